This is an optimization exercise on Yosys and OpenROAD, whose aim is small area, a short achievable clock period and few clock cycles per item, not a production implementation.
The RTL was checked by simulation tests, not by an equivalence proof against the original design.
The runs stand in the order in which they began. Some may have run side by side, so a run need not build on the results above it, and the first need not be the original design.
Not every run is shown, and edits may drop behaviour that the tests do not exercise.

===== flow/design.v =====
module sfn_mont (
    input  wire        clk,
    input  wire        rst,
    input  wire        go,
    input  wire        short,
    input  wire        a_r,
    input  wire        b_r,
    input  wire [30:0] a_in,
    input  wire [30:0] b_in,
    input  wire [30:0] q,
    input  wire [32:0] q3,       
    input  wire [3:0]  qp,       
    output wire        rv,
    output wire [30:0] r
);
    reg [30:0] A;
    reg [31:0] B;        
    reg [31:0] Sh, Ch;
    reg [3:0]  tl;       
    reg [2:0]  tc;       
    reg [3:0]  cnt;
    reg        act, rvr;
    assign rv = rvr;
    function [3:0] mtab(input [6:0] i);
        case (i)
        7'd0: mtab = 4'd0;
        7'd1: mtab = 4'd1;
        7'd2: mtab = 4'd2;
        7'd3: mtab = 4'd3;
        7'd4: mtab = 4'd4;
        7'd5: mtab = 4'd5;
        7'd6: mtab = 4'd6;
        7'd7: mtab = 4'd7;
        7'd8: mtab = 4'd8;
        7'd9: mtab = 4'd9;
        7'd10: mtab = 4'd10;
        7'd11: mtab = 4'd11;
        7'd12: mtab = 4'd12;
        7'd13: mtab = 4'd13;
        7'd14: mtab = 4'd14;
        7'd15: mtab = 4'd15;
        7'd16: mtab = 4'd0;
        7'd17: mtab = 4'd3;
        7'd18: mtab = 4'd6;
        7'd19: mtab = 4'd9;
        7'd20: mtab = 4'd12;
        7'd21: mtab = 4'd15;
        7'd22: mtab = 4'd2;
        7'd23: mtab = 4'd5;
        7'd24: mtab = 4'd8;
        7'd25: mtab = 4'd11;
        7'd26: mtab = 4'd14;
        7'd27: mtab = 4'd1;
        7'd28: mtab = 4'd4;
        7'd29: mtab = 4'd7;
        7'd30: mtab = 4'd10;
        7'd31: mtab = 4'd13;
        7'd32: mtab = 4'd0;
        7'd33: mtab = 4'd5;
        7'd34: mtab = 4'd10;
        7'd35: mtab = 4'd15;
        7'd36: mtab = 4'd4;
        7'd37: mtab = 4'd9;
        7'd38: mtab = 4'd14;
        7'd39: mtab = 4'd3;
        7'd40: mtab = 4'd8;
        7'd41: mtab = 4'd13;
        7'd42: mtab = 4'd2;
        7'd43: mtab = 4'd7;
        7'd44: mtab = 4'd12;
        7'd45: mtab = 4'd1;
        7'd46: mtab = 4'd6;
        7'd47: mtab = 4'd11;
        7'd48: mtab = 4'd0;
        7'd49: mtab = 4'd7;
        7'd50: mtab = 4'd14;
        7'd51: mtab = 4'd5;
        7'd52: mtab = 4'd12;
        7'd53: mtab = 4'd3;
        7'd54: mtab = 4'd10;
        7'd55: mtab = 4'd1;
        7'd56: mtab = 4'd8;
        7'd57: mtab = 4'd15;
        7'd58: mtab = 4'd6;
        7'd59: mtab = 4'd13;
        7'd60: mtab = 4'd4;
        7'd61: mtab = 4'd11;
        7'd62: mtab = 4'd2;
        7'd63: mtab = 4'd9;
        7'd64: mtab = 4'd0;
        7'd65: mtab = 4'd9;
        7'd66: mtab = 4'd2;
        7'd67: mtab = 4'd11;
        7'd68: mtab = 4'd4;
        7'd69: mtab = 4'd13;
        7'd70: mtab = 4'd6;
        7'd71: mtab = 4'd15;
        7'd72: mtab = 4'd8;
        7'd73: mtab = 4'd1;
        7'd74: mtab = 4'd10;
        7'd75: mtab = 4'd3;
        7'd76: mtab = 4'd12;
        7'd77: mtab = 4'd5;
        7'd78: mtab = 4'd14;
        7'd79: mtab = 4'd7;
        7'd80: mtab = 4'd0;
        7'd81: mtab = 4'd11;
        7'd82: mtab = 4'd6;
        7'd83: mtab = 4'd1;
        7'd84: mtab = 4'd12;
        7'd85: mtab = 4'd7;
        7'd86: mtab = 4'd2;
        7'd87: mtab = 4'd13;
        7'd88: mtab = 4'd8;
        7'd89: mtab = 4'd3;
        7'd90: mtab = 4'd14;
        7'd91: mtab = 4'd9;
        7'd92: mtab = 4'd4;
        7'd93: mtab = 4'd15;
        7'd94: mtab = 4'd10;
        7'd95: mtab = 4'd5;
        7'd96: mtab = 4'd0;
        7'd97: mtab = 4'd13;
        7'd98: mtab = 4'd10;
        7'd99: mtab = 4'd7;
        7'd100: mtab = 4'd4;
        7'd101: mtab = 4'd1;
        7'd102: mtab = 4'd14;
        7'd103: mtab = 4'd11;
        7'd104: mtab = 4'd8;
        7'd105: mtab = 4'd5;
        7'd106: mtab = 4'd2;
        7'd107: mtab = 4'd15;
        7'd108: mtab = 4'd12;
        7'd109: mtab = 4'd9;
        7'd110: mtab = 4'd6;
        7'd111: mtab = 4'd3;
        7'd112: mtab = 4'd0;
        7'd113: mtab = 4'd15;
        7'd114: mtab = 4'd14;
        7'd115: mtab = 4'd13;
        7'd116: mtab = 4'd12;
        7'd117: mtab = 4'd11;
        7'd118: mtab = 4'd10;
        7'd119: mtab = 4'd9;
        7'd120: mtab = 4'd8;
        7'd121: mtab = 4'd7;
        7'd122: mtab = 4'd6;
        7'd123: mtab = 4'd5;
        7'd124: mtab = 4'd4;
        7'd125: mtab = 4'd3;
        7'd126: mtab = 4'd2;
        7'd127: mtab = 4'd1;
        default: mtab = 4'd0;
        endcase
    endfunction
    function [1:0] ltab(input [6:0] i);
        case (i)
        7'd0: ltab = 2'd0;
        7'd1: ltab = 2'd1;
        7'd2: ltab = 2'd1;
        7'd3: ltab = 2'd1;
        7'd4: ltab = 2'd1;
        7'd5: ltab = 2'd1;
        7'd6: ltab = 2'd1;
        7'd7: ltab = 2'd1;
        7'd8: ltab = 2'd1;
        7'd9: ltab = 2'd1;
        7'd10: ltab = 2'd1;
        7'd11: ltab = 2'd1;
        7'd12: ltab = 2'd1;
        7'd13: ltab = 2'd1;
        7'd14: ltab = 2'd1;
        7'd15: ltab = 2'd1;
        7'd16: ltab = 2'd0;
        7'd17: ltab = 2'd1;
        7'd18: ltab = 2'd1;
        7'd19: ltab = 2'd1;
        7'd20: ltab = 2'd1;
        7'd21: ltab = 2'd1;
        7'd22: ltab = 2'd1;
        7'd23: ltab = 2'd1;
        7'd24: ltab = 2'd1;
        7'd25: ltab = 2'd1;
        7'd26: ltab = 2'd1;
        7'd27: ltab = 2'd2;
        7'd28: ltab = 2'd1;
        7'd29: ltab = 2'd1;
        7'd30: ltab = 2'd2;
        7'd31: ltab = 2'd2;
        7'd32: ltab = 2'd0;
        7'd33: ltab = 2'd1;
        7'd34: ltab = 2'd1;
        7'd35: ltab = 2'd1;
        7'd36: ltab = 2'd1;
        7'd37: ltab = 2'd2;
        7'd38: ltab = 2'd1;
        7'd39: ltab = 2'd1;
        7'd40: ltab = 2'd1;
        7'd41: ltab = 2'd2;
        7'd42: ltab = 2'd2;
        7'd43: ltab = 2'd1;
        7'd44: ltab = 2'd1;
        7'd45: ltab = 2'd2;
        7'd46: ltab = 2'd2;
        7'd47: ltab = 2'd2;
        7'd48: ltab = 2'd0;
        7'd49: ltab = 2'd1;
        7'd50: ltab = 2'd1;
        7'd51: ltab = 2'd1;
        7'd52: ltab = 2'd1;
        7'd53: ltab = 2'd1;
        7'd54: ltab = 2'd2;
        7'd55: ltab = 2'd1;
        7'd56: ltab = 2'd1;
        7'd57: ltab = 2'd1;
        7'd58: ltab = 2'd2;
        7'd59: ltab = 2'd1;
        7'd60: ltab = 2'd1;
        7'd61: ltab = 2'd2;
        7'd62: ltab = 2'd2;
        7'd63: ltab = 2'd2;
        7'd64: ltab = 2'd0;
        7'd65: ltab = 2'd1;
        7'd66: ltab = 2'd1;
        7'd67: ltab = 2'd1;
        7'd68: ltab = 2'd1;
        7'd69: ltab = 2'd1;
        7'd70: ltab = 2'd1;
        7'd71: ltab = 2'd1;
        7'd72: ltab = 2'd1;
        7'd73: ltab = 2'd2;
        7'd74: ltab = 2'd1;
        7'd75: ltab = 2'd2;
        7'd76: ltab = 2'd1;
        7'd77: ltab = 2'd2;
        7'd78: ltab = 2'd1;
        7'd79: ltab = 2'd2;
        7'd80: ltab = 2'd0;
        7'd81: ltab = 2'd1;
        7'd82: ltab = 2'd1;
        7'd83: ltab = 2'd1;
        7'd84: ltab = 2'd1;
        7'd85: ltab = 2'd1;
        7'd86: ltab = 2'd1;
        7'd87: ltab = 2'd1;
        7'd88: ltab = 2'd1;
        7'd89: ltab = 2'd2;
        7'd90: ltab = 2'd1;
        7'd91: ltab = 2'd1;
        7'd92: ltab = 2'd1;
        7'd93: ltab = 2'd2;
        7'd94: ltab = 2'd2;
        7'd95: ltab = 2'd1;
        7'd96: ltab = 2'd0;
        7'd97: ltab = 2'd1;
        7'd98: ltab = 2'd1;
        7'd99: ltab = 2'd1;
        7'd100: ltab = 2'd1;
        7'd101: ltab = 2'd1;
        7'd102: ltab = 2'd1;
        7'd103: ltab = 2'd2;
        7'd104: ltab = 2'd1;
        7'd105: ltab = 2'd1;
        7'd106: ltab = 2'd2;
        7'd107: ltab = 2'd2;
        7'd108: ltab = 2'd1;
        7'd109: ltab = 2'd2;
        7'd110: ltab = 2'd2;
        7'd111: ltab = 2'd2;
        7'd112: ltab = 2'd0;
        7'd113: ltab = 2'd1;
        7'd114: ltab = 2'd1;
        7'd115: ltab = 2'd1;
        7'd116: ltab = 2'd1;
        7'd117: ltab = 2'd2;
        7'd118: ltab = 2'd2;
        7'd119: ltab = 2'd2;
        7'd120: ltab = 2'd1;
        7'd121: ltab = 2'd2;
        7'd122: ltab = 2'd2;
        7'd123: ltab = 2'd2;
        7'd124: ltab = 2'd1;
        7'd125: ltab = 2'd2;
        7'd126: ltab = 2'd2;
        7'd127: ltab = 2'd2;
        default: ltab = 2'd0;
        endcase
    endfunction
    function [35:0] sel4(input [1:0] s, input [35:0] x1, input [35:0] x3);
        case (s)
        2'd0:    sel4 = 36'd0;
        2'd1:    sel4 = x1;
        2'd2:    sel4 = {x1[34:0], 1'b0};
        default: sel4 = x3;
        endcase
    endfunction
    function [35:0] csx(input [35:0] a, input [35:0] b, input [35:0] c);
        csx = a ^ b ^ c;
    endfunction
    function [35:0] csc(input [35:0] a, input [35:0] b, input [35:0] c);
        csc = {(a[34:0] & b[34:0]) | (a[34:0] & c[34:0]) | (b[34:0] & c[34:0]), 1'b0};
    endfunction
    wire [35:0] v0 = {Sh, tl}, v1 = {Ch, tc, 1'b0};
    wire [35:0] nq  = ~{5'd0, q};
    wire [35:0] rs = v0 + v1;                           
    wire [35:0] bx = csx(v0, v1, nq), bc = csc(v0, v1, nq) | 36'd1;
    wire [35:0] rm = bx + bc;                           
    wire        use_s = rm[35];
    assign r = use_s ? rs[30:0] : rm[30:0];
    wire [30:0] an  = a_r ? r  : a_in;
    wire [31:0] bn  = short ? 32'd1 : (b_r ? rs[31:0] : {1'b0, b_in});
    wire [4:0]  tt  = {1'b0, tl} + {1'b0, tc, 1'b0};
    wire [3:0]  t   = tt[3:0];
    wire        co  = tt[4];
    wire [3:0]  m   = mtab({qp[3:1], t});
    wire [1:0]  lc  = ltab({q[3:1], t});
    wire [35:0] Qw  = {5'd0, q}, Q3w = {3'd0, q3};
    wire [35:0] pm0 = sel4(m[1:0], Qw, Q3w);
    wire [35:0] pm1s = sel4(m[3:2], Qw, Q3w);
    wire [35:0] pm1 = {pm1s[33:0], 2'b00};
    wire [35:0] Aw  = {5'd0, A};
    wire [35:0] p0  = Aw & {36{B[0]}};
    wire [35:0] p1  = {Aw[34:0], 1'b0} & {36{B[1]}};
    wire [35:0] p2  = {Aw[33:0], 2'b0} & {36{B[2]}};
    wire [35:0] p3  = {Aw[32:0], 3'b0} & {36{B[3]}};
    wire [35:0] e0  = {4'd0, Sh}, e1 = {4'd0, Ch};
    wire [35:0] f0  = {4'd0, pm0[35:4]}, f1 = {4'd0, pm1[35:4]};
    wire [35:0] k1x = csx(e0, e1, p0),    k1c = csc(e0, e1, p0) | {35'd0, co};
    wire [35:0] k2x = csx(p1, p2, p3),    k2c = csc(p1, p2, p3);
    wire [35:0] k3x = csx(k1x, k1c, k2x), k3c = csc(k1x, k1c, k2x);
    wire [35:0] k4x = csx(k3x, k3c, k2c), k4c = csc(k3x, k3c, k2c);
    wire [35:0] k4d = k4c | {35'd0, lc[0] | lc[1]};
    wire [35:0] k5x = csx(k4x, k4d, f0),  k5c = csc(k4x, k4d, f0) | {35'd0, lc[1]};
    wire [35:0] X   = csx(k5x, k5c, f1),  Y   = csc(k5x, k5c, f1);
    always @(posedge clk) begin
        if (rst) begin
            act <= 1'b0;
            rvr <= 1'b0;
        end else if (go) begin
            A   <= an;
            B   <= bn;
            Sh  <= 32'd0;
            Ch  <= 32'd0;
            tl  <= 4'd0;
            tc  <= 3'd0;
            cnt <= short ? 4'd5 : 4'd9;
            act <= 1'b1;
            rvr <= 1'b0;
        end else if (act) begin
            Sh  <= X[35:4];
            Ch  <= Y[35:4];
            tl  <= X[3:0];
            tc  <= Y[3:1];
            B   <= {4'd0, B[31:4]};
            cnt <= cnt - 4'd1;
            if (cnt == 4'd1) begin
                act <= 1'b0;
                rvr <= 1'b1;
            end
        end
    end
endmodule
module sfn_fau (
    input  wire        clk,
    input  wire        rst,       
    input  wire        start,     
    input  wire [7:0]  opc,
    input  wire [30:0] q,         
    input  wire [31:0] a0,
    input  wire [31:0] a1,
    input  wire [31:0] b0,
    input  wire [31:0] b1,
    output wire        ready,
    output reg         done,
    output reg  [3:0]  err,
    output wire [30:0] res0,
    output wire [30:0] res1
);
    localparam [7:0] OP_FADD  = 8'h10, OP_FSUB  = 8'h11, OP_FMUL   = 8'h12,
                     OP_FINV  = 8'h13, OP_FSQRT = 8'h14,
                     OP_F2ADD = 8'h20, OP_F2SUB = 8'h21, OP_F2MUL  = 8'h22,
                     OP_F2INV = 8'h23, OP_F2SQRT= 8'h24, OP_F2NEG  = 8'h25;
    localparam [3:0] E_NOTINV = 4'd2, E_UNSUPMOD = 4'd3, E_NONCANON = 4'd4,
                     E_NOTSQ  = 4'd5, E_ILLEGAL  = 4'd6;
    localparam [5:0]
        S_IDLE = 6'd0,  S_CHK  = 6'd1,  S_F2B  = 6'd2,
        S_FM1  = 6'd3,  S_FM2  = 6'd4,  S_FM3  = 6'd5,
        S_KM1  = 6'd6,  S_KM2  = 6'd7,  S_KM3  = 6'd8,  S_KM4  = 6'd9,
        S_KM5  = 6'd10, S_KM6  = 6'd11, S_KM7  = 6'd12, S_KM8  = 6'd13,
        S_KM9  = 6'd14,
        S_I1   = 6'd15, S_I2   = 6'd16, S_I3   = 6'd17, S_I4   = 6'd18,
        S_I5   = 6'd19, S_I6   = 6'd20, S_I7   = 6'd21, S_I8   = 6'd22,
        S_GW   = 6'd23, S_GR   = 6'd24,
        S_SQ0  = 6'd25, S_POW  = 6'd26, S_SQ1  = 6'd27, S_SQ2  = 6'd28,
        S_R5   = 6'd29, S_R6   = 6'd30, S_R7   = 6'd31, S_R8   = 6'd32,
        S_R8B  = 6'd33, S_R8C  = 6'd34, S_R9   = 6'd35, S_R10  = 6'd36;
    reg [5:0]  st, pret, gret;
    reg        rdy;
    reg [7:0]  op;
    reg [30:0] qr;
    reg [32:0] q3r;
    reg [3:0]  qpr;
    reg [31:0] x0, x1, x2, x3;
    reg [4:0]  tbr;              
    assign ready = rdy;
    assign res0  = x0[30:0];
    assign res1  = x1[30:0];
    wire [30:0] w0 = x0[30:0], w1 = x1[30:0], w2 = x2[30:0], w3 = x3[30:0];
    function [3:0] qpf(input [3:0] qq);
        case (qq[3:1])
        3'd0: qpf = 4'd15;   
        3'd1: qpf = 4'd5;    
        3'd2: qpf = 4'd3;    
        3'd3: qpf = 4'd9;    
        3'd4: qpf = 4'd7;    
        3'd5: qpf = 4'd13;   
        3'd6: qpf = 4'd11;   
        default: qpf = 4'd1;  
        endcase
    endfunction
    function [4:0] topbit(input [31:0] x);    
        integer i;
        begin
            topbit = 5'd0;
            for (i = 0; i < 32; i = i + 1)
                if (x[i]) topbit = i[4:0];
        end
    endfunction
    wire [31:0] qp1 = {1'b0, qr} + 32'd1;     
    wire is_fp1  = (op == OP_FADD) || (op == OP_FSUB) || (op == OP_FMUL) ||
                   (op == OP_FINV) || (op == OP_FSQRT);
    wire is_fp2  = (op == OP_F2ADD) || (op == OP_F2SUB) || (op == OP_F2MUL) ||
                   (op == OP_F2INV) || (op == OP_F2SQRT) || (op == OP_F2NEG);
    wire two_op  = (op == OP_FADD) || (op == OP_FSUB) || (op == OP_FMUL) ||
                   (op == OP_F2ADD) || (op == OP_F2SUB) || (op == OP_F2MUL);
    wire need_q3 = is_fp2 || (op == OP_FSQRT);
    wire [31:0] qw = {1'b0, qr};
    wire noncanon = (x0 >= qw) || (two_op && (x2 >= qw)) ||
                    (is_fp2 && (x1 >= qw)) || (is_fp2 && two_op && (x3 >= qw));
    wire chk_ill = !is_fp1 && !is_fp2;
    wire chk_uns = need_q3 && (qr[1:0] != 2'b11);
    wire x0z = (x0 == 32'd0);
    wire x1z = (x1 == 32'd0);
    wire x2z = (x2 == 32'd0);
    reg         mgo, mshort, ma_r, mb_r;
    reg  [2:0]  ma_sel, mb_sel;   
    wire        mrv;
    wire [30:0] mr;
    reg  [30:0] u, v;
    reg  [30:0] ma_in, mb_in;
    always @* begin
        case (ma_sel)
        3'd0:    ma_in = w0;
        3'd1:    ma_in = w1;
        3'd2:    ma_in = w2;
        3'd3:    ma_in = w3;
        default: ma_in = u;
        endcase
        case (mb_sel)
        3'd0:    mb_in = w0;
        3'd1:    mb_in = w1;
        3'd2:    mb_in = w2;
        3'd3:    mb_in = w3;
        default: mb_in = u;
        endcase
    end
    sfn_mont u_mul (
        .clk(clk), .rst(rst), .go(mgo), .short(mshort), .a_r(ma_r), .b_r(mb_r),
        .a_in(ma_in), .b_in(mb_in), .q(qr), .q3(q3r), .qp(qpr),
        .rv(mrv), .r(mr)
    );
    reg  [2:0]  al_t;             
    reg  [1:0]  al_o;
    reg  [1:0]  al_s;             
    reg  [1:0]  al_k;
    reg  [30:0] aT, aO;
    always @* begin
        case (al_t)
        3'd0:    aT = w0;
        3'd1:    aT = w1;
        3'd2:    aT = w2;
        3'd3:    aT = w3;
        default: aT = 31'd0;
        endcase
        case (al_o)
        2'd0:    aO = w0;
        2'd1:    aO = w1;
        2'd2:    aO = w2;
        default: aO = w3;
        endcase
    end
    wire        a_pl = (al_s == 2'd1);
    wire        a_mi = (al_s == 2'd2);
    wire [1:0]  vlo  = aT[1:0] + (a_pl ? aO[1:0] : 2'd0) - (a_mi ? aO[1:0] : 2'd0);
    wire [1:0]  vq   = vlo * qr[1:0];
    wire [1:0]  cneg = 2'd0 - vq;
    wire [1:0]  c0   = (al_k == 2'd0) ? 2'd0 : (al_k == 2'd1) ? {1'b0, cneg[0]} : cneg;
    wire [35:0] aTw  = {5'd0, aT};
    wire [35:0] aOw  = a_pl ? {5'd0, aO} : a_mi ? ~{5'd0, aO} : 36'd0;
    wire [35:0] c0q  = (c0 == 2'd0) ? 36'd0 : (c0 == 2'd1) ? {5'd0, qr} :
                       (c0 == 2'd2) ? {4'd0, qr, 1'b0} : {3'd0, q3r};
    wire [35:0] kq   = (al_k == 2'd0) ? {5'd0, qr} : (al_k == 2'd1) ? {4'd0, qr, 1'b0} : {3'd0, qr, 2'b0};
    wire [35:0] kqs  = a_mi ? kq : ~kq;         
    wire [35:0] n0   = aTw + aOw + c0q + {35'd0, a_mi};
    wire [35:0] n1   = aTw + aOw + c0q + kqs + 36'd1;
    wire        usen1 = a_mi ? n0[35] : (a_pl ? ~n1[35] : 1'b0);
    wire [35:0] nsel = usen1 ? n1 : n0;
    wire [30:0] alu  = (al_k == 2'd0) ? nsel[30:0] : (al_k == 2'd1) ? nsel[31:1] : nsel[32:2];
    localparam [1:0] G_OFF = 2'd0, G_DIV = 2'd1, G_JAC = 2'd2, G_DBL = 2'd3;
    reg  [1:0]  gm;
    reg         jt, jo;           
    reg         cv, ct, cs;       
    reg  [1:0]  ck;
    reg  [5:0]  gcnt;
    reg         gsel;             
    wire        u1 = (u == 31'd1), v1 = (v == 31'd1), uz = (u == 31'd0);
    wire        gstop = u1 || v1 || uz;
    wire [31:0] duv = {1'b0, u} - {1'b0, v};
    wire [31:0] dvu = {1'b0, v} - {1'b0, u};
    wire        ue = ~u[0], ve = ~v[0];
    wire [1:0]  ku = u[1] ? 2'd1 : 2'd2;
    wire [1:0]  kv = v[1] ? 2'd1 : 2'd2;
    wire [1:0]  kd = (u[1] ^ v[1]) ? 2'd1 : 2'd2;
    wire        v35 = (v[2:0] == 3'd3) || (v[2:0] == 3'd5);
    wire        u35 = (u[2:0] == 3'd3) || (u[2:0] == 3'd5);
    wire        uv33 = u[1] & v[1];
    wire        ugt = ~duv[31];
    wire [31:0] dsh = ugt ? duv : dvu;
    wire [30:0] dres = (kd == 2'd1) ? dsh[31:1] : {1'b0, dsh[31:2]};
    wire [32:0] d1 = {1'b0, u, 1'b0} - {2'b0, qr};
    wire [30:0] u2 = d1[32] ? {u[29:0], 1'b0} : d1[30:0];
    wire [32:0] d2 = {1'b0, u2, 1'b0} - {2'b0, qr};
    wire [30:0] u4 = d2[32] ? {u2[29:0], 1'b0} : d2[30:0];
    wire        dbl_done = (gm == G_DBL) && (gcnt == 6'd0);
    wire        jdone = (gm == G_JAC) && gstop;
    wire        jsq   = uz || !jt;
    wire [4:0]  qtop = topbit({1'b0, qr});                   
    wire [6:0]  ndbl = 7'd64 - {2'b0, qtop};                 
    wire [30:0] dbl0 = ndbl[0] ? (31'd1 << (qtop - 5'd1)) : (31'd1 << qtop);
    wire [5:0]  dcyc = ndbl[6:1] + {5'd0, ndbl[0]};
    reg         g_div, g_jac, g_dbl;      
    reg         g_off;
    reg  [1:0]  g_src;                    
    reg  [4:0]  pi;
    reg         psq, ebit, pbase, prib;
    reg  [1:0]  jact;                     
    wire [4:0]  pim1 = pi - 5'd1;
    wire [4:0]  tbm1 = tbr - 5'd1;
    wire [31:0] esh  = qp1 >> 2;
    reg         p_start;                  
    reg         p_b;                      
    reg  [5:0]  p_ret;
    reg  [1:0]  p_jact;
    reg  [5:0]  nst;
    reg         d_done;
    reg  [3:0]  d_err;
    reg  [2:0]  wx0, wx1, wx2, wx3;       
    reg         set_gret;
    reg  [5:0]  n_gret;
    always @* begin
        nst = st; d_done = 1'b0; d_err = 4'd0;
        wx0 = 3'd0; wx1 = 3'd0; wx2 = 3'd0; wx3 = 3'd0;
        mgo = 1'b0; mshort = 1'b0; ma_r = 1'b0; mb_r = 1'b0; ma_sel = 3'd0; mb_sel = 3'd0;
        al_t = 3'd0; al_o = 2'd0; al_s = 2'd0; al_k = 2'd0;
        g_div = 1'b0; g_jac = 1'b0; g_dbl = 1'b0; g_off = 1'b0; g_src = 2'd0;
        p_start = 1'b0; p_b = 1'b0; p_ret = S_IDLE; p_jact = 2'd0;
        set_gret = 1'b0; n_gret = S_IDLE;
        if (gm == G_DIV && cv) begin
            al_t = ct ? 3'd3 : 3'd2;
            al_o = ct ? 2'd2 : 2'd3;
            al_s = cs ? 2'd2 : 2'd0;
            al_k = ck;
            if (ct) wx3 = 3'd1; else wx2 = 3'd1;
        end
        case (st)
        S_IDLE: ;
        S_CHK: begin
            if (chk_ill) begin
                d_err = E_ILLEGAL; d_done = 1'b1; nst = S_IDLE;
            end else if (chk_uns) begin
                d_err = E_UNSUPMOD; d_done = 1'b1; nst = S_IDLE;
            end else if (noncanon) begin
                d_err = E_NONCANON; d_done = 1'b1; nst = S_IDLE;
            end else begin
                case (op)
                OP_FADD, OP_F2ADD: begin
                    al_t = 3'd0; al_o = 2'd2; al_s = 2'd1; wx0 = 3'd1;
                    if (op == OP_FADD) begin d_done = 1'b1; nst = S_IDLE; end
                    else nst = S_F2B;
                end
                OP_FSUB, OP_F2SUB: begin
                    al_t = 3'd0; al_o = 2'd2; al_s = 2'd2; wx0 = 3'd1;
                    if (op == OP_FSUB) begin d_done = 1'b1; nst = S_IDLE; end
                    else nst = S_F2B;
                end
                OP_F2NEG: begin
                    al_t = 3'd4; al_o = 2'd0; al_s = 2'd2; wx0 = 3'd1; nst = S_F2B;
                end
                OP_FMUL: begin
                    mgo = 1'b1; ma_sel = 3'd0; mb_sel = 3'd2; g_dbl = 1'b1; nst = S_FM1;
                end
                OP_F2MUL: begin
                    mgo = 1'b1; ma_sel = 3'd0; mb_sel = 3'd2; g_dbl = 1'b1;
                    al_t = 3'd0; al_o = 2'd1; al_s = 2'd1; wx0 = 3'd1;     
                    nst = S_KM1;
                end
                OP_FINV: begin
                    if (x0z) begin
                        d_err = E_NOTINV; d_done = 1'b1; nst = S_IDLE;
                    end else begin
                        g_div = 1'b1; g_src = 2'd0; wx2 = 3'd4; wx3 = 3'd3;
                        set_gret = 1'b1; n_gret = S_GR; nst = S_GW;
                    end
                end
                OP_F2INV: begin
                    mgo = 1'b1; ma_sel = 3'd0; mb_sel = 3'd0; nst = S_I1;
                end
                OP_F2SQRT: begin
                    if (x1z) nst = S_SQ0;
                    else begin
                        mgo = 1'b1; ma_sel = 3'd0; mb_sel = 3'd0; nst = S_I1;
                    end
                end
                default: nst = S_SQ0;    
                endcase
            end
        end
        S_F2B: begin
            al_t = (op == OP_F2NEG) ? 3'd4 : 3'd1;
            al_o = (op == OP_F2NEG) ? 2'd1 : 2'd3;
            al_s = (op == OP_F2ADD) ? 2'd1 : 2'd2;
            wx1 = 3'd1; d_done = 1'b1; nst = S_IDLE;
        end
        S_FM1: if (mrv) begin wx0 = 3'd2; nst = S_FM2; end
        S_FM2: if (dbl_done) begin
            mgo = 1'b1; ma_sel = 3'd0; mb_sel = 3'd4; nst = S_FM3;
        end
        S_FM3: if (mrv) begin wx0 = 3'd2; d_done = 1'b1; nst = S_IDLE; end
        S_KM1: begin al_t = 3'd2; al_o = 2'd3; al_s = 2'd1; wx2 = 3'd1; nst = S_KM2; end   
        S_KM2: if (mrv) begin
            mgo = 1'b1; ma_sel = 3'd1; mb_sel = 3'd3; wx1 = 3'd2; nst = S_KM3;              
        end
        S_KM3: if (mrv) begin
            mgo = 1'b1; ma_sel = 3'd0; mb_sel = 3'd2; wx3 = 3'd2; nst = S_KM4;              
        end
        S_KM4: begin al_t = 3'd1; al_o = 2'd3; al_s = 2'd2; wx0 = 3'd1; nst = S_KM5; end   
        S_KM5: begin al_t = 3'd1; al_o = 2'd3; al_s = 2'd1; wx2 = 3'd1; nst = S_KM6; end   
        S_KM6: if (mrv && dbl_done) begin
            mgo = 1'b1; ma_sel = 3'd0; mb_sel = 3'd4; wx1 = 3'd2; nst = S_KM7;              
        end
        S_KM7: begin al_t = 3'd1; al_o = 2'd2; al_s = 2'd2; wx1 = 3'd1; nst = S_KM8; end   
        S_KM8: if (mrv) begin
            mgo = 1'b1; ma_sel = 3'd1; mb_sel = 3'd4; wx0 = 3'd2; nst = S_KM9;
        end
        S_KM9: if (mrv) begin wx1 = 3'd2; d_done = 1'b1; nst = S_IDLE; end
        S_I1: if (mrv) begin
            mgo = 1'b1; ma_sel = 3'd1; mb_sel = 3'd1; wx2 = 3'd2; nst = S_I2;
        end
        S_I2: if (mrv) begin wx3 = 3'd2; nst = S_I3; end
        S_I3: begin al_t = 3'd2; al_o = 2'd3; al_s = 2'd1; wx2 = 3'd1; nst = S_I4; end
        S_I4: begin
            if (op == OP_F2INV) begin
                if (x2z) begin
                    d_err = E_NOTINV; d_done = 1'b1; nst = S_IDLE;
                end else begin
                    g_div = 1'b1; g_src = 2'd1; wx2 = 3'd4; wx3 = 3'd3;
                    set_gret = 1'b1; n_gret = S_I5; nst = S_GW;
                end
            end else begin
                g_jac = 1'b1; g_src = 2'd1;
                p_start = 1'b1; p_b = 1'b1; p_ret = S_R5; p_jact = 2'd1;
            end
        end
        S_I5: begin
            mgo = 1'b1; ma_sel = 3'd0; mb_sel = gsel ? 3'd3 : 3'd2; nst = S_I6;
        end
        S_I6: if (mrv) begin
            mgo = 1'b1; ma_sel = 3'd1; mb_sel = gsel ? 3'd3 : 3'd2; wx0 = 3'd2; nst = S_I7;
        end
        S_I7: if (mrv) begin wx1 = 3'd2; nst = S_I8; end
        S_I8: begin al_t = 3'd4; al_o = 2'd1; al_s = 2'd2; wx1 = 3'd1; d_done = 1'b1; nst = S_IDLE; end
        S_GW: if (gstop) nst = gret;
        S_GR: begin
            al_t = gsel ? 3'd3 : 3'd2; wx0 = 3'd1; d_done = 1'b1; nst = S_IDLE;
        end
        S_SQ0: begin
            g_jac = 1'b1; g_src = 2'd0;
            p_start = 1'b1; p_b = 1'b0; p_ret = S_SQ1;
            p_jact = (op == OP_FSQRT) ? 2'd1 : 2'd0;
        end
        S_SQ1: begin
            mgo = 1'b1; mshort = 1'b1; ma_r = !prib; ma_sel = 3'd0; nst = S_SQ2;
        end
        S_SQ2: if (mrv && (gm != G_JAC || jdone)) begin
            if (op == OP_FSQRT) begin
                if (jsq) wx0 = 3'd2; else d_err = E_NOTSQ;
            end else begin
                if (jsq) begin wx0 = 3'd2; wx1 = 3'd3; end
                else      begin wx0 = 3'd3; wx1 = 3'd2; end
            end
            d_done = 1'b1; nst = S_IDLE;
        end
        S_POW: begin
            if (jdone && !jsq && jact == 2'd1) begin
                d_err = E_NOTSQ; d_done = 1'b1; nst = S_IDLE;
            end else if (jdone && !jsq && jact == 2'd2) begin
                nst = S_R8;
            end else if (mrv) begin
                if (psq && ebit) begin
                    mgo = 1'b1; ma_r = 1'b1; mb_sel = pbase ? 3'd2 : 3'd0;
                end else if (pi != 5'd0) begin
                    mgo = 1'b1; ma_r = 1'b1; mb_r = 1'b1;
                end else
                    nst = pret;
            end
        end
        S_R5: if (gm != G_JAC || jdone) begin
            if (!jsq) begin
                d_err = E_NOTSQ; d_done = 1'b1; nst = S_IDLE;
            end else begin
                if (prib) begin al_t = 3'd2; wx3 = 3'd1; end else wx3 = 3'd2;        
                nst = S_R6;
            end
        end
        S_R6: begin al_t = 3'd3; al_o = 2'd0; al_s = 2'd2; al_k = 2'd1; wx2 = 3'd1; nst = S_R7; end
        S_R7: begin
            g_jac = 1'b1; g_src = 2'd1;
            p_start = 1'b1; p_b = 1'b1; p_ret = S_R9; p_jact = 2'd2;
        end
        S_R8: begin g_off = 1'b1; al_t = 3'd0; al_o = 2'd3; al_s = 2'd1; wx2 = 3'd1; nst = S_R8B; end   
        S_R8B: begin al_t = 3'd4; al_o = 2'd2; al_s = 2'd2; al_k = 2'd1; wx2 = 3'd1; nst = S_R8C; end
        S_R8C: begin p_start = 1'b1; p_b = 1'b1; p_ret = S_R9; p_jact = 2'd0; end
        S_R9: begin
            if (gm == G_JAC && !jdone) ;                  
            else if (gm == G_JAC && !jsq) nst = S_R8;
            else begin
                mgo = 1'b1; mshort = 1'b1; ma_r = !prib; ma_sel = 3'd2;
                al_t = 3'd1; al_s = 2'd0; al_k = 2'd1; wx2 = 3'd1;                        
                nst = S_R10;
            end
        end
        S_R10: if (mrv) begin
            wx1 = 3'd2; wx3 = 3'd3; g_div = 1'b1; g_src = 2'd2;
            set_gret = 1'b1; n_gret = S_GR; nst = S_GW;
        end
        default: nst = S_IDLE;
        endcase
        if (p_start) begin
            if (tbr != 5'd0) begin
                mgo = 1'b1; ma_sel = p_b ? 3'd2 : 3'd0; mb_sel = p_b ? 3'd2 : 3'd0;
                nst = S_POW;
            end else
                nst = p_ret;
        end
    end
    function [31:0] wsel(input [2:0] s, input [31:0] old, input [30:0] a, input [30:0] m);
        case (s)
        3'd1:    wsel = {1'b0, a};
        3'd2:    wsel = {1'b0, m};
        3'd3:    wsel = 32'd0;
        3'd4:    wsel = 32'd1;
        default: wsel = old;
        endcase
    endfunction
    always @(posedge clk) begin
        if (rst) begin
            st   <= S_IDLE;
            rdy  <= 1'b1;
            done <= 1'b0;
            gm   <= G_OFF;
            cv   <= 1'b0;
        end else begin
            done <= d_done;
            if (d_done) err <= d_err;
            if (st == S_IDLE) begin
                if (start) begin
                    op  <= opc; qr <= q; qpr <= qpf(q[3:0]);
                    x0  <= a0; x1 <= a1; x2 <= b0; x3 <= b1;
                    rdy <= 1'b0;
                    st  <= S_CHK;
                end
            end else begin
                st  <= nst;
                if (d_done) rdy <= 1'b1;
                x0 <= wsel(wx0, x0, alu, mr);
                x1 <= wsel(wx1, x1, alu, mr);
                x2 <= wsel(wx2, x2, alu, mr);
                x3 <= wsel(wx3, x3, alu, mr);
            end
            if (st == S_CHK) begin
                q3r <= {2'b00, qr} + {1'b0, qr, 1'b0};
                tbr <= topbit(qp1) - 5'd2;
            end
            if (set_gret) gret <= n_gret;
            if (p_start) begin
                pbase <= p_b;
                jact  <= p_jact;
                pret  <= p_ret;
                prib  <= (tbr == 5'd0);
                pi    <= tbm1;
                ebit  <= esh[tbm1];
                psq   <= 1'b1;
            end else if (st == S_POW && mrv && !(jdone && !jsq && jact != 2'd0)) begin
                if (psq && ebit)
                    psq <= 1'b0;
                else if (pi != 5'd0) begin
                    pi   <= pim1;
                    ebit <= esh[pim1];
                    psq  <= 1'b1;
                end
            end
            if (g_div || g_jac) begin
                gm <= g_div ? G_DIV : G_JAC;
                u  <= (g_src == 2'd0) ? w0 : (g_src == 2'd1) ? w2 : mr;
                v  <= qr;
                jt <= 1'b0; jo <= 1'b0; cv <= 1'b0;
            end else if (g_off) begin
                gm   <= G_OFF;
            end else if (g_dbl) begin
                gm   <= G_DBL;
                u    <= dbl0;
                gcnt <= dcyc;
            end else if (gm == G_DBL) begin
                if (gcnt != 6'd0) begin
                    u    <= u4;
                    gcnt <= gcnt - 6'd1;
                end
            end else if (gm == G_DIV || gm == G_JAC) begin
                if (gstop) begin
                    cv   <= 1'b0;
                    gsel <= !u1;
                end else begin
                    cv <= (gm == G_DIV);
                    if (ue) begin
                        u  <= (ku == 2'd1) ? u >> 1 : u >> 2;
                        ct <= 1'b0; cs <= 1'b0; ck <= ku;
                        if (ku == 2'd1 && v35) jt <= ~jt;
                    end else if (ve) begin
                        v  <= (kv == 2'd1) ? v >> 1 : v >> 2;
                        ct <= 1'b1; cs <= 1'b0; ck <= kv;
                        if (kv == 2'd1 && u35) jt <= ~jt;
                    end else if (ugt) begin
                        u  <= dres;
                        ct <= 1'b0; cs <= 1'b1; ck <= kd;
                        jo <= 1'b0;
                        jt <= jt ^ (jo & uv33) ^ ((kd == 2'd1) & v35);
                    end else begin
                        v  <= dres;
                        ct <= 1'b1; cs <= 1'b1; ck <= kd;
                        jo <= 1'b1;
                        jt <= jt ^ (~jo & uv33) ^ ((kd == 2'd1) & u35);
                    end
                end
            end
        end
    end
endmodule

===== flow/run.sh =====
#!/bin/bash
# synth_recipe.tcl (not shown) runs the flow's synth.tcl, then flattens the netlist and writes it again
# the make line also repeats each setting of config.mk as NAME=value (left out here)
make -C /OpenROAD-flow-scripts/flow DESIGN_CONFIG=/design/flow/config.mk WORK_HOME=/design/flow/orfs CLKGATE_MAP_FILE= SYNTH_SCRIPT=/design/flow/synth_recipe.tcl finish

===== flow/config.mk =====
export PLATFORM = sky130hd
export DESIGN_NAME = sfn_fau
export DESIGN_NICKNAME = sfn_fau
export VERILOG_FILES = /design/flow/design.v
export SDC_FILE = /design/flow/constraint.sdc
export NUM_CORES = 8
export LEC_CHECK = 0
export CAP_MARGIN = 20
export CORE_MARGIN = 2
export CORE_UTILIZATION = 35
export SLEW_MARGIN = 20

===== flow/constraint.sdc =====
create_clock -name core_clock -period 11.0 [get_ports {clk}]
set_input_delay 2.2000 -clock core_clock [delete_from_list [all_inputs] [get_ports {clk}]]
set_output_delay 2.2000 -clock core_clock [all_outputs]
set_load 0.01 [all_outputs]

==> results of run 1 <==
## state kept, by name, indices dropped and copies added, names as in the netlist, 32 cells and up
register  count
x2           32
x3           32
x0           32
u_mul.Ch     32
u_mul.B      32
q3r          33
x1           32
## per-stage QoR
stage	setup WS (ns)	TNS (ns)	cells	area (um2)	utilization [%]
finish	-0.790	-80.16	10187	73900	44.4
global route	-1.01	-111.13	10166	73900	44.3
CTS	-0.701	-73.59	10126	72300	43.4
detailed placement	-1.68	-194.95	9994	69500	41.7
global placement	-1.78	-207.97	9993	69500	41.7
floorplan	-0.281	-27.95	7073	58900	-
## layout make-up
type,instances,area [um2]
tap,2204,2760
sequential,455,13500
clock inverter,41,362
antenna,26,65.1
multi-input combinational,5606,43300
clock buffer,68,1510
timing repair buffer,1238,10300
inverter,549,2120
fill,16550,92700
## cell families after synthesis
logic type | after synthesis | share of synthesized area (%)
AO/OA/AOI/OAI | 2033 | 22.8
flip-flops | 455 | 23.1
other | 1 | 0.00640
multiplexers | 351 | 6.23
adder cells (fa/ha/maj) | 721 | 18.6
buffers and inverters | 1012 | 6.99
AND/OR/NAND/NOR | 2168 | 17.3
XOR/XNOR | 332 | 4.99
## cells in the mapped netlist, types with 24 or more instances
cell	n
nor3_1	116
a31oi_1	89
buf_1	44
o211ai_1	36
edfxtp_1	442
xor2_1	95
o221ai_1	95
and2_1	192
xnor2_1	236
nor2b_1	90
nand2_1	693
a222oi_1	29
o21a_1	52
o21bai_1	42
fa_1	250
mux2_2	24
ha_1	470
nand4_1	52
mux2i_1	307
buf_4	66
nor2_1	605
or3_1	36
nand3_1	124
and3_1	65
o22ai_1	86
clkbuf_1	343
a21o_1	95
o21ai_0	411
a221oi_1	81
a21boi_0	29
nand2b_1	72
nor4_1	57
a22oi_1	52
inv_1	545
a21oi_1	557
a211oi_1	123
o31ai_1	28
## path summary, 6_finish.rpt
kind,cells past startpoint,to,slack (ns),from
max,53,x1[4],-0.79,x3[30]
min,1,rdy,0.47,rdy
max reg2reg,53,x1[4],-0.79,x3[30]
min reg2reg,1,rdy,0.47,rdy
## worst max-delay path: cells and delay by family (launching register included)
| family | cells | cell delay [ns] |
|---|---|---|
| AND/OR/NAND/NOR | 7 | 1.64 |
| XOR/XNOR | 3 | 0.60 |
| buffers and inverters | 10 | 1.54 |
| adder cells (fa/ha/maj) | 6 | 1.86 |
| AO/OA/AOI/OAI | 24 | 4.79 |
| multiplexers | 3 | 0.46 |
| flip-flops | 1 | 0.52 |
## per-layer routing
metal,vias up,share of wire (%),global-route usage (%)
li1,27288,-,-
met1,30725,39,48.2
met2,4025,40,52.9
met3,898,12,11.5
met4,30,8.4,25.6
met5,-,0.059,0
## cells in the final DEF (no fill, tap or decap), types with 36 or more instances in the layout
master	n
o211ai_1	36
xnor2_1	229
nor3_1	103
nand2b_1	72
a31oi_1	81
o221ai_1	65
ha_1	436
and2_1	191
a21o_1	95
nand4_1	52
a211oi_1	116
a22oi_1	47
o21bai_1	41
inv_1	521
clkdlybuf4s50_1	236
a21oi_1	520
nand2_1	681
clkbuf_16	60
nor2_1	584
fa_1	249
edfxtp_1	442
o21ai_0	370
mux2i_1	278
a221oi_1	67
xor2_1	93
o22ai_1	79
nand3_1	119
and3_1	59
o21ai_1	37
buf_4	950
nor2b_1	89
o21a_1	52
nor4_1	51
## what timing repair did
item,CTS,global route
setup buffers,29,36
gates cloned,3,1
pin swaps,49,83
endpoints found under the setup margin,124,124
gates resized for setup,122,238
==> impl_results.md, run 1 <==
* Status: finished with violations
* Blocking Checks: setup timing
* CTS Buf Count at between 50 and 60
* Yosys top cell area share at roughly 23%
* Kind of critical path: reg -> reg
* Final slew viol count at 0
* Cell row count at 150
* Die width at a little over 400 um
* Max incr delay on CP at between 0.5 and 0.6 ns
* CTS root buf: clkbuf_16
* Vias in the first global route at approximately 60000
* Post-Syn Area per Cell at 8.28 um2
* Drt via density at between 6 and 7
* Critical Path RT at 11.40 ns
* Sequential cell area fraction in the yosys report at approximately 23%
* DRC violations left at 0
* Worst clock skew at ~0.055 ns
* F_max at roughly 85 MHz
* Syn. warnings at 2
* Post-synth EDFFs at about 440
* Slowest-stage cell, CP: edfxtp_1
* Fraction of layout cells with a size suffix above 1 at a little under a fifth
* Largest net degree at the start of global routing at 86
* Clock slew at the register clock pins of the worst setup and hold paths at about 0.070 ns
* Clock Sinks at 455
* PortBufs at roughly 240
* HP Class: reg -> reg
* GRT Overall Usage at 37.3%
* Top_reg_cell synth: edfxtp_1
* Register bit total from synthesis at ~460
* Ranking of synthesized cells by area: edfxtp_1 (23%), ha_1 (10%), fa_1 (8.5%)
* Layout Nets at 8798
* Routed len/inst at 32.2 um
* Min Tclk post-route at roughly 12 ns
* CTS tree: done
* Final setup viols at about 120
* H-tree depth at 2
* Hold buffer count at CTS at 0
* Routed vias at around 63000
* Syn Inst Count at slightly above 7000
* Final Cycle Share at 107%
* Synth cell types at a little over 100
* Startpoint Class: flop
* Cell Area, Synth at 0.0586 mm2
* Tightest hold margin at roughly 0.47 ns
* Drt first-iter violations at 8274
* Final Hold Violating Endpoints at 0
* Layout overhead on the synthesized area at 26.3%
* Remaining antenna violation count at 0
* Worst-Skew Late Latency at 0.73 ns
* Initial Util at roughly a third
* Drt total wl at about 330 mm
* Worst relative slew slack at under 10%
* Routability cong. at about 1.1
* IO Pins at 238
* Post-DP HPWL at 260 mm
* Die area at ~0.17 mm2
* CP most frequent cell: a21oi_2
* Worst-margin pin slew at 1.35 ns
* Final setup margin at -0.790 ns
* Synth async-reset ratio at 0%
* Max-cap violations at 0
* 1st-pass router iterations at 9
* RSZ-0062 raised after global routing: yes
* Crit path DAT at 12.19 ns
* Gr ovfl total at 0
* Syn_nets at 7963
* Area leader, netlist: edfxtp_1
* Die Height at between 400 and 500 um
* Antenna violations before repair at between 40 and 50
* Core footprint at around 0.17 mm2
* CP Capture Type: flop
* Clock Path Buffers at 3
* CP Max Fanout at 8
* First-pass GRT wire length at between 400 and 500 mm
Testbench counts, summed over its fixed seeds: cycles 111,279, ops 1,600.
Power of run 1 is not shown: the default activity estimate is doubtful for this run.
==> run 2: changes to the inputs <==
--- a/flow/design.v
+++ b/flow/design.v
@@ -385,15 +385,18 @@
                      E_NOTSQ  = 4'd5, E_ILLEGAL  = 4'd6;
     localparam [5:0]
-        S_IDLE = 6'd0,  S_CHK  = 6'd1,  S_F2B  = 6'd2,
-        S_FM1  = 6'd3,  S_FM2  = 6'd4,  S_FM3  = 6'd5,
-        S_KM1  = 6'd6,  S_KM2  = 6'd7,  S_KM3  = 6'd8,  S_KM4  = 6'd9,
-        S_KM5  = 6'd10, S_KM6  = 6'd11, S_KM7  = 6'd12, S_KM8  = 6'd13,
-        S_KM9  = 6'd14,
-        S_I1   = 6'd15, S_I2   = 6'd16, S_I3   = 6'd17, S_I4   = 6'd18,
-        S_I5   = 6'd19, S_I6   = 6'd20, S_I7   = 6'd21, S_I8   = 6'd22,
-        S_GW   = 6'd23, S_GR   = 6'd24,
-        S_SQ0  = 6'd25, S_POW  = 6'd26, S_SQ1  = 6'd27, S_SQ2  = 6'd28,
-        S_R5   = 6'd29, S_R6   = 6'd30, S_R7   = 6'd31, S_R8   = 6'd32,
-        S_R8B  = 6'd33, S_R8C  = 6'd34, S_R9   = 6'd35, S_R10  = 6'd36;
+        S_IDLE = 6'd0,  S_CHK  = 6'd1,  S_WR0  = 6'd2,
+        S_WR1  = 6'd4,
+        S_FM1  = 6'd5,  S_FM2  = 6'd6,  S_FM3  = 6'd7,
+        S_KM1  = 6'd8,  S_KM1B = 6'd9,  S_KM2  = 6'd10, S_KM3  = 6'd11,
+        S_KM4  = 6'd12, S_KM5  = 6'd13, S_KM5B = 6'd14, S_KM6  = 6'd15,
+        S_KM7  = 6'd16, S_KM7B = 6'd17, S_KM8  = 6'd18, S_KM9  = 6'd19,
+        S_I1   = 6'd20, S_I2   = 6'd21, S_I3   = 6'd22, S_I3B  = 6'd23,
+        S_I4   = 6'd24, S_I5   = 6'd25, S_I6   = 6'd26, S_I7   = 6'd27,
+        S_I8   = 6'd28,
+        S_GW   = 6'd29, S_GR   = 6'd30,
+        S_SQ0  = 6'd31, S_POW  = 6'd32, S_SQ1  = 6'd33, S_SQ2  = 6'd34,
+        S_R5   = 6'd35, S_R6   = 6'd36, S_R6B  = 6'd37, S_R6C  = 6'd38,
+        S_R7   = 6'd39, S_R8   = 6'd40, S_R8B  = 6'd41, S_R8C  = 6'd42,
+        S_R9   = 6'd43, S_R9B  = 6'd44, S_R10  = 6'd45;
     reg [5:0]  st, pret, gret;
     reg        rdy;
@@ -403,5 +406,7 @@
     reg [3:0]  qpr;
     reg [31:0] x0, x1, x2, x3;
+    reg [30:0] ar;               
     reg [4:0]  tbr;              
+    reg [4:0]  qtop;             
     assign ready = rdy;
     assign res0  = x0[30:0];
@@ -443,5 +448,5 @@
     wire x0z = (x0 == 32'd0);
     wire x1z = (x1 == 32'd0);
-    wire x2z = (x2 == 32'd0);
+    wire arz = (ar == 31'd0);
     reg         mgo, mshort, ma_r, mb_r;
     reg  [2:0]  ma_sel, mb_sel;   
@@ -471,46 +476,41 @@
         .rv(mrv), .r(mr)
     );
-    reg  [2:0]  al_t;             
-    reg  [1:0]  al_o;
-    reg  [1:0]  al_s;             
-    reg  [1:0]  al_k;
-    reg  [30:0] aT, aO;
+    reg  [6:0]  fr;
+    wire [2:0]  f_t = fr[6:4];
+    wire [1:0]  f_o = fr[3:2];
+    wire        f_add = (fr[1:0] == 2'd1), f_sub = (fr[1:0] == 2'd2), f_hlv = (fr[1:0] == 2'd3);
+    reg  [30:0] fT, fO;
     always @* begin
-        case (al_t)
-        3'd0:    aT = w0;
-        3'd1:    aT = w1;
-        3'd2:    aT = w2;
-        3'd3:    aT = w3;
-        default: aT = 31'd0;
+        case (f_t)
+        3'd0:    fT = w0;
+        3'd1:    fT = w1;
+        3'd2:    fT = w2;
+        3'd3:    fT = w3;
+        3'd5:    fT = ar;
+        default: fT = 31'd0;
         endcase
-        case (al_o)
-        2'd0:    aO = w0;
-        2'd1:    aO = w1;
-        2'd2:    aO = w2;
-        default: aO = w3;
+        case (f_o)
+        2'd0:    fO = w0;
+        2'd1:    fO = w1;
+        2'd2:    fO = w2;
+        default: fO = w3;
         endcase
     end
-    wire        a_pl = (al_s == 2'd1);
-    wire        a_mi = (al_s == 2'd2);
-    wire [1:0]  vlo  = aT[1:0] + (a_pl ? aO[1:0] : 2'd0) - (a_mi ? aO[1:0] : 2'd0);
-    wire [1:0]  vq   = vlo * qr[1:0];
-    wire [1:0]  cneg = 2'd0 - vq;
-    wire [1:0]  c0   = (al_k == 2'd0) ? 2'd0 : (al_k == 2'd1) ? {1'b0, cneg[0]} : cneg;
-    wire [35:0] aTw  = {5'd0, aT};
-    wire [35:0] aOw  = a_pl ? {5'd0, aO} : a_mi ? ~{5'd0, aO} : 36'd0;
-    wire [35:0] c0q  = (c0 == 2'd0) ? 36'd0 : (c0 == 2'd1) ? {5'd0, qr} :
-                       (c0 == 2'd2) ? {4'd0, qr, 1'b0} : {3'd0, q3r};
-    wire [35:0] kq   = (al_k == 2'd0) ? {5'd0, qr} : (al_k == 2'd1) ? {4'd0, qr, 1'b0} : {3'd0, qr, 2'b0};
-    wire [35:0] kqs  = a_mi ? kq : ~kq;         
-    wire [35:0] n0   = aTw + aOw + c0q + {35'd0, a_mi};
-    wire [35:0] n1   = aTw + aOw + c0q + kqs + 36'd1;
-    wire        usen1 = a_mi ? n0[35] : (a_pl ? ~n1[35] : 1'b0);
-    wire [35:0] nsel = usen1 ? n1 : n0;
-    wire [30:0] alu  = (al_k == 2'd0) ? nsel[30:0] : (al_k == 2'd1) ? nsel[31:1] : nsel[32:2];
+    wire [33:0] fTw = {3'd0, fT};
+    wire [33:0] fOw = f_add ? {3'd0, fO} : f_sub ? ~{3'd0, fO} :
+                      (f_hlv && fT[0]) ? {3'd0, qr} : 34'd0;
+    wire [33:0] fWw = f_add ? ~{3'd0, qr} : {3'd0, qr};
+    wire [33:0] fx  = fTw ^ fOw ^ fWw;
+    wire [33:0] fy  = {(fTw[32:0] & fOw[32:0]) | (fTw[32:0] & fWw[32:0]) | (fOw[32:0] & fWw[32:0]), 1'b1};
+    wire [33:0] fx0 = fTw ^ fOw;
+    wire [33:0] fy0 = {fTw[32:0] & fOw[32:0], f_sub};
+    wire [33:0] fn0 = fx0 + fy0;                         
+    wire [33:0] fn1 = fx + fy;                           
+    wire        f_use1 = f_add ? ~fn1[33] : (f_sub & fn0[33]);
+    wire [30:0] fres = f_hlv ? fn0[31:1] : (f_use1 ? fn1[30:0] : fn0[30:0]);
     localparam [1:0] G_OFF = 2'd0, G_DIV = 2'd1, G_JAC = 2'd2, G_DBL = 2'd3;
     reg  [1:0]  gm;
     reg         jt, jo;           
     reg         cv, ct, cs;       
-    reg  [1:0]  ck;
     reg  [5:0]  gcnt;
     reg         gsel;             
@@ -520,7 +520,8 @@
     wire [31:0] dvu = {1'b0, v} - {1'b0, u};
     wire        ue = ~u[0], ve = ~v[0];
-    wire [1:0]  ku = u[1] ? 2'd1 : 2'd2;
-    wire [1:0]  kv = v[1] ? 2'd1 : 2'd2;
-    wire [1:0]  kd = (u[1] ^ v[1]) ? 2'd1 : 2'd2;
+    wire        gd = (gm == G_DIV);        
+    wire        ku2 = ~u[1] & ~gd;          
+    wire        kv2 = ~v[1] & ~gd;
+    wire        kd2 = ~(u[1] ^ v[1]) & ~gd;
     wire        v35 = (v[2:0] == 3'd3) || (v[2:0] == 3'd5);
     wire        u35 = (u[2:0] == 3'd3) || (u[2:0] == 3'd5);
@@ -528,18 +529,32 @@
     wire        ugt = ~duv[31];
     wire [31:0] dsh = ugt ? duv : dvu;
-    wire [30:0] dres = (kd == 2'd1) ? dsh[31:1] : {1'b0, dsh[31:2]};
-    wire [32:0] d1 = {1'b0, u, 1'b0} - {2'b0, qr};
-    wire [30:0] u2 = d1[32] ? {u[29:0], 1'b0} : d1[30:0];
-    wire [32:0] d2 = {1'b0, u2, 1'b0} - {2'b0, qr};
-    wire [30:0] u4 = d2[32] ? {u2[29:0], 1'b0} : d2[30:0];
+    wire [30:0] dres = kd2 ? {1'b0, dsh[31:2]} : dsh[31:1];
+    wire [33:0] u4w = {1'b0, u, 2'b00};
+    wire [33:0] e1 = u4w - {3'b0, qr};
+    wire [33:0] e2 = u4w - {2'b0, qr, 1'b0};
+    wire [33:0] e3 = u4w - {1'b0, q3r};
+    wire [30:0] u4 = !e3[33] ? e3[30:0] : !e2[33] ? e2[30:0] : !e1[33] ? e1[30:0] : u4w[30:0];
     wire        dbl_done = (gm == G_DBL) && (gcnt == 6'd0);
     wire        jdone = (gm == G_JAC) && gstop;
     wire        jsq   = uz || !jt;
-    wire [4:0]  qtop = topbit({1'b0, qr});                   
+    reg         dgo;
     wire [6:0]  ndbl = 7'd64 - {2'b0, qtop};                 
     wire [30:0] dbl0 = ndbl[0] ? (31'd1 << (qtop - 5'd1)) : (31'd1 << qtop);
     wire [5:0]  dcyc = ndbl[6:1] + {5'd0, ndbl[0]};
-    reg         g_div, g_jac, g_dbl;      
-    reg         g_off;
+    wire [30:0] cTv = ct ? w3 : w2;
+    wire [30:0] cO = ct ? w2 : w3;
+    wire        cc0 = cTv[0] ^ (cs & cO[0]);
+    wire [33:0] cTw = {3'd0, cTv};
+    wire [33:0] cOw = cs ? ~{3'd0, cO} : 34'd0;
+    wire [33:0] cQ0 = cc0 ? {3'd0, qr} : 34'd0;
+    wire [33:0] cQ1 = cc0 ? {1'b0, q3r} : {2'd0, qr, 1'b0};
+    wire [33:0] cx0 = cTw ^ cOw ^ cQ0;
+    wire [33:0] cy0 = {(cTw[32:0] & cOw[32:0]) | (cTw[32:0] & cQ0[32:0]) | (cOw[32:0] & cQ0[32:0]), cs};
+    wire [33:0] cx1 = cTw ^ cOw ^ cQ1;
+    wire [33:0] cy1 = {(cTw[32:0] & cOw[32:0]) | (cTw[32:0] & cQ1[32:0]) | (cOw[32:0] & cQ1[32:0]), cs};
+    wire [33:0] cn0 = cx0 + cy0;
+    wire [33:0] cn1 = cx1 + cy1;
+    wire [30:0] cres = cn0[33] ? cn1[31:1] : cn0[31:1];
+    reg         g_div, g_jac, g_off;
     reg  [1:0]  g_src;                    
     reg  [4:0]  pi;
@@ -549,8 +564,29 @@
     wire [4:0]  tbm1 = tbr - 5'd1;
     wire [31:0] esh  = qp1 >> 2;
-    reg         p_start;                  
+    reg         p_start;
     reg         p_b;                      
     reg  [5:0]  p_ret;
     reg  [1:0]  p_jact;
+    function [6:0] fuc(input [5:0] ns, input [7:0] o);
+        case (ns)
+        S_CHK:  fuc = (o == OP_FADD || o == OP_F2ADD) ? {3'd0, 2'd2, 2'd1} :
+                      (o == OP_FSUB || o == OP_F2SUB) ? {3'd0, 2'd2, 2'd2} :
+                      (o == OP_F2NEG)                 ? {3'd4, 2'd0, 2'd2} :
+                                                        {3'd0, 2'd1, 2'd1};   
+        S_WR0:  fuc = (o == OP_F2NEG) ? {3'd4, 2'd1, 2'd2} :
+                      (o == OP_F2ADD) ? {3'd1, 2'd3, 2'd1} : {3'd1, 2'd3, 2'd2};
+        S_KM1:  fuc = {3'd2, 2'd3, 2'd1};      
+        S_KM4:  fuc = {3'd1, 2'd3, 2'd2};      
+        S_KM5:  fuc = {3'd1, 2'd3, 2'd1};      
+        S_KM7:  fuc = {3'd1, 2'd2, 2'd2};      
+        S_I3:   fuc = {3'd2, 2'd3, 2'd1};      
+        S_I8:   fuc = {3'd4, 2'd1, 2'd2};      
+        S_R6:   fuc = {3'd3, 2'd0, 2'd2};      
+        S_R6B:  fuc = {3'd5, 2'd0, 2'd3};      
+        S_R8:   fuc = {3'd2, 2'd3, 2'd2};      
+        S_R9:   fuc = {3'd1, 2'd0, 2'd3};      
+        default: fuc = 7'd0;
+        endcase
+    endfunction
     reg  [5:0]  nst;
     reg         d_done;
@@ -563,14 +599,9 @@
         wx0 = 3'd0; wx1 = 3'd0; wx2 = 3'd0; wx3 = 3'd0;
         mgo = 1'b0; mshort = 1'b0; ma_r = 1'b0; mb_r = 1'b0; ma_sel = 3'd0; mb_sel = 3'd0;
-        al_t = 3'd0; al_o = 2'd0; al_s = 2'd0; al_k = 2'd0;
-        g_div = 1'b0; g_jac = 1'b0; g_dbl = 1'b0; g_off = 1'b0; g_src = 2'd0;
+        g_div = 1'b0; g_jac = 1'b0; g_off = 1'b0; g_src = 2'd0;
         p_start = 1'b0; p_b = 1'b0; p_ret = S_IDLE; p_jact = 2'd0;
         set_gret = 1'b0; n_gret = S_IDLE;
-        if (gm == G_DIV && cv) begin
-            al_t = ct ? 3'd3 : 3'd2;
-            al_o = ct ? 2'd2 : 2'd3;
-            al_s = cs ? 2'd2 : 2'd0;
-            al_k = ck;
-            if (ct) wx3 = 3'd1; else wx2 = 3'd1;
+        if (gd && cv) begin
+            if (ct) wx3 = 3'd5; else wx2 = 3'd5;
         end
         case (st)
@@ -585,24 +616,10 @@
             end else begin
                 case (op)
-                OP_FADD, OP_F2ADD: begin
-                    al_t = 3'd0; al_o = 2'd2; al_s = 2'd1; wx0 = 3'd1;
-                    if (op == OP_FADD) begin d_done = 1'b1; nst = S_IDLE; end
-                    else nst = S_F2B;
-                end
-                OP_FSUB, OP_F2SUB: begin
-                    al_t = 3'd0; al_o = 2'd2; al_s = 2'd2; wx0 = 3'd1;
-                    if (op == OP_FSUB) begin d_done = 1'b1; nst = S_IDLE; end
-                    else nst = S_F2B;
-                end
-                OP_F2NEG: begin
-                    al_t = 3'd4; al_o = 2'd0; al_s = 2'd2; wx0 = 3'd1; nst = S_F2B;
-                end
+                OP_FADD, OP_FSUB, OP_F2ADD, OP_F2SUB, OP_F2NEG: nst = S_WR0;
                 OP_FMUL: begin
-                    mgo = 1'b1; ma_sel = 3'd0; mb_sel = 3'd2; g_dbl = 1'b1; nst = S_FM1;
+                    mgo = 1'b1; ma_sel = 3'd0; mb_sel = 3'd2; nst = S_FM1;
                 end
                 OP_F2MUL: begin
-                    mgo = 1'b1; ma_sel = 3'd0; mb_sel = 3'd2; g_dbl = 1'b1;
-                    al_t = 3'd0; al_o = 2'd1; al_s = 2'd1; wx0 = 3'd1;     
-                    nst = S_KM1;
+                    mgo = 1'b1; ma_sel = 3'd0; mb_sel = 3'd2; nst = S_KM1;
                 end
                 OP_FINV: begin
@@ -627,10 +644,10 @@
             end
         end
-        S_F2B: begin
-            al_t = (op == OP_F2NEG) ? 3'd4 : 3'd1;
-            al_o = (op == OP_F2NEG) ? 2'd1 : 2'd3;
-            al_s = (op == OP_F2ADD) ? 2'd1 : 2'd2;
-            wx1 = 3'd1; d_done = 1'b1; nst = S_IDLE;
+        S_WR0: begin
+            wx0 = 3'd1;
+            if (op == OP_FADD || op == OP_FSUB) begin d_done = 1'b1; nst = S_IDLE; end
+            else nst = S_WR1;
         end
+        S_WR1: begin wx1 = 3'd1; d_done = 1'b1; nst = S_IDLE; end
         S_FM1: if (mrv) begin wx0 = 3'd2; nst = S_FM2; end
         S_FM2: if (dbl_done) begin
@@ -638,5 +655,6 @@
         end
         S_FM3: if (mrv) begin wx0 = 3'd2; d_done = 1'b1; nst = S_IDLE; end
-        S_KM1: begin al_t = 3'd2; al_o = 2'd3; al_s = 2'd1; wx2 = 3'd1; nst = S_KM2; end   
+        S_KM1:  begin wx0 = 3'd1; nst = S_KM1B; end                                       
+        S_KM1B: begin wx2 = 3'd1; nst = S_KM2; end                                        
         S_KM2: if (mrv) begin
             mgo = 1'b1; ma_sel = 3'd1; mb_sel = 3'd3; wx1 = 3'd2; nst = S_KM3;              
@@ -645,10 +663,12 @@
             mgo = 1'b1; ma_sel = 3'd0; mb_sel = 3'd2; wx3 = 3'd2; nst = S_KM4;              
         end
-        S_KM4: begin al_t = 3'd1; al_o = 2'd3; al_s = 2'd2; wx0 = 3'd1; nst = S_KM5; end   
-        S_KM5: begin al_t = 3'd1; al_o = 2'd3; al_s = 2'd1; wx2 = 3'd1; nst = S_KM6; end   
+        S_KM4:  nst = S_KM5;                                                              
+        S_KM5:  begin wx0 = 3'd1; nst = S_KM5B; end                                       
+        S_KM5B: begin wx2 = 3'd1; nst = S_KM6; end
         S_KM6: if (mrv && dbl_done) begin
             mgo = 1'b1; ma_sel = 3'd0; mb_sel = 3'd4; wx1 = 3'd2; nst = S_KM7;              
         end
-        S_KM7: begin al_t = 3'd1; al_o = 2'd2; al_s = 2'd2; wx1 = 3'd1; nst = S_KM8; end   
+        S_KM7:  nst = S_KM7B;                                                             
+        S_KM7B: begin wx1 = 3'd1; nst = S_KM8; end
         S_KM8: if (mrv) begin
             mgo = 1'b1; ma_sel = 3'd1; mb_sel = 3'd4; wx0 = 3'd2; nst = S_KM9;
@@ -659,8 +679,8 @@
         end
         S_I2: if (mrv) begin wx3 = 3'd2; nst = S_I3; end
-        S_I3: begin al_t = 3'd2; al_o = 2'd3; al_s = 2'd1; wx2 = 3'd1; nst = S_I4; end
-        S_I4: begin
+        S_I3: nst = S_I3B;
+        S_I3B: begin
             if (op == OP_F2INV) begin
-                if (x2z) begin
+                if (arz) begin
                     d_err = E_NOTINV; d_done = 1'b1; nst = S_IDLE;
                 end else begin
@@ -669,8 +689,11 @@
                 end
             end else begin
-                g_jac = 1'b1; g_src = 2'd1;
-                p_start = 1'b1; p_b = 1'b1; p_ret = S_R5; p_jact = 2'd1;
+                wx2 = 3'd1; nst = S_I4;
             end
         end
+        S_I4: begin    
+            g_jac = 1'b1; g_src = 2'd3;
+            p_start = 1'b1; p_b = 1'b1; p_ret = S_R5; p_jact = 2'd1;
+        end
         S_I5: begin
             mgo = 1'b1; ma_sel = 3'd0; mb_sel = gsel ? 3'd3 : 3'd2; nst = S_I6;
@@ -680,8 +703,8 @@
         end
         S_I7: if (mrv) begin wx1 = 3'd2; nst = S_I8; end
-        S_I8: begin al_t = 3'd4; al_o = 2'd1; al_s = 2'd2; wx1 = 3'd1; d_done = 1'b1; nst = S_IDLE; end
+        S_I8: nst = S_WR1;                                                                
         S_GW: if (gstop) nst = gret;
         S_GR: begin
-            al_t = gsel ? 3'd3 : 3'd2; wx0 = 3'd1; d_done = 1'b1; nst = S_IDLE;
+            wx0 = gsel ? 3'd7 : 3'd6; d_done = 1'b1; nst = S_IDLE;
         end
         S_SQ0: begin
@@ -693,10 +716,10 @@
             mgo = 1'b1; mshort = 1'b1; ma_r = !prib; ma_sel = 3'd0; nst = S_SQ2;
         end
-        S_SQ2: if (mrv && (gm != G_JAC || jdone)) begin
+        S_SQ2: if (mrv && jdone) begin
             if (op == OP_FSQRT) begin
                 if (jsq) wx0 = 3'd2; else d_err = E_NOTSQ;
             end else begin
                 if (jsq) begin wx0 = 3'd2; wx1 = 3'd3; end
-                else      begin wx0 = 3'd3; wx1 = 3'd2; end
+                else     begin wx0 = 3'd3; wx1 = 3'd2; end
             end
             d_done = 1'b1; nst = S_IDLE;
@@ -716,19 +739,20 @@
             end
         end
-        S_R5: if (gm != G_JAC || jdone) begin
+        S_R5: if (jdone) begin
             if (!jsq) begin
                 d_err = E_NOTSQ; d_done = 1'b1; nst = S_IDLE;
             end else begin
-                if (prib) begin al_t = 3'd2; wx3 = 3'd1; end else wx3 = 3'd2;        
-                nst = S_R6;
+                wx3 = prib ? 3'd6 : 3'd2; nst = S_R6;                                       
             end
         end
-        S_R6: begin al_t = 3'd3; al_o = 2'd0; al_s = 2'd2; al_k = 2'd1; wx2 = 3'd1; nst = S_R7; end
+        S_R6:  nst = S_R6B;                                                               
+        S_R6B: nst = S_R6C;                                                               
+        S_R6C: begin wx2 = 3'd1; nst = S_R7; end                                          
         S_R7: begin
-            g_jac = 1'b1; g_src = 2'd1;
+            g_jac = 1'b1; g_src = 2'd3;
             p_start = 1'b1; p_b = 1'b1; p_ret = S_R9; p_jact = 2'd2;
         end
-        S_R8: begin g_off = 1'b1; al_t = 3'd0; al_o = 2'd3; al_s = 2'd1; wx2 = 3'd1; nst = S_R8B; end   
-        S_R8B: begin al_t = 3'd4; al_o = 2'd2; al_s = 2'd2; al_k = 2'd1; wx2 = 3'd1; nst = S_R8C; end
+        S_R8:  begin g_off = 1'b1; nst = S_R8B; end                                       
+        S_R8B: begin wx2 = 3'd1; nst = S_R8C; end
         S_R8C: begin p_start = 1'b1; p_b = 1'b1; p_ret = S_R9; p_jact = 2'd0; end
         S_R9: begin
@@ -736,9 +760,8 @@
             else if (gm == G_JAC && !jsq) nst = S_R8;
             else begin
-                mgo = 1'b1; mshort = 1'b1; ma_r = !prib; ma_sel = 3'd2;
-                al_t = 3'd1; al_s = 2'd0; al_k = 2'd1; wx2 = 3'd1;                        
-                nst = S_R10;
+                mgo = 1'b1; mshort = 1'b1; ma_r = !prib; ma_sel = 3'd2; nst = S_R9B;      
             end
         end
+        S_R9B: begin wx2 = 3'd1; nst = S_R10; end                                         
         S_R10: if (mrv) begin
             wx1 = 3'd2; wx3 = 3'd3; g_div = 1'b1; g_src = 2'd2;
@@ -755,5 +778,6 @@
         end
     end
-    function [31:0] wsel(input [2:0] s, input [31:0] old, input [30:0] a, input [30:0] m);
+    function [31:0] wsel(input [2:0] s, input [31:0] old, input [30:0] a,
+                         input [30:0] m, input [30:0] c, input [31:0] y2, input [31:0] y3);
         case (s)
         3'd1:    wsel = {1'b0, a};
@@ -761,8 +785,12 @@
         3'd3:    wsel = 32'd0;
         3'd4:    wsel = 32'd1;
+        3'd5:    wsel = {1'b0, c};
+        3'd6:    wsel = y2;
+        3'd7:    wsel = y3;
         default: wsel = old;
         endcase
     endfunction
     always @(posedge clk) begin
+        ar <= fres;
         if (rst) begin
             st   <= S_IDLE;
@@ -771,7 +799,9 @@
             gm   <= G_OFF;
             cv   <= 1'b0;
+            dgo  <= 1'b0;
         end else begin
             done <= d_done;
             if (d_done) err <= d_err;
+            fr <= fuc((st == S_IDLE) ? S_CHK : nst, (st == S_IDLE) ? opc : op);
             if (st == S_IDLE) begin
                 if (start) begin
@@ -784,12 +814,14 @@
                 st  <= nst;
                 if (d_done) rdy <= 1'b1;
-                x0 <= wsel(wx0, x0, alu, mr);
-                x1 <= wsel(wx1, x1, alu, mr);
-                x2 <= wsel(wx2, x2, alu, mr);
-                x3 <= wsel(wx3, x3, alu, mr);
+                x0 <= wsel(wx0, x0, ar, mr, cres, x2, x3);
+                x1 <= wsel(wx1, x1, ar, mr, cres, x2, x3);
+                x2 <= wsel(wx2, x2, ar, mr, cres, x2, x3);
+                x3 <= wsel(wx3, x3, ar, mr, cres, x2, x3);
             end
+            dgo <= (st == S_CHK) && (op == OP_FMUL || op == OP_F2MUL);
             if (st == S_CHK) begin
-                q3r <= {2'b00, qr} + {1'b0, qr, 1'b0};
-                tbr <= topbit(qp1) - 5'd2;
+                qtop <= topbit({1'b0, qr});
+                q3r  <= {2'b00, qr} + {1'b0, qr, 1'b0};
+                tbr  <= topbit(qp1) - 5'd2;
             end
             if (set_gret) gret <= n_gret;
@@ -813,10 +845,10 @@
             if (g_div || g_jac) begin
                 gm <= g_div ? G_DIV : G_JAC;
-                u  <= (g_src == 2'd0) ? w0 : (g_src == 2'd1) ? w2 : mr;
+                u  <= (g_src == 2'd0) ? w0 : (g_src == 2'd1) ? ar : (g_src == 2'd2) ? mr : w2;
                 v  <= qr;
                 jt <= 1'b0; jo <= 1'b0; cv <= 1'b0;
             end else if (g_off) begin
-                gm   <= G_OFF;
-            end else if (g_dbl) begin
+                gm <= G_OFF;
+            end else if (dgo) begin
                 gm   <= G_DBL;
                 u    <= dbl0;
@@ -832,23 +864,23 @@
                     gsel <= !u1;
                 end else begin
-                    cv <= (gm == G_DIV);
+                    cv <= gd;
                     if (ue) begin
-                        u  <= (ku == 2'd1) ? u >> 1 : u >> 2;
-                        ct <= 1'b0; cs <= 1'b0; ck <= ku;
-                        if (ku == 2'd1 && v35) jt <= ~jt;
+                        u  <= ku2 ? u >> 2 : u >> 1;
+                        ct <= 1'b0; cs <= 1'b0;
+                        if (!ku2 && v35) jt <= ~jt;
                     end else if (ve) begin
-                        v  <= (kv == 2'd1) ? v >> 1 : v >> 2;
-                        ct <= 1'b1; cs <= 1'b0; ck <= kv;
-                        if (kv == 2'd1 && u35) jt <= ~jt;
+                        v  <= kv2 ? v >> 2 : v >> 1;
+                        ct <= 1'b1; cs <= 1'b0;
+                        if (!kv2 && u35) jt <= ~jt;
                     end else if (ugt) begin
                         u  <= dres;
-                        ct <= 1'b0; cs <= 1'b1; ck <= kd;
+                        ct <= 1'b0; cs <= 1'b1;
                         jo <= 1'b0;
-                        jt <= jt ^ (jo & uv33) ^ ((kd == 2'd1) & v35);
+                        jt <= jt ^ (jo & uv33) ^ (!kd2 & v35);
                     end else begin
                         v  <= dres;
-                        ct <= 1'b1; cs <= 1'b1; ck <= kd;
+                        ct <= 1'b1; cs <= 1'b1;
                         jo <= 1'b1;
-                        jt <= jt ^ (~jo & uv33) ^ ((kd == 2'd1) & u35);
+                        jt <= jt ^ (~jo & uv33) ^ (!kd2 & u35);
                     end
                 end
==> run 2 against run 1 <==
  * Now clean on timing, DRC and antenna
  * Clock skew is 0.0030 ns higher
  * Global-route usage is 2.7 points higher
  * Synthesized cell count is 16% higher
  * Cell area is 3.6% higher
  * Maximum frequency is 47% higher
  * Worst setup slack better by 3.8 ns
  * Highest routed layer unchanged
==> impl_results.md, run 2 <==
* Clock Path Buffers at 3 (unchanged)
* Post-DP HPWL at 307 mm (+18%)
* Slowest-stage cell, CP: nor2_2
* Cell row count at 161 (+7.3%)
* Area leader, netlist: edfxtp_1
* Final Hold Violating Endpoints at 0 (unchanged)
* Most used routing layer: met2
* CTS Buf Count at 74 (+28%)
* Worst-Skew Late Latency at 0.76 ns (+0.03 ns)
* Remaining antenna violation count at 0 (unchanged)
* HP Class: reg -> reg
* Post-Syn Area per Cell at 8.29 um2 (+0.12%)
* Syn Inst Count at 8208 (+16%)
* Tightest hold margin at 0.481 ns (+0.00740 ns)
* Core footprint at 0.193 mm2 (+16%)
* Most frequent cells in the layout: nand2_1 (712), a21oi_1 (702), inv_1 (668), ha_1 (592), o21ai_0 (575)
* Top_reg_cell synth: edfxtp_1
* Drt total wl at 408 mm (+25%)
* Routing usage on met2 at 56.1% (+3.2 points)
* Routed len/inst at 37.3 um (+16%)
* CP Capture Type: flop
* Worst relative slew slack at 10.2% (+0.58 points)
* Non-filler instance count after layout at 10949 (+7.5%)
* Initial Util at 35.3% (+0.16 points)
* Crit path DAT at 8.49 ns (-3.70 ns)
* CP top delay family: compound AO/OA/AOI/OAI gates
* TNS Setup at 0 ns (+80.16 ns)
* Footprint of the multi-input gates at 0.0491 mm2 (+13%)
* Drt via density at 6.59 (+6.6%)
* Ranking of synthesized cells by area: edfxtp_1 (20%), ha_1 (11%), fa_1 (9.2%)
* Top cells by count, synth: nand2_1 (712), a21oi_1 (710), inv_1 (668)
* Worst-path cell chain: buf_4 > nor3_1 > a311oi_4 > buf_4 > and2_1 > fa_1 > ha_1 > a21oi_1 > a21boi_0 > a311o_1 > a21oi_1 > o21ai_1 > a221oi_2 > o211ai_1 > and3_1 > nor2_2 > mux2i_1 > o22ai_1 > mux2_2
* Sequential cell area fraction in the yosys report at 21.2% (-1.9 points)
* Kind of critical path: reg -> reg
* CP Max Fanout at 63 (+55)
* CTS root buf: clkbuf_16
* Routed vias at 72140 (+15%)
* Met3 GRT Util at 15.9% (+4.4 points)
* Die width at 445 um (+7.7%)
* Largest net degree at the start of global routing at 131 (+52%)
* Routability cong. at 1.10 (+1.8%)
* Vias in the first global route at 66761 (+12%)
* Most frequent cell after synthesis: nand2_1
* GRT Overall Usage at 40.0% (+2.7 points)
* Synth async-reset ratio at 0% (unchanged)
* Final Cycle Share at 72.8% (-34 points)
* Yosys top cell area share at 19.9% (-2.8 points)
* Min Tclk post-route at 8.00 ns (-3.79 ns)
* Syn_nets at 9285 (+17%)
* Final slew viol count at 0 (unchanged)
* Top reg by flops: q3r
* RSZ-0062 raised after global routing: no
* Gr ovfl total at 0 (unchanged)
* Filler cell count at 19350 (+17%)
* Max-cap violations at 0 (unchanged)
* Layout Nets at 9379 (+6.6%)
* Startpoint Class: flop
* Commonest non-fill, non-tap cell in the layout: nand2_1
* 1st-pass router iterations at 7 (-2)
* PortBufs at 236 (unchanged)
* DRC violations left at 0 (unchanged)
* Critical Path RT at 11.48 ns (+0.08 ns)
* Post-CTS Setup Bufs at 0 (-100%)
* Clock Sinks at 495 (+8.8%)
* Max reg flops at 33 (unchanged)
* Crit path buf inv count at 2 (-8)
* Seq. cell area at 0.0144 mm2 (+6.5%)
* Worst clock skew at 0.0579 ns (+0.00298 ns)
* Synth cell types at 112 (+8.7%)
* CTS tree: done
* Die area at 0.198 mm2 (+16%)
* Post-CTS resize count at 0 (-100%)
* Max incr delay on CP at 0.94 ns (+0.42 ns)
* First-pass GRT wire length at 551 mm (+22%)
* Post-synth EDFFs at 450 (+1.8%)
* Global Route met1 Usage at 47.9% (-0.32 points)
* Placed Cells at 10749 (+7.6%)
* Final core occ at 39.7% (-4.6 points)
* H-tree depth at 3 (+1)
* Cell Area, Synth at 0.0680 mm2 (+16%)
* Register bit total from synthesis at 495 (+8.8%)
* Hold buffer count at CTS at 0 (unchanged)
* Clock slew at the register clock pins of the worst setup and hold paths at 0.06 ns (about the same)
* F_max at 125 MHz (+47%)
* Fraction of layout cells with a size suffix above 1 at 7.76% (-11 points)
* Status: finished clean
* Syn. warnings at 2 (unchanged)
* Die Height at 445 um (+7.7%)
* Layout overhead on the synthesized area at 12.6%
* Final setup viols at 0 (-100%)
* Drt first-iter violations at 10634 (+29%)
* Worst-margin pin slew at 1.35 ns (-0.00545 ns)
* IO Pins at 238 (unchanged)
* Antenna violations before repair at 59 (+37%)
run 2: path summary, 6_finish.rpt:
path | start | end | slack, ns | cells past startpoint
worst max register to register | ct | x2[27] | 3.00 | 19
worst min register to register | rdy | rdy | 0.48 | 2
worst max-delay path | ct | x2[27] | 3.00 | 19
worst min-delay path | rdy | rdy | 0.48 | 2
run 2: cell families after synthesis:
family / Yosys count / share of synthesized area (%)
XOR/XNOR: 386 / 4.97
buffers and inverters: 1208 / 7.14
adder cells (fa/ha/maj): 908 / 20.2
AO/OA/AOI/OAI: 2562 / 24.2
AND/OR/NAND/NOR: 2189 / 15.3
flip-flops: 495 / 21.2
multiplexers: 459 / 7.06
other: 1 / 0.00551
run 2: worst reg2reg max path, delay by kind of cell (launching register included):
kind            cells  cell delay, ns
simple gates        4            1.87
compound gates      9            2.30
mux                 2            0.65
buf+inv             2            1.56
fa+ha+maj           2            0.78
flops               1            0.58
run 2: area by class of cell:
class | count | area share, %
Multi-Input combinational cell | 6505 | 64.1
Timing Repair Buffer | 551 | 6.24
Tap cell | 2526 | 4.13
Sequential cell | 495 | 18.8
Antenna cell | 63 | 0.206
Clock inverter | 42 | 0.537
Inverter | 675 | 3.31
Clock buffer | 92 | 2.63
run 2: per-layer routing:
| metal | vias up | wire length, um |
|---|---|---|
| met2 | 5582 | 164000 |
| met5 | - | 799 |
| li1 | 29954 | - |
| met1 | 35020 | 150000 |
| met3 | 1538 | 54200 |
| met4 | 46 | 39100 |
run 2: metrics by stage:
| stage | cell area, um2 | setup WS, ns |
|---|---|---|
| 2_1_floorplan | 68000 | 5.13 |
| 3_3_place_gp | 73900 | 3.21 |
| 3_5_place_dp | 73900 | 3.06 |
| 4_1_cts | 76400 | 3.02 |
| 5_1_grt | 76400 | 2.80 |
| 6_report | 76600 | 3.00 |
Testbench counts for the RTL of run 2, summed over its fixed seeds: cycles 115,737, ops 1,600.
Power of run 2 is not shown: the default activity estimate is doubtful for this run.
==> run 3: changes to the inputs <==
--- a/flow/design.v
+++ b/flow/design.v
@@ -385,18 +385,18 @@
                      E_NOTSQ  = 4'd5, E_ILLEGAL  = 4'd6;
     localparam [5:0]
-        S_IDLE = 6'd0,  S_CHK  = 6'd1,  S_WR0  = 6'd2,
-        S_WR1  = 6'd4,
-        S_FM1  = 6'd5,  S_FM2  = 6'd6,  S_FM3  = 6'd7,
-        S_KM1  = 6'd8,  S_KM1B = 6'd9,  S_KM2  = 6'd10, S_KM3  = 6'd11,
-        S_KM4  = 6'd12, S_KM5  = 6'd13, S_KM5B = 6'd14, S_KM6  = 6'd15,
-        S_KM7  = 6'd16, S_KM7B = 6'd17, S_KM8  = 6'd18, S_KM9  = 6'd19,
-        S_I1   = 6'd20, S_I2   = 6'd21, S_I3   = 6'd22, S_I3B  = 6'd23,
-        S_I4   = 6'd24, S_I5   = 6'd25, S_I6   = 6'd26, S_I7   = 6'd27,
-        S_I8   = 6'd28,
-        S_GW   = 6'd29, S_GR   = 6'd30,
-        S_SQ0  = 6'd31, S_POW  = 6'd32, S_SQ1  = 6'd33, S_SQ2  = 6'd34,
-        S_R5   = 6'd35, S_R6   = 6'd36, S_R6B  = 6'd37, S_R6C  = 6'd38,
-        S_R7   = 6'd39, S_R8   = 6'd40, S_R8B  = 6'd41, S_R8C  = 6'd42,
-        S_R9   = 6'd43, S_R9B  = 6'd44, S_R10  = 6'd45;
+        S_IDLE = 6'd0,  S_CHK  = 6'd1,  S_WR0  = 6'd2,  S_WR1  = 6'd3,
+        S_FM1  = 6'd4,  S_FM2  = 6'd5,  S_FM3  = 6'd6,
+        S_KM1  = 6'd7,  S_KM1B = 6'd8,  S_KM2  = 6'd9,  S_KM3  = 6'd10,
+        S_KM4  = 6'd11, S_KM5  = 6'd12, S_KM5B = 6'd13, S_KM6  = 6'd14,
+        S_KM7  = 6'd15, S_KM7B = 6'd16, S_KM8  = 6'd17, S_KM9  = 6'd18,
+        S_I1   = 6'd19, S_I2   = 6'd20, S_I3   = 6'd21, S_I3B  = 6'd22,
+        S_I4   = 6'd23, S_I5   = 6'd24, S_I6   = 6'd25, S_I7   = 6'd26,
+        S_I8   = 6'd27,
+        S_GW   = 6'd28, S_GM   = 6'd29, S_GMW  = 6'd30, S_FX0  = 6'd31,
+        S_FX1  = 6'd32,
+        S_SQ0  = 6'd33, S_POW  = 6'd34, S_SQ1  = 6'd35, S_SQ2  = 6'd36,
+        S_R5   = 6'd37, S_R6   = 6'd38, S_R6B  = 6'd39, S_R6C  = 6'd40,
+        S_R7   = 6'd41, S_R8   = 6'd42, S_R8B  = 6'd43, S_R8C  = 6'd44,
+        S_R9   = 6'd45, S_R10  = 6'd46, S_FIN  = 6'd47;
     reg [5:0]  st, pret, gret;
     reg        rdy;
@@ -407,4 +407,6 @@
     reg [31:0] x0, x1, x2, x3;
     reg [30:0] ar;               
+    reg [30:0] z;                
+    reg [5:0]  zsk;              
     reg [4:0]  tbr;              
     reg [4:0]  qtop;             
@@ -468,5 +470,6 @@
         3'd2:    mb_in = w2;
         3'd3:    mb_in = w3;
-        default: mb_in = u;
+        3'd4:    mb_in = u;
+        default: mb_in = z;
         endcase
     end
@@ -478,6 +481,6 @@
     reg  [6:0]  fr;
     wire [2:0]  f_t = fr[6:4];
-    wire [1:0]  f_o = fr[3:2];
-    wire        f_add = (fr[1:0] == 2'd1), f_sub = (fr[1:0] == 2'd2), f_hlv = (fr[1:0] == 2'd3);
+    wire [2:0]  f_o = fr[3:1];
+    wire        f_sub = fr[0];
     reg  [30:0] fT, fO;
     always @* begin
@@ -491,26 +494,26 @@
         endcase
         case (f_o)
-        2'd0:    fO = w0;
-        2'd1:    fO = w1;
-        2'd2:    fO = w2;
-        default: fO = w3;
+        3'd0:    fO = w0;
+        3'd1:    fO = w1;
+        3'd2:    fO = w2;
+        3'd3:    fO = w3;
+        3'd5:    fO = ar;
+        default: fO = 31'd0;
         endcase
     end
     wire [33:0] fTw = {3'd0, fT};
-    wire [33:0] fOw = f_add ? {3'd0, fO} : f_sub ? ~{3'd0, fO} :
-                      (f_hlv && fT[0]) ? {3'd0, qr} : 34'd0;
-    wire [33:0] fWw = f_add ? ~{3'd0, qr} : {3'd0, qr};
-    wire [33:0] fx  = fTw ^ fOw ^ fWw;
-    wire [33:0] fy  = {(fTw[32:0] & fOw[32:0]) | (fTw[32:0] & fWw[32:0]) | (fOw[32:0] & fWw[32:0]), 1'b1};
+    wire [33:0] fOw = f_sub ? ~{3'd0, fO} : {3'd0, fO};
+    wire [33:0] fQ  = f_sub ? {3'd0, qr} : ~{3'd0, qr};
     wire [33:0] fx0 = fTw ^ fOw;
     wire [33:0] fy0 = {fTw[32:0] & fOw[32:0], f_sub};
+    wire [33:0] fx1 = fTw ^ fOw ^ fQ;
+    wire [33:0] fy1 = {(fTw[32:0] & fOw[32:0]) | (fTw[32:0] & fQ[32:0]) | (fOw[32:0] & fQ[32:0]), 1'b1};
     wire [33:0] fn0 = fx0 + fy0;                         
-    wire [33:0] fn1 = fx + fy;                           
-    wire        f_use1 = f_add ? ~fn1[33] : (f_sub & fn0[33]);
-    wire [30:0] fres = f_hlv ? fn0[31:1] : (f_use1 ? fn1[30:0] : fn0[30:0]);
+    wire [33:0] fn1 = fx1 + fy1;                         
+    wire        f_use1 = f_sub ? fn0[33] : ~fn1[33];
+    wire [30:0] fres = f_use1 ? fn1[30:0] : fn0[30:0];
     localparam [1:0] G_OFF = 2'd0, G_DIV = 2'd1, G_JAC = 2'd2, G_DBL = 2'd3;
     reg  [1:0]  gm;
     reg         jt, jo;           
-    reg         cv, ct, cs;       
     reg  [5:0]  gcnt;
     reg         gsel;             
@@ -530,4 +533,10 @@
     wire [31:0] dsh = ugt ? duv : dvu;
     wire [30:0] dres = kd2 ? {1'b0, dsh[31:2]} : dsh[31:1];
+    wire        gstep = (gm == G_DIV || gm == G_JAC) && !gstop;
+    wire [30:0] csum = w2 + w3;
+    reg         zin_ar;
+    wire [30:0] hzi = zin_ar ? ar : z;
+    wire [31:0] hzs = {1'b0, hzi} + (hzi[0] ? {1'b0, qr} : 32'd0);
+    wire [30:0] hz  = hzs[31:1];
     wire [33:0] u4w = {1'b0, u, 2'b00};
     wire [33:0] e1 = u4w - {3'b0, qr};
@@ -542,20 +551,7 @@
     wire [30:0] dbl0 = ndbl[0] ? (31'd1 << (qtop - 5'd1)) : (31'd1 << qtop);
     wire [5:0]  dcyc = ndbl[6:1] + {5'd0, ndbl[0]};
-    wire [30:0] cTv = ct ? w3 : w2;
-    wire [30:0] cO = ct ? w2 : w3;
-    wire        cc0 = cTv[0] ^ (cs & cO[0]);
-    wire [33:0] cTw = {3'd0, cTv};
-    wire [33:0] cOw = cs ? ~{3'd0, cO} : 34'd0;
-    wire [33:0] cQ0 = cc0 ? {3'd0, qr} : 34'd0;
-    wire [33:0] cQ1 = cc0 ? {1'b0, q3r} : {2'd0, qr, 1'b0};
-    wire [33:0] cx0 = cTw ^ cOw ^ cQ0;
-    wire [33:0] cy0 = {(cTw[32:0] & cOw[32:0]) | (cTw[32:0] & cQ0[32:0]) | (cOw[32:0] & cQ0[32:0]), cs};
-    wire [33:0] cx1 = cTw ^ cOw ^ cQ1;
-    wire [33:0] cy1 = {(cTw[32:0] & cOw[32:0]) | (cTw[32:0] & cQ1[32:0]) | (cOw[32:0] & cQ1[32:0]), cs};
-    wire [33:0] cn0 = cx0 + cy0;
-    wire [33:0] cn1 = cx1 + cy1;
-    wire [30:0] cres = cn0[33] ? cn1[31:1] : cn0[31:1];
     reg         g_div, g_jac, g_off;
     reg  [1:0]  g_src;                    
+    reg         g_za1;                    
     reg  [4:0]  pi;
     reg         psq, ebit, pbase, prib;
@@ -568,22 +564,24 @@
     reg  [5:0]  p_ret;
     reg  [1:0]  p_jact;
-    function [6:0] fuc(input [5:0] ns, input [7:0] o);
+    reg         fxd;                      
+    reg  [5:0]  fret;
+    function [6:0] fuc(input [5:0] ns, input [7:0] o, input fd, input gs);
         case (ns)
-        S_CHK:  fuc = (o == OP_FADD || o == OP_F2ADD) ? {3'd0, 2'd2, 2'd1} :
-                      (o == OP_FSUB || o == OP_F2SUB) ? {3'd0, 2'd2, 2'd2} :
-                      (o == OP_F2NEG)                 ? {3'd4, 2'd0, 2'd2} :
-                                                        {3'd0, 2'd1, 2'd1};   
-        S_WR0:  fuc = (o == OP_F2NEG) ? {3'd4, 2'd1, 2'd2} :
-                      (o == OP_F2ADD) ? {3'd1, 2'd3, 2'd1} : {3'd1, 2'd3, 2'd2};
-        S_KM1:  fuc = {3'd2, 2'd3, 2'd1};      
-        S_KM4:  fuc = {3'd1, 2'd3, 2'd2};      
-        S_KM5:  fuc = {3'd1, 2'd3, 2'd1};      
-        S_KM7:  fuc = {3'd1, 2'd2, 2'd2};      
-        S_I3:   fuc = {3'd2, 2'd3, 2'd1};      
-        S_I8:   fuc = {3'd4, 2'd1, 2'd2};      
-        S_R6:   fuc = {3'd3, 2'd0, 2'd2};      
-        S_R6B:  fuc = {3'd5, 2'd0, 2'd3};      
-        S_R8:   fuc = {3'd2, 2'd3, 2'd2};      
-        S_R9:   fuc = {3'd1, 2'd0, 2'd3};      
+        S_CHK:  fuc = (o == OP_FADD || o == OP_F2ADD) ? {3'd0, 3'd2, 1'b0} :
+                      (o == OP_FSUB || o == OP_F2SUB) ? {3'd0, 3'd2, 1'b1} :
+                      (o == OP_F2NEG)                 ? {3'd4, 3'd0, 1'b1} :
+                                                        {3'd0, 3'd1, 1'b0};   
+        S_WR0:  fuc = (o == OP_F2NEG) ? {3'd4, 3'd1, 1'b1} :
+                      (o == OP_F2ADD) ? {3'd1, 3'd3, 1'b0} : {3'd1, 3'd3, 1'b1};
+        S_KM1:  fuc = {3'd2, 3'd3, 1'b0};      
+        S_KM4:  fuc = {3'd1, 3'd3, 1'b1};      
+        S_KM5:  fuc = {3'd1, 3'd3, 1'b0};      
+        S_KM7:  fuc = {3'd1, 3'd2, 1'b1};      
+        S_I3:   fuc = {3'd2, 3'd3, 1'b0};      
+        S_I8:   fuc = {3'd4, 3'd1, 1'b1};      
+        S_R6:   fuc = {3'd3, 3'd0, 1'b1};      
+        S_R8:   fuc = {3'd2, 3'd3, 1'b1};      
+        S_FX0:  fuc = gs ? {3'd4, {1'b0, fd, 1'b0}, 1'b1} : {{1'b0, fd, 1'b0}, 3'd4, 1'b0};   
+        S_FX1:  fuc = {3'd5, 3'd5, 1'b0};      
         default: fuc = 7'd0;
         endcase
@@ -592,16 +590,22 @@
     reg         d_done;
     reg  [3:0]  d_err;
-    reg  [2:0]  wx0, wx1, wx2, wx3;       
-    reg         set_gret;
-    reg  [5:0]  n_gret;
+    reg  [2:0]  wx0, wx1, wx2, wx3;
+    reg         set_gret, set_fx;
+    reg  [5:0]  n_gret, n_fret;
+    reg         n_fxd;
     always @* begin
         nst = st; d_done = 1'b0; d_err = 4'd0;
         wx0 = 3'd0; wx1 = 3'd0; wx2 = 3'd0; wx3 = 3'd0;
         mgo = 1'b0; mshort = 1'b0; ma_r = 1'b0; mb_r = 1'b0; ma_sel = 3'd0; mb_sel = 3'd0;
-        g_div = 1'b0; g_jac = 1'b0; g_off = 1'b0; g_src = 2'd0;
+        g_div = 1'b0; g_jac = 1'b0; g_off = 1'b0; g_src = 2'd0; g_za1 = 1'b0;
         p_start = 1'b0; p_b = 1'b0; p_ret = S_IDLE; p_jact = 2'd0;
         set_gret = 1'b0; n_gret = S_IDLE;
-        if (gd && cv) begin
-            if (ct) wx3 = 3'd5; else wx2 = 3'd5;
+        set_fx = 1'b0; n_fret = S_IDLE; n_fxd = 1'b0;
+        zin_ar = 1'b0;
+        if (gd && gstep) begin
+            if (ue)        wx2 = 3'd6;                        
+            else if (ve)   wx3 = 3'd6;                        
+            else if (ugt)  begin wx3 = 3'd5; wx2 = 3'd6; end  
+            else           begin wx2 = 3'd5; wx3 = 3'd6; end  
         end
         case (st)
@@ -627,6 +631,7 @@
                         d_err = E_NOTINV; d_done = 1'b1; nst = S_IDLE;
                     end else begin
-                        g_div = 1'b1; g_src = 2'd0; wx2 = 3'd4; wx3 = 3'd3;
-                        set_gret = 1'b1; n_gret = S_GR; nst = S_GW;
+                        g_div = 1'b1; g_src = 2'd0;
+                        set_gret = 1'b1; n_gret = S_FIN; nst = S_GW;
+                        set_fx = 1'b1; n_fret = S_FIN; n_fxd = 1'b0;
                     end
                 end
@@ -650,4 +655,5 @@
         end
         S_WR1: begin wx1 = 3'd1; d_done = 1'b1; nst = S_IDLE; end
+        S_FIN: begin d_done = 1'b1; nst = S_IDLE; end
         S_FM1: if (mrv) begin wx0 = 3'd2; nst = S_FM2; end
         S_FM2: if (dbl_done) begin
@@ -685,6 +691,7 @@
                     d_err = E_NOTINV; d_done = 1'b1; nst = S_IDLE;
                 end else begin
-                    g_div = 1'b1; g_src = 2'd1; wx2 = 3'd4; wx3 = 3'd3;
+                    g_div = 1'b1; g_src = 2'd1;
                     set_gret = 1'b1; n_gret = S_I5; nst = S_GW;
+                    set_fx = 1'b1; n_fret = S_I5; n_fxd = 1'b1;
                 end
             end else begin
@@ -697,14 +704,25 @@
         end
         S_I5: begin
-            mgo = 1'b1; ma_sel = 3'd0; mb_sel = gsel ? 3'd3 : 3'd2; nst = S_I6;
+            mgo = 1'b1; ma_sel = 3'd0; mb_sel = 3'd2; nst = S_I6;
         end
         S_I6: if (mrv) begin
-            mgo = 1'b1; ma_sel = 3'd1; mb_sel = gsel ? 3'd3 : 3'd2; wx0 = 3'd2; nst = S_I7;
+            mgo = 1'b1; ma_sel = 3'd1; mb_sel = 3'd2; wx0 = 3'd2; nst = S_I7;
         end
         S_I7: if (mrv) begin wx1 = 3'd2; nst = S_I8; end
         S_I8: nst = S_WR1;                                                                
-        S_GW: if (gstop) nst = gret;
-        S_GR: begin
-            wx0 = gsel ? 3'd7 : 3'd6; d_done = 1'b1; nst = S_IDLE;
+        S_GW: if (gstop) nst = S_GM;
+        S_GM: begin
+            mgo = 1'b1; ma_sel = gsel ? 3'd2 : 3'd3; mb_sel = 3'd5; nst = S_GMW;
+        end
+        S_GMW: if (mrv) begin
+            if (fxd) wx2 = 3'd2; else wx0 = 3'd2;
+            nst = (gsel || zsk != 6'd0) ? S_FX0 : gret;
+        end
+        S_FX0: nst = S_FX1;                                                               
+        S_FX1: begin
+            if (zsk == 6'd0) begin
+                if (fxd) wx2 = 3'd1; else wx0 = 3'd1;
+                nst = fret;
+            end
         end
         S_SQ0: begin
@@ -743,10 +761,11 @@
                 d_err = E_NOTSQ; d_done = 1'b1; nst = S_IDLE;
             end else begin
-                wx3 = prib ? 3'd6 : 3'd2; nst = S_R6;                                       
+                if (prib) wx3 = 3'd3; else wx3 = 3'd2;                                    
+                nst = S_R6;
             end
         end
         S_R6:  nst = S_R6B;                                                               
-        S_R6B: nst = S_R6C;                                                               
-        S_R6C: begin wx2 = 3'd1; nst = S_R7; end                                          
+        S_R6B: begin zin_ar = 1'b1; nst = S_R6C; end                                      
+        S_R6C: begin wx2 = 3'd4; nst = S_R7; end                                          
         S_R7: begin
             g_jac = 1'b1; g_src = 2'd3;
@@ -760,11 +779,11 @@
             else if (gm == G_JAC && !jsq) nst = S_R8;
             else begin
-                mgo = 1'b1; mshort = 1'b1; ma_r = !prib; ma_sel = 3'd2; nst = S_R9B;      
+                mgo = 1'b1; mshort = 1'b1; ma_r = !prib; ma_sel = 3'd2; nst = S_R10;
             end
         end
-        S_R9B: begin wx2 = 3'd1; nst = S_R10; end                                         
-        S_R10: if (mrv) begin
-            wx1 = 3'd2; wx3 = 3'd3; g_div = 1'b1; g_src = 2'd2;
-            set_gret = 1'b1; n_gret = S_GR; nst = S_GW;
+        S_R10: if (mrv) begin     
+            wx1 = 3'd2; g_div = 1'b1; g_src = 2'd2; g_za1 = 1'b1;
+            set_gret = 1'b1; n_gret = S_FIN; nst = S_GW;
+            set_fx = 1'b1; n_fret = S_FIN; n_fxd = 1'b0;
         end
         default: nst = S_IDLE;
@@ -777,18 +796,8 @@
                 nst = p_ret;
         end
+        if (g_div) begin
+            wx2 = 3'd3; wx3 = 3'd4;
+        end
     end
-    function [31:0] wsel(input [2:0] s, input [31:0] old, input [30:0] a,
-                         input [30:0] m, input [30:0] c, input [31:0] y2, input [31:0] y3);
-        case (s)
-        3'd1:    wsel = {1'b0, a};
-        3'd2:    wsel = {1'b0, m};
-        3'd3:    wsel = 32'd0;
-        3'd4:    wsel = 32'd1;
-        3'd5:    wsel = {1'b0, c};
-        3'd6:    wsel = y2;
-        3'd7:    wsel = y3;
-        default: wsel = old;
-        endcase
-    endfunction
     always @(posedge clk) begin
         ar <= fres;
@@ -798,10 +807,10 @@
             done <= 1'b0;
             gm   <= G_OFF;
-            cv   <= 1'b0;
             dgo  <= 1'b0;
         end else begin
             done <= d_done;
             if (d_done) err <= d_err;
-            fr <= fuc((st == S_IDLE) ? S_CHK : nst, (st == S_IDLE) ? opc : op);
+            fr <= fuc((st == S_IDLE) ? S_CHK : nst, (st == S_IDLE) ? opc : op,
+                      set_fx ? n_fxd : fxd, (st == S_GW) ? !u1 : gsel);
             if (st == S_IDLE) begin
                 if (start) begin
@@ -814,8 +823,34 @@
                 st  <= nst;
                 if (d_done) rdy <= 1'b1;
-                x0 <= wsel(wx0, x0, ar, mr, cres, x2, x3);
-                x1 <= wsel(wx1, x1, ar, mr, cres, x2, x3);
-                x2 <= wsel(wx2, x2, ar, mr, cres, x2, x3);
-                x3 <= wsel(wx3, x3, ar, mr, cres, x2, x3);
+                case (wx0)
+                3'd1: x0 <= {1'b0, ar};
+                3'd2: x0 <= {1'b0, mr};
+                3'd3: x0 <= 32'd0;
+                default: ;
+                endcase
+                case (wx1)
+                3'd1: x1 <= {1'b0, ar};
+                3'd2: x1 <= {1'b0, mr};
+                3'd3: x1 <= 32'd0;
+                default: ;
+                endcase
+                case (wx2)
+                3'd1: x2 <= {1'b0, ar};
+                3'd2: x2 <= {1'b0, mr};
+                3'd3: x2 <= 32'd0;
+                3'd4: x2 <= {1'b0, z};
+                3'd5: x2 <= {1'b0, csum};
+                3'd6: x2 <= {x2[30:0], 1'b0};
+                default: ;
+                endcase
+                case (wx3)
+                3'd1: x3 <= {1'b0, ar};
+                3'd2: x3 <= {1'b0, mr};
+                3'd3: x3 <= x2;
+                3'd4: x3 <= 32'd1;
+                3'd5: x3 <= {1'b0, csum};
+                3'd6: x3 <= {x3[30:0], 1'b0};
+                default: ;
+                endcase
             end
             dgo <= (st == S_CHK) && (op == OP_FMUL || op == OP_F2MUL);
@@ -826,4 +861,16 @@
             end
             if (set_gret) gret <= n_gret;
+            if (set_fx) begin fret <= n_fret; fxd <= n_fxd; end
+            if (g_div) begin
+                z   <= g_za1 ? w1 : 31'd1;
+                zsk <= g_za1 ? 6'd31 : 6'd32;
+            end else if (zin_ar) begin
+                z   <= hz;
+            end else if (gd && gstep) begin
+                if (zsk != 6'd0) zsk <= zsk - 6'd1;
+                else             z   <= hz;
+            end else if (st == S_FX1 && zsk != 6'd0) begin
+                zsk <= zsk - 6'd1;
+            end
             if (p_start) begin
                 pbase <= p_b;
@@ -847,5 +894,5 @@
                 u  <= (g_src == 2'd0) ? w0 : (g_src == 2'd1) ? ar : (g_src == 2'd2) ? mr : w2;
                 v  <= qr;
-                jt <= 1'b0; jo <= 1'b0; cv <= 1'b0;
+                jt <= 1'b0; jo <= 1'b0;
             end else if (g_off) begin
                 gm <= G_OFF;
@@ -861,24 +908,18 @@
             end else if (gm == G_DIV || gm == G_JAC) begin
                 if (gstop) begin
-                    cv   <= 1'b0;
                     gsel <= !u1;
                 end else begin
-                    cv <= gd;
                     if (ue) begin
                         u  <= ku2 ? u >> 2 : u >> 1;
-                        ct <= 1'b0; cs <= 1'b0;
                         if (!ku2 && v35) jt <= ~jt;
                     end else if (ve) begin
                         v  <= kv2 ? v >> 2 : v >> 1;
-                        ct <= 1'b1; cs <= 1'b0;
                         if (!kv2 && u35) jt <= ~jt;
                     end else if (ugt) begin
                         u  <= dres;
-                        ct <= 1'b0; cs <= 1'b1;
                         jo <= 1'b0;
                         jt <= jt ^ (jo & uv33) ^ (!kd2 & v35);
                     end else begin
                         v  <= dres;
-                        ct <= 1'b1; cs <= 1'b1;
                         jo <= 1'b1;
                         jt <= jt ^ (~jo & uv33) ^ (!kd2 & u35);
--- a/flow/config.mk
+++ b/flow/config.mk
@@ -6,6 +6,8 @@
 export NUM_CORES = 8
 export LEC_CHECK = 0
+export ABC_CLOCK_PERIOD_IN_PS = 5000
 export CAP_MARGIN = 20
 export CORE_MARGIN = 2
 export CORE_UTILIZATION = 35
+export SETUP_SLACK_MARGIN = 5
 export SLEW_MARGIN = 20
==> run 3 against run 2 <==
  * Still clean on timing, DRC and antenna
  * Synthesized cell count down 0.77%
  * Sequential cell count up 36
  * Clock skew up 0.0034 ns
  * First-iteration DRC count down 13%
  * Global-route usage down 6.8 points
  * Clock-buffer cell count down 6
  * Critical path depth down 4
  * Routed wire length down 17%
  * Synthesized area down 1.4%
  * Worst setup slack better by 1.8 ns
  * Cell area down 1.1%
  * Critical endpoint is now u_mul.B[12]
  * Highest routed layer unchanged
==> impl_results.md, run 3 <==
* Status: finished clean
* Final slew viol count at 0 (unchanged)
* Filler cell count at 19320 (-0.16%)
* Most frequent cell after synthesis: nand2_1
* Cell Area, Synth at 0.0671 mm2 (-1.4%)
* Die width at 442 um (-0.70%)
* Die Height at 442 um (-0.70%)
* Drt via density at 6.37 (-3.4%)
* Kind of critical path: reg -> reg
* CTS Buf Count at 77 (+4.1%)
* Max reg flops at 33 (unchanged)
* Worst relative slew slack at 14.2% (+4.0 points)
* Area leader, netlist: edfxtp_1
* Drt total wl at 339 mm (-17%)
* Synth cell types at 101 (-9.8%)
* Post-Syn Area per Cell at 8.24 um2 (-0.64%)
* Clock slew at the register clock pins of the worst setup and hold paths at 0.06 ns (about the same)
* Worst clock skew at 0.0612 ns (+0.00336 ns)
* Crit path DAT at 6.67 ns (-1.82 ns)
* IO Pins at 238 (unchanged)
* Commonest non-fill, non-tap cell in the layout: nand2_1
* Layout Nets at 9218 (-1.7%)
* Routability cong. at 1.03 (-6.1%)
* Clock Path Buffers at 3 (unchanged)
* CTS tree: done
* Initial Util at 35.2% (-0.055 points)
* DRC violations left at 0 (unchanged)
* Die area at 0.195 mm2 (-1.4%)
* Max-cap violations at 0 (unchanged)
* Routed vias at 68764 (-4.7%)
* Layout overhead on the synthesized area at 12.9%
* Yosys top cell area share at 21.8% (+1.9 points)
* First-pass GRT wire length at 476 mm (-14%)
* H-tree depth at 3 (unchanged)
* RSZ-0062 raised after global routing: yes
* Post-DP HPWL at 264 mm (-14%)
* Synth async-reset ratio at 0% (unchanged)
* Syn_nets at 9155 (-1.4%)
* Worst-Skew Late Latency at 0.76 ns (about the same)
* GRT Overall Usage at 33.2% (-6.8 points)
* Startpoint Class: flop
* Top_reg_cell synth: edfxtp_1
* Final Cycle Share at 56.3% (-16 points)
* Drt first-iter violations at 9295 (-13%)
* 1st-pass router iterations at 8 (+1)
* Post-synth EDFFs at 487 (+8.2%)
* Final setup viols at 0 (unchanged)
* F_max at 161 MHz (+29%)
* Clock Sinks at 531 (+7.3%)
* Critical Path RT at 11.48 ns (about the same)
* HP Class: reg -> reg
* Cell row count at 160 (-0.62%)
* Fraction of layout cells with a size suffix above 1 at 7.64% (-0.12 points)
* Top cells by count, synth: nand2_1 (791), o21ai_0 (672), a21oi_1 (634)
* PortBufs at 236 (unchanged)
* CP Max Fanout at 33 (-48%)
* Vias in the first global route at 65588 (-1.8%)
* Min Tclk post-route at 6.19 ns (-1.81 ns)
* Sequential cell area fraction in the yosys report at 23.1% (+1.9 points)
* Syn. warnings at 2 (unchanged)
* CTS root buf: clkbuf_16
* Largest net degree at the start of global routing at 107 (-18%)
* TNS Setup at 0 ns (unchanged)
* Final Hold Violating Endpoints at 0 (unchanged)
* Syn Inst Count at 8145 (-0.77%)
* Register bit total from synthesis at 531 (+7.3%)
* Routed len/inst at 31.4 um (-16%)
* Gr ovfl total at 0 (unchanged)
* CP Capture Type: flop
* Top reg by flops: q3r
* Worst-margin pin slew at 1.28 ns (-0.0682 ns)
* Most frequent cells in the layout: nand2_1 (790), o21ai_0 (657), a21oi_1 (626), nor2_1 (602), ha_1 (586)
* Ranking of synthesized cells by area: edfxtp_1 (22%), ha_1 (11%), fa_1 (7.5%)
* Remaining antenna violation count at 0 (unchanged)
* Antenna violations before repair at 31 (-47%)
* Hold buffer count at CTS at 0 (unchanged)
* Core footprint at 0.190 mm2 (-1.2%)
[run 3: cell count changes in the layout (fill, tap and decap cells not counted), moves of 76 or more]
cell      previous run  this run
o21ai_0            575       657
mux2i_1            368       208
a21oi_1            702       626
a222oi_1             5        87
nand2_1            712       790
inv_1              668       514
[run 3: area by class of cell]
type | instances | area, um2 | share of cell area [%]
clock inverters | 56 | 603 | 0.796
repair buffers | 526 | 4640 | 6.12
diodes | 19 | 47.5 | 0.0628
inverters | 535 | 2040 | 2.69
well taps | 2511 | 3140 | 4.15
multi-input cells | 6537 | 47800 | 63.0
flip-flops and latches | 531 | 15500 | 20.5
clock buffers | 86 | 2010 | 2.65
[run 3: worst paths after layout]
kind | slack (ns) | cells past startpoint | end | from
min | 0.51 | 2 | rdy | rdy
max | 4.81 | 15 | u_mul.B[12] | v[22]
max reg2reg | 4.81 | 15 | u_mul.B[12] | v[22]
min reg2reg | 0.51 | 2 | rdy | rdy
[run 3: what timing repair did]
| item | in CTS | in global routing |
|---|---|---|
| setup buffers | 21 | 40 |
| cloned | 0 | 2 |
| pin swaps | 2 | 8 |
| setup endpoints to repair | 400 | 205 |
| gates resized for setup | 41 | 36 |
| hold endpoints to repair | 0 | 0 |
[run 3: cells by family after synthesis]
group                      share of synthesized area, %
AOI/OAI and AO/OA                                  24.7
and+or+nand+nor                                    17.4
buffers and inverters                              6.45
adders and majority gates                          18.5
DFF                                                23.1
xor gates and xnor gates                           5.43
muxes                                              4.37
other                                           0.00559
[run 3: critical path: stages, from the launching register on]
cell,delay [ns]
edfxtp_1,0.48
nor4_1,0.49
nand4_1,0.45
nor2_1,0.66
mux2i_1,0.33
o311ai_0,0.51
buf_4,0.21
nor2_1,0.07
a211oi_1,0.44
o31a_2,0.23
buf_4,0.47
nand2_1,0.11
buf_4,0.31
o21ai_0,0.77
o211a_1,0.26
o21ai_0,0.10
[run 3: per-stage QoR]
| step | instances | worst slack (ns) | hold slack (ns) | utilization [%] | cell area [um2] |
|---|---|---|---|---|---|
| final | 10801 | 4.81 | 0.510 | 39.8 | 75700 |
| after global routing | 10797 | 4.89 | 0.546 | 39.8 | 75700 |
| after CTS | 10738 | 5.02 | 0.517 | 39.5 | 75200 |
| after detailed placement | 10575 | 3.92 | 0.503 | 38.0 | 72300 |
| after global placement | 10574 | 4.01 | 0.452 | 38.0 | 72300 |
| after floorplan | 8145 | 5.06 | 0.498 | - | 67100 |
[run 3: layer usage]
| layer | part of all wire (%) | vias to the layer above | global-route usage [%] |
|---|---|---|---|
| met5 | 0.021 | - | 0 |
| met2 | 42 | 4320 | 50.1 |
| met3 | 11 | 817 | 8.26 |
| li1 | - | 29931 | - |
| met4 | 5.9 | 12 | 16.6 |
| met1 | 40 | 33684 | 44.0 |
Testbench counts for the RTL of run 3, summed over its fixed seeds: cycles 119,667, ops 1,600.
Power of run 3 is not shown: the default activity estimate is doubtful for this run.
==> run 4: changes to the inputs <==
--- a/flow/design.v
+++ b/flow/design.v
@@ -15,9 +15,9 @@
 );
     reg [30:0] A;
-    reg [31:0] B;        
+    reg [27:0] B;        
     reg [31:0] Sh, Ch;
     reg [3:0]  tl;       
     reg [2:0]  tc;       
-    reg [3:0]  cnt;
+    reg [2:0]  cnt;
     reg        act, rvr;
     assign rv = rvr;
@@ -302,4 +302,36 @@
         csc = {(a[34:0] & b[34:0]) | (a[34:0] & c[34:0]) | (b[34:0] & c[34:0]), 1'b0};
     endfunction
+    function [70:0] step(input [31:0] sh, input [31:0] ch, input [3:0] l, input [2:0] c,
+                         input [30:0] a, input [3:0] d,
+                         input [30:0] qq, input [32:0] qq3, input [3:0] qi);
+        reg [4:0]  tt;
+        reg [3:0]  m;
+        reg [1:0]  lc;
+        reg [35:0] pm0, pm1s, f0, f1, aw, p0, p1, p2, p3, e0, e1;
+        reg [35:0] k1x, k1c, k2x, k2c, k3x, k3c, k4x, k4c, k5x, k5c, x, y;
+        begin
+            tt  = {1'b0, l} + {1'b0, c, 1'b0};
+            m   = mtab({qi[3:1], tt[3:0]});
+            lc  = ltab({qq[3:1], tt[3:0]});
+            pm0 = sel4(m[1:0], {5'd0, qq}, {3'd0, qq3});
+            pm1s = sel4(m[3:2], {5'd0, qq}, {3'd0, qq3});
+            f0  = {4'd0, pm0[35:4]};
+            f1  = {2'd0, pm1s[35:2]};
+            aw  = {5'd0, a};
+            p0  = aw & {36{d[0]}};
+            p1  = {aw[34:0], 1'b0} & {36{d[1]}};
+            p2  = {aw[33:0], 2'b0} & {36{d[2]}};
+            p3  = {aw[32:0], 3'b0} & {36{d[3]}};
+            e0  = {4'd0, sh};
+            e1  = {4'd0, ch};
+            k1x = csx(e0, e1, p0);   k1c = csc(e0, e1, p0) | {35'd0, tt[4]};
+            k2x = csx(p1, p2, p3);   k2c = csc(p1, p2, p3);
+            k3x = csx(k1x, k1c, k2x); k3c = csc(k1x, k1c, k2x);
+            k4x = csx(k3x, k3c, k2c); k4c = csc(k3x, k3c, k2c) | {35'd0, lc[0] | lc[1]};
+            k5x = csx(k4x, k4c, f0);  k5c = csc(k4x, k4c, f0) | {35'd0, lc[1]};
+            x   = csx(k5x, k5c, f1);  y   = csc(k5x, k5c, f1);
+            step = {x[35:4], y[35:4], x[3:0], y[3:1]};
+        end
+    endfunction
     wire [35:0] v0 = {Sh, tl}, v1 = {Ch, tc, 1'b0};
     wire [35:0] nq  = ~{5'd0, q};
@@ -311,27 +343,7 @@
     wire [30:0] an  = a_r ? r  : a_in;
     wire [31:0] bn  = short ? 32'd1 : (b_r ? rs[31:0] : {1'b0, b_in});
-    wire [4:0]  tt  = {1'b0, tl} + {1'b0, tc, 1'b0};
-    wire [3:0]  t   = tt[3:0];
-    wire        co  = tt[4];
-    wire [3:0]  m   = mtab({qp[3:1], t});
-    wire [1:0]  lc  = ltab({q[3:1], t});
-    wire [35:0] Qw  = {5'd0, q}, Q3w = {3'd0, q3};
-    wire [35:0] pm0 = sel4(m[1:0], Qw, Q3w);
-    wire [35:0] pm1s = sel4(m[3:2], Qw, Q3w);
-    wire [35:0] pm1 = {pm1s[33:0], 2'b00};
-    wire [35:0] Aw  = {5'd0, A};
-    wire [35:0] p0  = Aw & {36{B[0]}};
-    wire [35:0] p1  = {Aw[34:0], 1'b0} & {36{B[1]}};
-    wire [35:0] p2  = {Aw[33:0], 2'b0} & {36{B[2]}};
-    wire [35:0] p3  = {Aw[32:0], 3'b0} & {36{B[3]}};
-    wire [35:0] e0  = {4'd0, Sh}, e1 = {4'd0, Ch};
-    wire [35:0] f0  = {4'd0, pm0[35:4]}, f1 = {4'd0, pm1[35:4]};
-    wire [35:0] k1x = csx(e0, e1, p0),    k1c = csc(e0, e1, p0) | {35'd0, co};
-    wire [35:0] k2x = csx(p1, p2, p3),    k2c = csc(p1, p2, p3);
-    wire [35:0] k3x = csx(k1x, k1c, k2x), k3c = csc(k1x, k1c, k2x);
-    wire [35:0] k4x = csx(k3x, k3c, k2c), k4c = csc(k3x, k3c, k2c);
-    wire [35:0] k4d = k4c | {35'd0, lc[0] | lc[1]};
-    wire [35:0] k5x = csx(k4x, k4d, f0),  k5c = csc(k4x, k4d, f0) | {35'd0, lc[1]};
-    wire [35:0] X   = csx(k5x, k5c, f1),  Y   = csc(k5x, k5c, f1);
+    wire [70:0] s0 = step(32'd0, 32'd0, 4'd0, 3'd0, an, bn[3:0], q, q3, qp);
+    wire [70:0] s1 = step(Sh, Ch, tl, tc, A, B[3:0], q, q3, qp);
+    wire [70:0] s2 = step(s1[70:39], s1[38:7], s1[6:3], s1[2:0], A, B[7:4], q, q3, qp);
     always @(posedge clk) begin
         if (rst) begin
@@ -340,20 +352,14 @@
         end else if (go) begin
             A   <= an;
-            B   <= bn;
-            Sh  <= 32'd0;
-            Ch  <= 32'd0;
-            tl  <= 4'd0;
-            tc  <= 3'd0;
-            cnt <= short ? 4'd5 : 4'd9;
+            B   <= bn[31:4];
+            {Sh, Ch, tl, tc} <= s0;
+            cnt <= short ? 3'd2 : 3'd4;
             act <= 1'b1;
             rvr <= 1'b0;
         end else if (act) begin
-            Sh  <= X[35:4];
-            Ch  <= Y[35:4];
-            tl  <= X[3:0];
-            tc  <= Y[3:1];
-            B   <= {4'd0, B[31:4]};
-            cnt <= cnt - 4'd1;
-            if (cnt == 4'd1) begin
+            {Sh, Ch, tl, tc} <= s2;
+            B   <= {8'd0, B[27:8]};
+            cnt <= cnt - 3'd1;
+            if (cnt == 3'd1) begin
                 act <= 1'b0;
                 rvr <= 1'b1;
@@ -395,4 +401,5 @@
         S_GW   = 6'd28, S_GM   = 6'd29, S_GMW  = 6'd30, S_FX0  = 6'd31,
         S_FX1  = 6'd32,
+        S_PRE1 = 6'd48, S_PRE2 = 6'd49,
         S_SQ0  = 6'd33, S_POW  = 6'd34, S_SQ1  = 6'd35, S_SQ2  = 6'd36,
         S_R5   = 6'd37, S_R6   = 6'd38, S_R6B  = 6'd39, S_R6C  = 6'd40,
@@ -523,8 +530,9 @@
     wire [31:0] dvu = {1'b0, v} - {1'b0, u};
     wire        ue = ~u[0], ve = ~v[0];
-    wire        gd = (gm == G_DIV);        
-    wire        ku2 = ~u[1] & ~gd;          
-    wire        kv2 = ~v[1] & ~gd;
-    wire        kd2 = ~(u[1] ^ v[1]) & ~gd;
+    wire        gd = (gm == G_DIV);
+    wire        ku2 = ~u[1];                
+    wire        kv2 = ~v[1];
+    wire        kd2 = ~(u[1] ^ v[1]);
+    wire        gj2 = ue ? ku2 : ve ? kv2 : kd2;    
     wire        v35 = (v[2:0] == 3'd3) || (v[2:0] == 3'd5);
     wire        u35 = (u[2:0] == 3'd3) || (u[2:0] == 3'd5);
@@ -537,6 +545,10 @@
     reg         zin_ar;
     wire [30:0] hzi = zin_ar ? ar : z;
-    wire [31:0] hzs = {1'b0, hzi} + (hzi[0] ? {1'b0, qr} : 32'd0);
-    wire [30:0] hz  = hzs[31:1];
+    wire        hz2 = !zin_ar && gj2 && (zsk == 6'd0);
+    wire [1:0]  hzc = hz2 ? (2'd0 - hzi[1:0] * qr[1:0]) : {1'b0, hzi[0]};
+    wire [32:0] hzq = (hzc == 2'd0) ? 33'd0 : (hzc == 2'd1) ? {2'b0, qr} :
+                      (hzc == 2'd2) ? {1'b0, qr, 1'b0} : q3r;
+    wire [32:0] hzs = {2'b0, hzi} + hzq;
+    wire [30:0] hz  = hz2 ? hzs[32:2] : hzs[31:1];
     wire [33:0] u4w = {1'b0, u, 2'b00};
     wire [33:0] e1 = u4w - {3'b0, qr};
@@ -548,5 +560,5 @@
     wire        jsq   = uz || !jt;
     reg         dgo;
-    wire [6:0]  ndbl = 7'd64 - {2'b0, qtop};                 
+    wire [6:0]  ndbl = ((op == OP_FMUL) ? 7'd48 : 7'd64) - {2'b0, qtop};
     wire [30:0] dbl0 = ndbl[0] ? (31'd1 << (qtop - 5'd1)) : (31'd1 << qtop);
     wire [5:0]  dcyc = ndbl[6:1] + {5'd0, ndbl[0]};
@@ -555,7 +567,11 @@
     reg         g_za1;                    
     reg  [4:0]  pi;
-    reg         psq, ebit, pbase, prib;
+    reg  [1:0]  pp;
+    reg         pdone, pfirst, eb0, eb1, pwin, pbase, prib;
+    wire        win = |(esh[30:0] & esh[31:1]);
     reg  [1:0]  jact;                     
     wire [4:0]  pim1 = pi - 5'd1;
+    wire [4:0]  pim2 = pi - 5'd2;
+    wire [4:0]  tbm2 = tbr - 5'd2;
     wire [4:0]  tbm1 = tbr - 5'd1;
     wire [31:0] esh  = qp1 >> 2;
@@ -604,8 +620,8 @@
         zin_ar = 1'b0;
         if (gd && gstep) begin
-            if (ue)        wx2 = 3'd6;                        
-            else if (ve)   wx3 = 3'd6;                        
-            else if (ugt)  begin wx3 = 3'd5; wx2 = 3'd6; end  
-            else           begin wx2 = 3'd5; wx3 = 3'd6; end  
+            if (ue)        wx2 = gj2 ? 3'd7 : 3'd6;                       
+            else if (ve)   wx3 = gj2 ? 3'd7 : 3'd6;                       
+            else if (ugt)  begin wx3 = 3'd5; wx2 = gj2 ? 3'd7 : 3'd6; end  
+            else           begin wx2 = 3'd5; wx3 = gj2 ? 3'd7 : 3'd6; end  
         end
         case (st)
@@ -656,7 +672,9 @@
         S_WR1: begin wx1 = 3'd1; d_done = 1'b1; nst = S_IDLE; end
         S_FIN: begin d_done = 1'b1; nst = S_IDLE; end
-        S_FM1: if (mrv) begin wx0 = 3'd2; nst = S_FM2; end
-        S_FM2: if (dbl_done) begin
-            mgo = 1'b1; ma_sel = 3'd0; mb_sel = 3'd4; nst = S_FM3;
+        S_FM1: if (mrv && dbl_done) begin
+            mgo = 1'b1; ma_r = 1'b1; mb_sel = 3'd4; nst = S_FM2;
+        end
+        S_FM2: if (mrv) begin
+            mgo = 1'b1; ma_r = 1'b1; mb_sel = 3'd4; nst = S_FM3;
         end
         S_FM3: if (mrv) begin wx0 = 3'd2; d_done = 1'b1; nst = S_IDLE; end
@@ -748,13 +766,24 @@
             end else if (jdone && !jsq && jact == 2'd2) begin
                 nst = S_R8;
-            end else if (mrv) begin
-                if (psq && ebit) begin
+            end else if (mrv || pfirst) begin
+                if (pp == 2'd1) begin
                     mgo = 1'b1; ma_r = 1'b1; mb_sel = pbase ? 3'd2 : 3'd0;
-                end else if (pi != 5'd0) begin
-                    mgo = 1'b1; ma_r = 1'b1; mb_r = 1'b1;
+                end else if (pp == 2'd3) begin
+                    mgo = 1'b1; ma_r = 1'b1; mb_sel = 3'd5;
+                end else if (pp == 2'd2 || !pdone) begin
+                    mgo = 1'b1;
+                    if (pfirst) begin
+                        ma_sel = pbase ? 3'd2 : 3'd0; mb_sel = pbase ? 3'd2 : 3'd0;
+                    end else begin
+                        ma_r = 1'b1; mb_r = 1'b1;
+                    end
                 end else
                     nst = pret;
             end
         end
+        S_PRE1: if (mrv) begin             
+            mgo = 1'b1; ma_r = 1'b1; mb_sel = pbase ? 3'd2 : 3'd0; nst = S_PRE2;
+        end
+        S_PRE2: if (mrv) nst = S_POW;
         S_R5: if (jdone) begin
             if (!jsq) begin
@@ -790,9 +819,11 @@
         endcase
         if (p_start) begin
-            if (tbr != 5'd0) begin
+            if (tbr == 5'd0)
+                nst = p_ret;
+            else if (win) begin                                          
                 mgo = 1'b1; ma_sel = p_b ? 3'd2 : 3'd0; mb_sel = p_b ? 3'd2 : 3'd0;
-                nst = S_POW;
+                nst = S_PRE1;
             end else
-                nst = p_ret;
+                nst = S_POW;
         end
         if (g_div) begin
@@ -842,4 +873,5 @@
                 3'd5: x2 <= {1'b0, csum};
                 3'd6: x2 <= {x2[30:0], 1'b0};
+                3'd7: x2 <= {x2[29:0], 2'b0};
                 default: ;
                 endcase
@@ -851,4 +883,5 @@
                 3'd5: x3 <= {1'b0, csum};
                 3'd6: x3 <= {x3[30:0], 1'b0};
+                3'd7: x3 <= {x3[29:0], 2'b0};
                 default: ;
                 endcase
@@ -865,27 +898,57 @@
                 z   <= g_za1 ? w1 : 31'd1;
                 zsk <= g_za1 ? 6'd31 : 6'd32;
+            end else if (st == S_PRE2 && mrv) begin
+                z   <= mr;                       
             end else if (zin_ar) begin
                 z   <= hz;
             end else if (gd && gstep) begin
-                if (zsk != 6'd0) zsk <= zsk - 6'd1;
-                else             z   <= hz;
+                if (zsk > {5'd0, gj2}) zsk <= zsk - (gj2 ? 6'd2 : 6'd1);
+                else begin
+                    zsk <= 6'd0;
+                    if (zsk == 6'd0 || (zsk == 6'd1 && gj2)) z <= hz;
+                end
             end else if (st == S_FX1 && zsk != 6'd0) begin
                 zsk <= zsk - 6'd1;
             end
             if (p_start) begin
-                pbase <= p_b;
-                jact  <= p_jact;
-                pret  <= p_ret;
-                prib  <= (tbr == 5'd0);
-                pi    <= tbm1;
-                ebit  <= esh[tbm1];
-                psq   <= 1'b1;
-            end else if (st == S_POW && mrv && !(jdone && !jsq && jact != 2'd0)) begin
-                if (psq && ebit)
-                    psq <= 1'b0;
-                else if (pi != 5'd0) begin
-                    pi   <= pim1;
-                    ebit <= esh[pim1];
-                    psq  <= 1'b1;
+                pbase  <= p_b;
+                jact   <= p_jact;
+                pret   <= p_ret;
+                prib   <= (tbr == 5'd0);
+                pwin   <= win;
+                pi     <= tbm1;
+                eb0    <= esh[tbm1];
+                eb1    <= (tbm1 != 5'd0) && esh[tbm2];
+                pdone  <= 1'b0;
+                pp     <= 2'd0;
+                pfirst <= 1'b1;
+            end else if (st == S_PRE2 && mrv) begin
+                if (eb0) begin                   
+                    pfirst <= 1'b0;
+                    pdone  <= (pi == 5'd0);
+                    pi     <= pim1;
+                    eb0    <= esh[pim1];
+                    eb1    <= (pim1 != 5'd0) && esh[pim2];
+                end
+            end else if (st == S_POW && (mrv || pfirst) && !(jdone && !jsq && jact != 2'd0)) begin
+                pfirst <= 1'b0;
+                if (pp == 2'd1 || pp == 2'd3)
+                    pp <= 2'd0;
+                else if (pp == 2'd2)
+                    pp <= 2'd3;
+                else if (!pdone) begin
+                    if (eb0 && pwin && eb1 && pi != 5'd0) begin
+                        pp    <= 2'd2;
+                        pdone <= (pi == 5'd1);
+                        pi    <= pim2;
+                        eb0   <= esh[pim2];
+                        eb1   <= (pim2 != 5'd0) && esh[pi - 5'd3];
+                    end else begin
+                        pp    <= eb0 ? 2'd1 : 2'd0;
+                        pdone <= (pi == 5'd0);
+                        pi    <= pim1;
+                        eb0   <= esh[pim1];
+                        eb1   <= (pim1 != 5'd0) && esh[pim2];
+                    end
                 end
             end
--- a/flow/config.mk
+++ b/flow/config.mk
@@ -6,8 +6,7 @@
 export NUM_CORES = 8
 export LEC_CHECK = 0
-export ABC_CLOCK_PERIOD_IN_PS = 5000
 export CAP_MARGIN = 20
 export CORE_MARGIN = 2
-export CORE_UTILIZATION = 35
+export CORE_UTILIZATION = 30
 export SETUP_SLACK_MARGIN = 5
 export SLEW_MARGIN = 20
==> run 4 against run 3 <==
  * The layout now fails its checks (antenna rules)
  * Maximum frequency decreased by 10%
  * Critical path type unchanged
  * Clock skew decreased by 0.020 ns
  * Sequential share of layout area decreased by 4.8 points
==> impl_results.md, run 4 <==
* Syn. warnings at 2 (unchanged)
* Antenna violations before repair at 40 (+29%)
* Largest net degree at the start of global routing at 90 (-16%)
* CP top delay family: adder cells
* Filler cell count at 27695 (+43%)
* Layout overhead on the synthesized area at 21.0%
* Post-synth EDFFs at 487 (unchanged)
* Sequential cell area fraction in the yosys report at 18.9% (-4.2 points)
* CTS tree: done
* Die Height at 527 um (+19%)
* Blocking Checks: antenna rules
* Ranking of synthesized cells by area: edfxtp_1 (18%), fa_1 (12%), ha_1 (11%)
* CP Capture Type: flop
* IO Pins at 238 (unchanged)
* Layout Nets at 11846 (+29%)
* Synth cell types at 124 (+23%)
* DRC violations left at 0 (unchanged)
* Drt total wl at 452 mm (+33%)
* CP Max Fanout at 5 (-85%)
* Status: finished with violations
* Worst-Skew Late Latency at 0.77 ns (about the same)
* Hold buffer count at CTS at 0 (unchanged)
* Drt first-iter violations at 14319 (+54%)
* Slowest-stage cell, CP: fa_2
* Max incr delay on CP at 0.61 ns (-0.16 ns)
* Cell row count at 191 (+19%)
* CTS root buf: clkbuf_16
* First-pass GRT wire length at 622 mm (+31%)
* Vias in the first global route at 81569 (+24%)
* GRT Overall Usage at 31.1% (-2.1 points)
* Die area at 0.277 mm2 (+42%)
* H-tree depth at 3 (unchanged)
* Most frequent cell after synthesis: nand2_1
* Most frequent cells in the layout: nand2_1 (1208), a21oi_1 (834), inv_1 (689), o21ai_0 (669)
* HP Class: reg -> reg
* Remaining antenna violation count at 1 (+1)
* Gr ovfl total at 0 (unchanged)
* Min Tclk post-route at 6.91 ns (+0.717 ns)
* Worst-margin pin slew at 1.31 ns (+0.0326 ns)
* Post-DP HPWL at 335 mm (+27%)
* Critical Path RT at 11.47 ns (about the same)
* Core footprint at 0.271 mm2 (+42%)
* Top cells by count, synth: nand2_1 (1272), a21oi_1 (892), o21ai_0 (738)
* RSZ-0062 raised after global routing: yes
* Drt via density at 6.23 (-2.2%)
* Worst relative slew slack at 12.1% (-2.2 points)
* Clock Sinks at 531 (unchanged)
* CTS Buf Count at 75 (-2.6%)
* Final Cycle Share at 62.8% (+6.5 points)
* Max reg flops at 33 (unchanged)
* Crit path DAT at 7.38 ns (+0.71 ns)
* Startpoint Class: flop
* PortBufs at 236 (unchanged)
* Max-cap violations at 0 (unchanged)
* Crit path buf inv count at 6 (+3)
* Top_reg_cell synth: edfxtp_1
* F_max at 145 MHz (-10%)
* Routed len/inst at 32.0 um (+1.9%)
* Initial Util at 30.2% (-5.0 points)
* 1st-pass router iterations at 15 (+7)
* Final setup viols at 0 (unchanged)
* Final Hold Violating Endpoints at 0 (unchanged)
* Commonest non-fill, non-tap cell in the layout: nand2_1
* Worst clock skew at 0.0414 ns (-0.0198 ns)
* Final slew viol count at 0 (unchanged)
* Area leader, netlist: edfxtp_1
* CP most frequent cell: fa_2
* Syn Inst Count at 10060 (+24%)
* Die width at 527 um (+19%)
* TNS Setup at 0 ns (unchanged)
* Clock slew at the register clock pins of the worst setup and hold paths at 0.06 ns (about the same)
* Clock Path Buffers at 3 (unchanged)
* Cell Area, Synth at 0.0820 mm2 (+22%)
* Top reg by flops: q3r
* Routability cong. at 1.08 (+4.5%)
* Register bit total from synthesis at 531 (unchanged)
* Post-Syn Area per Cell at 8.15 um2 (-1.1%)
* Routed vias at 87924 (+28%)
* Fraction of layout cells with a size suffix above 1 at 15.6% (+8.0 points)
* Yosys top cell area share at 17.8% (-4.0 points)
* Kind of critical path: reg -> reg
* Syn_nets at 11453 (+25%)
* Final core occ at 36.6% (-3.2 points)
* Synth async-reset ratio at 0% (unchanged)
## run 4: cell types whose count changed in the layout (fill, tap and decap cells not counted), sizes merged, moves of 35 or more
| cell | previous run | this run |
|---|---|---|
| fa | 252 | 494 |
| o21ai | 680 | 779 |
| mux2i | 212 | 251 |
| a21oi | 634 | 894 |
| or3 | 30 | 69 |
| ha | 588 | 729 |
| nand2 | 791 | 1272 |
| nor2 | 613 | 692 |
| a22oi | 67 | 28 |
| inv | 523 | 713 |
| buf | 289 | 752 |
| a221o | 44 | 79 |
## run 4: area by class of cell
class / instances / area (um2) / share of cell area, %
Multi-Input combinational cell: 8110 / 64100 / 64.6
Sequential cell: 531 / 15500 / 15.6
Timing Repair Buffer: 997 / 9580 / 9.66
Tap cell: 3570 / 4470 / 4.50
Inverter: 737 / 2860 / 2.88
Clock buffer: 95 / 2020 / 2.04
Clock inverter: 44 / 543 / 0.548
Antenna cell: 38 / 95.1 / 0.0959
Timing Repair inverter: 1 / 5.00 / 0.00505
## run 4: repair_timing
item                                    4_1_cts  5_1_grt
hold endpoints to repair                      0        0
endpoints found under the setup margin      452      203
setup buffers                               255       89
gates resized for setup                     514      211
pin swaps                                   127      140
cloned                                       20        4
## run 4: per-layer routing
| layer | global-route usage [%] | routed length [um] | vias to the layer above | share of wire [%] |
|---|---|---|---|---|
| met4 | 19.0 | 35900 | 32 | 7.9 |
| met1 | 39.8 | 171000 | 42436 | 38 |
| li1 | - | - | 36946 | - |
| met5 | 0.468 | 376 | - | 0.083 |
| met2 | 42.5 | 174000 | 6939 | 38 |
| met3 | 13.5 | 70800 | 1571 | 16 |
## run 4: final timing paths
path / slack (ns) / end / depth (start not counted) / start
min reg2reg: 0.47 / rdy / 2 / rdy
max: 4.09 / u_mul.tl[0] / 27 / u_mul.tl[1]
max reg2reg: 4.09 / u_mul.tl[0] / 27 / u_mul.tl[1]
min: 0.47 / rdy / 2 / rdy
## run 4: worst register-to-register path: stages (launching register included)
cell and delay, ns:
edfxtp_1 0.44, ha_4 0.20, fa_2 0.41, xnor2_4 0.19, buf_6 0.17, buf_8 0.14
a211oi_2 0.21, a21oi_1 0.05, mux4_2 0.49, a21oi_4 0.18, buf_12 0.14, buf_4 0.12
o21ai_2 0.06, fa_1 0.52, ha_4 0.15, inv_2 0.03, fa_2 0.61, inv_2 0.09
ha_1 0.21, a21o_1 0.17, mux4_2 0.48, nand2_2 0.10, o21ai_4 0.06, or2_4 0.24
fa_2 0.54, fa_2 0.43, nand2_1 0.10, o31ai_2 0.09
## run 4: metrics by stage
step / hold slack [ns] / setup slack (ns) / instances / area, um2
after global routing: 0.521 / 3.91 / 14087 / 99100
after detailed placement: 0.453 / 2.56 / 13573 / 89700
after global placement: 0.453 / 2.34 / 13572 / 89700
final: 0.469 / 4.09 / 14123 / 99200
after floorplan: 0.489 / 4.34 / 10060 / 82800
after CTS: 0.466 / 4.14 / 13987 / 97400
## run 4: logic make-up (layout without fill, tap and decap cells)
group / count (synthesis) / in the layout / share of synthesized area, %
simple gates: 3115 / 3118 / 17.8
xor+xnor: 432 / 432 / 4.68
flops: 531 / 531 / 18.9
fa+ha+maj: 1223 / 1223 / 23.2
other cells: 1 / 39 / 0.00458
mux: 369 / 370 / 5.22
compound gates: 2966 / 2966 / 23.1
buf+inv: 1423 / 1874 / 7.08
Testbench counts for the RTL of run 4, summed over its fixed seeds: cycles 66,556, ops 1,600.
Power of run 4 is not shown: the default activity estimate is doubtful for this run.
==> run 5: changes to the inputs <==
--- a/flow/design.v
+++ b/flow/design.v
@@ -391,9 +391,9 @@
                      E_NOTSQ  = 4'd5, E_ILLEGAL  = 4'd6;
     localparam [5:0]
-        S_IDLE = 6'd0,  S_CHK  = 6'd1,  S_WR0  = 6'd2,  S_WR1  = 6'd3,
+        S_IDLE = 6'd0,  S_CHK  = 6'd1,                  S_WR1  = 6'd3,
         S_FM1  = 6'd4,  S_FM2  = 6'd5,  S_FM3  = 6'd6,
-        S_KM1  = 6'd7,  S_KM1B = 6'd8,  S_KM2  = 6'd9,  S_KM3  = 6'd10,
-        S_KM4  = 6'd11, S_KM5  = 6'd12, S_KM5B = 6'd13, S_KM6  = 6'd14,
-        S_KM7  = 6'd15, S_KM7B = 6'd16, S_KM8  = 6'd17, S_KM9  = 6'd18,
+        S_KM1  = 6'd7,                  S_KM2  = 6'd9,  S_KM3  = 6'd10,
+        S_KM4  = 6'd11, S_KM5  = 6'd12,                 S_KM6  = 6'd14,
+        S_KM7  = 6'd15,                 S_KM8  = 6'd17, S_KM9  = 6'd18,
         S_I1   = 6'd19, S_I2   = 6'd20, S_I3   = 6'd21, S_I3B  = 6'd22,
         S_I4   = 6'd23, S_I5   = 6'd24, S_I6   = 6'd25, S_I7   = 6'd26,
@@ -413,5 +413,4 @@
     reg [3:0]  qpr;
     reg [31:0] x0, x1, x2, x3;
-    reg [30:0] ar;               
     reg [30:0] z;                
     reg [5:0]  zsk;              
@@ -457,5 +456,5 @@
     wire x0z = (x0 == 32'd0);
     wire x1z = (x1 == 32'd0);
-    wire arz = (ar == 31'd0);
+    wire x2z = (x2 == 32'd0);
     reg         mgo, mshort, ma_r, mb_r;
     reg  [2:0]  ma_sel, mb_sel;   
@@ -497,5 +496,4 @@
         3'd2:    fT = w2;
         3'd3:    fT = w3;
-        3'd5:    fT = ar;
         default: fT = 31'd0;
         endcase
@@ -505,5 +503,4 @@
         3'd2:    fO = w2;
         3'd3:    fO = w3;
-        3'd5:    fO = ar;
         default: fO = 31'd0;
         endcase
@@ -542,7 +539,7 @@
     wire [30:0] dres = kd2 ? {1'b0, dsh[31:2]} : dsh[31:1];
     wire        gstep = (gm == G_DIV || gm == G_JAC) && !gstop;
-    wire [30:0] csum = w2 + w3;
+    wire [30:0] csum = fn0[30:0];         
     reg         zin_ar;
-    wire [30:0] hzi = zin_ar ? ar : z;
+    wire [30:0] hzi = zin_ar ? w2 : z;
     wire        hz2 = !zin_ar && gj2 && (zsk == 6'd0);
     wire [1:0]  hzc = hz2 ? (2'd0 - hzi[1:0] * qr[1:0]) : {1'b0, hzi[0]};
@@ -551,9 +548,8 @@
     wire [32:0] hzs = {2'b0, hzi} + hzq;
     wire [30:0] hz  = hz2 ? hzs[32:2] : hzs[31:1];
-    wire [33:0] u4w = {1'b0, u, 2'b00};
-    wire [33:0] e1 = u4w - {3'b0, qr};
-    wire [33:0] e2 = u4w - {2'b0, qr, 1'b0};
-    wire [33:0] e3 = u4w - {1'b0, q3r};
-    wire [30:0] u4 = !e3[33] ? e3[30:0] : !e2[33] ? e2[30:0] : !e1[33] ? e1[30:0] : u4w[30:0];
+    wire [32:0] d1 = {1'b0, u, 1'b0} - {2'b0, qr};
+    wire [30:0] u2 = d1[32] ? {u[29:0], 1'b0} : d1[30:0];
+    wire [32:0] d2 = {1'b0, u2, 1'b0} - {2'b0, qr};
+    wire [30:0] u4 = d2[32] ? {u2[29:0], 1'b0} : d2[30:0];
     wire        dbl_done = (gm == G_DBL) && (gcnt == 6'd0);
     wire        jdone = (gm == G_JAC) && gstop;
@@ -588,5 +584,5 @@
                       (o == OP_F2NEG)                 ? {3'd4, 3'd0, 1'b1} :
                                                         {3'd0, 3'd1, 1'b0};   
-        S_WR0:  fuc = (o == OP_F2NEG) ? {3'd4, 3'd1, 1'b1} :
+        S_WR1:  fuc = (o == OP_F2NEG) ? {3'd4, 3'd1, 1'b1} :
                       (o == OP_F2ADD) ? {3'd1, 3'd3, 1'b0} : {3'd1, 3'd3, 1'b1};
         S_KM1:  fuc = {3'd2, 3'd3, 1'b0};      
@@ -599,5 +595,6 @@
         S_R8:   fuc = {3'd2, 3'd3, 1'b1};      
         S_FX0:  fuc = gs ? {3'd4, {1'b0, fd, 1'b0}, 1'b1} : {{1'b0, fd, 1'b0}, 3'd4, 1'b0};   
-        S_FX1:  fuc = {3'd5, 3'd5, 1'b0};      
+        S_GW:   fuc = {3'd2, 3'd3, 1'b0};      
+        S_FX1:  fuc = {{1'b0, fd, 1'b0}, {1'b0, fd, 1'b0}, 1'b0};   
         default: fuc = 7'd0;
         endcase
@@ -636,10 +633,11 @@
             end else begin
                 case (op)
-                OP_FADD, OP_FSUB, OP_F2ADD, OP_F2SUB, OP_F2NEG: nst = S_WR0;
+                OP_FADD, OP_FSUB: begin wx0 = 3'd1; d_done = 1'b1; nst = S_IDLE; end
+                OP_F2ADD, OP_F2SUB, OP_F2NEG: begin wx0 = 3'd1; nst = S_WR1; end
                 OP_FMUL: begin
                     mgo = 1'b1; ma_sel = 3'd0; mb_sel = 3'd2; nst = S_FM1;
                 end
                 OP_F2MUL: begin
-                    mgo = 1'b1; ma_sel = 3'd0; mb_sel = 3'd2; nst = S_KM1;
+                    mgo = 1'b1; ma_sel = 3'd0; mb_sel = 3'd2; wx0 = 3'd1; nst = S_KM1;   
                 end
                 OP_FINV: begin
@@ -665,9 +663,4 @@
             end
         end
-        S_WR0: begin
-            wx0 = 3'd1;
-            if (op == OP_FADD || op == OP_FSUB) begin d_done = 1'b1; nst = S_IDLE; end
-            else nst = S_WR1;
-        end
         S_WR1: begin wx1 = 3'd1; d_done = 1'b1; nst = S_IDLE; end
         S_FIN: begin d_done = 1'b1; nst = S_IDLE; end
@@ -679,6 +672,5 @@
         end
         S_FM3: if (mrv) begin wx0 = 3'd2; d_done = 1'b1; nst = S_IDLE; end
-        S_KM1:  begin wx0 = 3'd1; nst = S_KM1B; end                                       
-        S_KM1B: begin wx2 = 3'd1; nst = S_KM2; end                                        
+        S_KM1:  begin wx2 = 3'd1; nst = S_KM2; end                                        
         S_KM2: if (mrv) begin
             mgo = 1'b1; ma_sel = 3'd1; mb_sel = 3'd3; wx1 = 3'd2; nst = S_KM3;              
@@ -687,12 +679,10 @@
             mgo = 1'b1; ma_sel = 3'd0; mb_sel = 3'd2; wx3 = 3'd2; nst = S_KM4;              
         end
-        S_KM4:  nst = S_KM5;                                                              
-        S_KM5:  begin wx0 = 3'd1; nst = S_KM5B; end                                       
-        S_KM5B: begin wx2 = 3'd1; nst = S_KM6; end
+        S_KM4:  begin wx0 = 3'd1; nst = S_KM5; end                                        
+        S_KM5:  begin wx2 = 3'd1; nst = S_KM6; end                                        
         S_KM6: if (mrv && dbl_done) begin
             mgo = 1'b1; ma_sel = 3'd0; mb_sel = 3'd4; wx1 = 3'd2; nst = S_KM7;              
         end
-        S_KM7:  nst = S_KM7B;                                                             
-        S_KM7B: begin wx1 = 3'd1; nst = S_KM8; end
+        S_KM7:  begin wx1 = 3'd1; nst = S_KM8; end                                        
         S_KM8: if (mrv) begin
             mgo = 1'b1; ma_sel = 3'd1; mb_sel = 3'd4; wx0 = 3'd2; nst = S_KM9;
@@ -703,17 +693,16 @@
         end
         S_I2: if (mrv) begin wx3 = 3'd2; nst = S_I3; end
-        S_I3: nst = S_I3B;
+        S_I3: begin wx2 = 3'd1; nst = S_I3B; end                                          
         S_I3B: begin
             if (op == OP_F2INV) begin
-                if (arz) begin
+                if (x2z) begin
                     d_err = E_NOTINV; d_done = 1'b1; nst = S_IDLE;
                 end else begin
-                    g_div = 1'b1; g_src = 2'd1;
+                    g_div = 1'b1; g_src = 2'd3;
                     set_gret = 1'b1; n_gret = S_I5; nst = S_GW;
                     set_fx = 1'b1; n_fret = S_I5; n_fxd = 1'b1;
                 end
-            end else begin
-                wx2 = 3'd1; nst = S_I4;
-            end
+            end else
+                nst = S_I4;
         end
         S_I4: begin    
@@ -728,5 +717,5 @@
         end
         S_I7: if (mrv) begin wx1 = 3'd2; nst = S_I8; end
-        S_I8: nst = S_WR1;                                                                
+        S_I8: begin wx1 = 3'd1; d_done = 1'b1; nst = S_IDLE; end                         
         S_GW: if (gstop) nst = S_GM;
         S_GM: begin
@@ -737,10 +726,11 @@
             nst = (gsel || zsk != 6'd0) ? S_FX0 : gret;
         end
-        S_FX0: nst = S_FX1;                                                               
-        S_FX1: begin
-            if (zsk == 6'd0) begin
-                if (fxd) wx2 = 3'd1; else wx0 = 3'd1;
-                nst = fret;
-            end
+        S_FX0: begin                                                                      
+            if (fxd) wx2 = 3'd1; else wx0 = 3'd1;
+            nst = (zsk == 6'd0) ? fret : S_FX1;
+        end
+        S_FX1: begin                                                                      
+            if (fxd) wx2 = 3'd1; else wx0 = 3'd1;
+            if (zsk == 6'd1) nst = fret;
         end
         S_SQ0: begin
@@ -794,5 +784,5 @@
             end
         end
-        S_R6:  nst = S_R6B;                                                               
+        S_R6:  begin wx2 = 3'd1; nst = S_R6B; end                                         
         S_R6B: begin zin_ar = 1'b1; nst = S_R6C; end                                      
         S_R6C: begin wx2 = 3'd4; nst = S_R7; end                                          
@@ -801,6 +791,6 @@
             p_start = 1'b1; p_b = 1'b1; p_ret = S_R9; p_jact = 2'd2;
         end
-        S_R8:  begin g_off = 1'b1; nst = S_R8B; end                                       
-        S_R8B: begin wx2 = 3'd1; nst = S_R8C; end
+        S_R8:  begin g_off = 1'b1; wx2 = 3'd1; nst = S_R8B; end                           
+        S_R8B: nst = S_R8C;
         S_R8C: begin p_start = 1'b1; p_b = 1'b1; p_ret = S_R9; p_jact = 2'd0; end
         S_R9: begin
@@ -832,5 +822,4 @@
     end
     always @(posedge clk) begin
-        ar <= fres;
         if (rst) begin
             st   <= S_IDLE;
@@ -855,5 +844,5 @@
                 if (d_done) rdy <= 1'b1;
                 case (wx0)
-                3'd1: x0 <= {1'b0, ar};
+                3'd1: x0 <= {1'b0, fres};
                 3'd2: x0 <= {1'b0, mr};
                 3'd3: x0 <= 32'd0;
@@ -861,5 +850,5 @@
                 endcase
                 case (wx1)
-                3'd1: x1 <= {1'b0, ar};
+                3'd1: x1 <= {1'b0, fres};
                 3'd2: x1 <= {1'b0, mr};
                 3'd3: x1 <= 32'd0;
@@ -867,5 +856,5 @@
                 endcase
                 case (wx2)
-                3'd1: x2 <= {1'b0, ar};
+                3'd1: x2 <= {1'b0, fres};
                 3'd2: x2 <= {1'b0, mr};
                 3'd3: x2 <= 32'd0;
@@ -877,5 +866,5 @@
                 endcase
                 case (wx3)
-                3'd1: x3 <= {1'b0, ar};
+                3'd1: x3 <= {1'b0, fres};
                 3'd2: x3 <= {1'b0, mr};
                 3'd3: x3 <= x2;
@@ -955,5 +944,5 @@
             if (g_div || g_jac) begin
                 gm <= g_div ? G_DIV : G_JAC;
-                u  <= (g_src == 2'd0) ? w0 : (g_src == 2'd1) ? ar : (g_src == 2'd2) ? mr : w2;
+                u  <= (g_src == 2'd0) ? w0 : (g_src == 2'd2) ? mr : w2;
                 v  <= qr;
                 jt <= 1'b0; jo <= 1'b0;
--- a/flow/config.mk
+++ b/flow/config.mk
@@ -8,5 +8,5 @@
 export CAP_MARGIN = 20
 export CORE_MARGIN = 2
-export CORE_UTILIZATION = 30
-export SETUP_SLACK_MARGIN = 5
+export CORE_UTILIZATION = 35
+export SETUP_SLACK_MARGIN = 4
 export SLEW_MARGIN = 20
==> run 5 against run 4 <==
  * Largest cell class unchanged
  * Cell area shrank 9.4%
  * Maximum frequency decreased by 5.2%
  * Now clean on timing, DRC and antenna
  * Worst setup slack got worse by 0.38 ns
  * Die area shrank 20%
==> impl_results.md, run 5 <==
* Fraction of layout cells with a size suffix above 1 at 13.6% (-2.0 points)
* CP Capture Type: flop
* PortBufs at 236 (unchanged)
* Post-synth EDFFs at 487 (unchanged)
* Min Tclk post-route at 7.29 ns (+0.380 ns)
* Layout overhead on the synthesized area at 17.5%
* Sequential cell area fraction in the yosys report at 19.5% (+0.55 points)
* Final setup margin at 3.71 ns (-0.380 ns)
* Worst clock skew at 0.0610 ns (+0.0196 ns)
* Remaining antenna violation count at 0 (-1)
* Gr ovfl total at 0 (unchanged)
* Reg-to-reg endpoint: u_mul.Sh[21]
* Drt via density at 6.58 (+5.7%)
* Yosys top cell area share at 19.1% (+1.3 points)
* Top cells by count, synth: nand2_1 (886), a21oi_1 (702), inv_1 (670)
* Worst slack at placement at 2.17 ns (-0.388 ns)
* TNS Setup at 0 ns (unchanged)
* Clock slew at the register clock pins of the worst setup and hold paths at 0.06 ns (about the same)
* Die Height at 471 um (-10%)
* IO Pins at 238 (unchanged)
* Core footprint at 0.217 mm2 (-20%)
* Antenna violations before repair at 42 (+5.0%)
* Syn. warnings at 2 (unchanged)
* Hold buffer count at CTS at 0 (unchanged)
* Clock Path Buffers at 3 (unchanged)
* Cell row count at 171 (-10%)
* R2R depth at 35 (+30%)
* RSZ-0062 raised after global routing: yes
* CTS root buf: clkbuf_16
* Min-Delay Startpoint: rdy
* Post-Syn Area per Cell at 8.47 um2 (+3.9%)
* Hold EP: rdy
* Kind of critical path: reg -> reg
* Routed vias at 80319 (-8.6%)
* Drt total wl at 412 mm (-8.8%)
* FF-to-FF setup slack at 3.71 ns (-0.38 ns)
* Initial Util at 35.2% (+5.0 points)
* Status: finished clean
* Critical R2R Launch: u_mul.tl[1]
* Synth async-reset ratio at 0% (unchanged)
* Startpoint Class: flop
* Hold Path Depth at 2 (unchanged)
* Layout Nets at 10613 (-10%)
* Placed Cells at 11870 (-13%)
* Max-cap violations at 0 (unchanged)
* CTS tree: done
* HP Class: reg -> reg
* Vias in the first global route at 76117 (-6.7%)
* Final Cycle Share at 66.3% (+3.5 points)
* Final setup viols at 0 (unchanged)
* Crit path buf inv count at 8 (+2)
* Worst relative slew slack at 13.8% (+1.8 points)
* Die width at 471 um (-10%)
* Top reg by flops: q3r
* Syn_nets at 10363 (-9.5%)
* Worst-Skew Late Latency at 0.76 ns (about the same)
* Worst path depth at 35 (+30%)
* Crit path DAT at 7.75 ns (+0.37 ns)
* Max reg flops at 33 (unchanged)
* Largest net degree at the start of global routing at 90 (unchanged)
* DRC violations left at 0 (unchanged)
* Final Hold Violating Endpoints at 0 (unchanged)
* Slowest-stage cell, CP: fa_2
* CP Max Fanout at 7 (+2)
* Final slew viol count at 0 (unchanged)
* Most frequent cells in the layout: nand2_1 (857), a21oi_1 (678), inv_1 (653), nor2_1 (640), ha_1 (637)
* First-pass GRT wire length at 573 mm (-7.9%)
* CTS Buf Count at 74 (-1.3%)
* Area leader, netlist: edfxtp_1
* Commonest non-fill, non-tap cell in the layout: nand2_1
* Drt first-iter violations at 12634 (-12%)
* Cell Area, Synth at 0.0765 mm2 (-6.7%)
* Most frequent cell after synthesis: nand2_1
* F_max at 137 MHz (-5.2%)
* GRT Overall Usage at 35.6% (+4.5 points)
* Synth cell types at 105 (-15%)
* Routed len/inst at 33.7 um (+5.5%)
* Clock Sinks at 500 (-5.8%)
* H-tree depth at 3 (unchanged)
* Tightest hold margin at 0.512 ns (+0.0428 ns)
* 1st-pass router iterations at 13 (-2)
* Register bit total from synthesis at 500 (-5.8%)
* Ranking of synthesized cells by area: edfxtp_1 (19%), fa_1 (13%), ha_1 (11%)
* CP top delay family: adder cells
* Die area at 0.222 mm2 (-20%)
* Routability cong. at 1.07 (-0.70%)
* Non-filler instance count after layout at 12209 (-14%)
* Syn Inst Count at 9032 (-10%)
* Top_reg_cell synth: edfxtp_1
* Max incr delay on CP at 0.71 ns (+0.10 ns)
* Critical Path RT at 11.46 ns (about the same)
* Worst-margin pin slew at 1.28 ns (-0.0349 ns)
* Post-DP HPWL at 308 mm (-7.9%)
run 5: per-layer routing:
metal / wire (um) / part of all wire [%] / global-route usage, %
met1: 160000 / 39 / 47.1
met2: 161000 / 39 / 49.1
met3: 58700 / 14 / 12.3
met4: 31400 / 7.6 / 21.9
met5: 391 / 0.095 / 0
run 5: worst max-delay path by stage:
stage / startpoint / to
after floorplan: u_mul.tl[1] / u_mul.Sh[24]
after global placement: qr[1] / u_mul.Sh[6]
after detailed placement: u_mul.tl[1] / u_mul.Sh[24]
after CTS: u_mul.tc[0] / u_mul.Sh[21]
after global routing: u_mul.tl[1] / u_mul.Sh[21]
final: u_mul.tl[1] / u_mul.Sh[21]
run 5: cell type report:
| class | count | area, um2 |
|---|---|---|
| fillers | 21467 | 127000 |
| diodes | 19 | 47.5 |
| clock buffers | 86 | 1920 |
| well taps | 2854 | 3570 |
| inverters | 684 | 2620 |
| repair buffers | 785 | 7480 |
| clock inverters | 44 | 588 |
| flip-flops and latches | 500 | 14900 |
| multi-input cells | 7237 | 58800 |
run 5: cell families (layout without fill, tap and decap cells):
group	Yosys count	after routing	synth area share (%)
AO/OA/AOI/OAI	2596	2597	22.3
XOR/XNOR	384	384	4.40
adder cells (fa/ha/maj)	1161	1161	23.8
buffers and inverters	1298	1599	6.76
flip-flops	500	500	19.5
multiplexers	474	475	7.02
other	1	20	0.00490
AND/OR/NAND/NOR	2618	2619	16.2
run 5: timing repair:
| action | 4_1_cts | 5_1_grt |
|---|---|---|
| setup buffers | 126 | 47 |
| gates cloned | 12 | 5 |
| setup endpoints to repair | 168 | 201 |
| pin swaps | 74 | 49 |
| resized for setup | 348 | 178 |
run 5: tightest hold or removal path: stages, from the launching register on:
cell and delay (ns):
dfxtp_1 0.34, a21oi_1 0.07, nand2_1 0.06
run 5: through the flow:
stage / area [um2] / utilization, %
2_1_floorplan: 76700 / -
3_3_place_gp: 83100 / 38.3
3_5_place_dp: 83200 / 38.3
4_1_cts: 88700 / 40.8
5_1_grt: 89800 / 41.4
6_report: 89900 / 41.4
Testbench counts for the RTL of run 5, summed over its fixed seeds: cycles 65,694, ops 1,600.
Power of run 5 is not shown: the default activity estimate is doubtful for this run.
==> run 6: changes to the inputs <==
--- a/flow/config.mk
+++ b/flow/config.mk
@@ -9,4 +9,4 @@
 export CORE_MARGIN = 2
 export CORE_UTILIZATION = 35
-export SETUP_SLACK_MARGIN = 4
+export SETUP_SLACK_MARGIN = 2.5
 export SLEW_MARGIN = 20
==> run 6 against run 5 <==
  * Still clean on timing, DRC and antenna
  * Register-to-register slack worse by 1.1 ns
  * Via count is 3.3% lower
  * Worst setup slack worse by 1.1 ns
  * Routed wire length is 5.2% lower
  * Die area stayed put
  * Sequential cell count stayed put
  * Clock-buffer cell count is 1 lower
  * Sequential share of layout area is 0.77 points higher
  * Global-route usage is 1.5 points lower
  * Synthesized cell count stayed put
==> impl_results.md, run 6 <==
* Final slew viol count at 0 (unchanged)
* Footprint of the multi-input gates at 0.0570 mm2 (-3.0%)
* Sequential cell area fraction in the yosys report at 19.5% (unchanged)
* Slowest-stage cell, CP: mux2_2
* Status: finished clean
* HP Class: reg -> reg
* Worst-margin pin slew at 1.23 ns (-0.0423 ns)
* Gr ovfl total at 0 (unchanged)
* Syn. warnings at 2 (unchanged)
* Synth cell types at 105 (unchanged)
* Syn_nets at 10363 (unchanged)
* Critical Path RT at 11.46 ns (about the same)
* Final Cycle Share at 76.1% (+9.8 points)
* Top reg by flops: q3r
* Post-synthesis xor/xnor area fraction at 4.40% (unchanged)
* CP Capture Type: flop
* Most frequent cell after synthesis: nand2_1
* IO Pins at 238 (unchanged)
* Top_reg_cell synth: edfxtp_1
* Drt total wl at 391 mm (-5.2%)
* Largest family of logic cells by synthesized area: adder cells
* Post-Syn Area per Cell at 8.47 um2 (unchanged)
* Drt via density at 6.44 (-2.0%)
* Register bit total from synthesis at 500 (unchanged)
* Worst clock skew at 0.0425 ns (-0.0185 ns)
* Initial Util at 35.2% (unchanged)
* DRC violations left at 0 (unchanged)
* Remaining antenna violation count at 0 (unchanged)
* Vias in the first global route at 73682 (-3.2%)
* Most frequent cells in the layout: nand2_1 (886), a21oi_1 (692), ha_1 (667), inv_1 (664), nor2_1 (653)
* Max incr delay on CP at 0.66 ns (-0.05 ns)
* H-tree depth at 3 (unchanged)
* Clock Sinks at 500 (unchanged)
* Fraction of layout cells with a size suffix above 1 at 9.58% (-4.0 points)
* Worst-Skew Late Latency at 0.74 ns (-0.02 ns)
* Cell row count at 171 (unchanged)
* Ranking of synthesized cells by area: edfxtp_1 (19%), fa_1 (13%), ha_1 (11%)
* Max-cap violations at 0 (unchanged)
* PortBufs at 236 (unchanged)
* Crit path buf inv count at 4 (-4)
* RSZ-0062 raised after global routing: yes
* CTS Buf Count at 74 (unchanged)
* First-pass GRT wire length at 551 mm (-3.8%)
* Max reg flops at 33 (unchanged)
* Post-synthesis mux area share at 7.02% (unchanged)
* Die Height at 471 um (unchanged)
* Post-DP HPWL at 307 mm (-0.40%)
* Clock slew at the register clock pins of the worst setup and hold paths at 0.06 ns (about the same)
* Worst relative slew slack at 17.7% (+3.9 points)
* Die width at 471 um (unchanged)
* CTS root buf: clkbuf_16
* Clock Path Buffers at 3 (unchanged)
* Area leader, netlist: edfxtp_1
* Yosys top cell area share at 19.1% (unchanged)
* Startpoint Class: flop
* Seq. cell area at 0.0149 mm2 (about the same)
* Final core occ at 39.6% (-1.8 points)
* Routed len/inst at 32.4 um (-3.9%)
* Syn Inst Count at 9032 (unchanged)
* GRT Overall Usage at 34.1% (-1.5 points)
* Drt first-iter violations at 11393 (-9.8%)
* Non-filler instance count after layout at 12046 (-1.3%)
* CP most frequent cell: ha_1
* Routability cong. at 1.05 (-1.8%)
* 1st-pass router iterations at 12 (-1)
* Routed vias at 77636 (-3.3%)
* Layout overhead on the synthesized area at 12.3%
* Crit path DAT at 8.83 ns (+1.08 ns)
* Post-synthesis compound-gate area fraction at 22.3% (unchanged)
* TNS Setup at 0 ns (unchanged)
* Final Hold Violating Endpoints at 0 (unchanged)
* CTS tree: done
* Die area at 0.222 mm2 (unchanged)
* Worst-path cell chain: buf_4 > fa_1 > inv_1 > ha_1 > a211oi_1 > o211ai_1 > a22oi_1 > nor3_1 > nor2_1 > o21ai_0 > xnor2_2 > buf_4 > mux2_2 > nor2_1 > a31oi_4 > nand2_1 > fa_1 > inv_1 > ha_1 > fa_1 > ha_1 > ha_1 > mux2_2
* Hold buffer count at CTS at 0 (unchanged)
* Kind of critical path: reg -> reg
* Filler cell count at 21966 (+2.3%)
* CP top delay family: adder cells
* Commonest non-fill, non-tap cell in the layout: nand2_1
* Simple-gate share of the synthesized area at 16.2% (unchanged)
* Post-synth EDFFs at 487 (unchanged)
* Largest net degree at the start of global routing at 84 (-6.7%)
* Placed Cells at 11866 (-0.034%)
* Cell Area, Synth at 0.0765 mm2 (unchanged)
* Top cells by count, synth: nand2_1 (886), a21oi_1 (702), inv_1 (670)
* F_max at 120 MHz (-13%)
* Final setup viols at 0 (unchanged)
* Synth async-reset ratio at 0% (unchanged)
* Layout Nets at 10449 (-1.5%)
* Core footprint at 0.217 mm2 (unchanged)
* CP Max Fanout at 20 (+13)
* Adder-cell share of the synthesized area at 23.8% (unchanged)
* Antenna violations before repair at 23 (-45%)
* Min Tclk post-route at 8.37 ns (+1.08 ns)
-- run 6: cell counts after synthesis --
Identical to the previous run, type by type.
-- run 6: kinds of logic (layout without fill, tap and decap cells) --
group | count (synthesis) | count (layout)
AO/OA/AOI/OAI | 2596 | 2596
AND/OR/NAND/NOR | 2618 | 2618
XOR/XNOR | 384 | 384
multiplexers | 474 | 474
buffers and inverters | 1298 | 1443
other | 1 | 16
flip-flops | 500 | 500
adder cells (fa/ha/maj) | 1161 | 1161
-- run 6: worst paths after layout --
kind	slack (ns)	endpoint	cells past startpoint	start
worst min-delay path	0.49	rdy	2	rdy
worst max-delay path	2.63	u_mul.Sh[3]	23	qr[1]
worst max register to register	2.63	u_mul.Sh[3]	23	qr[1]
worst min register to register	0.49	rdy	2	rdy
-- run 6: cell type report --
cell class              count  share of cell area, %
clock buffers              85                   2.27
multi-input cells        7234                   66.4
flip-flops and latches    500                   17.3
diodes                     15                 0.0437
clock inverters            50                  0.529
well taps                2854                   4.16
repair inverters            1                0.00583
inverters                 684                   3.02
repair buffers            623                   6.28
-- run 6: worst min-delay path, stage by stage (launching register included) --
cell and delay, ns:
dfxtp_1 0.33, a21oi_1 0.06, nand2_1 0.06
-- run 6: per-layer routing --
layer	wire length, um	up-vias	GRT usage [%]
li1	-	32883	-
met1	153000	38335	44.7
met2	160000	5295	49.2
met3	48700	1107	9.77
met4	28100	16	20.7
met5	106	-	0
-- run 6: repair_timing --
| action | 4_1_cts | 5_1_grt |
|---|---|---|
| pin swaps | 1 | 1 |
| endpoints found under the setup margin | 63 | 70 |
| gates resized for setup | 13 | 24 |
| setup buffers | 5 | 22 |
| gates cloned | 1 | 0 |
-- run 6: through the flow --
stage | setup slack, ns | area [um2] | hold WS, ns
6_report | 2.63 | 85900 | 0.491
5_1_grt | 2.47 | 85900 | 0.547
4_1_cts | 2.56 | 85500 | 0.485
3_5_place_dp | 1.97 | 83000 | 0.459
3_3_place_gp | 1.99 | 83000 | 0.472
2_1_floorplan | 2.57 | 76500 | 0.492
Power of run 6 is not shown: the default activity estimate is doubtful for this run.
==> run 7: changes to the inputs <==
--- a/flow/config.mk
+++ b/flow/config.mk
@@ -9,4 +9,4 @@
 export CORE_MARGIN = 2
 export CORE_UTILIZATION = 35
-export SETUP_SLACK_MARGIN = 2.5
+export SETUP_SLACK_MARGIN = 4.5
 export SLEW_MARGIN = 20
==> run 7 against run 6 <==
  * Sequential share of layout area shrank 1.2 points
  * Largest cell class unchanged
  * Synthesized cell count is the same
  * Hold slack lost 0.016 ns
  * Still clean on timing, DRC and antenna
  * First-iteration DRC count grew 8.5%
  * Cell area grew 7.4%
  * Highest routed layer unchanged
==> impl_results.md, run 7 <==
* Syn_nets at 10363 (unchanged)
* Cell Area, Synth at 0.0765 mm2 (unchanged)
* Core footprint at 0.217 mm2 (unchanged)
* Min Tclk post-route at 7.05 ns (-1.32 ns)
* HP Class: reg -> reg
* Kind of critical path: reg -> reg
* Syn. warnings at 2 (unchanged)
* Routed len/inst at 34.7 um (+7.0%)
* Post-synthesis mux area share at 7.02% (unchanged)
* Vias in the first global route at 76675 (+4.1%)
* Ranking of synthesized cells by area: edfxtp_1 (19%), fa_1 (13%), ha_1 (11%)
* CP Max Fanout at 5 (-75%)
* Drt total wl at 428 mm (+9.5%)
* Most frequent cells in the layout: nand2_1 (863), a21oi_1 (660), inv_1 (645), nor2_1 (633), ha_1 (609)
* Post-synthesis xor/xnor area fraction at 4.40% (unchanged)
* Design Area, Final at 0.0922 mm2 (+7.4%)
* Tightest hold margin at 0.475 ns (-0.0160 ns)
* Synth cell types at 105 (unchanged)
* First-pass GRT wire length at 590 mm (+7.1%)
* Final Hold Violating Endpoints at 0 (unchanged)
* IO Pins at 238 (unchanged)
* Post-synth EDFFs at 487 (unchanged)
* Fraction of layout cells with a size suffix above 1 at 15.9% (+6.4 points)
* Area leader, netlist: edfxtp_1
* Die area at 0.222 mm2 (unchanged)
* CP Capture Type: flop
* Clock slew at the register clock pins of the worst setup and hold paths at 0.06 ns (about the same)
* Critical Path RT at 11.49 ns (+0.03 ns)
* Cell row count at 171 (unchanged)
* CTS root buf: clkbuf_16
* Syn Inst Count at 9032 (unchanged)
* FF-to-FF setup slack at 3.95 ns (+1.32 ns)
* Worst relative slew slack at 15.6% (-2.2 points)
* Gr ovfl total at 0 (unchanged)
* 1st-pass router iterations at 13 (+1)
* H-tree depth at 3 (unchanged)
* Simple-gate share of the synthesized area at 16.2% (unchanged)
* Register bit total from synthesis at 500 (unchanged)
* Worst clock skew at 0.0607 ns (+0.0182 ns)
* Clock Path Buffers at 3 (unchanged)
* Post-DP HPWL at 317 mm (+3.4%)
* Antenna violations before repair at 31 (+35%)
* Top reg by flops: q3r
* Initial Util at 35.2% (unchanged)
* F_max at 142 MHz (+19%)
* Max-cap violations at 0 (unchanged)
* DRC violations left at 0 (unchanged)
* Die width at 471 um (unchanged)
* Crit path DAT at 7.54 ns (-1.29 ns)
* Yosys top cell area share at 19.1% (unchanged)
* Final slew viol count at 0 (unchanged)
* Remaining antenna violation count at 0 (unchanged)
* CTS Buf Count at 74 (unchanged)
* Max reg flops at 33 (unchanged)
* Filler cell count at 21330 (-2.9%)
* RSZ-0062 raised after global routing: yes
* Footprint of the multi-input gates at 0.0598 mm2 (+4.9%)
* TNS Setup at 0 ns (unchanged)
* Clock Sinks at 500 (unchanged)
* CP most frequent cell: ha_1
* Adder-cell share of the synthesized area at 23.8% (unchanged)
* Largest net degree at the start of global routing at 73 (-13%)
* Most frequent cell after synthesis: nand2_1
* Slowest-stage cell, CP: fa_1
* Commonest non-fill, non-tap cell in the layout: nand2_1
* Status: finished clean
* Synth async-reset ratio at 0% (unchanged)
* Die Height at 471 um (unchanged)
* Final Cycle Share at 64.1% (-12 points)
* Layout overhead on the synthesized area at 20.6%
* Top cells by count, synth: nand2_1 (886), a21oi_1 (702), inv_1 (670)
* Largest family of logic cells by synthesized area: adder cells
* Final setup viols at 0 (unchanged)
* Seq. cell area at 0.0149 mm2 (about the same)
* Startpoint Class: flop
* Hold buffer count at CTS at 0 (unchanged)
* PortBufs at 236 (unchanged)
* Post-Syn Area per Cell at 8.47 um2 (unchanged)
* Worst-Skew Late Latency at 0.78 ns (+0.04 ns)
* Top_reg_cell synth: edfxtp_1
* Sequential cell area fraction in the yosys report at 19.5% (unchanged)
* Post-synthesis compound-gate area fraction at 22.3% (unchanged)
* Routed vias at 81518 (+5.0%)
* Max incr delay on CP at 0.54 ns (-0.12 ns)
* CTS tree: done
* GRT Overall Usage at 36.9% (+2.8 points)
* Worst-margin pin slew at 1.26 ns (+0.0236 ns)
* Drt via density at 6.61 (+2.6%)
* Dpl cell area at 0.0832 mm2 (+0.31%)
* Layout Nets at 10719 (+2.6%)
* Routability cong. at 1.10 (+5.0%)
* Drt first-iter violations at 12363 (+8.5%)
-- run 7: cell count changes in the layout (fill, tap and decap cells not counted), sizes merged, moves of 4 or more --
cell | previous run | this run
inv | 672 | 666
clkbuf | 86 | 97
bufbuf | 0 | 4
clkinv | 41 | 35
buf | 387 | 641
diode | 15 | 25
bufinv | 6 | 11
-- run 7: kinds of logic (layout without fill, tap and decap cells) --
group,Yosys count,after routing
AO/OA/AOI/OAI,2596,2598
XOR/XNOR,384,385
adder cells (fa/ha/maj),1161,1161
buffers and inverters,1298,1705
flip-flops,500,500
multiplexers,474,474
other,1,26
AND/OR/NAND/NOR,2618,2621
-- run 7: final timing paths --
kind,start,end,depth (start not counted)
max,qr[20],u_mul.Sh[7],26
min,rdy,rdy,2
max reg2reg,qr[20],u_mul.Sh[7],26
min reg2reg,rdy,rdy,2
-- run 7: critical path: cells and delay by family (launching register included) --
family          cells  cell delay (ns)
mux                 2             0.53
compound gates      7             1.69
flops               1             0.48
xor+xnor            1             0.14
fa+ha+maj           7             2.84
simple gates        2             0.19
buf+inv             7             0.88
-- run 7: cell type report --
cell class / instances / area share, %
Timing Repair Buffer: 886 / 9.48
Timing Repair inverter: 2 / 0.0136
Clock inverter: 42 / 0.619
Clock buffer: 91 / 2.08
Sequential cell: 500 / 16.1
Multi-Input combinational cell: 7240 / 64.9
Antenna cell: 25 / 0.0678
Tap cell: 2854 / 3.87
Inverter: 684 / 2.88
-- run 7: what timing repair did --
| action | 4_1_cts | 5_1_grt |
|---|---|---|
| setup buffers | 202 | 89 |
| endpoints found under the setup margin | 338 | 214 |
| gates resized for setup | 452 | 289 |
| pin swaps | 78 | 108 |
| gates cloned | 22 | 8 |
-- run 7: routing by layer --
metal | vias up | GRT usage [%] | wire length, um
met5 | - | 0 | 316
met2 | 6255 | 52.2 | 172000
met3 | 1508 | 11.8 | 57900
li1 | 33478 | - | -
met1 | 40249 | 48.7 | 165000
met4 | 28 | 22.0 | 32600
-- run 7: through the flow --
stage               utilization, %  setup WS, ns  cells
CTS                           41.5          4.09  12202
global placement              38.3          2.21  11842
finish                        42.5          3.95  12324
global route                  42.4          3.78  12302
detailed placement            38.3          2.49  11845
floorplan                        -          4.34   9032
Power of run 7 is not shown: the default activity estimate is doubtful for this run.
==> run 8: changes to the inputs <==
--- a/flow/config.mk
+++ b/flow/config.mk
@@ -8,5 +8,5 @@
 export CAP_MARGIN = 20
 export CORE_MARGIN = 2
-export CORE_UTILIZATION = 35
-export SETUP_SLACK_MARGIN = 4.5
+export CORE_UTILIZATION = 45
+export SETUP_SLACK_MARGIN = 4
 export SLEW_MARGIN = 20
==> run 8 against run 7 <==
  * Clock skew is 0.0068 ns lower
  * Maximum frequency is 1.1% lower
  * Cell count is 5.6% lower
  * Synthesized cell count stayed put
  * Routed wire length is 2.3% lower
  * Global-route usage is 9.2 points higher
  * Non-clock buffer count is 50 lower
  * Synthesized area stayed put
  * Sequential share of layout area is 0.29 points higher
  * Hold slack worse by 0.0035 ns
==> impl_results.md, run 8 <==
* Final setup viols at 0 (unchanged)
* Drt first-iter violations at 12530 (+1.4%)
* Kind of critical path: reg -> reg
* Crit path buf inv count at 6 (-1)
* Worst relative slew slack at 8.77% (-6.8 points)
* First-pass GRT wire length at 572 mm (-3.0%)
* Die area at 0.173 mm2 (-22%)
* Drt via density at 6.94 (+4.9%)
* Routed vias at 80691 (-1.0%)
* F_max at 140 MHz (-1.1%)
* Slowest-stage cell, CP: a41o_1
* Cell Area, Synth at 0.0765 mm2 (unchanged)
* Die Height at 416 um (-12%)
* Top_reg_cell synth: edfxtp_1
* Layout overhead on the synthesized area at 18.5%
* TNS Setup at 0 ns (unchanged)
* Worst-margin pin slew at 1.35 ns (+0.0966 ns)
* Layout Nets at 10669 (-0.47%)
* Clock Sinks at 500 (unchanged)
* Clock slew at the register clock pins of the worst setup and hold paths at 0.06 ns (about the same)
* Ranking of synthesized cells by area: edfxtp_1 (19%), fa_1 (13%), ha_1 (11%)
* Post-synth EDFFs at 487 (unchanged)
* Top reg by flops: q3r
* Fraction of layout cells with a size suffix above 1 at 15.1% (-0.84 points)
* Post-DP HPWL at 314 mm (-0.98%)
* Worst clock skew at 0.0540 ns (-0.00676 ns)
* Post-Syn Area per Cell at 8.47 um2 (unchanged)
* RSZ-0062 raised after global routing: yes
* Yosys top cell area share at 19.1% (unchanged)
* Die width at 416 um (-12%)
* Max incr delay on CP at 0.62 ns (+0.08 ns)
* H-tree depth at 3 (unchanged)
* Max reg flops at 33 (unchanged)
* Sequential cell area fraction in the yosys report at 19.5% (unchanged)
* Vias in the first global route at 75375 (-1.7%)
* 1st-pass router iterations at 14 (+1)
* IO Pins at 238 (unchanged)
* Syn_nets at 10363 (unchanged)
* Remaining antenna violation count at 0 (unchanged)
* Drt total wl at 418 mm (-2.3%)
* Synth cell types at 105 (unchanged)
* Top cells by count, synth: nand2_1 (886), a21oi_1 (702), inv_1 (670)
* Antenna violations before repair at 33 (+6.5%)
* Synth async-reset ratio at 0% (unchanged)
* Register bit total from synthesis at 500 (unchanged)
* Min Tclk post-route at 7.13 ns (+0.0780 ns)
* CP top delay family: adder cells
* CP Max Fanout at 13 (+8)
* PortBufs at 236 (unchanged)
* CP Capture Type: flop
* Placed Cells at 11198 (-5.5%)
* Startpoint Class: flop
* CTS root buf: clkbuf_16
* Final slew viol count at 0 (unchanged)
* Crit path DAT at 7.61 ns (+0.07 ns)
* Cell row count at 151 (-12%)
* Routability cong. at 1.09 (-1.3%)
* Worst-path cell chain: buf_4 > buf_12 > ha_4 > nand3_4 > buf_4 > nor2_1 > xnor2_1 > nor2_1 > a311oi_2 > nand4_1 > buf_6 > and3_4 > a211oi_4 > buf_12 > buf_4 > mux2i_1 > nand2_1 > a41o_1 > nor2_1 > ha_4 > fa_1 > ha_1 > ha_1 > mux2_4
* Syn Inst Count at 9032 (unchanged)
* Final Hold Violating Endpoints at 0 (unchanged)
* Initial Util at 45.2% (+10 points)
* HP Class: reg -> reg
* Commonest non-fill, non-tap cell in the layout: nand2_1
* Status: finished clean
* Worst-Skew Late Latency at 0.77 ns (about the same)
* Area leader, netlist: edfxtp_1
* Routed len/inst at 35.9 um (+3.5%)
* CTS tree: done
* Largest net degree at the start of global routing at 84 (+15%)
* Max-cap violations at 0 (unchanged)
* Non-filler instance count after layout at 11632 (-5.6%)
* Clock Path Buffers at 3 (unchanged)
* Hold buffer count at CTS at 0 (unchanged)
* Syn. warnings at 2 (unchanged)
* Most frequent cells in the layout: nand2_1 (836), a21oi_1 (677), nor2_1 (641), inv_1 (634), ha_1 (594)
* GRT Overall Usage at 46.0% (+9.2 points)
* DRC violations left at 0 (unchanged)
* CTS Buf Count at 76 (+2.7%)
* Final Cycle Share at 64.8% (+0.71 points)
* Most frequent cell after synthesis: nand2_1
* Gr ovfl total at 0 (unchanged)
* Core footprint at 0.169 mm2 (-22%)
* Critical Path RT at 11.48 ns (about the same)
run 8: final timing paths:
path                            startpoint           end  slack [ns]  depth (start not counted)
worst max-delay path                 qr[4]  u_mul.Sh[25]        3.87                         24
worst min-delay path                   rdy           rdy        0.47                          2
worst max register to register       qr[4]  u_mul.Sh[25]        3.87                         24
worst min register to register         rdy           rdy        0.47                          2
run 8: cell type report:
cell class	instances	area, um2
Clock buffer	92	1980
Inverter	684	2650
Clock inverter	48	492
Antenna cell	14	35.0
Sequential cell	500	14900
Multi-Input combinational cell	7239	59500
Fill cell	15805	78500
Timing Repair Buffer	836	8320
Tap cell	2218	2780
Timing Repair inverter	1	8.76
run 8: repair_timing:
action / 4_1_cts / 5_1_grt
gates resized for setup: 303 / 399
setup buffers: 117 / 138
pin swaps: 50 / 167
endpoints found under the hold margin: 0 / 0
gates cloned: 9 / 15
setup endpoints to repair: 164 / 161
run 8: stage by stage:
stage	instance area [um2]	utilization, %	hold slack, ns	worst slack [ns]
2_1_floorplan	76700	-	0.492	3.99
3_3_place_gp	82000	48.5	0.453	1.36
3_5_place_dp	82200	48.6	0.462	2.19
4_1_cts	87300	51.6	0.476	3.80
5_1_grt	90600	53.6	0.489	3.82
6_report	90600	53.6	0.472	3.87
run 8: logic make-up after synthesis:
group                      count (synthesis)  synth area share, %
AOI/OAI and AO/OA                       2596                 22.3
xor gates and xnor gates                 384                 4.40
adders and majority gates               1161                 23.8
buffers and inverters                   1298                 6.76
DFF                                      500                 19.5
muxes                                    474                 7.02
other                                      1              0.00490
and+or+nand+nor                         2618                 16.2
run 8: layer usage:
layer  share of wire, %  GRT usage (%)  vias up
li1                   -              -    33353
met1                 38           59.9    39797
met2                 40           65.3     6032
met3                 14           14.8     1481
met4                8.2           29.7       28
met5              0.092          0.917        -
run 8: worst reg2reg max path, delay by kind of cell (launching register included):
family | cells | cell delay, ns
xor+xnor | 1 | 0.58
flops | 1 | 0.43
buf+inv | 6 | 1.13
mux | 2 | 0.71
simple gates | 7 | 1.30
fa+ha+maj | 5 | 1.53
compound gates | 3 | 1.20
Power of run 8 is not shown: the default activity estimate is doubtful for this run.
==> run 9: changes to the inputs <==
--- a/flow/design.v
+++ b/flow/design.v
@@ -399,5 +399,5 @@
         S_I4   = 6'd23, S_I5   = 6'd24, S_I6   = 6'd25, S_I7   = 6'd26,
         S_I8   = 6'd27,
-        S_GW   = 6'd28, S_GM   = 6'd29, S_GMW  = 6'd30, S_FX0  = 6'd31,
+        S_GW   = 6'd28,                 S_GMW  = 6'd30, S_FX0  = 6'd31,
         S_FX1  = 6'd32,
         S_PRE1 = 6'd48, S_PRE2 = 6'd49,
@@ -416,5 +416,4 @@
     reg [5:0]  zsk;              
     reg [4:0]  tbr;              
-    reg [4:0]  qtop;             
     assign ready = rdy;
     assign res0  = x0[30:0];
@@ -555,6 +554,7 @@
     wire        jdone = (gm == G_JAC) && gstop;
     wire        jsq   = uz || !jt;
-    reg         dgo;
-    wire [6:0]  ndbl = ((op == OP_FMUL) ? 7'd48 : 7'd64) - {2'b0, qtop};
+    wire        dgo = (st == S_IDLE) && start && (opc == OP_FMUL || opc == OP_F2MUL);
+    wire [4:0]  qtop = topbit({1'b0, q});                   
+    wire [6:0]  ndbl = ((opc == OP_FMUL) ? 7'd48 : 7'd64) - {2'b0, qtop};
     wire [30:0] dbl0 = ndbl[0] ? (31'd1 << (qtop - 5'd1)) : (31'd1 << qtop);
     wire [5:0]  dcyc = ndbl[6:1] + {5'd0, ndbl[0]};
@@ -718,19 +718,25 @@
         S_I7: if (mrv) begin wx1 = 3'd2; nst = S_I8; end
         S_I8: begin wx1 = 3'd1; d_done = 1'b1; nst = S_IDLE; end                         
-        S_GW: if (gstop) nst = S_GM;
-        S_GM: begin
-            mgo = 1'b1; ma_sel = gsel ? 3'd2 : 3'd3; mb_sel = 3'd5; nst = S_GMW;
+        S_GW: if (gstop) begin
+            mgo = 1'b1; ma_sel = u1 ? 3'd3 : 3'd2; mb_sel = 3'd5; nst = S_GMW;
         end
         S_GMW: if (mrv) begin
             if (fxd) wx2 = 3'd2; else wx0 = 3'd2;
-            nst = (gsel || zsk != 6'd0) ? S_FX0 : gret;
+            if (gsel || zsk != 6'd0) nst = S_FX0;
+            else if (gret == S_FIN) begin d_done = 1'b1; nst = S_IDLE; end
+            else nst = gret;
         end
         S_FX0: begin                                                                      
             if (fxd) wx2 = 3'd1; else wx0 = 3'd1;
-            nst = (zsk == 6'd0) ? fret : S_FX1;
+            if (zsk != 6'd0) nst = S_FX1;
+            else if (fret == S_FIN) begin d_done = 1'b1; nst = S_IDLE; end
+            else nst = fret;
         end
         S_FX1: begin                                                                      
             if (fxd) wx2 = 3'd1; else wx0 = 3'd1;
-            if (zsk == 6'd1) nst = fret;
+            if (zsk == 6'd1) begin
+                if (fret == S_FIN) begin d_done = 1'b1; nst = S_IDLE; end
+                else nst = fret;
+            end
         end
         S_SQ0: begin
@@ -814,6 +820,8 @@
                 mgo = 1'b1; ma_sel = p_b ? 3'd2 : 3'd0; mb_sel = p_b ? 3'd2 : 3'd0;
                 nst = S_PRE1;
-            end else
+            end else begin                                               
+                mgo = 1'b1; ma_sel = p_b ? 3'd2 : 3'd0; mb_sel = p_b ? 3'd2 : 3'd0;
                 nst = S_POW;
+            end
         end
         if (g_div) begin
@@ -827,5 +835,4 @@
             done <= 1'b0;
             gm   <= G_OFF;
-            dgo  <= 1'b0;
         end else begin
             done <= d_done;
@@ -876,7 +883,5 @@
                 endcase
             end
-            dgo <= (st == S_CHK) && (op == OP_FMUL || op == OP_F2MUL);
             if (st == S_CHK) begin
-                qtop <= topbit({1'b0, qr});
                 q3r  <= {2'b00, qr} + {1'b0, qr, 1'b0};
                 tbr  <= topbit(qp1) - 5'd2;
@@ -906,10 +911,19 @@
                 prib   <= (tbr == 5'd0);
                 pwin   <= win;
-                pi     <= tbm1;
-                eb0    <= esh[tbm1];
-                eb1    <= (tbm1 != 5'd0) && esh[tbm2];
-                pdone  <= 1'b0;
-                pp     <= 2'd0;
-                pfirst <= 1'b1;
+                if (win) begin
+                    pi     <= tbm1;
+                    eb0    <= esh[tbm1];
+                    eb1    <= (tbm1 != 5'd0) && esh[tbm2];
+                    pdone  <= 1'b0;
+                    pp     <= 2'd0;
+                    pfirst <= 1'b1;
+                end else begin           
+                    pi     <= tbm2;
+                    eb0    <= esh[tbm2];
+                    eb1    <= (tbm2 != 5'd0) && esh[tbr - 5'd3];
+                    pdone  <= (tbm1 == 5'd0);
+                    pp     <= esh[tbm1] ? 2'd1 : 2'd0;
+                    pfirst <= 1'b0;
+                end
             end else if (st == S_PRE2 && mrv) begin
                 if (eb0) begin                   
--- a/flow/config.mk
+++ b/flow/config.mk
@@ -8,5 +8,5 @@
 export CAP_MARGIN = 20
 export CORE_MARGIN = 2
-export CORE_UTILIZATION = 45
-export SETUP_SLACK_MARGIN = 4
+export CORE_UTILIZATION = 35
+export SETUP_SLACK_MARGIN = 4.5
 export SLEW_MARGIN = 20
==> run 9 against run 8 <==
  * Still clean on timing, DRC and antenna
  * First-iteration DRC count shrank 1.7%
  * Maximum frequency fell by 2.6%
  * Synthesized area rose by 1.1%
  * Synthesized cell count increased by 0.74%
  * Cell area up 3.2%
  * Non-clock buffer count is 99 higher
  * Critical endpoint is now u_mul.tl[0]
  * Largest cell class unchanged
==> impl_results.md, run 9 <==
* Crit path DAT at 7.78 ns (+0.17 ns)
* Worst-Skew Late Latency at 0.78 ns (about the same)
* Worst relative slew slack at 9.64% (+0.87 points)
* CTS root buf: clkbuf_16
* Die Height at 474 um (+14%)
* Critical R2R Launch: u_mul.tl[1]
* Startpoint Class: flop
* Placed Cells at 12032 (+7.4%)
* F_max at 137 MHz (-2.6%)
* Cell Area, Synth at 0.0773 mm2 (+1.1%)
* Syn Inst Count at 9099 (+0.74%)
* Post-DP HPWL at 342 mm (+8.9%)
* Max incr delay on CP at 0.66 ns (+0.04 ns)
* RSZ-0062 raised after global routing: yes
* Gr ovfl total at 0 (unchanged)
* Ranking of synthesized cells by area: edfxtp_1 (19%), fa_1 (13%), ha_1 (11%)
* Status: finished clean
* Worst-margin pin slew at 1.36 ns (+0.00126 ns)
* Post-Syn Area per Cell at 8.50 um2 (+0.38%)
* Max-cap violations at 0 (unchanged)
* Clock slew at the register clock pins of the worst setup and hold paths at 0.08 ns (+0.02 ns)
* Largest net degree at the start of global routing at 154 (+83%)
* Clock Path Buffers at 3 (unchanged)
* Routability cong. at 1.08 (-0.81%)
* IO Pins at 238 (unchanged)
* Cell row count at 172 (+14%)
* Core footprint at 0.220 mm2 (+30%)
* Post-synth EDFFs at 482 (-1.0%)
* Remaining antenna violation count at 0 (unchanged)
* Routed len/inst at 37.0 um (+3.1%)
* Syn_nets at 10421 (+0.56%)
* Most frequent cells in the layout: nand2_1 (987), inv_1 (673), nor2_1 (612), ha_1 (606), a21oi_1 (600)
* Final core occ at 42.6% (-11 points)
* Layout Nets at 10820 (+1.4%)
* Final slew viol count at 0 (unchanged)
* Min-Delay Startpoint: rdy
* Kind of critical path: reg -> reg
* Non-filler instance count after layout at 12548 (+7.9%)
* Drt total wl at 465 mm (+11%)
* Final Hold Violating Endpoints at 0 (unchanged)
* CP Capture Type: flop
* CTS Buf Count at 75 (-1.3%)
* Clock Sinks at 494 (-1.2%)
* GRT Overall Usage at 39.6% (-6.5 points)
* Die width at 474 um (+14%)
* Drt via density at 6.64 (-4.3%)
* HP Class: reg -> reg
* CP Max Fanout at 8 (-5)
* Sequential cell area fraction in the yosys report at 19.0% (-0.44 points)
* Critical Path RT at 11.46 ns (-0.02 ns)
* Top reg by flops: q3r
* 1st-pass router iterations at 14 (unchanged)
* Initial Util at 35.2% (-10 points)
* Critical path origin: u_mul.tl[1]
* First-pass GRT wire length at 628 mm (+9.8%)
* Syn. warnings at 2 (unchanged)
* Top_reg_cell synth: edfxtp_1
* H-tree depth at 3 (unchanged)
* Hold buffer count at CTS at 0 (unchanged)
* Synth async-reset ratio at 0% (unchanged)
* Commonest non-fill, non-tap cell in the layout: nand2_1
* Max reg flops at 33 (unchanged)
* CP most frequent cell: fa_2
* Vias in the first global route at 79190 (+5.1%)
* Antenna violations before repair at 40 (+21%)
* Top cells by count, synth: nand2_1 (1003), inv_1 (706), a21oi_1 (689)
* Worst clock skew at 0.0664 ns (+0.0125 ns)
* Routed vias at 83299 (+3.2%)
* Synth cell types at 120 (+14%)
* Area leader, netlist: edfxtp_1
* Die area at 0.225 mm2 (+30%)
* Final Cycle Share at 66.5% (+1.7 points)
* Slowest-stage cell, CP: fa_2
* Fraction of layout cells with a size suffix above 1 at 17.1% (+2.0 points)
* DRC violations left at 0 (unchanged)
* Layout overhead on the synthesized area at 21.0%
* TNS Setup at 0 ns (unchanged)
* Yosys top cell area share at 18.7% (-0.41 points)
* Final setup viols at 0 (unchanged)
* Min Tclk post-route at 7.31 ns (+0.188 ns)
* Register bit total from synthesis at 494 (-1.2%)
* Most frequent cell after synthesis: nand2_1
* CTS tree: done
* Drt first-iter violations at 12311 (-1.7%)
* PortBufs at 236 (unchanged)
run 9: cell types whose count changed after synthesis, sizes merged, moves of 28 or more:
cell	change
nand2	+118
a221oi	+104
mux2i	-62
o21ai	-62
buf	+37
inv	+36
a211oi	-34
clkbuf	-28
run 9: critical path: cells and delay by family (launching register included):
family / cells / cell delay (ns)
adder cells (fa/ha/maj): 8 / 3.11
AO/OA/AOI/OAI: 11 / 1.72
AND/OR/NAND/NOR: 5 / 0.57
multiplexers: 1 / 0.51
flip-flops: 1 / 0.45
buffers and inverters: 4 / 0.38
XOR/XNOR: 1 / 0.21
run 9: final timing paths:
kind                                    end  depth (start not counted)  slack [ns]
worst max-delay path            u_mul.tl[0]                         30        3.69
worst min-delay path                    rdy                          2        0.48
worst max register to register  u_mul.tl[0]                         30        3.69
worst min register to register          rdy                          2        0.48
run 9: routing by layer:
metal  GRT usage (%)  wire [um]  vias to the layer above
met1            48.6     170000                    41237
met5               0        156                        -
met2            57.8     192000                     6441
met4            27.8      40900                       26
li1                -          -                    33953
met3            13.4      61400                     1642
run 9: final cells by class:
cell class,instances,area [um2]
fill,21660,126000
multi-input combinational,7279,60600
sequential,494,14700
timing repair buffer,935,9220
tap,2958,3700
inverter,712,2770
clock buffer,97,2070
clock inverter,39,372
antenna,33,82.6
timing repair inverter,1,3.75
run 9: repair_timing:
item / 4_1_cts / 5_1_grt
endpoints found under the hold margin: 0 / 0
setup endpoints to repair: 374 / 253
resized for setup: 422 / 410
gates cloned: 27 / 11
pin swaps: 85 / 177
setup buffers: 160 / 146
run 9: stage by stage:
step | hold slack (ns) | cell area [um2] | setup WS, ns
2_1_floorplan | 0.474 | 77700 | 4.10
3_5_place_dp | 0.461 | 84000 | 2.15
5_1_grt | 0.541 | 93500 | 3.54
6_report | 0.476 | 93600 | 3.69
4_1_cts | 0.481 | 90100 | 3.75
3_3_place_gp | 0.462 | 83900 | 1.83
run 9: kinds of logic (layout without fill, tap and decap cells):
| logic type | Yosys count | after routing | synth area share, % |
|---|---|---|---|
| simple gates | 2675 | 2682 | 16.2 |
| other cells | 1 | 34 | 0.00485 |
| buf+inv | 1335 | 1784 | 7.01 |
| flops | 494 | 494 | 19.0 |
| mux | 420 | 420 | 6.62 |
| fa+ha+maj | 1152 | 1152 | 23.4 |
| compound gates | 2648 | 2650 | 23.4 |
| xor+xnor | 374 | 374 | 4.27 |
Testbench counts for the RTL of run 9, summed over its fixed seeds: cycles 63,893, ops 1,600.
Power of run 9 is not shown: the default activity estimate is doubtful for this run.
==> run 10: changes to the inputs <==
--- a/flow/config.mk
+++ b/flow/config.mk
@@ -8,5 +8,5 @@
 export CAP_MARGIN = 20
 export CORE_MARGIN = 2
-export CORE_UTILIZATION = 35
+export CORE_UTILIZATION = 45
 export SETUP_SLACK_MARGIN = 4.5
 export SLEW_MARGIN = 20
==> run 10 against run 9 <==
  * Still clean on timing, DRC and antenna
  * Register-to-register slack gained 0.18 ns
  * Cell count shrank 6.2%
  * Sequential cell count is the same
  * Synthesized area is the same
  * Global-route usage grew 8.0 points
  * Core utilization grew 11 points
  * First-iteration DRC count grew 6.6%
  * Cell area shrank 1.1%
  * Largest cell class unchanged
==> impl_results.md, run 10 <==
* Syn Inst Count at 9099 (unchanged)
* Final Hold Violating Endpoints at 0 (unchanged)
* Worst-margin pin slew at 1.35 ns (-0.00436 ns)
* HP Class: reg -> reg
* Min-Delay Startpoint: rdy
* Gr ovfl total at 0 (unchanged)
* Die width at 419 um (-12%)
* Critical Path RT at 11.49 ns (+0.03 ns)
* Clock Path Buffers at 3 (unchanged)
* Syn_nets at 10421 (unchanged)
* DRC violations left at 0 (unchanged)
* Post-synth EDFFs at 482 (unchanged)
* Worst clock skew at 0.0543 ns (-0.0121 ns)
* Slowest-stage cell, CP: fa_2
* Final slew viol count at 0 (unchanged)
* Area leader, netlist: edfxtp_1
* Layout Nets at 10789 (-0.29%)
* F_max at 140 MHz (+2.5%)
* Worst-Skew Late Latency at 0.75 ns (-0.03 ns)
* Fraction of layout cells with a size suffix above 1 at 16.7% (-0.36 points)
* Initial Util at 45.2% (+10 points)
* Status: finished clean
* Final core occ at 54.0% (+11 points)
* Max reg flops at 33 (unchanged)
* Layout overhead on the synthesized area at 19.6%
* Drt via density at 7.01 (+5.5%)
* Cell Area, Synth at 0.0773 mm2 (unchanged)
* Clock slew at the register clock pins of the worst setup and hold paths at 0.06 ns (-0.02 ns)
* IO Pins at 238 (unchanged)
* CTS Buf Count at 71 (-5.3%)
* Startpoint Class: flop
* TNS Setup at 0 ns (unchanged)
* Final Cycle Share at 64.9% (-1.6 points)
* Final setup viols at 0 (unchanged)
* Synth cell types at 120 (unchanged)
* RSZ-0062 raised after global routing: yes
* Simple-gate share of the synthesized area at 16.2% (unchanged)
* Post-DP HPWL at 313 mm (-8.6%)
* Hold buffer count at CTS at 0 (unchanged)
* Hold EP: rdy
* Most frequent cell after synthesis: nand2_1
* Critical R2R Launch: u_mul.tl[1]
* Post-synthesis compound-gate area fraction at 23.4% (unchanged)
* Cell row count at 152 (-12%)
* Clock Sinks at 494 (unchanged)
* Routed len/inst at 36.4 um (-1.7%)
* Top reg by flops: q3r
* Remaining antenna violation count at 0 (unchanged)
* PortBufs at 236 (unchanged)
* R2R depth at 30 (unchanged)
* Synth async-reset ratio at 0% (unchanged)
* Post-synthesis xor/xnor area fraction at 4.27% (unchanged)
* Post-Syn Area per Cell at 8.50 um2 (unchanged)
* H-tree depth at 3 (unchanged)
* CP most frequent cell: fa_2
* Hold Path Depth at 2 (unchanged)
* Kind of critical path: reg -> reg
* Commonest non-fill, non-tap cell in the layout: nand2_1
* Antenna violations before repair at 28 (-30%)
* Top cells by count, synth: nand2_1 (1003), inv_1 (706), a21oi_1 (689)
* 1st-pass router iterations at 17 (+3)
* Routed vias at 82470 (-1.0%)
* FF-to-FF setup slack at 3.86 ns (+0.18 ns)
* Register bit total from synthesis at 494 (unchanged)
* Die Height at 419 um (-12%)
* Largest net degree at the start of global routing at 146 (-5.2%)
* Largest family of logic cells by synthesized area: adder cells
* Max incr delay on CP at 0.65 ns (about the same)
* Max-cap violations at 0 (unchanged)
* Ranking of synthesized cells by area: edfxtp_1 (19%), fa_1 (13%), ha_1 (11%)
* Yosys top cell area share at 18.7% (unchanged)
* GRT Overall Usage at 47.6% (+8.0 points)
* Core footprint at 0.171 mm2 (-22%)
* CTS tree: done
* Drt total wl at 428 mm (-7.8%)
* CTS root buf: clkbuf_16
* Crit path DAT at 7.62 ns (-0.16 ns)
* Sequential cell area fraction in the yosys report at 19.0% (unchanged)
* Worst relative slew slack at 9.24% (-0.40 points)
* Adder-cell share of the synthesized area at 23.4% (unchanged)
* Routability cong. at 1.07 (-1.3%)
* Top_reg_cell synth: edfxtp_1
* Most frequent cells in the layout: nand2_1 (968), inv_1 (670), nor2_1 (615), ha_1 (609), a21oi_1 (607)
* Min Tclk post-route at 7.14 ns (-0.178 ns)
* CP Max Fanout at 7 (-1)
* Die area at 0.175 mm2 (-22%)
* Reg-to-reg endpoint: u_mul.Sh[24]
* Drt first-iter violations at 13120 (+6.6%)
* Post-synthesis mux area share at 6.62% (unchanged)
* First-pass GRT wire length at 594 mm (-5.4%)
* Syn. warnings at 2 (unchanged)
* CP Capture Type: flop
* Vias in the first global route at 78894 (-0.37%)
## run 10: area by class of cell
cell class              instances  area [um2]
diodes                         18        45.0
clock buffers                  84        1890
clock inverters                41         438
fillers                     15863       78700
inverters                     712        2780
multi-input cells            7277       60800
flip-flops and latches        494       14700
well taps                    2233        2790
repair buffers                911        9070
## run 10: through the flow
stage | instance area (um2) | hold WS (ns) | std cells | setup slack, ns
floorplan | 77700 | 0.474 | 9099 | 4.10
global placement | 82600 | 0.479 | 11244 | 2.14
detailed placement | 82600 | 0.457 | 11245 | 2.00
CTS | 90200 | 0.477 | 11654 | 3.94
global route | 92400 | 0.521 | 11754 | 3.70
finish | 92500 | 0.473 | 11770 | 3.86
## run 10: worst max-delay path, delay by kind of cell, from the launching register on
family          cells  cell delay (ns)
flops               1             0.44
xor+xnor            1             0.26
fa+ha+maj           7             2.61
compound gates      8             0.91
mux                 3             1.25
simple gates        5             0.60
buf+inv             6             0.76
## run 10: timing repair
| action | in CTS | in global routing |
|---|---|---|
| pin swaps | 140 | 143 |
| setup buffers | 259 | 89 |
| setup endpoints to repair | 364 | 187 |
| gates cloned | 25 | 3 |
| resized for setup | 562 | 286 |
## run 10: worst max-delay path by stage
| stage | start | slack (ns) | depth (start not counted) | end |
|---|---|---|---|---|
| floorplan | u_mul.tl[1] | 4.10 | 30 | u_mul.Sh[24] |
| global placement | u_mul.tl[1] | 2.14 | 26 | u_mul.Sh[2] |
| detailed placement | u_mul.tl[1] | 2.00 | 24 | u_mul.Sh[3] |
| CTS | u_mul.tc[0] | 3.94 | 28 | u_mul.Sh[1] |
| global route | u_mul.tl[1] | 3.70 | 31 | u_mul.tl[0] |
| finish | u_mul.tl[1] | 3.86 | 30 | u_mul.Sh[24] |
## run 10: per-layer routing
metal	global-route usage (%)	wire, um
met1	57.5	150000
met2	66.8	171000
met3	18.9	63000
met4	37.9	43600
met5	0.0556	160
## run 10: logic make-up after synthesis
| group | after synthesis |
|---|---|
| adders and majority gates | 1152 |
| xor gates and xnor gates | 374 |
| and+or+nand+nor | 2675 |
| buffers and inverters | 1335 |
| DFF | 494 |
| muxes | 420 |
| other | 1 |
| AOI/OAI and AO/OA | 2648 |
Power of run 10 is not shown: the default activity estimate is doubtful for this run.

==> what the ideal ports hide <==
The results above use ideal ports. As a check the final layouts listed here were re-extracted and re-timed, cells and wires unchanged. Step 1, drivers: a clkbuf_16 drives clk and a buf_2 each remaining input, both assumed. Step 2 adds t to the input delays and takes it off the output delays; t is the mean of the earliest and latest rising clock arrival at the registers after step 1. Input paths then give back, and output paths get back, about the clock's delay inside the block. Slacks: no drivers / after step 1 / after step 2; pairs: no drivers / after step 1.
run | t, ns | setup slack, ns | worst setup path at the end | worst register clock-pin slew, ns | worst slew at a driven data input, ns
run 1 | 0.792 | -0.790 / -0.790 / -0.790 | register to register | 0.08 / 0.08 | 0.21
run 2 | 0.820 | 2.996 / 2.996 / 2.996 | register to register | 0.07 / 0.07 | 0.13
run 3 | 0.815 | 4.807 / 4.807 / 4.807 | register to register | 0.07 / 0.07 | 0.18
run 4 | 0.853 | 4.090 / 4.090 / 4.090 | register to register | 0.07 / 0.07 | 0.17
run 5 | 0.820 | 3.710 / 3.710 / 3.710 | register to register | 0.07 / 0.07 | 0.10
run 6 | 0.811 | 2.633 / 2.633 / 2.633 | register to register | 0.07 / 0.07 | 0.09
run 7 | 0.849 | 3.952 / 3.952 / 3.952 | register to register | 0.07 / 0.07 | 0.09
run 8 | 0.845 | 3.874 / 3.874 / 3.874 | register to register | 0.07 / 0.07 | 0.10
run 9 | 0.846 | 3.685 / 3.685 / 3.685 | register to register | 0.08 / 0.08 | 0.15
run 10 | 0.814 | 3.864 / 3.864 / 3.864 | register to register | 0.07 / 0.07 | 0.16
